This design comes from an exercise in tuning for small area on the open sky130 flow, not from production work. In this exercise RTL edits were held to simulation tests only and were not proved equivalent to the original. Order is by start time. A run may have started before the one above it ended, and the first run may already hold edits. Some runs may be left out. An edit can pass the tests and still lose a function that they never use. Power figures rest on the tool's default switching activity, not on a simulated workload.

$ cat design/flow/run.sh
#!/bin/bash
# synth_recipe.tcl (not shown) runs the flow's synth.tcl, then flattens the netlist and writes it again
# the make line also repeats each setting of config.mk as NAME=value (left out here)
make -C /OpenROAD-flow-scripts/flow DESIGN_CONFIG=/design/flow/config.mk WORK_HOME=/design/flow/orfs CLKGATE_MAP_FILE= SYNTH_SCRIPT=/design/flow/synth_recipe.tcl finish
$ cat design/flow/constraint.sdc
create_clock -name core_clock -period 10.0 [get_ports {clk}]
set_input_delay 2.0000 -clock core_clock [delete_from_list [all_inputs] [get_ports {clk}]]
set_output_delay 2.0000 -clock core_clock [all_outputs]
set_load 0.01 [all_outputs]
$ cat design/flow/design.v
module avc_codec (
    input  wire       clk,
    input  wire       rst,
    input  wire       rx,
    input  wire       start,
    input  wire [1:0] op,       
    input  wire       wbit,     
    output reg        done,
    output reg        ok,       
    output reg        rbit,     
    output reg  [1:0] cls,      
    output wire [7:0] pw,
    output wire [1:0] sym,
    output wire       tx
);
    localparam OP_RB  = 2'd0;
    localparam OP_WS  = 2'd1;
    localparam OP_WB  = 2'd2;
    localparam OP_WST = 2'd3;
    localparam C_IDLE       = 3'd0;
    localparam C_WAIT_HIGH  = 3'd1;
    localparam C_MEASURE    = 3'd2;
    localparam C_SLEEP      = 3'd3;
    localparam C_DRIVE_HIGH = 3'd4;
    localparam C_DRIVE_LOW  = 3'd5;
    localparam SYM_0     = 2'b00;
    localparam SYM_1     = 2'b01;
    localparam SYM_START = 2'b10;
    localparam SYM_NONE  = 2'b11;
    localparam T_START_HIGH = 170;
    localparam T_START_SLOT = 190;
    localparam T_BIT0_HIGH  = 33;
    localparam T_BIT1_HIGH  = 20;
    localparam T_BIT_SLOT   = 39;
    localparam TOL          = 5;
    reg [2:0] cph;
    reg [7:0] tmr;
    reg [7:0] pw_r;
    reg [1:0] sym_r;
    reg [1:0] cop;
    reg       cbit;
    assign pw  = pw_r;
    assign sym = sym_r;
    assign tx  = (cph == C_DRIVE_HIGH);
    reg [1:0] cls_now;
    always @* begin
        if (pw_r >= T_BIT0_HIGH - TOL && pw_r <= T_BIT0_HIGH + TOL)
            cls_now = SYM_0;
        else if (pw_r >= T_BIT1_HIGH - TOL && pw_r <= T_BIT1_HIGH + TOL)
            cls_now = SYM_1;
        else if (pw_r >= T_START_HIGH - TOL && pw_r <= T_START_HIGH + TOL)
            cls_now = SYM_START;
        else
            cls_now = SYM_NONE;
    end
    wire is_bit = (cls_now == SYM_0) || (cls_now == SYM_1);
    always @* begin
        done = 1'b0;
        ok   = 1'b1;
        rbit = cbit;
        cls  = cls_now;
        case (cph)
            C_MEASURE:
                if (!rx && cop == OP_RB) begin
                    if (!is_bit) begin
                        done = 1'b1;
                        ok   = 1'b0;
                    end else if (pw_r == T_BIT_SLOT - 1) begin
                        done = 1'b1;
                        rbit = (cls_now == SYM_1);
                    end
                end
            C_SLEEP:     done = (tmr == 8'd1);
            C_DRIVE_LOW: done = (tmr == 8'd1);
            default: ;
        endcase
    end
    always @(posedge clk) begin
        if (rst) begin
            cph   <= C_IDLE;
            tmr   <= 8'd0;
            pw_r  <= 8'd0;
            sym_r <= SYM_NONE;
            cop   <= 2'd0;
            cbit  <= 1'b0;
        end else begin
            case (cph)
                C_WAIT_HIGH:
                    if (rx) begin
                        pw_r <= 8'd1;
                        cph  <= C_MEASURE;
                    end
                C_MEASURE:
                    if (rx) begin
                        if (pw_r != 8'd255)
                            pw_r <= pw_r + 8'd1;
                    end else begin
                        sym_r <= cls_now;
                        if (cop == OP_RB) begin
                            if (is_bit) begin
                                cbit <= (cls_now == SYM_1);
                                if (pw_r == T_BIT_SLOT - 1) begin
                                    cph <= C_IDLE;
                                end else begin
                                    tmr <= T_BIT_SLOT - 1 - pw_r;
                                    cph <= C_SLEEP;
                                end
                            end else begin
                                cph <= C_IDLE;
                            end
                        end else begin
                            if (cls_now == SYM_START) begin
                                tmr <= T_START_SLOT - 1 - pw_r;
                                cph <= C_SLEEP;
                            end else begin
                                cph <= C_WAIT_HIGH;
                            end
                        end
                    end
                C_SLEEP: begin
                    tmr <= tmr - 8'd1;
                    if (tmr == 8'd1)
                        cph <= C_IDLE;
                end
                C_DRIVE_HIGH: begin
                    tmr <= tmr - 8'd1;
                    if (tmr == 8'd1) begin
                        cph <= C_DRIVE_LOW;
                        if (cop == OP_WST)
                            tmr <= T_START_SLOT - T_START_HIGH;
                        else if (cbit)
                            tmr <= T_BIT_SLOT - T_BIT1_HIGH;
                        else
                            tmr <= T_BIT_SLOT - T_BIT0_HIGH;
                    end
                end
                C_DRIVE_LOW: begin
                    tmr <= tmr - 8'd1;
                    if (tmr == 8'd1)
                        cph <= C_IDLE;
                end
                default: ;
            endcase
            if (start) begin
                cop  <= op;
                cbit <= wbit;
                case (op)
                    OP_RB, OP_WS: cph <= C_WAIT_HIGH;
                    OP_WB: begin
                        cph <= C_DRIVE_HIGH;
                        tmr <= wbit ? T_BIT1_HIGH : T_BIT0_HIGH;
                    end
                    default: begin
                        cph <= C_DRIVE_HIGH;
                        tmr <= T_START_HIGH;
                    end
                endcase
            end
        end
    end
endmodule
module avc (
    input  wire        clk,
    input  wire        rst,
    input  wire        rx,
    output wire        tx,
    output wire        en,
    input  wire [9:0]  haddr,
    input  wire [15:0] hwdata,
    input  wire        hwe,
    output reg  [15:0] hrdata
);
    localparam CAPACITY = 32;
    localparam OP_ENABLE     = 4'h1;
    localparam OP_DISABLE    = 4'h2;
    localparam OP_IS_ENABLED = 4'h3;
    localparam OP_WAIT_START = 4'h4;
    localparam OP_READ_BIT   = 4'h5;
    localparam OP_WRITE_BIT  = 4'h6;
    localparam OP_WRITE_STRT = 4'h7;
    localparam OP_READ_FIELD = 4'h8;
    localparam OP_WRITE_FLD  = 4'h9;
    localparam OP_ACK_RES    = 4'hA;
    localparam OP_ACK_CHK    = 4'hB;
    localparam OP_READ_MSG   = 4'hC;
    localparam OP_WRITE_MSG  = 4'hD;
    localparam OP_CONFIG     = 4'hE;
    localparam S_IDLE        = 6'd0;
    localparam S_CODEC       = 6'd1;
    localparam S_FIELD_RD    = 6'd2;
    localparam S_FIELD_WR    = 6'd3;
    localparam S_ACK_RES     = 6'd4;
    localparam S_ACK_CHK     = 6'd5;
    localparam R_START       = 6'd8;
    localparam R_BCAST       = 6'd9;
    localparam R_MASTER      = 6'd10;
    localparam R_SLAVE       = 6'd11;
    localparam R_SLAVE_ACK   = 6'd12;
    localparam R_CONTROL     = 6'd13;
    localparam R_CONTROL_ACK = 6'd14;
    localparam R_LEN         = 6'd15;
    localparam R_LEN_ACK     = 6'd16;
    localparam R_DATA        = 6'd17;
    localparam R_DATA_ACK    = 6'd18;
    localparam W_START       = 6'd25;
    localparam W_BCAST       = 6'd26;
    localparam W_MASTER      = 6'd27;
    localparam W_SLAVE       = 6'd28;
    localparam W_SLAVE_ACK   = 6'd29;
    localparam W_CONTROL     = 6'd30;
    localparam W_CONTROL_ACK = 6'd31;
    localparam W_LEN         = 6'd32;
    localparam W_LEN_ACK     = 6'd33;
    localparam W_DATA        = 6'd34;
    localparam W_DATA_ACK    = 6'd35;
    localparam E_NONE      = 4'd0;
    localparam E_BUS_READ  = 4'd1;
    localparam E_BIT_SEQ   = 4'd2;
    localparam E_PARITY    = 4'd3;
    localparam E_BITS_CNT  = 4'd4;
    localparam E_BCAST     = 4'd6;
    localparam E_MASTER    = 4'd7;
    localparam E_SLAVE     = 4'd8;
    localparam E_CONTROL   = 4'd9;
    localparam E_LENGTH    = 4'd10;
    localparam E_DATA      = 4'd11;
    localparam E_ACK       = 4'd12;
    localparam C_RB  = 2'd0;
    localparam C_WS  = 2'd1;
    localparam C_WB  = 2'd2;
    localparam C_WST = 2'd3;
    reg        en_r;
    reg [11:0] local_addr;
    reg [15:0] arg;
    reg [15:0] res;
    reg        busy, done_r, ok_r, rxm_valid;
    reg [3:0]  err, cause;
    reg        rxm_bcast;
    reg [11:0] rxm_master, rxm_slave;
    reg [3:0]  rxm_control;
    reg [8:0]  rxm_len;
    reg        txm_bcast;
    reg [11:0] txm_master, txm_slave;
    reg [3:0]  txm_control;
    reg [8:0]   txm_len;
    wire [8*CAPACITY-1:0] rxm_flat;    
    wire [8*CAPACITY-1:0] txm_flat;    
    reg [5:0]  seq;
    reg [3:0]  op_r;        
    reg        b_r;         
    reg [8:0]  byteidx;
    reg        answering;
    reg [15:0] acc;
    reg        par;
    reg [4:0]  bitcnt;
    reg        fph;         
    reg        aph;         
    assign en = en_r;
    reg        c_start;
    reg [1:0]  c_op;
    reg        c_wbit;
    wire       c_done, c_ok, c_bit;
    wire [1:0] c_cls;
    wire [7:0] pw;
    wire [1:0] sym;
    avc_codec u_codec (
        .clk(clk), .rst(rst), .rx(rx),
        .start(c_start), .op(c_op), .wbit(c_wbit),
        .done(c_done), .ok(c_ok), .rbit(c_bit), .cls(c_cls),
        .pw(pw), .sym(sym), .tx(tx)
    );
    wire [3:0] c_kind = (c_cls == 2'b10) ? E_BIT_SEQ : E_BUS_READ;
    wire       host_we  = hwe && !rst && !busy;
    wire       cmd_go   = host_we && (haddr == 10'h000) && (hwdata[3:0] != 4'hF);
    wire [3:0] cmd_op   = hwdata[3:0];
    wire [4:0] cmd_n    = hwdata[8:4];
    wire       cmd_b    = hwdata[9];
    wire       txm_ok   = (txm_len >= 9'd1) && (txm_len <= CAPACITY);
    wire is_fr = (seq == S_FIELD_RD) || (seq == R_MASTER) || (seq == R_SLAVE) ||
                 (seq == R_CONTROL)  || (seq == R_LEN)    || (seq == R_DATA);
    wire is_fw = (seq == S_FIELD_WR) || (seq == W_MASTER) || (seq == W_SLAVE) ||
                 (seq == W_CONTROL)  || (seq == W_LEN)    || (seq == W_DATA);
    wire is_ar = (seq == S_ACK_RES) || (seq == R_SLAVE_ACK) || (seq == R_CONTROL_ACK) ||
                 (seq == R_LEN_ACK) || (seq == R_DATA_ACK);
    wire is_ac = (seq == S_ACK_CHK) || (seq == W_SLAVE_ACK) || (seq == W_CONTROL_ACK) ||
                 (seq == W_LEN_ACK) || (seq == W_DATA_ACK);
    wire ar_answer = (seq == S_ACK_RES) ? b_r : answering;
    wire ac_expect = (seq == S_ACK_CHK) ? b_r : !txm_bcast;
    wire [4:0] bit_hi   = bitcnt - 5'd1;
    wire [4:0] bit_lo   = bitcnt - 5'd2;
    wire       cur_wbit = acc[bit_hi[3:0]];    
    reg        ev_ok;       
    reg        ev_fail;     
    reg [3:0]  ev_kind;     
    reg        eng_next;    
    reg [1:0]  eng_op;
    reg        eng_wbit;
    always @* begin
        ev_ok    = 1'b0;
        ev_fail  = 1'b0;
        ev_kind  = E_NONE;
        eng_next = 1'b0;
        eng_op   = C_RB;
        eng_wbit = 1'b0;
        if (c_done) begin
            if (is_fr) begin
                if (!c_ok) begin
                    ev_fail = 1'b1;
                    ev_kind = c_kind;
                end else if (!fph) begin
                    eng_next = 1'b1;
                    eng_op   = C_RB;
                end else if (par ^ c_bit) begin
                    ev_fail = 1'b1;
                    ev_kind = E_PARITY;
                end else begin
                    ev_ok = 1'b1;
                end
            end else if (is_fw) begin
                if (!fph) begin
                    eng_next = 1'b1;
                    eng_op   = C_WB;
                    eng_wbit = (bitcnt == 5'd1) ? (par ^ cur_wbit) : acc[bit_lo[3:0]];
                end else begin
                    ev_ok = 1'b1;
                end
            end else if (is_ar) begin
                if (aph) begin
                    ev_ok = 1'b1;
                end else if (!c_ok) begin
                    ev_fail = 1'b1;
                    ev_kind = c_kind;
                end else if (ar_answer && c_bit) begin
                    eng_next = 1'b1;
                    eng_op   = C_WB;
                    eng_wbit = 1'b0;
                end else begin
                    ev_ok = 1'b1;
                end
            end else if (is_ac) begin
                if (!c_ok) begin
                    ev_fail = 1'b1;
                    ev_kind = c_kind;
                end else if (ac_expect && c_bit) begin
                    ev_fail = 1'b1;
                    ev_kind = E_NONE;
                end else begin
                    ev_ok = 1'b1;
                end
            end
        end
    end
    wire [15:0] fval    = acc;
    wire [8:0]  len_dec = (acc[7:0] == 8'd0) ? 9'd256 : {1'b0, acc[7:0]};
    wire [8:0]  byte_nx = byteidx + 9'd1;
    reg [5:0]  seq_n;
    reg        ld_field;    
    reg        ld_write;    
    reg [4:0]  ld_n;
    reg [15:0] ld_v;
    reg        ld_ack;      
    wire [4:0] ld_hi = ld_n - 5'd1;
    reg        fin;         
    reg        fin_ok;
    reg [3:0]  fin_err, fin_cause;
    reg [15:0] fin_res;
    always @* begin
        seq_n     = seq;
        c_start   = 1'b0;
        c_op      = C_RB;
        c_wbit    = 1'b0;
        ld_field  = 1'b0;
        ld_write  = 1'b0;
        ld_n      = 5'd0;
        ld_v      = 16'd0;
        ld_ack    = 1'b0;
        fin       = 1'b0;
        fin_ok    = 1'b1;
        fin_err   = E_NONE;
        fin_cause = E_NONE;
        fin_res   = 16'd0;
        if (cmd_go) begin
            case (cmd_op)
                OP_WAIT_START: begin seq_n = S_CODEC; c_start = 1'b1; c_op = C_WS; end
                OP_READ_BIT:   begin seq_n = S_CODEC; c_start = 1'b1; c_op = C_RB; end
                OP_WRITE_BIT:  begin seq_n = S_CODEC; c_start = 1'b1; c_op = C_WB; c_wbit = cmd_b; end
                OP_WRITE_STRT: begin seq_n = S_CODEC; c_start = 1'b1; c_op = C_WST; end
                OP_READ_FIELD:
                    if (cmd_n > 5'd16) begin
                        seq_n = S_CODEC;
                    end else begin
                        seq_n = S_FIELD_RD;
                        ld_field = 1'b1; ld_n = cmd_n;
                    end
                OP_WRITE_FLD:
                    if (cmd_n > 5'd16) begin
                        seq_n = S_CODEC;
                    end else begin
                        seq_n = S_FIELD_WR;
                        ld_field = 1'b1; ld_write = 1'b1; ld_n = cmd_n; ld_v = arg;
                    end
                OP_ACK_RES:    begin seq_n = S_ACK_RES; ld_ack = 1'b1; end
                OP_ACK_CHK:    begin seq_n = S_ACK_CHK; ld_ack = 1'b1; end
                OP_READ_MSG:   begin seq_n = R_START; c_start = 1'b1; c_op = C_WS; end
                OP_WRITE_MSG:
                    if (txm_ok) begin
                        seq_n = W_START; c_start = 1'b1; c_op = C_WST;
                    end else begin
                        seq_n = S_CODEC;
                    end
                default:       seq_n = S_CODEC;    
            endcase
        end else begin
            case (seq)
                S_CODEC:
                    case (op_r)
                        OP_WAIT_START, OP_WRITE_BIT, OP_WRITE_STRT:
                            if (c_done) fin = 1'b1;
                        OP_READ_BIT:
                            if (c_done) begin
                                fin = 1'b1;
                                if (c_ok) begin
                                    fin_res = {15'd0, c_bit};
                                end else begin
                                    fin_ok  = 1'b0;
                                    fin_err = c_kind;
                                end
                            end
                        OP_READ_FIELD, OP_WRITE_FLD: begin
                            fin = 1'b1; fin_ok = 1'b0; fin_err = E_BITS_CNT;
                        end
                        OP_WRITE_MSG: begin
                            fin = 1'b1; fin_ok = 1'b0; fin_err = E_LENGTH;
                        end
                        OP_IS_ENABLED: begin
                            fin = 1'b1; fin_res = {15'd0, en_r};
                        end
                        default: fin = 1'b1;
                    endcase
                S_FIELD_RD, S_FIELD_WR, S_ACK_RES, S_ACK_CHK:
                    if (ev_ok) begin
                        fin = 1'b1;
                        if (seq == S_FIELD_RD) fin_res = fval;
                    end else if (ev_fail) begin
                        fin = 1'b1; fin_ok = 1'b0;
                        if (seq == S_ACK_RES || seq == S_ACK_CHK) begin
                            fin_err = E_ACK; fin_cause = ev_kind;
                        end else begin
                            fin_err = ev_kind;
                        end
                    end
                R_START:
                    if (c_done) begin
                        seq_n = R_BCAST; c_start = 1'b1; c_op = C_RB;
                    end
                R_BCAST:
                    if (c_done) begin
                        if (!c_ok) begin
                            fin = 1'b1; fin_ok = 1'b0; fin_err = E_BCAST; fin_cause = c_kind;
                        end else begin
                            seq_n = R_MASTER; ld_field = 1'b1; ld_n = 5'd12;
                        end
                    end
                R_MASTER:
                    if (ev_ok) begin
                        seq_n = R_SLAVE; ld_field = 1'b1; ld_n = 5'd12;
                    end else if (ev_fail) begin
                        fin = 1'b1; fin_ok = 1'b0; fin_err = E_MASTER; fin_cause = ev_kind;
                    end
                R_SLAVE:
                    if (ev_ok) begin
                        seq_n = R_SLAVE_ACK; ld_ack = 1'b1;
                    end else if (ev_fail) begin
                        fin = 1'b1; fin_ok = 1'b0; fin_err = E_SLAVE; fin_cause = ev_kind;
                    end
                R_SLAVE_ACK, R_CONTROL_ACK, R_LEN_ACK, R_DATA_ACK:
                    if (ev_fail) begin
                        fin = 1'b1; fin_ok = 1'b0; fin_err = E_ACK; fin_cause = ev_kind;
                    end else if (ev_ok) begin
                        if (seq == R_SLAVE_ACK) begin
                            seq_n = R_CONTROL; ld_field = 1'b1; ld_n = 5'd4;
                        end else if (seq == R_CONTROL_ACK) begin
                            seq_n = R_LEN; ld_field = 1'b1; ld_n = 5'd8;
                        end else if (seq == R_LEN_ACK) begin
                            seq_n = R_DATA; ld_field = 1'b1; ld_n = 5'd8;
                        end else if (byte_nx < rxm_len) begin
                            seq_n = R_DATA; ld_field = 1'b1; ld_n = 5'd8;
                        end else begin
                            fin = 1'b1;
                        end
                    end
                R_CONTROL:
                    if (ev_ok) begin
                        seq_n = R_CONTROL_ACK; ld_ack = 1'b1;
                    end else if (ev_fail) begin
                        fin = 1'b1; fin_ok = 1'b0; fin_err = E_CONTROL; fin_cause = ev_kind;
                    end
                R_LEN:
                    if (ev_ok) begin
                        if (len_dec > CAPACITY) begin
                            fin = 1'b1; fin_ok = 1'b0; fin_err = E_LENGTH;
                        end else begin
                            seq_n = R_LEN_ACK; ld_ack = 1'b1;
                        end
                    end else if (ev_fail) begin
                        fin = 1'b1; fin_ok = 1'b0; fin_err = E_LENGTH; fin_cause = ev_kind;
                    end
                R_DATA:
                    if (ev_ok) begin
                        seq_n = R_DATA_ACK; ld_ack = 1'b1;
                    end else if (ev_fail) begin
                        fin = 1'b1; fin_ok = 1'b0; fin_err = E_DATA; fin_cause = ev_kind;
                    end
                W_START:
                    if (c_done) begin
                        seq_n = W_BCAST; c_start = 1'b1; c_op = C_WB; c_wbit = txm_bcast;
                    end
                W_BCAST:
                    if (c_done) begin
                        seq_n = W_MASTER; ld_field = 1'b1; ld_write = 1'b1;
                        ld_n = 5'd12; ld_v = {4'd0, txm_master};
                    end
                W_MASTER:
                    if (ev_ok) begin
                        seq_n = W_SLAVE; ld_field = 1'b1; ld_write = 1'b1;
                        ld_n = 5'd12; ld_v = {4'd0, txm_slave};
                    end
                W_SLAVE:
                    if (ev_ok) begin
                        seq_n = W_SLAVE_ACK; ld_ack = 1'b1;
                    end
                W_CONTROL:
                    if (ev_ok) begin
                        seq_n = W_CONTROL_ACK; ld_ack = 1'b1;
                    end
                W_LEN:
                    if (ev_ok) begin
                        seq_n = W_LEN_ACK; ld_ack = 1'b1;
                    end
                W_DATA:
                    if (ev_ok) begin
                        seq_n = W_DATA_ACK; ld_ack = 1'b1;
                    end
                W_SLAVE_ACK, W_CONTROL_ACK, W_LEN_ACK, W_DATA_ACK:
                    if (ev_fail) begin
                        fin = 1'b1; fin_ok = 1'b0; fin_err = E_ACK; fin_cause = ev_kind;
                    end else if (ev_ok) begin
                        if (seq == W_SLAVE_ACK) begin
                            seq_n = W_CONTROL; ld_field = 1'b1; ld_write = 1'b1;
                            ld_n = 5'd4; ld_v = {12'd0, txm_control};
                        end else if (seq == W_CONTROL_ACK) begin
                            seq_n = W_LEN; ld_field = 1'b1; ld_write = 1'b1;
                            ld_n = 5'd8; ld_v = {8'd0, txm_len[7:0]};
                        end else if (seq == W_LEN_ACK) begin
                            seq_n = W_DATA; ld_field = 1'b1; ld_write = 1'b1;
                            ld_n = 5'd8; ld_v = {8'd0, txm_flat[byteidx[4:0]*8 +: 8]};
                        end else if (byte_nx < txm_len) begin
                            seq_n = W_DATA; ld_field = 1'b1; ld_write = 1'b1;
                            ld_n = 5'd8; ld_v = {8'd0, txm_flat[byte_nx[4:0]*8 +: 8]};
                        end else begin
                            fin = 1'b1;
                        end
                    end
                default: ;
            endcase
            if (fin)
                seq_n = S_IDLE;
            if (ld_field) begin
                c_start = 1'b1;
                c_op    = ld_write ? C_WB : C_RB;
                c_wbit  = ld_write && (ld_n != 5'd0) ? ld_v[ld_hi[3:0]] : 1'b0;
            end else if (ld_ack) begin
                c_start = 1'b1;
                c_op    = C_RB;
            end else if (eng_next && !fin) begin
                c_start = 1'b1;
                c_op    = eng_op;
                c_wbit  = eng_wbit;
            end
        end
        if (cmd_go && ld_field) begin
            c_start = 1'b1;
            c_op    = ld_write ? C_WB : C_RB;
            c_wbit  = ld_write && (ld_n != 5'd0) ? ld_v[ld_hi[3:0]] : 1'b0;
        end
        if (cmd_go && ld_ack) begin
            c_start = 1'b1;
            c_op    = C_RB;
        end
    end
    wire is_read_msg = (seq >= R_START) && (seq <= R_DATA_ACK);
    wire rxm_clr = (cmd_go && cmd_op == OP_READ_MSG) || (fin && is_read_msg && !fin_ok);
    wire rxm_wr  = !cmd_go && (seq == R_DATA) && ev_ok;
    genvar gi;
    generate
        for (gi = 0; gi < CAPACITY; gi = gi + 1) begin : g_buf
            reg [7:0] rxb;
            reg [7:0] txb;
            always @(posedge clk) begin
                if (rst) begin
                    rxb <= 8'd0;
                    txb <= 8'd0;
                end else begin
                    if (host_we && haddr == 10'h200 + gi)
                        txb <= hwdata[7:0];
                    if (rxm_clr)
                        rxb <= 8'd0;
                    else if (rxm_wr && byteidx[4:0] == gi)
                        rxb <= fval[7:0];
                end
            end
            assign rxm_flat[gi*8 +: 8] = rxb;
            assign txm_flat[gi*8 +: 8] = txb;
        end
    endgenerate
    always @(posedge clk) begin
        if (rst) begin
            en_r        <= 1'b0;
            local_addr  <= 12'd0;
            arg         <= 16'd0;
            res         <= 16'd0;
            busy        <= 1'b0;
            done_r      <= 1'b0;
            ok_r        <= 1'b0;
            rxm_valid   <= 1'b0;
            err         <= 4'd0;
            cause       <= 4'd0;
            rxm_bcast   <= 1'b0;
            rxm_master  <= 12'd0;
            rxm_slave   <= 12'd0;
            rxm_control <= 4'd0;
            rxm_len     <= 9'd0;
            txm_bcast   <= 1'b0;
            txm_master  <= 12'd0;
            txm_slave   <= 12'd0;
            txm_control <= 4'd0;
            txm_len     <= 9'd0;
            seq         <= S_IDLE;
            op_r        <= 4'd0;
            b_r         <= 1'b0;
            byteidx     <= 9'd0;
            answering   <= 1'b0;
            acc         <= 16'd0;
            par         <= 1'b0;
            bitcnt      <= 5'd0;
            fph         <= 1'b0;
            aph         <= 1'b0;
        end else begin
            seq <= seq_n;
            if (host_we) begin
                case (haddr)
                    10'h001: arg         <= hwdata;
                    10'h020: txm_bcast   <= hwdata[0];
                    10'h021: txm_master  <= hwdata[11:0];
                    10'h022: txm_slave   <= hwdata[11:0];
                    10'h023: txm_control <= hwdata[3:0];
                    10'h024: txm_len     <= hwdata[8:0];
                    default: ;
                endcase
            end
            if (cmd_go) begin
                busy    <= 1'b1;
                done_r  <= 1'b0;
                op_r    <= cmd_op;
                b_r     <= cmd_b;
                byteidx <= 9'd0;
                answering <= 1'b0;
                if (cmd_op == OP_READ_MSG) begin
                    rxm_valid   <= 1'b0;
                    rxm_bcast   <= 1'b0;
                    rxm_master  <= 12'd0;
                    rxm_slave   <= 12'd0;
                    rxm_control <= 4'd0;
                    rxm_len     <= 9'd0;
                end
            end
            if (ld_field) begin
                acc    <= ld_write ? ld_v : 16'd0;
                par    <= 1'b0;
                bitcnt <= ld_n;
                fph    <= (ld_n == 5'd0);
            end else if (eng_next && is_fr) begin
                acc    <= {acc[14:0], c_bit};
                par    <= par ^ c_bit;
                bitcnt <= bitcnt - 5'd1;
                if (bitcnt == 5'd1) fph <= 1'b1;
            end else if (eng_next && is_fw) begin
                par    <= par ^ cur_wbit;
                bitcnt <= bitcnt - 5'd1;
                if (bitcnt == 5'd1) fph <= 1'b1;
            end
            if (ld_ack)
                aph <= 1'b0;
            else if (eng_next && is_ar)
                aph <= 1'b1;
            if (!cmd_go) begin
                case (seq)
                    R_BCAST:   if (c_done && c_ok) rxm_bcast <= c_bit;
                    R_MASTER:  if (ev_ok) rxm_master <= fval[11:0];
                    R_SLAVE:   if (ev_ok) begin
                                   rxm_slave <= fval[11:0];
                                   answering <= !rxm_bcast && (fval[11:0] == local_addr);
                               end
                    R_CONTROL: if (ev_ok) rxm_control <= fval[3:0];
                    R_LEN:     if (ev_ok && len_dec <= CAPACITY) rxm_len <= len_dec;
                    R_DATA_ACK, W_DATA_ACK:
                               if (ev_ok) byteidx <= byte_nx;
                    default: ;
                endcase
            end
            if (fin) begin
                busy      <= 1'b0;
                done_r    <= 1'b1;
                ok_r      <= fin_ok;
                err       <= fin_err;
                cause     <= fin_cause;
                res       <= fin_res;
                answering <= 1'b0;
                byteidx   <= 9'd0;
                case (op_r)
                    OP_ENABLE:  en_r <= 1'b1;
                    OP_DISABLE: en_r <= 1'b0;
                    OP_CONFIG:  local_addr <= arg[11:0];
                    default: ;
                endcase
                if (is_read_msg) begin
                    if (fin_ok) begin
                        rxm_valid <= 1'b1;
                    end else begin
                        rxm_valid   <= 1'b0;
                        rxm_bcast   <= 1'b0;
                        rxm_master  <= 12'd0;
                        rxm_slave   <= 12'd0;
                        rxm_control <= 4'd0;
                        rxm_len     <= 9'd0;
                    end
                end
            end
        end
    end
    wire [15:0] status = {cause, err, 3'b000, rxm_valid, en_r, ok_r, done_r, busy};
    always @* begin
        hrdata = 16'd0;
        case (haddr)
            10'h001: hrdata = arg;
            10'h002: hrdata = status;
            10'h003: hrdata = res;
            10'h004: hrdata = {6'd0, sym, pw};
            10'h005: hrdata = {4'd0, local_addr};
            10'h010: hrdata = rxm_valid ? {15'd0, rxm_bcast}    : 16'd0;
            10'h011: hrdata = rxm_valid ? {4'd0, rxm_master}    : 16'd0;
            10'h012: hrdata = rxm_valid ? {4'd0, rxm_slave}     : 16'd0;
            10'h013: hrdata = rxm_valid ? {12'd0, rxm_control}  : 16'd0;
            10'h014: hrdata = rxm_valid ? {7'd0, rxm_len}       : 16'd0;
            10'h020: hrdata = {15'd0, txm_bcast};
            10'h021: hrdata = {4'd0, txm_master};
            10'h022: hrdata = {4'd0, txm_slave};
            10'h023: hrdata = {12'd0, txm_control};
            10'h024: hrdata = {7'd0, txm_len};
            default: ;
        endcase
        if (haddr[9:5] == 5'b01000)
            hrdata = rxm_valid ? {8'd0, rxm_flat[haddr[4:0]*8 +: 8]} : 16'd0;
        else if (haddr[9:5] == 5'b10000)
            hrdata = {8'd0, txm_flat[haddr[4:0]*8 +: 8]};
    end
endmodule
$ cat design/flow/config.mk
export PLATFORM = sky130hd
export DESIGN_NAME = avc
export DESIGN_NICKNAME = avc
export VERILOG_FILES = /design/flow/design.v
export SDC_FILE = /design/flow/constraint.sdc
export NUM_CORES = 4
export LEC_CHECK = 0
export CAP_MARGIN = 20
export CORE_MARGIN = 2
export CORE_UTILIZATION = 40
export PLACE_DENSITY = 0.55
export SLEW_MARGIN = 20
==> results of run 1 <==
==> worst min-delay path: stages, from the launching register on <==
cell     delay, ps
dfxtp_1        300
nand2_1         50
a21oi_1         50
==> metal layers <==
metal  routed length, µm  vias up  share of wire  global-route usage
met3               14900      353          0.096              0.0599
met4                6340        6          0.041               0.119
met2               68000     1858           0.44               0.446
met1               65900    17841           0.42               0.413
met5                  34        -        0.00022                   0
li1                    -    16084              -                   -
==> power by group through the flow <==
stage               combinational (mW)  sequential (mW)  clock (mW)
detailed placement               0.672             2.94           0
global placement                 0.676             2.94           0
floorplan                        0.469             2.92           0
finish                           0.698             2.88        3.11
CTS                              0.673             2.87        3.15
global route                     0.737             2.87        3.26
==> per-stage QoR <==
step           cells  cell area [µm²]  total power [mW]
2_1_floorplan   4546            40100              3.39
3_3_place_gp    5603            41500              3.61
3_5_place_dp    5603            41500              3.61
4_1_cts         5757            44300              6.69
5_1_grt         5758            44300              6.87
6_report        5760            44300              6.68
==> logic make-up (layout without fill, tap and decap cells) <==
kind of cell | Yosys count | in the layout
AOI/OAI and AO/OA | 924 | 924
xor gates and xnor gates | 45 | 45
adders and majority gates | 36 | 36
buffers and inverters | 445 | 359
DFF | 712 | 712
muxes | 621 | 621
other | 0 | 2
and+or+nand+nor | 1763 | 1763
==> synth_stat cells (49+ instances only) <==
cell / number / area (µm²)
inv_1: 57 / 214
nor2_1: 449 / 1690
o21ai_0: 88 / 440
mux2i_1: 313 / 3130
a22oi_1: 56 / 420
clkbuf_1: 294 / 1100
nor3_1: 64 / 320
dfxtp_1: 712 / 14300
nand3_1: 152 / 761
mux4_2: 292 / 6580
a21oi_1: 498 / 2490
nand2_1: 868 / 3260
buf_2: 49 / 245
==> cell usage in the layout (no fill, tap or decap), types with 27 or more instances in the layout <==
| cell type | Yosys | layout |
|---|---|---|
| nand2_1 | 868 | 868 |
| mux4_2 | 292 | 292 |
| nor3_1 | 64 | 52 |
| clkdlybuf4s50_1 | 0 | 34 |
| dfxtp_1 | 712 | 702 |
| a31oi_1 | 27 | 27 |
| nand3_1 | 152 | 152 |
| a21oi_1 | 498 | 497 |
| o21ai_0 | 88 | 88 |
| nor2_1 | 449 | 442 |
| clkbuf_16 | 0 | 87 |
| nor2b_1 | 28 | 27 |
| mux2i_1 | 313 | 313 |
| inv_1 | 57 | 57 |
| buf_4 | 3 | 94 |
| a22oi_1 | 56 | 56 |
| and2_1 | 42 | 42 |
| ha_1 | 36 | 35 |
==> path summary, 6_finish.rpt <==
check / from / end / slack [ps]
max reg2reg: byteidx[0]$_SDFF_PP0_ / res[8]$_SDFFE_PP0P_ / 2790
min: g_buf[2].rxb[4]$_SDFFE_PP0P_ / g_buf[2].rxb[4]$_SDFFE_PP0P_ / 450
max: haddr[7] / hrdata[3] / 1900
min reg2reg: g_buf[2].rxb[4]$_SDFFE_PP0P_ / g_buf[2].rxb[4]$_SDFFE_PP0P_ / 450
==> state kept, by name, indices dropped and copies added (netlist names), 12 cells and up <==
register,flops
g_buf.rxb,256
g_buf.txb,256
acc,16
arg,16
res,16
local_addr,12
rxm_master,12
rxm_slave,12
txm_master,12
txm_slave,12
==> area by class of cell <==
class	instances	area, µm²	share of cell area
clock buffer	126	2520	0.0570
clock inverter	28	246	0.00556
timing repair buffer	144	1220	0.0275
tap	1298	1620	0.0367
inverter	61	229	0.00517
antenna	2	5.00	0.000113
multi-input combinational	3389	24200	0.546
sequential	712	14300	0.322
==> summary.md, run 1 <==
| Metric | Value |
|---|---|
| Mux cell area share after synthesis | 0.247 |
| Remaining antenna violation count | 0 |
| Clock sink total | 712 |
| Worst R2R Path Depth | 16 |
| Slowest-stage cell, CP | nor2_1 |
| Seq/Total Area, Yosys | 0.356 |
| Power Density | around 150 nW/µm² |
| Fin Hold WS | approximately 450 ps |
| Hold bufs inserted after CTS | 0 |
| Clk root buf | clkbuf_16 |
| Pre-CTS WS | 2040 ps |
| Adder-cell share of the synthesized area | 0.0112 |
| Number of nets in the layout | 4459 |
| Die height | ~320 µm |
| Vias in the first global route | 33669 |
| Clock skew | 28.8 ps |
| Post-synthesis area per instance | 8.81 µm² |
| VDD IR-drop max | 0.111 mV |
| Initial antenna violation count | 7 |
| Resize count post-CTS | 0 |
| Area growth, synth to finish | 10.6% |
| Max-cap check violation count | 0 |
| Buf/Inv on CP | 2 |
| DIE WIDTH | 320 µm |
| Cell mode on critical path | clkdlybuf4s50_1 |
| Crit path DAT | 6100 ps |
| Rel. slew slack | 0.244 |
| Drt first pass iters | 9 |
| Final Hold Vio Count | 0 |
| Max incr delay on CP | roughly 850 ps |
| RSZ-0062 raised after global routing | false |
| Fillers | 9646 |
| Tightest Pin Transition | around 1100 ps |
| Worst-path clk slew | 50 ps |
| XOR/XNOR Fraction of Synth Area | 0.00984 |
| Largest family of logic cells by synthesized area | multiplexers |
| Distinct cells, synth | 93 |
| Mapped Cells | 4546 |
| Maximum number of pins on one net before global-route repair | 95 |
| Overall Global Routing Usage | 0.296 |
| Via count | between 30000 and 40000 |
| Sequential share of power | 0.431 |
| Setup WS post-layout | 1900 ps |
| Worst setup SP type | primary input |
| Post-Syn Area | ~40000 µm² |
| Total core area | 99700 µm² |
| DR iter-0 viols | 4592 |
| Total gr overflow | 0 |
| Placer congestion estimate | ~0.96 |
| Max Slew Vio Count | 0 |
| Compound-Gate Fraction of Synth Area | 0.142 |
| First-pass GRT wire length | 229000 µm |
| Clock latency (worst-skew pair) | 670 ps |
| Post-route core utilization | 0.444 |
| Post-synth ARST share | 0 |
| WS Path Type | primary input to output port |
| Setup Fix Bufs, Post-CTS | 0 |
| Data required time of the critical path | roughly 8000 ps |
| Port Buffers | 47 |
| Critical Path Stages | 9 |
| Crit path max-delay family | simple AND/OR/NAND/NOR gates |
| Yosys synthesis warning count | 2 |
| Static leakage | 14.6 nW |
| Net Count, Synth | 4612 |
| Critical path capture point type | output port |
| Max Fclk | approximately 120 MHz |
| Simple-gate area share of the yosys netlist | 0.190 |
| Num CTS Buffers | 85 |
| Most used DFF post-synth | dfxtp_1 |
| HPWL after DPL | 104000 µm |
| Switching pwr | 1.83 mW |
| EDFF count, synth | 0 |
| Routed wire length | about 160000 µm |
| Fraction of layout instances using a drive strength above 1 | 0.140 |
| Status | finished clean |
| Combinational Power Share | 0.104 |
| Setup Viol. Count Final | 0 |
| DRC | 0 |
| TritonCTS clock tree | done |
| Die Area | ~100000 µm² |
| Sw Ratio | 0.275 |
| Clock Tree Buf Depth | 3 |
| Period Utilization, post-route | 0.810 |
| Io pins | 48 |
| Pint | approximately 4.8 mW |
| DR WL/cell | 26.9 µm |
| Min cycle time layout | 8100 ps |
| Starting density of the core | 0.402 |
| Crit path cell chain | clkdlybuf4s50_1, or4_1, or3_1, nor2_1, a222oi_1, nand4_1, nor3_1, o21ai_0, clkdlybuf4s50_1 |
| Max Fanout on Critical Path | 11 |
| FP Rows | ~120 |
| Hold Crit Depth | 2 |
| Part of the power in the clock network | 0.465 |
| Vias per inst | roughly 6.3 |
| Synth Register Bits | between 700 and 800 |
| Worst min-delay path class | flop to flop |
| Post-Route Setup TNS | 0 ps |
| CTS H-tree lvls | 3 |
==> inputs of run 2 (changes only) <==
==> design/flow/design.v (replaced) <==
module avc_codec (
    input  wire       clk,
    input  wire       rst,
    input  wire       rx,
    input  wire       start,
    input  wire       wr,       
    input  wire       lng,      
    input  wire       wb,       
    output wire       done,
    output wire       ok,       
    output wire       rbit,     
    output wire [1:0] kind,     
    output reg  [7:0] pw,
    output reg  [1:0] sym,
    output wire       tx,
    output wire       idle
);
    localparam C_IDLE = 3'd0;
    localparam C_WAIT = 3'd1;
    localparam C_MEAS = 3'd3;
    localparam C_SLOT = 3'd2;
    localparam C_DRV  = 3'd4;
    reg [2:0] cph;
    reg [7:0] cnt;      
    wire w_idle = (cph == C_IDLE);
    wire w_wait = (cph == C_WAIT);
    wire w_meas = (cph == C_MEAS);
    wire w_slot = (cph == C_SLOT);
    wire w_drv  = (cph == C_DRV);
    assign tx = w_drv;
    assign idle = w_idle;
    wire [7:0] inc = (cnt == 8'd255) ? 8'd255 : cnt + 8'd1;
    wire c0 = (cnt >= 8'd28)  && (cnt <= 8'd38);
    wire c1 = (cnt >= 8'd15)  && (cnt <= 8'd25);
    wire cs = (cnt >= 8'd165) && (cnt <= 8'd175);
    wire [1:0] cls = c0 ? 2'b00 : c1 ? 2'b01 : cs ? 2'b10 : 2'b11;
    wire is_bit = c0 | c1;
    wire at_end  = lng ? (cnt == 8'd189) : (cnt == 8'd38);
    wire hi_end  = lng ? (cnt == 8'd169) : wb ? (cnt == 8'd19) : (cnt == 8'd32);
    wire fall    = w_meas && !rx;
    assign done = (fall && !lng && (!is_bit || cnt == 8'd38)) || (w_slot && at_end);
    assign ok   = !w_meas || is_bit;
    assign rbit = w_slot && sym[0];
    assign kind = {~cls[0], cls[0]};
    always @(posedge clk) begin
        if (start || (w_wait && !rx) || (fall && lng && !cs))
            cnt <= 8'd0;
        else
            cnt <= inc;
        if (rst) begin
            cph <= C_IDLE;
            pw  <= 8'd0;
            sym <= 2'b11;
        end else begin
            if ((w_wait || w_meas) && rx)
                pw <= inc;
            if (fall)
                sym <= cls;
            if (start)
                cph <= wr ? C_DRV : C_WAIT;
            else if (w_wait && rx)
                cph <= C_MEAS;
            else if (fall)
                cph <= lng ? (cs ? C_SLOT : C_WAIT) : (done ? C_IDLE : C_SLOT);
            else if (w_drv && hi_end)
                cph <= C_SLOT;
            else if (w_slot && at_end)
                cph <= C_IDLE;
        end
    end
endmodule
module avc (
    input  wire        clk,
    input  wire        rst,
    input  wire        rx,
    output wire        tx,
    output wire        en,
    input  wire [9:0]  haddr,
    input  wire [15:0] hwdata,
    input  wire        hwe,
    output reg  [15:0] hrdata
);
    reg        en_r;
    reg [11:0] local_addr;
    reg [15:0] arg;
    reg [15:0] res;
    reg        busy, done_r, ok_r, rxm_valid;
    reg [3:0]  err;
    reg [1:0]  cause;
    reg        rxm_bcast;
    reg [11:0] rxm_master, rxm_slave;
    reg [3:0]  rxm_control;
    reg [5:0]  rxm_len;
    reg [255:0] rxd;
    reg        txm_bcast;
    reg [11:0] txm_master, txm_slave;
    reg [3:0]  txm_control;
    reg [8:0]  txm_len;
    reg [255:0] txd;
    reg [3:0]  op;
    reg        b_r;
    reg [2:0]  fid;
    reg        ack;       
    reg        aph;       
    reg        fph;       
    reg        par;
    reg [3:0]  ix;        
    reg [4:0]  bidx;      
    reg [15:0] acc;
    assign en = en_r;
    wire msg = op[3] & op[2] & ~op[1];                  
    wire dw  = op[3] ? op[0] : op[1];                   
    wire u_start = (fid == 3'd0) & ~ack;
    wire u_bit   = (fid == 3'd1) & ~ack;
    wire u_field = (fid[2] | fid[1]) & ~ack;
    wire [3:0] src_ctl = txm_control;
    reg        src;
    always @* begin
        case (fid)
            3'd2:    src = txm_master[ix];
            3'd3:    src = txm_slave[ix];
            3'd4:    src = src_ctl[ix[1:0]];
            3'd5:    src = txm_len[ix[2:0]];
            3'd6:    src = txd[{bidx, ix[2:0]}];
            default: src = arg[ix];
        endcase
    end
    wire wbit = ack ? 1'b0 : u_bit ? (msg ? txm_bcast : b_r) : (fph ? par : src);
    reg        s_start, s_wr;
    wire       s_done, s_ok, s_bit, s_idle;
    wire [1:0] s_kind;
    wire [7:0] pw;
    wire [1:0] sym;
    avc_codec u_codec (
        .clk(clk), .rst(rst), .rx(rx),
        .start(s_start), .wr(s_wr), .lng(u_start), .wb(wbit),
        .done(s_done), .ok(s_ok), .rbit(s_bit), .kind(s_kind),
        .pw(pw), .sym(sym), .tx(tx), .idle(s_idle)
    );
    wire       host_we = hwe && !busy;
    wire       cmd_go  = host_we && (haddr == 10'h000) && (hwdata[3:0] != 4'hF);
    wire [3:0] cmd_op  = hwdata[3:0];
    wire [4:0] cmd_n   = hwdata[8:4];
    wire [4:0] cmd_nm1 = cmd_n - 5'd1;
    wire       txm_ok  = (txm_len[8:6] == 3'd0) &&
                         (txm_len[5] ? (txm_len[4:0] == 5'd0) : (txm_len[4:0] != 5'd0));
    wire       cmd_cod = (cmd_op[3:2] == 2'b01) || (cmd_op[3:1] == 3'b101) || (cmd_op == 4'hC) ||
                         (cmd_op[3:1] == 3'b100 && (!cmd_n[4] || cmd_n[3:0] == 4'd0)) ||
                         (cmd_op == 4'hD && txm_ok);
    wire       cmd_wr  = cmd_op[3] ? cmd_op[0] : cmd_op[1];
    wire answering = msg ? (!rxm_bcast && rxm_slave == local_addr) : b_r;
    wire expct    = msg ? !txm_bcast : b_r;
    wire [7:0] wlen = acc[7:0];
    wire len_bad = !((wlen[7:6] == 2'd0) && (wlen[5] ? (wlen[4:0] == 5'd0) : (wlen[4:0] != 5'd0)));
    wire [5:0] blen = dw ? txm_len[5:0] : rxm_len;
    wire last_byte = ({1'b0, bidx} + 6'd1 == blen);
    reg        u_ok;        
    reg        u_fail;      
    reg [1:0]  u_kind;      
    reg        u_more;      
    reg        u_reply;     
    reg        v_shift;     
    reg        v_send;      
    always @* begin
        u_ok = 1'b0; u_fail = 1'b0; u_kind = s_kind; u_more = 1'b0;
        u_reply = 1'b0; v_shift = 1'b0; v_send = 1'b0;
        if (s_done) begin
            if (ack) begin
                if (aph) u_ok = 1'b1;
                else if (!s_ok) u_fail = 1'b1;
                else if (s_bit && (dw ? expct : answering)) begin
                    if (dw) begin u_fail = 1'b1; u_kind = 2'd0; end
                    else u_reply = 1'b1;
                end else u_ok = 1'b1;
            end else if (u_field) begin
                if (!dw && !s_ok) u_fail = 1'b1;
                else if (!fph) begin
                    u_more = 1'b1;
                    v_shift = !dw;
                    v_send = dw;
                end else if (!dw && (par ^ s_bit)) begin
                    u_fail = 1'b1; u_kind = 2'd3;
                end else u_ok = 1'b1;
            end else begin
                if (!dw && !s_ok) u_fail = 1'b1;
                else u_ok = 1'b1;
            end
        end
    end
    wire       lenfail = msg && !dw && u_ok && u_field && fid == 3'd5 && len_bad;
    wire       m_fin   = msg && u_ok && ack && fid == 3'd6 && last_byte;
    wire       m_next  = msg && u_ok && !lenfail && !m_fin;
    wire       m_toack = u_field && fid != 3'd2;           
    wire [2:0] m_fid   = (m_toack || fid == 3'd6) ? fid : fid + 3'd1;
    wire [3:0] m_ix    = (m_fid[2:1] == 2'b01) ? 4'd11 : (m_fid == 3'd4) ? 4'd3 : 4'd7;
    wire fin_imm = busy && s_idle;
    wire fin  = fin_imm || ((u_ok || u_fail) && !m_next);
    wire fail = fin_imm ? ((op[3:1] == 3'b100) || op == 4'hD) : (u_fail || lenfail);
    always @* begin
        s_start = 1'b0;
        s_wr    = 1'b0;
        if (cmd_go) begin
            s_start = cmd_cod;
            s_wr    = cmd_wr & (cmd_op != 4'hB);
        end else if (m_next) begin
            s_start = 1'b1;
            s_wr    = dw & ~m_toack;
        end else if (u_more || u_reply) begin
            s_start = 1'b1;
            s_wr    = dw | u_reply;
        end
    end
    always @(posedge clk) begin
        if (v_shift && fid == 3'd6 && msg)
            rxd <= {rxd[254:0], s_bit};
        if (v_shift) begin
            acc <= {acc[14:0], s_bit};
            case (fid)
                3'd2: if (msg) rxm_master  <= {rxm_master[10:0], s_bit};
                3'd3: if (msg) rxm_slave   <= {rxm_slave[10:0], s_bit};
                3'd4: if (msg) rxm_control <= {rxm_control[2:0], s_bit};
                default: ;
            endcase
        end
        if (msg && !dw && u_bit && u_ok)
            rxm_bcast <= s_bit;
        if (msg && !dw && u_field && fid == 3'd5 && u_ok)
            rxm_len <= acc[5:0];
        if (cmd_go) begin
            op   <= cmd_op;
            b_r  <= hwdata[9];
            bidx <= 5'd0;
            ack  <= (cmd_op[3:1] == 3'b101);
            aph  <= 1'b0;
            fph  <= (cmd_n == 5'd0);
            par  <= 1'b0;
            ix   <= cmd_nm1[3:0];
            acc  <= 16'd0;
            fid  <= (cmd_op[3:2] == 2'b01) ? {2'b00, cmd_op[0] ^ cmd_op[1]} :
                    (cmd_op[3:1] == 3'b100) ? 3'd7 : 3'd0;
        end else begin
            if (u_more) begin
                par <= par ^ (v_shift ? s_bit : wbit);
                ix  <= ix - 4'd1;
                if (ix == 4'd0) fph <= 1'b1;
            end
            if (u_reply) aph <= 1'b1;
            if (m_next) begin
                fid <= m_fid;
                ack <= m_toack;
                aph <= 1'b0;
                fph <= 1'b0;
                par <= 1'b0;
                ix  <= m_ix;
                if (ack && fid == 3'd6) bidx <= bidx + 5'd1;
            end
        end
        if (rst) begin
            en_r        <= 1'b0;
            local_addr  <= 12'd0;
            arg         <= 16'd0;
            res         <= 16'd0;
            busy        <= 1'b0;
            done_r      <= 1'b0;
            ok_r        <= 1'b0;
            rxm_valid   <= 1'b0;
            err         <= 4'd0;
            cause       <= 2'd0;
            txm_bcast   <= 1'b0;
            txm_master  <= 12'd0;
            txm_slave   <= 12'd0;
            txm_control <= 4'd0;
            txm_len     <= 9'd0;
            txd         <= 256'd0;
        end else begin
            if (host_we) begin
                case (haddr)
                    10'h001: arg         <= hwdata;
                    10'h020: txm_bcast   <= hwdata[0];
                    10'h021: txm_master  <= hwdata[11:0];
                    10'h022: txm_slave   <= hwdata[11:0];
                    10'h023: txm_control <= hwdata[3:0];
                    10'h024: txm_len     <= hwdata[8:0];
                    default: ;
                endcase
                if (haddr[9:5] == 5'b10000)
                    txd[{haddr[4:0], 3'b000} +: 8] <= hwdata[7:0];
            end
            if (cmd_go) begin
                busy   <= 1'b1;
                done_r <= 1'b0;
                if (cmd_op == 4'hC) rxm_valid <= 1'b0;
            end
            if (fin) begin
                busy   <= 1'b0;
                done_r <= 1'b1;
                ok_r   <= !fail;
                if (fin_imm) begin
                    err   <= fail ? (op[3:1] == 3'b100 ? 4'd4 : 4'd10) : 4'd0;
                    cause <= 2'd0;
                    res   <= {15'd0, op == 4'h3 && en_r};
                    case (op)
                        4'h1: en_r <= 1'b1;
                        4'h2: en_r <= 1'b0;
                        4'hE: local_addr <= arg[11:0];
                        default: ;
                    endcase
                end else begin
                    err   <= !fail ? 4'd0 : ack ? 4'd12 : msg ? {1'b0, fid} + 4'd5 : {2'b00, u_kind};
                    cause <= (fail && (msg || ack)) ? (lenfail ? 2'd0 : u_kind) : 2'd0;
                    res   <= fail ? 16'd0 : (op == 4'h5) ? {15'd0, s_bit} : (op == 4'h8) ? acc : 16'd0;
                    if (msg && !dw && !fail) rxm_valid <= 1'b1;
                end
            end
        end
    end
    wire [15:0] status = {2'b00, cause, err, 3'b000, rxm_valid, en_r, ok_r, done_r, busy};
    wire [4:0]  rslot  = rxm_len[4:0] - 5'd1 - haddr[4:0];
    wire        rin    = rxm_valid && ({1'b0, haddr[4:0]} < rxm_len);
    always @* begin
        hrdata = 16'd0;
        case (haddr)
            10'h001: hrdata = arg;
            10'h002: hrdata = status;
            10'h003: hrdata = res;
            10'h004: hrdata = {6'd0, sym, pw};
            10'h005: hrdata = {4'd0, local_addr};
            10'h010: hrdata = rxm_valid ? {15'd0, rxm_bcast}   : 16'd0;
            10'h011: hrdata = rxm_valid ? {4'd0, rxm_master}   : 16'd0;
            10'h012: hrdata = rxm_valid ? {4'd0, rxm_slave}    : 16'd0;
            10'h013: hrdata = rxm_valid ? {12'd0, rxm_control} : 16'd0;
            10'h014: hrdata = rxm_valid ? {10'd0, rxm_len}     : 16'd0;
            10'h020: hrdata = {15'd0, txm_bcast};
            10'h021: hrdata = {4'd0, txm_master};
            10'h022: hrdata = {4'd0, txm_slave};
            10'h023: hrdata = {12'd0, txm_control};
            10'h024: hrdata = {7'd0, txm_len};
            default: ;
        endcase
        if (haddr[9:5] == 5'b01000)
            hrdata = rin ? {8'd0, rxd[{rslot, 3'b000} +: 8]} : 16'd0;
        else if (haddr[9:5] == 5'b10000)
            hrdata = {8'd0, txd[{haddr[4:0], 3'b000} +: 8]};
    end
endmodule
==> run 2 against run 1 <==
Compared with the run above:
- utilization grew 0.64 points
- combinational power down 51%
- maximum frequency shrank 4.7%
- worst hold slack lost 4.6 ps
- sequential share of layout area rose by 14 points
- die area is 17% lower
- sequential cell count shrank 14
- non-clock buffer count is 55 lower
- sequential power is 5% higher
- final cell count fell by 32%
- largest cell class is now registers
- largest power group is now registers
==> summary.md, run 2 <==
| Metric | Value |
|---|---|
| Die height | 291 µm (-9.0%) |
| Post-Syn Area | 33100 µm² (-17%) |
| Resize count post-CTS | 0 (unchanged) |
| Min cycle time layout | 8500 ps (+399 ps) |
| Period Utilization, post-route | 0.850 (+0.0399) |
| Overall Global Routing Usage | 0.243 (-0.0521) |
| Biggest regs | rxd x256, txd x256 |
| Clock skew | 29.5 ps (+0.621 ps) |
| FP Rows | 105 (-9.5%) |
| Port Buffers | 47 (unchanged) |
| Starting density of the core | 0.403 (+0.00151) |
| Critical path capture point type | output port |
| Setup Fix Bufs, Post-CTS | 0 (unchanged) |
| Via count | 24028 (-34%) |
| Total core area | 82000 µm² (-18%) |
| Post-Route Setup TNS | 0 ps (unchanged) |
| Placer congestion estimate | 0.942 (-2.0%) |
| WS Path Type | primary input to output port |
| EDFF count, synth | 305 (+305) |
| Final Hold Vio Count | 0 (unchanged) |
| Tightest Pin Transition | 1090 ps (-36.3 ps) |
| TritonCTS clock tree | done |
| Initial antenna violation count | 1 (-6) |
| Rel. slew slack | 0.268 (+0.0243) |
| Post-synthesis area per instance | 11.8 µm² (+34%) |
| Synth Register Bits | 698 (-2.0%) |
| Drt first pass iters | 9 (unchanged) |
| Io pins | 48 (unchanged) |
| Count leader, synth | nor2_1 |
| Sw Ratio | 0.238 (-0.0369) |
| Die Area | 85000 µm² (-17%) |
| DR iter-0 viols | 2896 (-37%) |
| Combinational Power Share | 0.055 (-0.049) |
| Most used DFF post-synth | dfxtp_1 |
| Worst-path clk slew | 60 ps (about the same) |
| Top post-synthesis cells by area | edfxtp_1, dfxtp_1, mux4_2 |
| DR WL/cell | 27.0 µm (about the same) |
| Vias per inst | 6.17 (-1.7%) |
| DIE WIDTH | 291 µm (-9.0%) |
| Max Fclk | 118 MHz (-4.7%) |
| Clock Tree Buf Depth | 3 (unchanged) |
| First-pass GRT wire length | 156000 µm (-32%) |
| Yosys top cell area share | 0.277 (-0.0788) |
| Num CTS Buffers | 77 (-9.4%) |
| Post-synth ARST share | 0 (unchanged) |
| Distinct cells, synth | 90 (-3.2%) |
| Total gr overflow | 0 (unchanged) |
| VDD IR-drop max | 0.106 mV (-4.6%) |
| Worst setup SP type | primary input |
| Crit path DAT | 6500 ps (+400 ps) |
| Status | finished clean |
| Sequential share of power | 0.484 (+0.053) |
| Power Density | 169 nW/µm² (+12%) |
| Worst min-delay path class | flop to flop |
| Pint | 4.75 mW (-1.9%) |
| Post-route core utilization | 0.451 (+0.00641) |
| Yosys synthesis warning count | 2 (unchanged) |
| Mapped Cells | 2806 (-38%) |
| Vias in the first global route | 23258 (-31%) |
| Clk root buf | clkbuf_16 |
| Max-cap check violation count | 0 (unchanged) |
| DRC | 0 (unchanged) |
| Part of the power in the clock network | 0.461 (-0.004) |
| Clock sink total | 698 (-2.0%) |
| Seq/Total Area, Yosys | 0.515 (+0.159) |
| Static leakage | 11.5 nW (-21%) |
| CTS H-tree lvls | 3 (unchanged) |
| Commonest non-fill, non-tap cells in the layout | nor2_1, dfxtp_1, edfxtp_1 |
| RSZ-0062 raised after global routing | false |
| Most common cell after layout, fill and taps aside | nor2_1 |
| Number of nets in the layout | 2828 (-37%) |
| Fraction of layout instances using a drive strength above 1 | 0.150 (+0.00985) |
| Data required time of the critical path | 8000 ps (about the same) |
| Net Count, Synth | 2866 (-38%) |
| Area growth, synth to finish | 11.7% |
| Top post-synthesis cells by count | nor2_1, dfxtp_1, edfxtp_1 |
| Hold bufs inserted after CTS | 0 (unchanged) |
| Yosys top cell by area | edfxtp_1 |
| Max Fanout on Critical Path | 64 (+53) |
| Max Slew Vio Count | 0 (unchanged) |
| Routed wire length | 105000 µm (-32%) |
| Switching pwr | 1.48 mW (-19%) |
| Setup Viol. Count Final | 0 (unchanged) |
| Remaining antenna violation count | 0 (unchanged) |
| Antenna diodes | 0 (-2) |
| Maximum number of pins on one net before global-route repair | 163 (+72%) |
| HPWL after DPL | 70900 µm (-32%) |
| Clock latency (worst-skew pair) | 650 ps (-20 ps) |
run 2: cell count changes after synthesis, moves of 35 or more:
cell,delta
o21ai_0,-61
mux4_2,-72
nand3_1,-91
dfxtp_1,-319
nand2_1,-622
a21oi_1,-299
mux2i_1,-71
clkbuf_1,-141
and2_1,-35
edfxtp_1,+305
run 2: final timing paths:
check                startpoint             endpoint  cells past startpoint  slack [ps]
max                    haddr[0]            hrdata[3]                     12        1500
min          rxd[141]$_DFFE_PP_   rxd[142]$_DFFE_PP_                      0         440
max reg2reg    fid[0]$_DFFE_PN_  res[3]$_SDFFE_PP0P_                     11        5730
min reg2reg  rxd[141]$_DFFE_PP_   rxd[142]$_DFFE_PP_                      0         440
run 2: critical path, cell delays in order:
cell	delay [ps]
buf_4	280
inv_1	320
ha_1	240
inv_1	60
fa_2	520
buf_4	670
mux4_2	420
mux4_2	530
mux2i_1	350
o22ai_1	130
or3_1	390
clkdlybuf4s50_1	500
run 2: area by class of cell:
type / instances / area, µm²
Fill cell: 7444 / 45000
Sequential cell: 698 / 17000
Multi-Input combinational cell: 1864 / 15100
Clock buffer: 106 / 2170
Tap cell: 1070 / 1340
Timing Repair Buffer: 89 / 815
Clock inverter: 32 / 368
Inverter: 38 / 143
run 2: cells by family after synthesis:
family          synth area share
simple gates               0.119
buf+inv                   0.0309
compound gates            0.0864
flops                      0.515
xor+xnor                  0.0113
fa+ha+maj                 0.0116
mux                        0.226
run 2: per-stage QoR:
stage / total power, mW / instances / area (µm²) / setup slack, ps / hold slack [ps]
6_report: 6.23 / 3897 / 36900 / 1500 / 441
5_1_grt: 6.41 / 3897 / 36900 / 1310 / 454
4_1_cts: 6.27 / 3896 / 36900 / 1500 / 444
3_5_place_dp: 3.42 / 3758 / 34400 / 1510 / 430
3_3_place_gp: 3.41 / 3758 / 34400 / 1460 / 424
2_1_floorplan: 3.31 / 2806 / 33100 / 1870 / 421
run 2: layer usage:
metal,global-route usage,share of wire
met2,0.371,0.45
met3,0.0441,0.084
met5,0,0.00012
met1,0.344,0.43
met4,0.0978,0.040
run 2: power groups by stage:
stage	registers [mW]	clock network (mW)	logic [mW]
CTS	3.02	2.92	0.338
finish	3.02	2.87	0.340
floorplan	3.04	0	0.265
detailed placement	3.08	0	0.337
global route	3.02	3.02	0.367
global placement	3.08	0	0.330
==> inputs of run 3 (changes only) <==
--- a/design/flow/design.v
+++ b/design/flow/design.v
@@ -105,9 +105,13 @@
     reg        fph;       
     reg        par;
     reg [3:0]  ix;        
-    reg [4:0]  bidx;      
+    reg [5:0]  bidx;      
+    reg [7:0]  txb;       
+    reg [4:0]  t;         
     reg [15:0] acc;
     assign en = en_r;
+    wire [4:0]  t1   = t + 5'd1;
+    wire [31:0] psel = 32'd1 << (haddr[4:0] - t);    
     wire msg = op[3] & op[2] & ~op[1];                  
     wire dw  = op[3] ? op[0] : op[1];                   
     wire u_start = (fid == 3'd0) & ~ack;
@@ -121,7 +125,7 @@
             3'd3:    src = txm_slave[ix];
             3'd4:    src = src_ctl[ix[1:0]];
             3'd5:    src = txm_len[ix[2:0]];
-            3'd6:    src = txd[{bidx, ix[2:0]}];
+            3'd6:    src = txb[ix[2:0]];
             default: src = arg[ix];
         endcase
     end
@@ -153,7 +157,7 @@
     wire [7:0] wlen = acc[7:0];
     wire len_bad = !((wlen[7:6] == 2'd0) && (wlen[5] ? (wlen[4:0] == 5'd0) : (wlen[4:0] != 5'd0)));
     wire [5:0] blen = dw ? txm_len[5:0] : rxm_len;
-    wire last_byte = ({1'b0, bidx} + 6'd1 == blen);
+    wire last_byte = (bidx == blen);
     reg        u_ok;        
     reg        u_fail;      
     reg [1:0]  u_kind;      
@@ -188,6 +192,7 @@
         end
     end
     wire       lenfail = msg && !dw && u_ok && u_field && fid == 3'd5 && len_bad;
+    wire       rx_ins  = busy && msg && !dw && ack && fid == 3'd6 && t1 == bidx[4:0];
     wire       m_fin   = msg && u_ok && ack && fid == 3'd6 && last_byte;
     wire       m_next  = msg && u_ok && !lenfail && !m_fin;
     wire       m_toack = u_field && fid != 3'd2;           
@@ -211,8 +216,10 @@
         end
     end
     always @(posedge clk) begin
-        if (v_shift && fid == 3'd6 && msg)
-            rxd <= {rxd[254:0], s_bit};
+        t   <= t1;
+        rxd <= {rx_ins ? acc[7:0] : rxd[7:0], rxd[255:8]};
+        if (t == bidx[4:0])
+            txb <= txd[7:0];
         if (v_shift) begin
             acc <= {acc[14:0], s_bit};
             case (fid)
@@ -229,7 +236,7 @@
         if (cmd_go) begin
             op   <= cmd_op;
             b_r  <= hwdata[9];
-            bidx <= 5'd0;
+            bidx <= 6'd0;
             ack  <= (cmd_op[3:1] == 3'b101);
             aph  <= 1'b0;
             fph  <= (cmd_n == 5'd0);
@@ -252,13 +259,12 @@
                 fph <= 1'b0;
                 par <= 1'b0;
                 ix  <= m_ix;
-                if (ack && fid == 3'd6) bidx <= bidx + 5'd1;
+                if (!ack && fid == 3'd6) bidx <= bidx + 6'd1;
             end
         end
         if (rst) begin
             en_r        <= 1'b0;
             local_addr  <= 12'd0;
-            arg         <= 16'd0;
             res         <= 16'd0;
             busy        <= 1'b0;
             done_r      <= 1'b0;
@@ -266,26 +272,7 @@
             rxm_valid   <= 1'b0;
             err         <= 4'd0;
             cause       <= 2'd0;
-            txm_bcast   <= 1'b0;
-            txm_master  <= 12'd0;
-            txm_slave   <= 12'd0;
-            txm_control <= 4'd0;
-            txm_len     <= 9'd0;
-            txd         <= 256'd0;
         end else begin
-            if (host_we) begin
-                case (haddr)
-                    10'h001: arg         <= hwdata;
-                    10'h020: txm_bcast   <= hwdata[0];
-                    10'h021: txm_master  <= hwdata[11:0];
-                    10'h022: txm_slave   <= hwdata[11:0];
-                    10'h023: txm_control <= hwdata[3:0];
-                    10'h024: txm_len     <= hwdata[8:0];
-                    default: ;
-                endcase
-                if (haddr[9:5] == 5'b10000)
-                    txd[{haddr[4:0], 3'b000} +: 8] <= hwdata[7:0];
-            end
             if (cmd_go) begin
                 busy   <= 1'b1;
                 done_r <= 1'b0;
@@ -314,8 +301,27 @@
             end
         end
     end
+    wire [15:0] wd = rst ? 16'd0 : hwdata;
+    wire        wr_any = rst || host_we;
+    always @(posedge clk) begin
+        if (wr_any && (rst || haddr == 10'h001)) arg         <= wd;
+        if (wr_any && (rst || haddr == 10'h020)) txm_bcast   <= wd[0];
+        if (wr_any && (rst || haddr == 10'h021)) txm_master  <= wd[11:0];
+        if (wr_any && (rst || haddr == 10'h022)) txm_slave   <= wd[11:0];
+        if (wr_any && (rst || haddr == 10'h023)) txm_control <= wd[3:0];
+        if (wr_any && (rst || haddr == 10'h024)) txm_len     <= wd[8:0];
+    end
+    genvar gi;
+    generate
+        for (gi = 0; gi < 32; gi = gi + 1) begin : g_txd
+            always @(posedge clk)
+                if (wr_any && (rst || (haddr[9:5] == 5'b10000 && psel[(gi + 1) % 32])))
+                    txd[gi*8 +: 8] <= wd[7:0];
+                else
+                    txd[gi*8 +: 8] <= txd[((gi + 1) % 32)*8 +: 8];
+        end
+    endgenerate
     wire [15:0] status = {2'b00, cause, err, 3'b000, rxm_valid, en_r, ok_r, done_r, busy};
-    wire [4:0]  rslot  = rxm_len[4:0] - 5'd1 - haddr[4:0];
     wire        rin    = rxm_valid && ({1'b0, haddr[4:0]} < rxm_len);
     always @* begin
         hrdata = 16'd0;
@@ -338,8 +344,18 @@
             default: ;
         endcase
         if (haddr[9:5] == 5'b01000)
-            hrdata = rin ? {8'd0, rxd[{rslot, 3'b000} +: 8]} : 16'd0;
+            hrdata = rin ? {8'd0, rxr} : 16'd0;
         else if (haddr[9:5] == 5'b10000)
-            hrdata = {8'd0, txd[{haddr[4:0], 3'b000} +: 8]};
+            hrdata = {8'd0, txr};
+    end
+    reg  [7:0]  txr, rxr;
+    integer k;
+    always @* begin
+        txr = 8'd0;
+        rxr = 8'd0;
+        for (k = 0; k < 32; k = k + 1) begin
+            txr = txr | (txd[k*8 +: 8] & {8{psel[k]}});
+            rxr = rxr | (rxd[k*8 +: 8] & {8{psel[k]}});
+        end
     end
 endmodule
--- a/design/flow/config.mk
+++ b/design/flow/config.mk
@@ -7,6 +7,9 @@
 export LEC_CHECK = 0
 export CAP_MARGIN = 20
 export CORE_MARGIN = 2
-export CORE_UTILIZATION = 40
-export PLACE_DENSITY = 0.55
+export CORE_UTILIZATION = 65
+export CTS_BUF_LIST = sky130_fd_sc_hd__clkbuf_8
+export CTS_CLUSTER_DIAMETER = 60
+export CTS_CLUSTER_SIZE = 15
+export PLACE_DENSITY = 0.75
 export SLEW_MARGIN = 20
==> run 3 against run 2 <==
Compared with the run above:
- still clean on timing, DRC and antenna
- non-clock buffer count increased by 44
- largest cell class unchanged
- synthesized cell count decreased by 1.7%
- worst hold slack got worse by 97 ps
- clock skew increased by 4.6 ps
- cell area decreased by 18%
- total power decreased by 22%
- global-route usage increased by 23 points
- clock power decreased by 45%
- die area decreased by 47%
- critical path type unchanged
- first-iteration DRC count increased by 36%
- sequential power about the same
==> summary.md, run 3 <==
| Metric | Value |
|---|---|
| Port Buffers | 47 (unchanged) |
| EDFF count, synth | 111 (-64%) |
| Fillers | 3120 (-58%) |
| Post-synthesis area per instance | 10.1 µm² (-14%) |
| DR iter-0 viols | 3933 (+36%) |
| Rel. slew slack | 0.159 (-0.110) |
| Clock sink total | 712 (+2.0%) |
| Most used DFF post-synth | dfxtp_1 |
| Vias in the first global route | 22911 (-1.5%) |
| Via count | 24062 (+0.14%) |
| Total core area | 42800 µm² (-48%) |
| Routed wire length | 107000 µm (+1.8%) |
| Num CTS Buffers | 57 (-26%) |
| Design area | 30300 µm² (-18%) |
| Drt first pass iters | 7 (-2) |
| Worst-path clk slew | 100 ps (+40 ps) |
| Clock skew | 34.1 ps (+4.60 ps) |
| Final Hold Vio Count | 0 (unchanged) |
| Clock Tree Buf Depth | 3 (unchanged) |
| WS Path Type | primary input to output port |
| Post-route core utilization | 0.708 (+0.257) |
| Crit path DAT | 7370 ps (+870 ps) |
| Period Utilization, post-route | 0.937 (+0.0870) |
| Max Fclk | 107 MHz (-9.3%) |
| Die height | 212 µm (-27%) |
| Setup WS post-layout | 628 ps (-870 ps) |
| Top post-synthesis cells by area | dfxtp_1, edfxtp_1, mux2i_1 |
| Yosys synthesis warning count | 2 (unchanged) |
| Max Fanout on Critical Path | 13 (-80%) |
| Worst setup path start | haddr[1] |
| Post-Syn Area | 28000 µm² (-15%) |
| Setup Viol. Count Final | 0 (unchanged) |
| Remaining antenna violation count | 0 (unchanged) |
| Fin Hold WS | 344 ps (-97.2 ps) |
| Worst min-delay path class | flop to flop |
| Fraction of layout instances using a drive strength above 1 | 0.0887 (-0.0613) |
| Total gr overflow | 0 (unchanged) |
| Synth Register Bits | 712 (+2.0%) |
| FP Rows | 76 (-28%) |
| RSZ-0062 raised after global routing | false |
| Post-Route Setup TNS | 0 ps (unchanged) |
| DIE WIDTH | 212 µm (-27%) |
| Number of nets in the layout | 2814 (-0.50%) |
| Vias per inst | 7.23 (+17%) |
| Dpl cells | 3247 (-14%) |
| Antenna diodes | 0 (unchanged) |
| Tot Pwr | 4.89 mW (-22%) |
| Top post-synthesis cells by count | dfxtp_1, nand2_1, nor2_1 |
| Placer congestion estimate | 1.08 (+15%) |
| Count leader, synth | dfxtp_1 |
| Seq/Total Area, Yosys | 0.549 (+0.0339) |
| Setup Fix Bufs, Post-CTS | 0 (unchanged) |
| Io pins | 48 (unchanged) |
| Yosys top cell area share | 0.430 (+0.153) |
| VDD IR-drop max | 0.187 mV (+76%) |
| Clk root buf | clkbuf_8 |
| Final Non-Filler Cells | 3330 (-15%) |
| CTS H-tree lvls | 2 (-1) |
| Clock latency (worst-skew pair) | 730 ps (+80 ps) |
| Power Density | 161 nW/µm² (-4.3%) |
| Maximum number of pins on one net before global-route repair | 137 (-16%) |
| DRC | 0 (unchanged) |
| Hold bufs inserted after CTS | 0 (unchanged) |
| Tightest Pin Transition | 1250 ps (+159 ps) |
| Die Area | 44700 µm² (-47%) |
| TritonCTS clock tree | done |
| Min cycle time layout | 9370 ps (+870 ps) |
| Data required time of the critical path | 8000 ps (about the same) |
| Mapped Cells | 2759 (-1.7%) |
| Dpl cell area | 29200 µm² (-15%) |
| Post-synth ARST share | 0 (unchanged) |
| Starting density of the core | 0.654 (+0.251) |
| R2r startpoint | fid[2]$_DFFE_PN_ |
| Overall Global Routing Usage | 0.476 (+0.233) |
| Critical path capture point type | output port |
| Distinct cells, synth | 96 (+6.7%) |
| Status | finished clean |
| Net Count, Synth | 2813 (-1.8%) |
| Commonest non-fill, non-tap cells in the layout | dfxtp_1, nand2_1, nor2_1 |
| Max-cap check violation count | 0 (unchanged) |
| Max Slew Vio Count | 0 (unchanged) |
| Resize count post-CTS | 0 (unchanged) |
| Biggest regs | rxd x256, txd x256 |
| Hold wc startpoint | rxd[9]$_DFF_P_ |
| Area growth, synth to finish | 8.20% |
| Most common cell after layout, fill and taps aside | dfxtp_1 |
| Worst setup SP type | primary input |
| Yosys top cell by area | dfxtp_1 |
| Static leakage | 10.6 nW (-7.2%) |
| HPWL after DPL | 75000 µm (+5.9%) |
| Initial antenna violation count | 2 (+1) |
| First-pass GRT wire length | 155000 µm (-0.70%) |
| DR WL/cell | 32.1 µm (+19%) |
| Pre-CTS WS | 796 ps (-719 ps) |
[run 3: cell count changes after synthesis, moves of 25 or more]
cell,delta
mux4_2,-213
dfxtp_1,+208
edfxtp_1,-194
nor2_1,-188
nand2_1,+129
mux2i_1,-98
a22oi_1,+76
a221oi_1,+63
a22o_1,+60
nand4_1,+29
a222oi_1,+25
[run 3: report_power, final]
group	internal (mW)	switching [mW]	leakage [nW]
Combinational	0.0936	0.207	4.14
Clock	0.602	0.983	0.564
Sequential	2.94	0.0654	5.93
[run 3: final cells by class]
cell class	count	area (µm²)	share of cell area
multi-input combinational	1812	11900	0.394
clock buffer	58	798	0.0264
tap	546	683	0.0226
timing repair buffer	133	1120	0.0371
sequential	712	15400	0.507
inverter	44	165	0.00545
clock inverter	25	224	0.00740
[run 3: kinds of logic (layout without fill, tap and decap cells)]
group | Yosys count | count (layout) | synth area share
mux | 161 | 161 | 0.0612
flops | 712 | 712 | 0.549
xor+xnor | 52 | 52 | 0.0168
simple gates | 940 | 940 | 0.161
fa+ha+maj | 24 | 24 | 0.0110
compound gates | 635 | 635 | 0.167
buf+inv | 235 | 260 | 0.0344
[run 3: final timing paths]
check                                     end  slack, ps  cells past startpoint
setup / recovery                    hrdata[2]        630                     15
hold / removal                 rxd[1]$_DFF_P_        340                      0
setup reg to reg  u_codec.cph[2]$_SDFFE_PP0P_       5510                     12
hold reg to reg                rxd[1]$_DFF_P_        340                      0
[run 3: critical path, cell delays in order]
cell and delay [ps]:
clkdlybuf4s50_1 660, inv_1 200, fa_1 550, nand2b_1 200, a21oi_2 300, xnor2_2 320
buf_4 320, and3_1 390, buf_4 300, a22o_1 190, a221oi_1 320, nand4_1 140
nor4_1 710, o211ai_1 210, clkdlybuf4s50_1 540
[run 3: metal layers]
| metal | part of all wire | vias up | global-route usage | wire [µm] |
|---|---|---|---|---|
| li1 | - | 10049 | - | - |
| met4 | 0.092 | 2 | 0.363 | 9800 |
| met2 | 0.42 | 2045 | 0.703 | 45400 |
| met5 | 0.00012 | - | 0 | 13 |
| met3 | 0.13 | 526 | 0.126 | 14000 |
| met1 | 0.35 | 11440 | 0.599 | 37800 |
==> inputs of run 4 (changes only) <==
--- a/design/flow/design.v
+++ b/design/flow/design.v
@@ -106,7 +106,6 @@
     reg        par;
     reg [3:0]  ix;        
     reg [5:0]  bidx;      
-    reg [7:0]  txb;       
     reg [4:0]  t;         
     reg [15:0] acc;
     assign en = en_r;
@@ -125,7 +124,7 @@
             3'd3:    src = txm_slave[ix];
             3'd4:    src = src_ctl[ix[1:0]];
             3'd5:    src = txm_len[ix[2:0]];
-            3'd6:    src = txb[ix[2:0]];
+            3'd6:    src = acc[ix[2:0]];
             default: src = arg[ix];
         endcase
     end
@@ -218,8 +217,8 @@
     always @(posedge clk) begin
         t   <= t1;
         rxd <= {rx_ins ? acc[7:0] : rxd[7:0], rxd[255:8]};
-        if (t == bidx[4:0])
-            txb <= txd[7:0];
+        if (msg && dw && t == bidx[4:0])
+            acc[7:0] <= txd[7:0];
         if (v_shift) begin
             acc <= {acc[14:0], s_bit};
             case (fid)
==> run 4 against run 3 <==
Compared with the run above:
- final cell count increased by 2.4%
- critical path depth increased by 1
- largest cell class unchanged
- total power decreased by 1.9%
- sequential power about the same
- routed wire length increased by 1.1%
- still clean
- synthesized cell count increased by 2.6%
==> summary.md, run 4 <==
| Metric | Value |
|---|---|
| Status | finished clean |
| Setup slack, reg-to-reg | 5260 ps (-250 ps) |
| Final Non-Filler Cells | 3409 (+2.4%) |
| CTS H-tree lvls | 2 (unchanged) |
| Die height | 211 µm (-0.20%) |
| VDD IR-drop max | 0.157 mV (-16%) |
| Static leakage | 10.5 nW (-1.0%) |
| Commonest non-fill, non-tap cells in the layout | dfxtp_1, nand2_1, nor2_1 |
| Pint | 3.55 mW (-2.3%) |
| Power Density | 159 nW/µm² (-1.4%) |
| DRC | 0 (unchanged) |
| Top post-synthesis cells by area | dfxtp_1, edfxtp_1, nand2_1 |
| Yosys synthesis warning count | 2 (unchanged) |
| Worst-path clk slew | 100 ps (about the same) |
| Count leader, synth | dfxtp_1 |
| Post-synthesis area per instance | 9.85 µm² (-2.9%) |
| Multi-input logic area | 12100 µm² (+1.2%) |
| Setup WS post-layout | 801 ps (+172 ps) |
| Resize count post-CTS | 0 (unchanged) |
| Data required time of the critical path | 8000 ps (about the same) |
| Min cycle time layout | 9200 ps (-172 ps) |
| Most common cell after layout, fill and taps aside | dfxtp_1 |
| Combinational Power Share | 0.064 (+0.002) |
| RSZ-0062 raised after global routing | false |
| Fillers | 3152 (+1.0%) |
| Vias in the first global route | 24161 (+5.5%) |
| Overall Global Routing Usage | 0.482 (+0.00611) |
| Part of the power in the clock network | 0.318 (-0.006) |
| WS Path Type | primary input to output port |
| Total gr overflow | 0 (unchanged) |
| Period Utilization, post-route | 0.920 (-0.0172) |
| TritonCTS clock tree | done |
| Fraction of layout instances using a drive strength above 1 | 0.0820 (-0.00670) |
| Met1 wire length | 36700 µm (-2.8%) |
| DIE WIDTH | 211 µm (-0.20%) |
| Rel. slew slack | 0.193 (+0.0348) |
| Placer congestion estimate | 1.07 (-0.69%) |
| Clock sink total | 704 (-1.1%) |
| Worst min-delay path class | flop to flop |
| Pre-CTS WS | 1060 ps (+263 ps) |
| HPWL after DPL | 73800 µm (-1.7%) |
| Max incr delay on CP | 600 ps (-110 ps) |
| DR WL/cell | 31.7 µm (-1.2%) |
| Post-synth ARST share | 0 (unchanged) |
| Clk root buf | clkbuf_8 |
| Num CTS Buffers | 56 (-1.8%) |
| Slowest-stage cell, CP | nor2_1 |
| Hold Path Sink | rxd[173]$_DFF_P_ |
| Max-cap check violation count | 0 (unchanged) |
| Dpl cell area | 29100 µm² (-0.27%) |
| Setup Fix Bufs, Post-CTS | 0 (unchanged) |
| FP Rows | 75 (-1.3%) |
| EDFF count, synth | 103 (-7.2%) |
| Dpl cells | 3323 (+2.3%) |
| Clock skew | 69.3 ps (+35.2 ps) |
| Io pins | 48 (unchanged) |
| Synth Register Bits | 704 (-1.1%) |
| Distinct cells, synth | 90 (-6.3%) |
| Met3 routed WL | 14500 µm (+3.3%) |
| Fin Hold WS | 325 ps (-18.7 ps) |
| Clock latency (worst-skew pair) | 760 ps (+30 ps) |
| Biggest regs | rxd x256, txd x256 |
| Max Fanout on Critical Path | 16 (+3) |
| Setup Viol. Count Final | 0 (unchanged) |
| Mapped Cells | 2831 (+2.6%) |
| Area growth, synth to finish | 8.12% (about the same) |
| Sw Ratio | 0.260 (+0.00352) |
| Yosys top cell area share | 0.432 (+0.00176) |
| Sequential share of power | 0.619 (+0.005) |
| First-pass GRT wire length | 156000 µm (+1.0%) |
| Drt first pass iters | 9 (+2) |
| Max Slew Vio Count | 0 (unchanged) |
| Routed wire length | 108000 µm (+1.1%) |
| Clock Tree Buf Depth | 3 (unchanged) |
| Vias per inst | 7.32 (+1.3%) |
| Seq/Total Area, Yosys | 0.543 (-0.00638) |
| Reg area | 15100 µm² (-1.6%) |
| Top Layer Used | met5 |
| Tightest Pin Transition | 1210 ps (-46.7 ps) |
| Most used DFF post-synth | dfxtp_1 |
| Via count | 24964 (+3.7%) |
| Total core area | 42100 µm² (-1.5%) |
| Worst setup path start | haddr[0] |
| R2r startpoint | fid[2]$_DFFE_PN_ |
| Switching pwr | 1.25 mW (-0.54%) |
| Initial antenna violation count | 7 (+5) |
| DR iter-0 viols | 3932 (-0.025%) |
| Post-Route Setup TNS | 0 ps (unchanged) |
| Port Buffers | 47 (unchanged) |
| Net Count, Synth | 2885 (+2.6%) |
| Maximum number of pins on one net before global-route repair | 89 (-35%) |
| Worst setup SP type | primary input |
| Number of nets in the layout | 2897 (+2.9%) |
| Worst R2R Path Depth | 10 (-2) |
| Hold wc startpoint | rxd[181]$_DFF_P_ |
| Crit path cell chain | clkdlybuf4s50_1, inv_1, ha_1, fa_1, nor2b_1, o21ai_0, nand3_1, nand4_1, buf_4, nor2_1, buf_4, a22o_1, nor3_1, a31oi_1, or3_1, clkdlybuf4s50_1 |
| Max Fclk | 109 MHz (+1.9%) |
| Remaining antenna violation count | 0 (unchanged) |
| Critical R2R Capture | u_codec.cph[1]$_SDFFE_PP0P_ |
| Yosys top cell by area | dfxtp_1 |
| Tot Pwr | 4.80 mW (-1.9%) |
| Design area | 30100 µm² (-0.48%) |
| Top post-synthesis cells by count | dfxtp_1, nand2_1, nor2_1 |
| Critical path capture point type | output port |
| Metal2 WL | 45700 µm (+0.70%) |
| Die Area | 44600 µm² (-0.40%) |
| Post-route core utilization | 0.715 (+0.00762) |
| Hold Crit Depth | 0 (unchanged) |
| Final Hold Vio Count | 0 (unchanged) |
| Hold bufs inserted after CTS | 0 (unchanged) |
| Starting density of the core | 0.662 (+0.00750) |
| Crit path DAT | 7200 ps (-170 ps) |
| Post-Syn Area | 27900 µm² (-0.41%) |
run 4: worst max path at each step:
| stage | depth (start not counted) | endpoint |
|---|---|---|
| final | 16 | hrdata[4] |
| after global routing | 16 | hrdata[6] |
| after CTS | 15 | hrdata[2] |
| after detailed placement | 15 | hrdata[2] |
| after global placement | 16 | hrdata[6] |
| after floorplan | 12 | hrdata[7] |
run 4: area by class of cell:
| class | count | share of cell area |
|---|---|---|
| antenna | 5 | 0.000415 |
| clock buffer | 56 | 0.0256 |
| clock inverter | 24 | 0.00643 |
| inverter | 44 | 0.00548 |
| multi-input combinational | 1901 | 0.400 |
| sequential | 704 | 0.502 |
| tap | 539 | 0.0224 |
| timing repair buffer | 136 | 0.0376 |
run 4: power groups by stage:
stage	Sequential, mW	Combinational [mW]	Clock, mW
6_report	2.97	0.305	1.53
5_1_grt	2.97	0.317	1.61
4_1_cts	2.96	0.291	1.51
3_5_place_dp	3.03	0.290	0
3_3_place_gp	3.02	0.280	0
2_1_floorplan	2.99	0.201	0
run 4: critical path, delay by kind of cell:
kind / cells / cell delay [ps]
and+or+nand+nor: 6 / 1710
adders and majority gates: 2 / 720
AOI/OAI and AO/OA: 3 / 870
buffers and inverters: 5 / 1880
run 4: logic make-up after synthesis:
| logic type | after synthesis | share of synthesized area |
|---|---|---|
| simple gates | 1002 | 0.168 |
| flops | 704 | 0.543 |
| compound gates | 694 | 0.182 |
| buf+inv | 226 | 0.0318 |
| mux | 134 | 0.0499 |
| xor+xnor | 47 | 0.0148 |
| fa+ha+maj | 24 | 0.0110 |
run 4: metal layers:
metal / GRT usage / vias up
met5: 0 / -
met4: 0.403 / 4
met3: 0.155 / 647
met2: 0.712 / 2228
met1: 0.573 / 11728
li1: - / 10357
==> inputs of run 5 (changes only) <==
==> design/flow/flow/run.sh (new file) <==
#!/bin/bash
# Standard layout, with two changes: port buffers use buf_2 instead of the
# default pick, and clock tree synthesis uses small clock buffers in small
# clusters without dummy loads.
set -euo pipefail
export BUFFER_PORTS_ARGS="-buffer_cell sky130_fd_sc_hd__buf_2"
export CTS_ARGS="-sink_clustering_enable -repair_clock_nets -buf_list sky130_fd_sc_hd__clkbuf_4 -sink_clustering_size 8 -sink_clustering_max_diameter 40 -dont_use_dummy_load"
bash standard.sh > standard.log 2>&1
==> design/flow/standard.sh (new file) <==
#!/bin/bash
# synth_recipe.tcl (not shown) runs the flow's synth.tcl, then flattens the netlist and writes it again
# the make line also repeats each setting of config.mk as NAME=value (left out here)
make -C /OpenROAD-flow-scripts/flow DESIGN_CONFIG=/design/flow/config.mk WORK_HOME=/design/flow/orfs CLKGATE_MAP_FILE= SYNTH_SCRIPT=/design/flow/synth_recipe.tcl "${@:-finish}"
removed: design/flow/run.sh
==> run 5 against run 4 <==
Compared with the run above:
- via count is 1.4% higher
- global-route usage is 0.63 points higher
- worst hold slack better by 7.8 ps
- die area stayed put
- clock skew is 17 ps higher
- cell area is 1.7% lower
- critical path type unchanged
- clock power is 8% lower
- utilization is 1.2 points lower
- sequential power hardly changed
==> summary.md, run 5 <==
| Metric | Value |
|---|---|
| Clock sink total | 704 (unchanged) |
| Tot Pwr | 4.66 mW (-2.8%) |
| Min cycle time layout | 9030 ps (-170 ps) |
| Hold bufs inserted after CTS | 0 (unchanged) |
| Final Hold Vio Count | 0 (unchanged) |
| Worst min-delay path class | flop to flop |
| Die height | 211 µm (unchanged) |
| Die Area | 44600 µm² (unchanged) |
| Buf/Inv on CP | 6 (+1) |
| Port Buffers | 47 (unchanged) |
| Maximum number of pins on one net before global-route repair | 164 (+84%) |
| Seq/Total Area, Yosys | 0.543 (unchanged) |
| Vias per inst | 7.39 (+0.98%) |
| Period Utilization, post-route | 0.903 (-0.0170) |
| CTS H-tree lvls | 3 (+1) |
| Total gr overflow | 0 (unchanged) |
| Static leakage | 10.5 nW (-0.65%) |
| Post-Syn Area | 27900 µm² (unchanged) |
| Yosys top cell area share | 0.432 (unchanged) |
| DIE WIDTH | 211 µm (unchanged) |
| Number of nets in the layout | 2934 (+1.3%) |
| DR WL/cell | 32.0 µm (+0.77%) |
| Post-synth ARST share | 0 (unchanged) |
| Top post-synthesis cells by count | dfxtp_1, nand2_1, nor2_1 |
| Worst R2R Path Depth | 10 (unchanged) |
| Biggest regs | rxd x256, txd x256 |
| Num CTS Buffers | 105 (+88%) |
| Vias in the first global route | 24188 (+0.11%) |
| Clock skew | 85.8 ps (+16.5 ps) |
| Synth Register Bits | 704 (unchanged) |
| Slowest-stage cell, CP | o21a_1 |
| Post-Route Setup TNS | 0 ps (unchanged) |
| Fraction of layout instances using a drive strength above 1 | 0.104 (+0.0219) |
| Setup Fix Bufs, Post-CTS | 0 (unchanged) |
| Max Fclk | 111 MHz (+1.9%) |
| Mapped Cells | 2831 (unchanged) |
| Post-route core utilization | 0.703 (-0.0119) |
| Net Count, Synth | 2885 (unchanged) |
| Crit path DAT | 7030 ps (-170 ps) |
| Yosys top cell by area | dfxtp_1 |
| Area growth, synth to finish | 6.32% |
| Distinct cells, synth | 90 (unchanged) |
| WS Path Type | primary input to output port |
| Crit path max-delay family | simple AND/OR/NAND/NOR gates |
| Dpl cell area | 28800 µm² (-1.1%) |
| Worst setup SP type | primary input |
| Post-synthesis area per instance | 9.85 µm² (unchanged) |
| Fin Hold WS | 333 ps (+7.78 ps) |
| Most common cell after layout, fill and taps aside | dfxtp_1 |
| Setup slack, reg-to-reg | 5070 ps (-190 ps) |
| Top post-synthesis cells by area | dfxtp_1, edfxtp_1, nand2_1 |
| Via count | 25305 (+1.4%) |
| Remaining antenna violation count | 0 (unchanged) |
| Worst-path clk slew | 90 ps (about the same) |
| Initial antenna violation count | 6 (-1) |
| FP Rows | 75 (unchanged) |
| Resize count post-CTS | 0 (unchanged) |
| Max incr delay on CP | 900 ps (+300 ps) |
| EDFF count, synth | 103 (unchanged) |
| Max-cap check violation count | 0 (unchanged) |
| DRC | 0 (unchanged) |
| Most used DFF post-synth | dfxtp_1 |
| Clk root buf | clkbuf_4 |
| Switching pwr | 1.20 mW (-3.5%) |
| HPWL after DPL | 74600 µm (+1.2%) |
| Count leader, synth | dfxtp_1 |
| Setup Viol. Count Final | 0 (unchanged) |
| Max Fanout on Critical Path | 20 (+4) |
| Routed wire length | 109000 µm (+1.2%) |
| Combinational Power Share | 0.064 (about the same) |
| Max Slew Vio Count | 0 (unchanged) |
| Placer congestion estimate | 1.08 (+0.35%) |
| Clock latency (worst-skew pair) | 910 ps (+150 ps) |
| Worst setup path start | haddr[0] |
| Critical R2R Capture | txd[223]$_DFF_P_ |
| Crit path cell chain | buf_2, inv_1, ha_1, inv_1, a21oi_1, o21a_1, nand4_1, buf_4, nor2_1, buf_4, a22o_1, nor3_1, a41oi_1, or4_1, buf_2 |
| First-pass GRT wire length | 158000 µm (+0.85%) |
| Sequential share of power | 0.635 (+0.016) |
| Status | finished clean |
| Tightest Pin Transition | 1200 ps (-6.90 ps) |
| Hold wc startpoint | rxd[152]$_DFF_P_ |
| Hold Path Sink | rxd[144]$_DFF_P_ |
| Io pins | 48 (unchanged) |
| RSZ-0062 raised after global routing | false |
| Commonest non-fill, non-tap cells in the layout | dfxtp_1, nand2_1, nor2_1 |
| VDD IR-drop max | 0.145 mV (-7.8%) |
| Rel. slew slack | 0.196 (+0.00286) |
| Drt first pass iters | 6 (-3) |
| Total core area | 42100 µm² (unchanged) |
| Pint | 3.46 mW (-2.6%) |
| Overall Global Routing Usage | 0.489 (+0.00626) |
| DR iter-0 viols | 4401 (+12%) |
| Design area | 29600 µm² (-1.7%) |
| Power Density | 157 nW/µm² (-1.2%) |
| Hold Crit Depth | 0 (unchanged) |
| TritonCTS clock tree | done |
| Critical path capture point type | output port |
| Yosys synthesis warning count | 2 (unchanged) |
| Part of the power in the clock network | 0.301 (-0.017) |
| Sw Ratio | 0.258 (-0.00195) |
| Starting density of the core | 0.662 (unchanged) |
| R2r startpoint | t[1]$_DFF_P_ |
| Clock Tree Buf Depth | 3 (unchanged) |
| Data required time of the critical path | 8000 ps (about the same) |
==> run 5: changes by cell type in the layout (fill, tap and decap cells not counted), sizes merged <==
cell,delta
clkinv,-2
buf,+32
clkdlybuf4s50,-44
clkbuf,+49
bufinv,-1
inv,-21
==> run 5: cell type report <==
cell class                 instances  area (µm²)
multi-input combinational       1901       12000
clock buffer                     105         788
tap                              539         674
antenna                            5        12.5
inverter                          44         165
sequential                       704       15100
timing repair buffer             124         827
fill                            3239       12500
==> run 5: how the worst max path moves through the flow <==
stage | endpoint | slack (ps) | cells after the start
floorplan | hrdata[7] | 2860 | 12
global placement | hrdata[5] | 1450 | 15
detailed placement | hrdata[5] | 1250 | 14
CTS | hrdata[5] | 1260 | 14
global route | hrdata[5] | 900 | 15
finish | hrdata[5] | 970 | 15
==> run 5: through the flow <==
step	instances	setup WS, ps
after detailed placement	3311	1250
after CTS	3416	1260
after floorplan	2831	2860
final	3422	970
after global placement	3310	1450
after global routing	3419	901
==> run 5: power by group through the flow <==
stage	combinational (mW)	sequential [mW]	clock, mW
after floorplan	0.201	2.99	0
after global placement	0.275	3.02	0
after detailed placement	0.283	3.02	0
after CTS	0.285	2.96	1.40
after global routing	0.309	2.96	1.51
final	0.298	2.96	1.41
==> run 5: kinds of logic (layout without fill, tap and decap cells) <==
kind of cell               Yosys count  in the layout  share of synthesized area
xor gates and xnor gates            47             47                     0.0148
adders and majority gates           24             24                     0.0110
DFF                                704            704                      0.543
other                                0              5                          0
AOI/OAI and AO/OA                  694            694                      0.182
and+or+nand+nor                   1002           1002                      0.168
buffers and inverters              226            273                     0.0318
muxes                              134            134                     0.0499
==> run 5: layer usage <==
| metal | GRT usage | wire [µm] | part of all wire | vias up |
|---|---|---|---|---|
| met4 | 0.419 | 12000 | 0.11 | 6 |
| met1 | 0.585 | 37400 | 0.34 | 11837 |
| met3 | 0.144 | 14200 | 0.13 | 739 |
| met2 | 0.721 | 45700 | 0.42 | 2276 |
| li1 | - | - | - | 10447 |
| met5 | 0 | 29 | 0.00027 | - |
==> inputs of run 6 (changes only) <==
--- a/design/flow/config.mk
+++ b/design/flow/config.mk
@@ -5,6 +5,7 @@
 export SDC_FILE = /design/flow/constraint.sdc
 export NUM_CORES = 4
 export LEC_CHECK = 0
+export ABC_AREA = 1
 export CAP_MARGIN = 20
 export CORE_MARGIN = 2
 export CORE_UTILIZATION = 65
==> run 6 against run 5 <==
Compared with the run above:
- still clean on timing, DRC and antenna
- total power rose by 5.5%
- non-clock buffer count fell by 50
- sequential share of layout area rose by 2.2 points
- utilization fell by 0.85 points
- die area fell by 2.8%
==> summary.md, run 6 <==
| Metric | Value |
|---|---|
| Routed wire length | 97200 µm (-11%) |
| Yosys top cell by area | dfxtp_1 |
| Data required time of the critical path | 8000 ps (about the same) |
| Total core area | 40900 µm² (-2.9%) |
| Final Hold Vio Count | 0 (unchanged) |
| DR iter-0 viols | 3794 (-14%) |
| Worst setup SP type | primary input |
| Seq/Total Area, Yosys | 0.559 (+0.0161) |
| Placer congestion estimate | 1.04 (-3.4%) |
| First-pass GRT wire length | 143000 µm (-9.2%) |
| Io pins | 48 (unchanged) |
| Post-Syn Area | 27100 µm² (-2.9%) |
| Distinct cells, synth | 59 (-34%) |
| Most used DFF post-synth | dfxtp_1 |
| Status | finished clean |
| Initial antenna violation count | 6 (unchanged) |
| Die height | 208 µm (-1.4%) |
| Max Slew Vio Count | 0 (unchanged) |
| Post-synthesis area per instance | 8.68 µm² (-12%) |
| Most common cell after layout, fill and taps aside | nand2_1 |
| Hold bufs inserted after CTS | 0 (unchanged) |
| Total gr overflow | 0 (unchanged) |
| Top post-synthesis cells by count | nand2_1, dfxtp_1, o21ai_0 |
| Max-cap check violation count | 0 (unchanged) |
| Via count | 24611 (-2.7%) |
| DRC | 0 (unchanged) |
| RSZ-0062 raised after global routing | false |
| Fillers | 3378 (+4.3%) |
| Clock sink total | 704 (unchanged) |
| Clk root buf | clkbuf_4 |
| Net Count, Synth | 3174 (+10%) |
| Top post-synthesis cells by area | dfxtp_1, edfxtp_1, nand2_1 |
| Yosys top cell area share | 0.444 (+0.0128) |
| Vias in the first global route | 23017 (-4.8%) |
| Fraction of layout instances using a drive strength above 1 | 0.0786 (-0.0253) |
| Num CTS Buffers | 105 (unchanged) |
| Commonest non-fill, non-tap cells in the layout | nand2_1, dfxtp_1, o21ai_0 |
| Clock latency (worst-skew pair) | 930 ps (+20 ps) |
| Max Fanout on Critical Path | 17 (-15%) |
| Static leakage | 11.4 nW (+8.8%) |
| Maximum number of pins on one net before global-route repair | 67 (-59%) |
| Clock skew | 102 ps (+15.7 ps) |
| Setup Viol. Count Final | 0 (unchanged) |
| Yosys synthesis warning count | 2 (unchanged) |
| Mapped Cells | 3120 (+10%) |
| Resize count post-CTS | 0 (unchanged) |
| EDFF count, synth | 103 (unchanged) |
| Number of nets in the layout | 3212 (+9.5%) |
| Area growth, synth to finish | 5.06% |
| TritonCTS clock tree | done |
| Max Fclk | 123 MHz (+11%) |
| Overall Global Routing Usage | 0.441 (-0.0479) |
| Remaining antenna violation count | 0 (unchanged) |
| Die Area | 43300 µm² (-2.8%) |
| Biggest regs | rxd x256, txd x256 |
| Post-Route Setup TNS | 0 ps (unchanged) |
| Critical path capture point type | output port |
| Post-synth ARST share | 0 (unchanged) |
| Synth Register Bits | 704 (unchanged) |
| FP Rows | 74 (-1.3%) |
| Worst-path clk slew | 90 ps (about the same) |
| Starting density of the core | 0.661 (about the same) |
| Crit path DAT | 6130 ps (-900 ps) |
| VDD IR-drop max | 0.166 mV (+15%) |
| Min cycle time layout | 8130 ps (-896 ps) |
| Fin Hold WS | 273 ps (-59.5 ps) |
| Setup Fix Bufs, Post-CTS | 0 (unchanged) |
| Period Utilization, post-route | 0.813 (-0.0896) |
| Rel. slew slack | 0.174 (-0.0220) |
| Vias per inst | 6.66 (-10%) |
| Drt first pass iters | 7 (+1) |
| CTS H-tree lvls | 3 (unchanged) |
| Clock Tree Buf Depth | 3 (unchanged) |
| Setup slack, reg-to-reg | 5720 ps (+650 ps) |
| Count leader, synth | nand2_1 |
| Port Buffers | 47 (unchanged) |
| HPWL after DPL | 68500 µm (-8.2%) |
| Power Density | 173 nW/µm² (+9.9%) |
| DIE WIDTH | 208 µm (-1.4%) |
| Worst min-delay path class | flop to flop |
| DR WL/cell | 26.3 µm (-18%) |
| Tightest Pin Transition | 1210 ps (+8.32 ps) |
| WS Path Type | primary input to output port |
-- run 6: cell count changes in the layout (fill, tap and decap cells not counted), moves of 88 or more --
cell,before,now
a21oi_1,206,118
o21ai_0,34,353
nand2_1,390,701
nor2_1,261,151
inv_1,40,237
mux2i_1,121,0
-- run 6: path summary, 6_finish.rpt --
check | cells past startpoint | startpoint | endpoint
worst max-delay path | 14 | haddr[0] | hrdata[3]
worst min-delay path | 0 | rxd[18]$_DFF_P_ | rxd[10]$_DFF_P_
worst max register to register | 21 | fid[2]$_DFFE_PN_ | u_codec.cph[1]$_SDFFE_PP0P_
worst min register to register | 0 | rxd[18]$_DFF_P_ | rxd[10]$_DFF_P_
-- run 6: where the power goes --
group / switching [mW] / leakage, nW / internal [mW]
Sequential: 0.128 / 5.87 / 2.99
Clock: 0.929 / 0.483 / 0.478
Combinational: 0.284 / 5.02 / 0.111
Total: 1.34 / 11.4 / 3.58
-- run 6: per-layer routing --
layer / GRT usage / part of all wire / wire length, µm
met1: 0.563 / 0.36 / 35300
met2: 0.653 / 0.42 / 40800
met3: 0.109 / 0.13 / 12400
met4: 0.320 / 0.090 / 8710
met5: 0 / 0.00011 / 11
-- run 6: worst max-delay path, cell delays in order --
cell and delay (ps):
buf_2 140, inv_1 70, ha_1 220, fa_1 400
o21ai_1 360, xor2_2 320, nand3_1 180, clkinv_1 650
a22o_1 450, nor3_1 310, nand4_1 220, o21ai_0 440
nand3_1 170, buf_2 180
-- run 6: layout make-up --
class / instances / area (µm²) / area share
multi-input cells: 2000 / 10400 / 0.365
inverters: 273 / 1030 / 0.0361
flip-flops and latches: 704 / 15100 / 0.532
well taps: 532 / 666 / 0.0234
repair buffers: 74 / 439 / 0.0154
clock buffers: 105 / 788 / 0.0277
diodes: 8 / 20.0 / 0.000704
-- run 6: stage by stage --
stage	setup WS, ps	area [µm²]	power (mW)	std cells	util
2_1_floorplan	3640	27100	3.37	3120	-
3_3_place_gp	2110	27500	3.53	3577	0.672
3_5_place_dp	2070	27500	3.55	3579	0.673
4_1_cts	2070	28300	4.88	3684	0.692
5_1_grt	1630	28400	5.06	3692	0.695
6_report	1870	28400	4.92	3696	0.695
-- run 6: cell families after synthesis --
kind of cell               count (synthesis)  synth area share
AOI/OAI and AO/OA                        794             0.177
DFF                                      704             0.559
adders and majority gates                 24            0.0114
xor gates and xnor gates                  28           0.00961
and+or+nand+nor                         1154             0.182
buffers and inverters                    416            0.0612
==> inputs of run 7 (changes only) <==
==> design/flow/flow/run.sh (replaced) <==
#!/bin/bash
# Standard layout, with two changes: port buffers use buf_2 instead of the
# default pick, and clock tree synthesis uses small clock buffers in small
# clusters without dummy loads.
set -euo pipefail
export BUFFER_PORTS_ARGS="-buffer_cell sky130_fd_sc_hd__buf_2"
export CTS_ARGS="-sink_clustering_enable -repair_clock_nets -buf_list sky130_fd_sc_hd__clkbuf_4 -sink_clustering_size 9 -sink_clustering_max_diameter 45 -dont_use_dummy_load"
bash standard.sh > standard.log 2>&1
==> run 7 against run 6 <==
Compared with the run above:
- sequential cell count did not move
- clock power fell by 6%
- worst setup slack got worse by 97 ps
- critical path type unchanged
- clock-buffer cell count fell by 14
- synthesized cell count did not move
- maximum frequency fell by 1.2%
- clock skew rose by 27 ps
- combinational power barely moved
- routed wire length fell by 0.40%
==> summary.md, run 7 <==
| Metric | Value |
|---|---|
| Status | finished clean |
| Net Count, Synth | 3174 (unchanged) |
| Biggest regs | rxd x256, txd x256 |
| CTS H-tree lvls | 3 (unchanged) |
| Via count | 24545 (-0.27%) |
| Design area | 28300 µm² (-0.43%) |
| VDD IR-drop max | 0.137 mV (-18%) |
| DR WL/cell | 26.3 µm (about the same) |
| Initial antenna violation count | 7 (+1) |
| Clock sink total | 704 (unchanged) |
| Yosys top cell area share | 0.444 (unchanged) |
| Worst min-delay path class | flop to flop |
| Resize count post-CTS | 0 (unchanged) |
| Reg area | 15100 µm² (unchanged) |
| Pre-CTS WS | 2070 ps (unchanged) |
| Port Buffers | 47 (unchanged) |
| Seq/Total Area, Yosys | 0.559 (unchanged) |
| TritonCTS clock tree | done |
| Crit path DAT | 6230 ps (+100 ps) |
| FP Rows | 74 (unchanged) |
| Max Slew Vio Count | 0 (unchanged) |
| Maximum number of pins on one net before global-route repair | 67 (unchanged) |
| Synth Register Bits | 704 (unchanged) |
| WS Path Type | primary input to output port |
| Io pins | 48 (unchanged) |
| Clock skew | 128 ps (+26.9 ps) |
| Dpl cells | 3579 (unchanged) |
| Die height | 208 µm (unchanged) |
| Final Non-Filler Cells | 3679 (-0.46%) |
| Total core area | 40900 µm² (unchanged) |
| Die Area | 43300 µm² (unchanged) |
| Min cycle time layout | 8230 ps (+96.6 ps) |
| Hold Crit Depth | 0 (unchanged) |
| Drt first pass iters | 8 (+1) |
| Worst-path clk slew | 110 ps (+20 ps) |
| Max Fanout on Critical Path | 17 (unchanged) |
| DR iter-0 viols | 4020 (+6.0%) |
| Routed wire length | 96800 µm (-0.40%) |
| Fraction of layout instances using a drive strength above 1 | 0.0739 (-0.00470) |
| Post-Syn Area | 27100 µm² (unchanged) |
| Top post-synthesis cells by count | nand2_1, dfxtp_1, o21ai_0 |
| Post-synth ARST share | 0 (unchanged) |
| Clock latency (worst-skew pair) | 910 ps (-20 ps) |
| Max Fclk | 122 MHz (-1.2%) |
| RSZ-0062 raised after global routing | false |
| Worst R2R Path Depth | 21 (unchanged) |
| Post-synthesis area per instance | 8.68 µm² (unchanged) |
| Setup Viol. Count Final | 0 (unchanged) |
| Power Density | 171 nW/µm² (-1.4%) |
| Clock Tree Buf Depth | 3 (unchanged) |
| Total gr overflow | 0 (unchanged) |
| Most common cell after layout, fill and taps aside | nand2_1 |
| Post-route core utilization | 0.692 (-0.00300) |
| Period Utilization, post-route | 0.823 (+0.00966) |
| First-pass GRT wire length | 142000 µm (-0.54%) |
| Mapped Cells | 3120 (unchanged) |
| Distinct cells, synth | 59 (unchanged) |
| Yosys synthesis warning count | 2 (unchanged) |
| Rel. slew slack | 0.165 (-0.00950) |
| Vias in the first global route | 22973 (-0.19%) |
| Fin Hold WS | 285 ps (+12.3 ps) |
| Multi-input logic area | 10400 µm² (about the same) |
| Overall Global Routing Usage | 0.440 (-0.00109) |
| Dpl cell area | 27500 µm² (unchanged) |
| Hold bufs inserted after CTS | 0 (unchanged) |
| Starting density of the core | 0.661 (unchanged) |
| Commonest non-fill, non-tap cells in the layout | nand2_1, dfxtp_1, o21ai_0 |
| Most used DFF post-synth | dfxtp_1 |
| Setup WS post-layout | 1770 ps (-96.6 ps) |
| Worst setup SP type | primary input |
| Top post-synthesis cells by area | dfxtp_1, edfxtp_1, nand2_1 |
| Number of nets in the layout | 3196 (-0.50%) |
| Area growth, synth to finish | 4.61% |
| Count leader, synth | nand2_1 |
| Static leakage | 11.3 nW (-0.68%) |
| Critical path capture point type | output port |
| Yosys top cell by area | dfxtp_1 |
| Data required time of the critical path | 8000 ps (about the same) |
| DRC | 0 (unchanged) |
| Post-Route Setup TNS | 0 ps (unchanged) |
| Remaining antenna violation count | 0 (unchanged) |
| Tot Pwr | 4.83 mW (-1.8%) |
| DIE WIDTH | 208 µm (unchanged) |
| Clk root buf | clkbuf_4 |
| Max-cap check violation count | 0 (unchanged) |
| Tightest Pin Transition | 1220 ps (+13.9 ps) |
| EDFF count, synth | 103 (unchanged) |
| HPWL after DPL | 68500 µm (unchanged) |
| Setup Fix Bufs, Post-CTS | 0 (unchanged) |
| Placer congestion estimate | 1.04 (unchanged) |
| Final Hold Vio Count | 0 (unchanged) |
| Vias per inst | 6.67 (+0.19%) |
| Fillers | 3364 (-0.41%) |
| Num CTS Buffers | 91 (-13%) |
## run 7: cell counts after synthesis
No cell type changed its count.
## run 7: routing by layer
metal,vias to the layer above,GRT usage,routed length [µm]
li1,10738,-,-
met1,11410,0.556,35100
met2,1943,0.651,41100
met3,450,0.110,12300
met4,4,0.333,8300
met5,-,0,29
## run 7: logic make-up after synthesis
logic type	Yosys count	share of synthesized area
simple gates	1154	0.182
compound gates	794	0.177
flops	704	0.559
buf+inv	416	0.0612
xor+xnor	28	0.00961
fa+ha+maj	24	0.0114
## run 7: final cells by class
type | instances | area share
diodes | 7 | 0.000619
clock buffers | 91 | 0.0241
inverters | 273 | 0.0363
flip-flops and latches | 704 | 0.534
repair buffers | 72 | 0.0149
well taps | 532 | 0.0235
multi-input cells | 2000 | 0.366
## run 7: path summary, 6_finish.rpt
kind | from | end | slack [ps]
worst max register to register | fid[2]$_DFFE_PN_ | u_codec.cph[1]$_SDFFE_PP0P_ | 5620
worst min-delay path | rxd[18]$_DFF_P_ | rxd[10]$_DFF_P_ | 290
worst min register to register | rxd[18]$_DFF_P_ | rxd[10]$_DFF_P_ | 290
worst max-delay path | haddr[0] | hrdata[3] | 1770
## run 7: power breakdown
| group | internal, mW | switching (mW) |
|---|---|---|
| combinational | 0.110 | 0.284 |
| sequential | 2.99 | 0.127 |
| clock | 0.417 | 0.903 |
| total | 3.52 | 1.31 |
## run 7: worst max-delay path: stages
cell and delay, ps:
buf_2 140, inv_1 80, ha_1 220, fa_1 400, o21ai_1 360, xor2_2 320, nand3_1 180, clkinv_1 660
a22o_1 460, nor3_1 370, nand4_1 240, o21ai_0 420, nand3_1 180, buf_2 180
==> inputs of run 8 (changes only) <==
--- a/design/flow/design.v
+++ b/design/flow/design.v
@@ -98,14 +98,14 @@
     reg [8:0]  txm_len;
     reg [255:0] txd;
     reg [3:0]  op;
-    reg        b_r;
     reg [2:0]  fid;
     reg        ack;       
-    reg        aph;       
-    reg        fph;       
     reg        par;
-    reg [3:0]  ix;        
-    reg [5:0]  bidx;      
+    reg [4:0]  ix;        
+    wire       fph = ix[4];    
+    wire       aph = ix[4];    
+    wire       b_r = ix[0];
+    reg [4:0]  bidx;      
     reg [4:0]  t;         
     reg [15:0] acc;
     assign en = en_r;
@@ -120,12 +120,12 @@
     reg        src;
     always @* begin
         case (fid)
-            3'd2:    src = txm_master[ix];
-            3'd3:    src = txm_slave[ix];
+            3'd2:    src = txm_master[ix[3:0]];
+            3'd3:    src = txm_slave[ix[3:0]];
             3'd4:    src = src_ctl[ix[1:0]];
             3'd5:    src = txm_len[ix[2:0]];
             3'd6:    src = acc[ix[2:0]];
-            default: src = arg[ix];
+            default: src = arg[ix[3:0]];
         endcase
     end
     wire wbit = ack ? 1'b0 : u_bit ? (msg ? txm_bcast : b_r) : (fph ? par : src);
@@ -155,7 +155,7 @@
     wire expct    = msg ? !txm_bcast : b_r;
     wire [7:0] wlen = acc[7:0];
     wire len_bad = !((wlen[7:6] == 2'd0) && (wlen[5] ? (wlen[4:0] == 5'd0) : (wlen[4:0] != 5'd0)));
-    wire [5:0] blen = dw ? txm_len[5:0] : rxm_len;
+    wire [4:0] blen = dw ? txm_len[4:0] : rxm_len[4:0];    
     wire last_byte = (bidx == blen);
     reg        u_ok;        
     reg        u_fail;      
@@ -191,12 +191,12 @@
         end
     end
     wire       lenfail = msg && !dw && u_ok && u_field && fid == 3'd5 && len_bad;
-    wire       rx_ins  = busy && msg && !dw && ack && fid == 3'd6 && t1 == bidx[4:0];
+    wire       rx_ins  = busy && msg && !dw && ack && fid == 3'd6 && t1 == bidx;
     wire       m_fin   = msg && u_ok && ack && fid == 3'd6 && last_byte;
     wire       m_next  = msg && u_ok && !lenfail && !m_fin;
     wire       m_toack = u_field && fid != 3'd2;           
     wire [2:0] m_fid   = (m_toack || fid == 3'd6) ? fid : fid + 3'd1;
-    wire [3:0] m_ix    = (m_fid[2:1] == 2'b01) ? 4'd11 : (m_fid == 3'd4) ? 4'd3 : 4'd7;
+    wire [4:0] m_ix    = (m_fid[2:1] == 2'b01) ? 5'd11 : (m_fid == 3'd4) ? 5'd3 : 5'd7;
     wire fin_imm = busy && s_idle;
     wire fin  = fin_imm || ((u_ok || u_fail) && !m_next);
     wire fail = fin_imm ? ((op[3:1] == 3'b100) || op == 4'hD) : (u_fail || lenfail);
@@ -217,7 +217,7 @@
     always @(posedge clk) begin
         t   <= t1;
         rxd <= {rx_ins ? acc[7:0] : rxd[7:0], rxd[255:8]};
-        if (msg && dw && t == bidx[4:0])
+        if (msg && dw && t == bidx)
             acc[7:0] <= txd[7:0];
         if (v_shift) begin
             acc <= {acc[14:0], s_bit};
@@ -234,31 +234,25 @@
             rxm_len <= acc[5:0];
         if (cmd_go) begin
             op   <= cmd_op;
-            b_r  <= hwdata[9];
-            bidx <= 6'd0;
+            bidx <= 5'd0;
             ack  <= (cmd_op[3:1] == 3'b101);
-            aph  <= 1'b0;
-            fph  <= (cmd_n == 5'd0);
             par  <= 1'b0;
-            ix   <= cmd_nm1[3:0];
+            ix   <= (cmd_op[3:1] == 3'b100) ? cmd_nm1 : {4'd0, hwdata[9]};
             acc  <= 16'd0;
             fid  <= (cmd_op[3:2] == 2'b01) ? {2'b00, cmd_op[0] ^ cmd_op[1]} :
                     (cmd_op[3:1] == 3'b100) ? 3'd7 : 3'd0;
         end else begin
             if (u_more) begin
                 par <= par ^ (v_shift ? s_bit : wbit);
-                ix  <= ix - 4'd1;
-                if (ix == 4'd0) fph <= 1'b1;
+                ix  <= ix - 5'd1;
             end
-            if (u_reply) aph <= 1'b1;
+            if (u_reply) ix[4] <= 1'b1;
             if (m_next) begin
                 fid <= m_fid;
                 ack <= m_toack;
-                aph <= 1'b0;
-                fph <= 1'b0;
                 par <= 1'b0;
                 ix  <= m_ix;
-                if (!ack && fid == 3'd6) bidx <= bidx + 6'd1;
+                if (!ack && fid == 3'd6) bidx <= bidx + 5'd1;
             end
         end
         if (rst) begin
==> run 8 against run 7 <==
Compared with the run above:
- synthesized cell count about the same
- sequential power about the same
- clock skew down 22 ps
- die area up 0.11%
- sequential cell count down 3
- global-route usage up 2.6 points
- clock power about the same
- first-iteration DRC count down 6.0%
- clock-buffer cell count up 2
- final cell count about the same
- utilization up 0.054 points
- largest cell class unchanged
==> summary.md, run 8 <==
| Metric | Value |
|---|---|
| Fillers | 3420 (+1.7%) |
| Post-synthesis area per instance | 8.69 µm² (+0.17%) |
| Max Fclk | 118 MHz (-3.2%) |
| Total gr overflow | 0 (unchanged) |
| Net Count, Synth | 3173 (-0.032%) |
| Overall Global Routing Usage | 0.466 (+0.0260) |
| DIE WIDTH | 208 µm (about the same) |
| Initial antenna violation count | 3 (-4) |
| Max Fanout on Critical Path | 17 (unchanged) |
| Data required time of the critical path | 8000 ps (about the same) |
| Slowest-stage cell, CP | clkinv_1 |
| Biggest regs | rxd x256, txd x256 |
| Drt first pass iters | 9 (+1) |
| Num CTS Buffers | 93 (+2.2%) |
| Yosys top cell by area | dfxtp_1 |
| Resize count post-CTS | 0 (unchanged) |
| RSZ-0062 raised after global routing | false |
| Placer congestion estimate | 1.07 (+3.1%) |
| Max Slew Vio Count | 0 (unchanged) |
| TritonCTS clock tree | done |
| Mapped Cells | 3118 (-0.064%) |
| VDD IR-drop max | 0.142 mV (+3.7%) |
| Remaining antenna violation count | 0 (unchanged) |
| Period Utilization, post-route | 0.850 (+0.0274) |
| Crit path DAT | 6500 ps (+270 ps) |
| CTS H-tree lvls | 3 (unchanged) |
| Clock Tree Buf Depth | 3 (unchanged) |
| Clock sink total | 701 (-0.43%) |
| Tightest Pin Transition | 1220 ps (+3.08 ps) |
| Worst-path clk slew | 100 ps (about the same) |
| Synth Register Bits | 701 (-0.43%) |
| Hold bufs inserted after CTS | 0 (unchanged) |
| First-pass GRT wire length | 149000 µm (+4.8%) |
| Reg area | 15100 µm² (-0.46%) |
| WS Path Type | primary input to output port |
| Number of nets in the layout | 3205 (+0.28%) |
| Power Density | 171 nW/µm² (+0.11%) |
| Most used DFF post-synth | dfxtp_1 |
| Max incr delay on CP | 740 ps (+80 ps) |
| Max-cap check violation count | 0 (unchanged) |
| Clock skew | 107 ps (-21.6 ps) |
| Most common cell after layout, fill and taps aside | nand2_1 |
| Clk root buf | clkbuf_4 |
| Status | finished clean |
| Via count | 24769 (+0.91%) |
| Starting density of the core | 0.661 (-0.000792) |
| Seq/Total Area, Yosys | 0.556 (-0.00318) |
| Critical path capture point type | output port |
| FP Rows | 74 (unchanged) |
| Commonest non-fill, non-tap cells in the layout | nand2_1, dfxtp_1, o21ai_0 |
| Fraction of layout instances using a drive strength above 1 | 0.0851 (+0.0112) |
| Static leakage | 11.2 nW (-0.54%) |
| Count leader, synth | nand2_1 |
| DR WL/cell | 27.7 µm (+5.2%) |
| Multi-input logic area | 10400 µm² (+0.58%) |
| Distinct cells, synth | 70 (+19%) |
| Die Area | 43300 µm² (+0.11%) |
| Port Buffers | 47 (unchanged) |
| Post-Route Setup TNS | 0 ps (unchanged) |
| Yosys top cell area share | 0.442 (-0.00195) |
| Setup Viol. Count Final | 0 (unchanged) |
| Final Hold Vio Count | 0 (unchanged) |
| Area growth, synth to finish | 4.82% |
| Worst min-delay path class | flop to flop |
| HPWL after DPL | 71400 µm (+4.3%) |
| Yosys synthesis warning count | 2 (unchanged) |
| Post-route core utilization | 0.693 (about the same) |
| Rel. slew slack | 0.181 (+0.0167) |
| Setup Fix Bufs, Post-CTS | 0 (unchanged) |
| Die height | 208 µm (about the same) |
| Vias per inst | 6.73 (+0.83%) |
| Crit path cell chain | buf_2, inv_1, ha_1, fa_1, nand3b_1, nand2_1, xnor2_2, nand3_1, clkinv_1, nand2_1, nand4_1, nor4b_1, nand4_1, o21ai_0, nand3_1, buf_2 |
| Total core area | 41000 µm² (+0.23%) |
| Clock latency (worst-skew pair) | 880 ps (-30 ps) |
| Crit path max-delay family | simple AND/OR/NAND/NOR gates |
| Vias in the first global route | 23932 (+4.2%) |
| Post-synth ARST share | 0 (unchanged) |
| EDFF count, synth | 102 (-0.97%) |
| Maximum number of pins on one net before global-route repair | 75 (+12%) |
| DRC | 0 (unchanged) |
| Top post-synthesis cells by area | dfxtp_1, edfxtp_1, nand2_1 |
| Post-Syn Area | 27100 µm² (+0.11%) |
| Io pins | 48 (unchanged) |
| Worst setup SP type | primary input |
| Buf/Inv on CP | 4 (unchanged) |
| DR iter-0 viols | 3780 (-6.0%) |
| Routed wire length | 102000 µm (+5.3%) |
| Min cycle time layout | 8500 ps (+274 ps) |
| Top post-synthesis cells by count | nand2_1, dfxtp_1, o21ai_0 |
[run 8: cell types whose count changed in the layout (fill, tap and decap cells not counted), sizes merged, moves of 12 or more]
cell    change
a22oi      -49
inv        +33
a221oi     +27
nor3       -18
o21ai      +15
clkinv     -12
nand2      +12
[run 8: worst paths after layout]
kind / from / to / slack [ps] / cells after the start
worst max register to register: fid[2]$_DFFE_PP_ / u_codec.cph[1]$_SDFFE_PP0P_ / 5630 / 21
worst min register to register: rxd[148]$_DFF_P_ / rxd[140]$_DFF_P_ / 310 / 0
worst max-delay path: haddr[0] / hrdata[2] / 1500 / 16
worst min-delay path: rxd[148]$_DFF_P_ / rxd[140]$_DFF_P_ / 310 / 0
[run 8: cell families (layout without fill, tap and decap cells)]
kind of cell,after synthesis,count (layout),synth area share
and+or+nand+nor,1141,1141,0.182
AOI/OAI and AO/OA,796,796,0.178
DFF,701,701,0.556
buffers and inverters,431,461,0.0639
adders and majority gates,25,25,0.0118
xor gates and xnor gates,23,23,0.00854
muxes,1,1,0.000416
other,0,2,0
[run 8: cell type report]
type,count,area share
diodes,2,0.000176
clock buffers,93,0.0246
inverters,294,0.0389
multi-input cells,1986,0.367
flip-flops and latches,701,0.530
well taps,532,0.0234
repair buffers,74,0.0154
[run 8: where the power goes]
group	leakage, nW	total, mW	internal, mW	switching [mW]
Sequential	5.86	3.09	2.97	0.118
Combinational	4.95	0.412	0.114	0.297
Clock	0.428	1.35	0.426	0.921
[run 8: per-stage QoR]
stage	cells	cell area [µm²]	setup WS, ps	power, mW	hold WS [ps]
final	3682	28400	1500	4.85	308
after detailed placement	3587	27600	1900	3.54	336
after global placement	3585	27600	1920	3.52	334
after global routing	3682	28400	1570	5.00	323
after floorplan	3118	27100	3690	3.36	331
after CTS	3680	28300	1910	4.81	304
[run 8: layer usage]
metal / GRT usage / share of wire / wire length [µm]
met1: 0.530 / 0.33 / 33900
met2: 0.716 / 0.43 / 43900
met3: 0.113 / 0.12 / 12200
met4: 0.450 / 0.12 / 11800
met5: 0.0145 / 0.00039 / 40
==> inputs of run 9 (changes only) <==
==> design/flow/design.v: back to that of run 4 <==
==> design/flow/flow/run.sh (replaced) <==
#!/bin/bash
# Standard layout, with two changes: port buffers use buf_1 instead of the
# default pick, and clock tree synthesis uses small clock buffers in small
# clusters without dummy loads.
set -euo pipefail
export BUFFER_PORTS_ARGS="-buffer_cell sky130_fd_sc_hd__buf_1"
export CTS_ARGS="-sink_clustering_enable -repair_clock_nets -buf_list sky130_fd_sc_hd__clkbuf_4 -sink_clustering_size 9 -sink_clustering_max_diameter 45 -dont_use_dummy_load"
bash standard.sh > standard.log 2>&1
==> run 9 against run 8 <==
Compared with the run above:
- still clean
- cell area decreased by 0.55%
- global-route usage decreased by 2.1 points
- maximum frequency increased by 1.2%
- sequential share of layout area increased by 0.54 points
- worst setup slack improved by 99 ps
- critical endpoint is now hrdata[3]
- largest cell class unchanged
==> summary.md, run 9 <==
| Metric | Value |
|---|---|
| Die Area | 43300 µm² (-0.11%) |
| Min cycle time layout | 8410 ps (-99.1 ps) |
| Num CTS Buffers | 91 (-2.2%) |
| Starting density of the core | 0.661 (+0.000792) |
| Static leakage | 11.2 nW (-0.78%) |
| Port Buffers | 47 (unchanged) |
| Commonest non-fill, non-tap cells in the layout | nand2_1, dfxtp_1, o21ai_0 |
| Clock skew | 88.0 ps (-18.8 ps) |
| Most common cell after layout, fill and taps aside | nand2_1 |
| Mapped Cells | 3120 (+0.064%) |
| Distinct cells, synth | 59 (-16%) |
| Setup Fix Bufs, Post-CTS | 0 (unchanged) |
| Max Fanout on Critical Path | 17 (unchanged) |
| Max Fclk | 119 MHz (+1.2%) |
| Drt first pass iters | 7 (-2) |
| CTS H-tree lvls | 3 (unchanged) |
| Data required time of the critical path | 8000 ps (about the same) |
| Number of nets in the layout | 3198 (-0.22%) |
| Dpl cells | 3581 (-0.17%) |
| Biggest regs | rxd x256, txd x256 |
| Dpl cell area | 27500 µm² (-0.50%) |
| Initial antenna violation count | 4 (+1) |
| Period Utilization, post-route | 0.841 (-0.00991) |
| Remaining antenna violation count | 0 (unchanged) |
| Fraction of layout instances using a drive strength above 1 | 0.0582 (-0.0269) |
| Power Density | 171 nW/µm² (+0.34%) |
| Worst min-delay path class | flop to flop |
| Clock latency (worst-skew pair) | 850 ps (-30 ps) |
| Post-synth ARST share | 0 (unchanged) |
| Die height | 208 µm (about the same) |
| RSZ-0062 raised after global routing | false |
| FP Rows | 74 (unchanged) |
| Most used DFF post-synth | dfxtp_1 |
| EDFF count, synth | 103 (+0.98%) |
| Tightest Pin Transition | 1260 ps (+33.9 ps) |
| WS Path Type | primary input to output port |
| Resize count post-CTS | 0 (unchanged) |
| TritonCTS clock tree | done |
| Total core area | 40900 µm² (-0.23%) |
| Yosys synthesis warning count | 2 (unchanged) |
| Net Count, Synth | 3174 (+0.032%) |
| Worst-path clk slew | 90 ps (about the same) |
| Overall Global Routing Usage | 0.445 (-0.0207) |
| DRC | 0 (unchanged) |
| Clock Tree Buf Depth | 3 (unchanged) |
| Critical path capture point type | output port |
| Yosys top cell by area | dfxtp_1 |
| Area growth, synth to finish | 4.35% |
| HPWL after DPL | 70300 µm (-1.6%) |
| Synth Register Bits | 704 (+0.43%) |
| Top post-synthesis cells by count | nand2_1, dfxtp_1, o21ai_0 |
| Worst setup SP type | primary input |
| Post-synthesis area per instance | 8.68 µm² (-0.17%) |
| Total gr overflow | 0 (unchanged) |
| Max Slew Vio Count | 0 (unchanged) |
| Post-Syn Area | 27100 µm² (-0.11%) |
| DR iter-0 viols | 3854 (+2.0%) |
| Placer congestion estimate | 1.05 (-1.7%) |
| Worst R2R Path Depth | 9 (-57%) |
| Final Non-Filler Cells | 3676 (-0.16%) |
| Rel. slew slack | 0.155 (-0.0264) |
| Clock sink total | 704 (+0.43%) |
| R2r startpoint | t[3]$_DFF_P_ |
| Seq/Total Area, Yosys | 0.559 (+0.00318) |
| Vias in the first global route | 23167 (-3.2%) |
| Routed wire length | 98000 µm (-3.9%) |
| VDD IR-drop max | 0.129 mV (-9.1%) |
| Count leader, synth | nand2_1 |
| Final Hold Vio Count | 0 (unchanged) |
| Fin Hold WS | 316 ps (+7.13 ps) |
| Hold wc startpoint | rxd[247]$_DFF_P_ |
| Crit path DAT | 6410 ps (-90 ps) |
| Yosys top cell area share | 0.444 (+0.00195) |
| Hold bufs inserted after CTS | 0 (unchanged) |
| Setup Viol. Count Final | 0 (unchanged) |
| Worst setup path start | haddr[0] |
| Maximum number of pins on one net before global-route repair | 67 (-11%) |
| First-pass GRT wire length | 144000 µm (-3.6%) |
| DR WL/cell | 26.6 µm (-3.7%) |
| Post-Route Setup TNS | 0 ps (unchanged) |
| Vias per inst | 6.68 (-0.68%) |
| Max-cap check violation count | 0 (unchanged) |
| Io pins | 48 (unchanged) |
| Top post-synthesis cells by area | dfxtp_1, edfxtp_1, nand2_1 |
| Hold Crit Depth | 0 (unchanged) |
| Clk root buf | clkbuf_4 |
| Design area | 28200 µm² (-0.55%) |
| DIE WIDTH | 208 µm (about the same) |
| Status | finished clean |
| Via count | 24560 (-0.84%) |
-- run 9: cell types whose count changed after synthesis, moves of 8 or more --
cell      before  now
o21ai_0      378  355
inv_1        264  240
a31oi_1        5   14
a22oi_1      124  173
nor2_1       138  153
o211ai_1      23   15
o21ai_1        4   14
clkinv_1       7   17
nor3_1        32   51
a221oi_1      61   35
-- run 9: worst paths after layout --
path | to | slack [ps]
worst min register to register | rxd[239]$_DFF_P_ | 320
worst min-delay path | rxd[239]$_DFF_P_ | 320
worst max-delay path | hrdata[3] | 1590
worst max register to register | txd[201]$_DFF_P_ | 5670
-- run 9: metrics by stage --
step | power [mW] | setup slack [ps] | utilization
6_report | 4.84 | 1590 | 0.690
5_1_grt | 4.98 | 1640 | 0.690
4_1_cts | 4.80 | 1900 | 0.688
3_5_place_dp | 3.55 | 1920 | 0.672
3_3_place_gp | 3.53 | 1920 | 0.671
2_1_floorplan | 3.37 | 3640 | -
-- run 9: final cells by class --
cell class | instances | area, µm²
well taps | 532 | 666
repair buffers | 74 | 380
flip-flops and latches | 704 | 15100
fillers | 3381 | 12700
diodes | 2 | 5.00
multi-input cells | 2000 | 10400
clock buffers | 91 | 683
inverters | 273 | 1030
-- run 9: logic make-up after synthesis --
logic type / after synthesis / synth area share
compound gates: 794 / 0.177
xor+xnor: 28 / 0.00961
fa+ha+maj: 24 / 0.0114
buf+inv: 416 / 0.0612
flops: 704 / 0.559
simple gates: 1154 / 0.182
-- run 9: report_power, final --
group	internal, mW	switching, mW
registers	2.99	0.130
logic	0.108	0.282
clock network	0.417	0.915
-- run 9: worst max-delay path: stages --
cell and delay (ps):
buf_1 210, inv_1 90, ha_1 240, fa_1 410, o21ai_1 380, xor2_2 330, nand3_1 180, clkinv_1 680
nand2_1 240, nand3_1 100, nor3_1 510, nand4_1 260, o21ai_0 470, nand3_1 130, buf_1 170
-- run 9: routing by layer --
metal | part of all wire | vias up | track usage
met5 | 0.00023 | - | 0
met1 | 0.36 | 11440 | 0.559
met3 | 0.12 | 460 | 0.106
li1 | - | 10737 | -
met4 | 0.089 | 4 | 0.330
met2 | 0.43 | 1919 | 0.670
==> inputs of run 10 (changes only) <==
--- a/design/flow/design.v
+++ b/design/flow/design.v
@@ -90,7 +90,7 @@
     reg        rxm_bcast;
     reg [11:0] rxm_master, rxm_slave;
     reg [3:0]  rxm_control;
-    reg [5:0]  rxm_len;
+    reg [4:0]  rxm_len;   
     reg [255:0] rxd;
     reg        txm_bcast;
     reg [11:0] txm_master, txm_slave;
@@ -155,7 +155,7 @@
     wire expct    = msg ? !txm_bcast : b_r;
     wire [7:0] wlen = acc[7:0];
     wire len_bad = !((wlen[7:6] == 2'd0) && (wlen[5] ? (wlen[4:0] == 5'd0) : (wlen[4:0] != 5'd0)));
-    wire [5:0] blen = dw ? txm_len[5:0] : rxm_len;
+    wire [5:0] blen = dw ? txm_len[5:0] : {rxm_len == 5'd0, rxm_len};
     wire last_byte = (bidx == blen);
     reg        u_ok;        
     reg        u_fail;      
@@ -231,7 +231,7 @@
         if (msg && !dw && u_bit && u_ok)
             rxm_bcast <= s_bit;
         if (msg && !dw && u_field && fid == 3'd5 && u_ok)
-            rxm_len <= acc[5:0];
+            rxm_len <= acc[4:0];
         if (cmd_go) begin
             op   <= cmd_op;
             b_r  <= hwdata[9];
@@ -321,7 +321,7 @@
         end
     endgenerate
     wire [15:0] status = {2'b00, cause, err, 3'b000, rxm_valid, en_r, ok_r, done_r, busy};
-    wire        rin    = rxm_valid && ({1'b0, haddr[4:0]} < rxm_len);
+    wire        rin    = rxm_valid && (rxm_len == 5'd0 || haddr[4:0] < rxm_len);
     always @* begin
         hrdata = 16'd0;
         case (haddr)
@@ -334,7 +334,7 @@
             10'h011: hrdata = rxm_valid ? {4'd0, rxm_master}   : 16'd0;
             10'h012: hrdata = rxm_valid ? {4'd0, rxm_slave}    : 16'd0;
             10'h013: hrdata = rxm_valid ? {12'd0, rxm_control} : 16'd0;
-            10'h014: hrdata = rxm_valid ? {10'd0, rxm_len}     : 16'd0;
+            10'h014: hrdata = rxm_valid ? {10'd0, rxm_len == 5'd0, rxm_len} : 16'd0;
             10'h020: hrdata = {15'd0, txm_bcast};
             10'h021: hrdata = {4'd0, txm_master};
             10'h022: hrdata = {4'd0, txm_slave};
==> design/flow/flow/run.sh (replaced) <==
#!/bin/bash
# Standard layout, with two changes: port buffers use buf_2 instead of the
# default pick, and clock tree synthesis uses small clock buffers in small
# clusters without dummy loads.
set -euo pipefail
export BUFFER_PORTS_ARGS="-buffer_cell sky130_fd_sc_hd__buf_2"
export CTS_ARGS="-sink_clustering_enable -repair_clock_nets -buf_list sky130_fd_sc_hd__clkbuf_4 -sink_clustering_size 9 -sink_clustering_max_diameter 45 -dont_use_dummy_load"
bash standard.sh > standard.log 2>&1
==> run 10 against run 9 <==
Compared with the run above:
- critical endpoint is now hrdata[0]
- combinational power is 3% lower
- clock skew hardly changed
- sequential share of layout area is 0.17 points lower
- synthesized cell count is 1.0% lower
- largest power group unchanged
- first-iteration DRC count is 9.5% higher
- worst hold slack worse by 10 ps
- routed wire length is 3.2% higher
- synthesized area is 0.45% lower
- via count is 1.3% higher
- sequential power hardly changed
==> summary.md, run 10 <==
| Metric | Value |
|---|---|
| Status | finished clean |
| Overall Global Routing Usage | 0.459 (+0.0141) |
| Setup Viol. Count Final | 0 (unchanged) |
| Static leakage | 11.2 nW (+0.25%) |
| Total gr overflow | 0 (unchanged) |
| Post-route core utilization | 0.693 (+0.00239) |
| Distinct cells, synth | 58 (-1.7%) |
| DRC | 0 (unchanged) |
| Fin Hold WS | 305 ps (-10.4 ps) |
| Port Buffers | 47 (unchanged) |
| Clock Tree Buf Depth | 3 (unchanged) |
| Clock sink total | 703 (-0.14%) |
| CTS H-tree lvls | 3 (unchanged) |
| Yosys synthesis warning count | 2 (unchanged) |
| EDFF count, synth | 102 (-0.97%) |
| Period Utilization, post-route | 0.837 (-0.00302) |
| Post-Route Setup TNS | 0 ps (unchanged) |
| Area growth, synth to finish | 4.95% |
| Seq/Total Area, Yosys | 0.560 (+0.00143) |
| DIE WIDTH | 208 µm (-0.22%) |
| Final Hold Vio Count | 0 (unchanged) |
| Most common cell after layout, fill and taps aside | nand2_1 |
| Part of the power in the clock network | 0.280 (+0.005) |
| Min cycle time layout | 8370 ps (-30.2 ps) |
| Combinational Power Share | 0.078 (-0.003) |
| Multi-input logic area | 10400 µm² (+0.24%) |
| Design area | 28300 µm² (+0.12%) |
| Worst min-delay path class | flop to flop |
| Tightest Pin Transition | 1250 ps (-8.39 ps) |
| Via count | 24869 (+1.3%) |
| Clock skew | 88.0 ps (-0.0364 ps) |
| Rel. slew slack | 0.167 (+0.0116) |
| VDD IR-drop max | 0.147 mV (+14%) |
| Clock latency (worst-skew pair) | 900 ps (+50 ps) |
| Setup Fix Bufs, Post-CTS | 0 (unchanged) |
| Mapped Cells | 3088 (-1.0%) |
| Max Fclk | 119 MHz (+0.36%) |
| Top post-synthesis cells by count | nand2_1, dfxtp_1, o21ai_0 |
| Clk root buf | clkbuf_4 |
| Maximum number of pins on one net before global-route repair | 40 (-40%) |
| Net Count, Synth | 3142 (-1.0%) |
| DR WL/cell | 27.7 µm (+3.9%) |
| Remaining antenna violation count | 0 (unchanged) |
| Starting density of the core | 0.660 (-0.00150) |
| Commonest non-fill, non-tap cells in the layout | nand2_1, dfxtp_1, o21ai_0 |
| Max Fanout on Critical Path | 17 (unchanged) |
| RSZ-0062 raised after global routing | false |
| Worst-path clk slew | 100 ps (about the same) |
| Power Density | 171 nW/µm² (-0.37%) |
| Fraction of layout instances using a drive strength above 1 | 0.0776 (+0.0193) |
| Resize count post-CTS | 0 (unchanged) |
| Total core area | 40800 µm² (-0.23%) |
| Fillers | 3305 (-2.2%) |
| Post-synthesis area per instance | 8.73 µm² (+0.58%) |
| Reg area | 15100 µm² (-0.20%) |
| Biggest regs | rxd x256, txd x256 |
| Most used DFF post-synth | dfxtp_1 |
| Yosys top cell by area | dfxtp_1 |
| Sw Ratio | 0.273 (-0.000914) |
| Post-synth ARST share | 0 (unchanged) |
| Hold bufs inserted after CTS | 0 (unchanged) |
| Dpl cells | 3558 (-0.64%) |
| Pint | 3.51 mW (-0.12%) |
| First-pass GRT wire length | 147000 µm (+2.3%) |
| Vias in the first global route | 23517 (+1.5%) |
| Yosys top cell area share | 0.446 (+0.00202) |
| Top post-synthesis cells by area | dfxtp_1, edfxtp_1, nand2_1 |
| Num CTS Buffers | 93 (+2.2%) |
| Final Non-Filler Cells | 3653 (-0.63%) |
| Drt first pass iters | 7 (unchanged) |
| Die height | 208 µm (-0.22%) |
| Max-cap check violation count | 0 (unchanged) |
| Worst setup SP type | primary input |
| Data required time of the critical path | 8000 ps (about the same) |
| Vias per inst | 6.81 (+1.9%) |
| Routed wire length | 101000 µm (+3.2%) |
| TritonCTS clock tree | done |
| Max Slew Vio Count | 0 (unchanged) |
| FP Rows | 74 (unchanged) |
| Initial antenna violation count | 2 (-2) |
| Die Area | 43100 µm² (-0.44%) |
| Placer congestion estimate | 1.11 (+5.5%) |
| Critical path capture point type | output port |
| Count leader, synth | nand2_1 |
| Synth Register Bits | 703 (-0.14%) |
| Dpl cell area | 27500 µm² (about the same) |
| Switching pwr | 1.32 mW (-0.58%) |
| WS Path Type | primary input to output port |
| HPWL after DPL | 70500 µm (+0.25%) |
| Sequential share of power | 0.642 (-0.002) |
| Number of nets in the layout | 3175 (-0.72%) |
| Crit path DAT | 6370 ps (-40 ps) |
| Io pins | 48 (unchanged) |
| Post-Syn Area | 26900 µm² (-0.45%) |
| DR iter-0 viols | 4219 (+9.5%) |
run 10: per-layer routing:
| layer | part of all wire | routed length [µm] | GRT usage | vias to the layer above |
|---|---|---|---|---|
| li1 | - | - | - | 10708 |
| met1 | 0.34 | 33900 | 0.532 | 11508 |
| met2 | 0.43 | 43800 | 0.702 | 2037 |
| met3 | 0.12 | 12300 | 0.119 | 616 |
| met4 | 0.11 | 11100 | 0.414 | 0 |
| met5 | 0 | 0 | 0 | - |
run 10: metrics by stage:
stage          total power [mW]  setup slack [ps]
3_3_place_gp               3.50              2050
3_5_place_dp               3.51              1950
6_report                   4.83              1630
4_1_cts                    4.78              1950
2_1_floorplan              3.34              3600
5_1_grt                    4.96              1600
run 10: kinds of logic (layout without fill, tap and decap cells):
kind of cell | count (synthesis) | in the layout | synth area share
and+or+nand+nor | 1136 | 1136 | 0.181
AOI/OAI and AO/OA | 799 | 799 | 0.180
DFF | 703 | 703 | 0.560
buffers and inverters | 400 | 431 | 0.0584
xor gates and xnor gates | 25 | 25 | 0.00813
adders and majority gates | 24 | 24 | 0.0114
muxes | 1 | 1 | 0.000418
other | 0 | 2 | 0
run 10: worst paths after layout:
check	from	end	slack, ps	cells past startpoint
setup reg to reg	t[0]$_DFF_P_	txd[181]$_DFF_P_	5400	8
hold / removal	rxd[167]$_DFF_P_	rxd[159]$_DFF_P_	310	0
hold reg to reg	rxd[167]$_DFF_P_	rxd[159]$_DFF_P_	310	0
setup / recovery	haddr[0]	hrdata[0]	1630	15
run 10: area by class of cell:
cell class / instances / share of cell area
flip-flops and latches: 703 / 0.534
multi-input cells: 1985 / 0.367
inverters: 264 / 0.0350
clock buffers: 93 / 0.0247
well taps: 532 / 0.0235
repair buffers: 74 / 0.0156
diodes: 2 / 0.000177
run 10: worst max-delay path, stage by stage:
cell and delay (ps):
buf_2 110, inv_1 90, ha_1 240, fa_1 440
o21ai_1 490, xor2_2 370, nand3_1 200, clkinv_1 900
a22oi_1 550, nand4_1 140, nor2_1 130, nand2_1 150
nand2_1 100, nand3_1 210, buf_2 240
run 10: power by group through the flow:
stage | Sequential [mW] | Combinational, mW | Clock [mW]
floorplan | 3.10 | 0.247 | 0
global placement | 3.15 | 0.345 | 0
detailed placement | 3.15 | 0.359 | 0
CTS | 3.09 | 0.360 | 1.33
global route | 3.10 | 0.410 | 1.45
finish | 3.10 | 0.377 | 1.35
==> inputs of run 11 (changes only) <==
==> design/flow/flow/run.sh (replaced) <==
#!/bin/bash
# Standard layout, with two changes: port buffers use buf_1 instead of the
# default pick, and clock tree synthesis uses small clock buffers in small
# clusters without dummy loads.
set -euo pipefail
export BUFFER_PORTS_ARGS="-buffer_cell sky130_fd_sc_hd__buf_1"
export CTS_ARGS="-sink_clustering_enable -repair_clock_nets -buf_list sky130_fd_sc_hd__clkbuf_4 -sink_clustering_size 9 -sink_clustering_max_diameter 45 -dont_use_dummy_load"
bash standard.sh > standard.log 2>&1
==> run 11 against run 10 <==
Compared with the run above:
- still clean
- clock-buffer cell count did not move
- cell area barely moved
- critical path depth fell by 1
- routed wire length rose by 2.5%
- clock power barely moved
- die area did not move
- worst hold slack got worse by 9.9 ps
- sequential power barely moved
- sequential cell count did not move
- sequential share of layout area barely moved
- synthesized area did not move
- clock skew rose by 6.7 ps
- critical endpoint is now hrdata[2]
- largest cell class unchanged
==> summary.md, run 11 <==
| Metric | Value |
|---|---|
| Pre-CTS WS | 1840 ps (-110 ps) |
| DIE WIDTH | 208 µm (unchanged) |
| DR iter-0 viols | 3785 (-10%) |
| Via count | 25042 (+0.70%) |
| Worst-path clk slew | 100 ps (about the same) |
| Clock sink total | 703 (unchanged) |
| Seq/Total Area, Yosys | 0.560 (unchanged) |
| Final Non-Filler Cells | 3663 (+0.27%) |
| Initial antenna violation count | 2 (unchanged) |
| Num CTS Buffers | 93 (unchanged) |
| Most used DFF post-synth | dfxtp_1 |
| Clock latency (worst-skew pair) | 930 ps (+30 ps) |
| Max Slew Vio Count | 0 (unchanged) |
| XOR/XNOR Fraction of Synth Area | 0.00813 (unchanged) |
| Crit path DAT | 6540 ps (+170 ps) |
| Tightest Pin Transition | 1290 ps (+39.8 ps) |
| Mux cell area share after synthesis | 0.000418 (unchanged) |
| Top post-synthesis cells by count | nand2_1, dfxtp_1, o21ai_0 |
| Post-Syn Area | 26900 µm² (unchanged) |
| Biggest regs | rxd x256, txd x256 |
| Hold bufs inserted after CTS | 0 (unchanged) |
| Routed wire length | 104000 µm (+2.5%) |
| Distinct cells, synth | 58 (unchanged) |
| Crit path cell chain | buf_1, inv_1, fa_1, o21ai_1, xnor2_2, nand3_1, clkinv_1, nand2_1, nand3_1, nor3_1, nand4_1, o21ai_0, nand3_1, buf_1 |
| Clock skew | 94.7 ps (+6.70 ps) |
| Setup Viol. Count Final | 0 (unchanged) |
| Post-synthesis area per instance | 8.73 µm² (unchanged) |
| Overall Global Routing Usage | 0.471 (+0.0121) |
| Critical path capture point type | output port |
| Min cycle time layout | 8540 ps (+166 ps) |
| Cell mode on critical path | nand3_1 |
| Largest family of logic cells by synthesized area | simple AND/OR/NAND/NOR gates |
| Post-synth ARST share | 0 (unchanged) |
| Max-cap check violation count | 0 (unchanged) |
| Simple-gate area share of the yosys netlist | 0.181 (unchanged) |
| Compound-Gate Fraction of Synth Area | 0.180 (unchanged) |
| Power Density | 170 nW/µm² (-0.14%) |
| Count leader, synth | nand2_1 |
| Final Hold Vio Count | 0 (unchanged) |
| Remaining antenna violation count | 0 (unchanged) |
| Die height | 208 µm (unchanged) |
| Vias per inst | 6.84 (+0.42%) |
| RSZ-0062 raised after global routing | false |
| HPWL after DPL | 74400 µm (+5.5%) |
| Port Buffers | 47 (unchanged) |
| Top post-synthesis cells by area | dfxtp_1, edfxtp_1, nand2_1 |
| Mapped Cells | 3088 (unchanged) |
| Setup WS post-layout | 1460 ps (-166 ps) |
| Synth Register Bits | 703 (unchanged) |
| Post-Route Setup TNS | 0 ps (unchanged) |
| Area growth, synth to finish | 5.03% (about the same) |
| Clk root buf | clkbuf_4 |
| Placer congestion estimate | 1.06 (-4.9%) |
| Data required time of the critical path | 8000 ps (about the same) |
| Net Count, Synth | 3142 (unchanged) |
| Fraction of layout instances using a drive strength above 1 | 0.0626 (-0.0150) |
| Slowest-stage cell, CP | clkinv_1 |
| Number of nets in the layout | 3186 (+0.35%) |
| DRC | 0 (unchanged) |
| Setup Fix Bufs, Post-CTS | 0 (unchanged) |
| Worst min-delay path class | flop to flop |
| Yosys synthesis warning count | 2 (unchanged) |
| Max Fanout on Critical Path | 17 (unchanged) |
| Rel. slew slack | 0.140 (-0.0265) |
| Total gr overflow | 0 (unchanged) |
| CTS H-tree lvls | 3 (unchanged) |
| WS Path Type | primary input to output port |
| Dpl cells | 3568 (+0.28%) |
| Yosys top cell area share | 0.446 (unchanged) |
| DR WL/cell | 28.3 µm (+2.2%) |
| Worst setup SP type | primary input |
| Static leakage | 11.1 nW (-0.76%) |
| Resize count post-CTS | 0 (unchanged) |
| Dpl cell area | 27600 µm² (+0.19%) |
| Post-route core utilization | 0.693 (about the same) |
| Total core area | 40800 µm² (unchanged) |
| First-pass GRT wire length | 151000 µm (+2.5%) |
| Commonest non-fill, non-tap cells in the layout | nand2_1, dfxtp_1, o21ai_0 |
| Most common cell after layout, fill and taps aside | nand2_1 |
| Clock Tree Buf Depth | 3 (unchanged) |
| Maximum number of pins on one net before global-route repair | 55 (+38%) |
| Max Fclk | 117 MHz (-1.9%) |
| Yosys top cell by area | dfxtp_1 |
| Status | finished clean |
| FP Rows | 74 (unchanged) |
| Vias in the first global route | 24079 (+2.4%) |
| TritonCTS clock tree | done |
| Starting density of the core | 0.660 (unchanged) |
| VDD IR-drop max | 0.168 mV (+14%) |
| Design area | 28300 µm² (about the same) |
| Adder-cell share of the synthesized area | 0.0114 (unchanged) |
| Die Area | 43100 µm² (unchanged) |
| Drt first pass iters | 7 (unchanged) |
| Io pins | 48 (unchanged) |
| Period Utilization, post-route | 0.854 (+0.0166) |
| Max incr delay on CP | 770 ps (-130 ps) |
| EDFF count, synth | 102 (unchanged) |
run 11: cell counts after synthesis:
No cell type changed its count.
run 11: where the power goes:
| part | internal (mW) | total [mW] | switching, mW | leakage [nW] |
|---|---|---|---|---|
| Combinational | 0.104 | 0.377 | 0.273 | 4.83 |
| Sequential | 2.98 | 3.10 | 0.124 | 5.84 |
| Clock | 0.426 | 1.34 | 0.918 | 0.428 |
run 11: worst max-delay path, delay by kind of cell:
kind | cells | cell delay [ps]
compound gates | 2 | 780
xor+xnor | 1 | 330
buf+inv | 4 | 1440
simple gates | 6 | 1450
fa+ha+maj | 1 | 500
run 11: path summary, 6_finish.rpt:
| kind | from | slack (ps) | cells after the start | endpoint |
|---|---|---|---|---|
| setup / recovery | haddr[1] | 1460 | 14 | hrdata[2] |
| hold / removal | rxd[174]$_DFF_P_ | 300 | 0 | rxd[166]$_DFF_P_ |
| setup reg to reg | t[0]$_DFF_P_ | 5580 | 8 | txd[207]$_DFF_P_ |
| hold reg to reg | rxd[174]$_DFF_P_ | 300 | 0 | rxd[166]$_DFF_P_ |
run 11: per-stage QoR:
| stage | hold WS, ps | power [mW] |
|---|---|---|
| floorplan | 331 | 3.34 |
| global placement | 332 | 3.50 |
| detailed placement | 336 | 3.52 |
| CTS | 301 | 4.78 |
| global route | 306 | 4.95 |
| finish | 295 | 4.83 |
run 11: layer usage:
layer  wire [µm]  track usage  vias up
met1       34700        0.539    11602
met2       45900        0.744     2079
met3       11100        0.101      628
li1            -            -    10731
met5          13            0        -
met4       11900        0.426        2
run 11: cells by family (layout without fill, tap and decap cells):
group,after synthesis,in the layout
AO/OA/AOI/OAI,799,799
XOR/XNOR,25,25
adder cells (fa/ha/maj),24,24
buffers and inverters,400,442
flip-flops,703,703
multiplexers,1,1
other,0,1
AND/OR/NAND/NOR,1136,1136
run 11: layout make-up:
cell class	count	area, µm²
clock buffers	93	698
fillers	3171	12500
multi-input cells	1985	10300
inverters	264	991
diodes	1	2.50
repair buffers	85	503
flip-flops and latches	703	15100
well taps	532	666

separate check: timing with driven ports:
No port has a modelled driver above. Below, the same layouts with a new extraction and two added sets of constraints.
Step 1, drivers: a clkbuf_16 drives clk and a buf_2 each remaining input, both assumed.
Step 2 times the ports against the registers' clock, not the clock port: input delays grow and output delays shrink by t, the midpoint of the rising clock arrivals with the driver on.
Three values: ideal ports, drivers, drivers and shift; two values: the first two.
run | t (ns) | setup WS [ns] | hold WS [ns] | clock arrival spread, ns
run 1 | 0.732 | 1.897 / 1.876 / 1.876 | 0.445 / 0.445 / 0.445 | 0.029 / 0.029
run 2 | 0.699 | 1.498 / 1.441 / 1.441 | 0.441 / 0.441 / 0.441 | 0.031 / 0.030
run 3 | 0.778 | 0.628 / 0.593 / 0.593 | 0.344 / 0.344 / 0.344 | 0.039 / 0.039
run 4 | 0.779 | 0.801 / 0.748 / 0.748 | 0.325 / 0.325 / 0.325 | 0.073 / 0.073
run 5 | 0.923 | 0.970 / 0.937 / 0.937 | 0.333 / 0.333 / 0.333 | 0.088 / 0.088
run 6 | 0.940 | 1.867 / 1.756 / 1.756 | 0.273 / 0.273 / 0.273 | 0.108 / 0.108
run 7 | 0.907 | 1.770 / 1.657 / 1.657 | 0.285 / 0.285 / 0.285 | 0.137 / 0.137
run 8 | 0.892 | 1.496 / 1.444 / 1.444 | 0.308 / 0.308 / 0.308 | 0.117 / 0.116
run 9 | 0.890 | 1.595 / 1.522 / 1.522 | 0.316 / 0.316 / 0.316 | 0.146 / 0.147
run 10 | 0.927 | 1.625 / 1.577 / 1.577 | 0.305 / 0.305 / 0.305 | 0.128 / 0.128
run 11 | 0.932 | 1.459 / 1.404 / 1.404 | 0.295 / 0.295 / 0.295 | 0.096 / 0.095
After both steps every run listed still meets setup and hold. For run 7, which loses most, drivers alone change the setup slack by -0.113 ns; drivers and shift together by -0.113 ns.
